What follows belongs to an exercise in optimizing a design on an open flow for small area, a short achievable clock period and few clock cycles; a production flow would make more cautious choices.
At most, simulation tests tie the RTL to the original design; equivalence was not proved.
Runs are listed by start time; runs that overlapped did not see each other's results, and the first one shown may already differ from the original design.
The series may have gaps, and a smaller design here may also do less where the tests do not look.
Only the layout flow was run in runs 2 and 4; the RTL was not checked for function there.

==> flow/run.sh <==
#!/bin/bash
# synth_recipe.tcl (not shown) runs the flow's synth.tcl, then flattens the netlist and writes it again
# the make line also repeats each setting of config.mk as NAME=value (left out here)
make -C /OpenROAD-flow-scripts/flow DESIGN_CONFIG=/design/flow/config.mk WORK_HOME=/design/flow/orfs CLKGATE_MAP_FILE= SYNTH_SCRIPT=/design/flow/synth_recipe.tcl finish
==> flow/config.mk <==
export PLATFORM = sky130hd
export DESIGN_NAME = mbrtu_server
export DESIGN_NICKNAME = mbrtu_server
export VERILOG_FILES = /design/flow/design.v
export SDC_FILE = /design/flow/constraint.sdc
export NUM_CORES = 4
export LEC_CHECK = 0
export CAP_MARGIN = 20
export CORE_MARGIN = 2
export CORE_UTILIZATION = 40
export SLEW_MARGIN = 20
==> flow/constraint.sdc <==
create_clock -name core_clock -period 10.0 [get_ports {clk}]
set_input_delay 2.0000 -clock core_clock [delete_from_list [all_inputs] [get_ports {clk}]]
set_output_delay 2.0000 -clock core_clock [all_outputs]
set_load 0.01 [all_outputs]
==> flow/design.v <==
module mbrtu_server (
    input  wire         clk,
    input  wire         rst,
    input  wire [7:0]   rx_data,
    input  wire         rx_valid,
    input  wire         rx_last,
    output wire         rx_ready,
    output reg  [7:0]   tx_data,
    output wire         tx_valid,
    output wire         tx_last,
    input  wire         tx_ready,
    input  wire [31:0]  di_in,
    input  wire [127:0] ir_in
);
    localparam BUF_CAP = 68;           
    localparam S_RECV    = 4'd0;
    localparam S_TRY     = 4'd1;
    localparam S_CRC     = 4'd2;
    localparam S_CMP     = 4'd3;
    localparam S_COMPACT = 4'd4;
    localparam S_HDR     = 4'd5;
    localparam S_EXEC    = 4'd6;
    localparam S_WRITE   = 4'd7;
    localparam S_TX      = 4'd8;
    reg [3:0]  state;
    reg [7:0]  rxbuf [0:BUF_CAP-1];
    reg [6:0]  len;        
    reg [6:0]  head;       
    reg [6:0]  idx;        
    reg [15:0] crc;
    reg [7:0]  unit_id;
    reg [7:0]  fc;
    reg [15:0] addr;
    reg [15:0] count;
    reg [7:0]  bcount;
    reg [2:0]  hcnt;
    reg [6:0]  dlen;       
    reg        exc;
    reg [7:0]  exc_code;
    reg [8:0]  txk;        
    reg [8:0]  body_len;   
    reg [15:0] wi;         
    reg        wphase;
    reg [7:0]  whi;
    reg [63:0] coils;
    reg [15:0] hregs [0:31];
    integer i;
    function [15:0] crc_byte(input [15:0] c, input [7:0] d);
        integer k;
        reg [15:0] r;
        begin
            r = c ^ {8'h00, d};
            for (k = 0; k < 8; k = k + 1)
                r = r[0] ? ((r >> 1) ^ 16'hA001) : (r >> 1);
            crc_byte = r;
        end
    endfunction
    wire [7:0] rd_byte = (idx < BUF_CAP) ? rxbuf[idx] : 8'h00;
    wire is_rd_bits = (fc == 8'h01) || (fc == 8'h02);
    wire is_rd_regs = (fc == 8'h03) || (fc == 8'h04);
    wire is_wr_bits = (fc == 8'h0F);
    wire is_wr_regs = (fc == 8'h10);
    wire [15:0] nbytes_bits = (count + 16'd7) >> 3;
    reg ok;
    always @(*) begin
        ok = 1'b0;
        if (is_rd_bits)
            ok = (dlen == 7'd4) && (count >= 16'd1) && (count <= 16'd2000);
        else if (is_rd_regs)
            ok = (dlen == 7'd4) && (count >= 16'd1) && (count <= 16'd125);
        else if (is_wr_bits)
            ok = (dlen >= 7'd5) && (count >= 16'd1) && (count <= 16'd1968) &&
                 ({8'h00, bcount} == nbytes_bits) &&
                 ({9'h000, dlen} == 16'd5 + nbytes_bits);
        else if (is_wr_regs)
            ok = (dlen >= 7'd5) && (count >= 16'd1) && (count <= 16'd123) &&
                 ({8'h00, bcount} == {count[14:0], 1'b0}) &&
                 ({9'h000, dlen} == 16'd5 + {count[14:0], 1'b0});
    end
    wire legal_fc = is_rd_bits || is_rd_regs || is_wr_bits || is_wr_regs;
    wire [8:0]  pk   = txk - 9'd3;                
    wire [15:0] rreg = addr + {8'h00, pk[8:1]};   
    reg  [7:0]  body_byte;
    reg  [15:0] ea;
    reg  [15:0] rv;
    integer b;
    always @(*) begin
        body_byte = 8'h00;
        ea = 16'h0000;
        rv = 16'h0000;
        if (txk == 9'd0)
            body_byte = unit_id;
        else if (txk == 9'd1)
            body_byte = exc ? (fc | 8'h80) : fc;
        else if (exc)
            body_byte = exc_code;
        else if (is_wr_bits || is_wr_regs) begin
            case (txk)
                9'd2: body_byte = addr[15:8];
                9'd3: body_byte = addr[7:0];
                9'd4: body_byte = count[15:8];
                default: body_byte = count[7:0];
            endcase
        end else if (txk == 9'd2) begin
            body_byte = body_len[7:0] - 8'd3;
        end else if (is_rd_bits) begin
            for (b = 0; b < 8; b = b + 1) begin
                ea = addr + {4'h0, pk, 3'b000} + b;
                if ({4'h0, pk, 3'b000} + b < count)
                    body_byte[b] = (fc == 8'h01) ? coils[ea[5:0]] : di_in[ea[4:0]];
            end
        end else begin
            if (fc == 8'h03)
                rv = hregs[rreg[4:0]];
            else
                rv = ir_in[rreg[2:0]*16 +: 16];
            body_byte = pk[0] ? rv[7:0] : rv[15:8];
        end
    end
    assign rx_ready = (state == S_RECV);
    assign tx_valid = (state == S_TX);
    assign tx_last  = (state == S_TX) && (txk == body_len + 9'd1);
    always @(*) begin
        if (txk == body_len)
            tx_data = crc[7:0];
        else if (txk == body_len + 9'd1)
            tx_data = crc[15:8];
        else
            tx_data = body_byte;
    end
    wire [15:0] wea = addr + wi;
    always @(posedge clk) begin
        if (rst) begin
            state    <= S_RECV;
            len      <= 7'd0;
            head     <= 7'd0;
            idx      <= 7'd0;
            crc      <= 16'hFFFF;
            unit_id  <= 8'h00;
            fc       <= 8'h00;
            addr     <= 16'h0000;
            count    <= 16'h0000;
            bcount   <= 8'h00;
            hcnt     <= 3'd0;
            dlen     <= 7'd0;
            exc      <= 1'b0;
            exc_code <= 8'h00;
            txk      <= 9'd0;
            body_len <= 9'd0;
            wi       <= 16'h0000;
            wphase   <= 1'b0;
            whi      <= 8'h00;
            coils    <= 64'h0;
            for (i = 0; i < 32; i = i + 1)
                hregs[i] <= 16'h0000;
        end else begin
            case (state)
            S_RECV: begin
                if (rx_valid) begin
                    rxbuf[len] <= rx_data;
                    len <= len + 7'd1;
                    if (rx_last)
                        state <= S_TRY;
                end
            end
            S_TRY: begin
                if (len - head >= 7'd5) begin
                    crc   <= 16'hFFFF;
                    idx   <= head;
                    state <= S_CRC;
                end else begin
                    idx   <= 7'd0;
                    state <= S_COMPACT;
                end
            end
            S_CRC: begin
                if (idx == len - 7'd2)
                    state <= S_CMP;
                else begin
                    crc <= crc_byte(crc, rd_byte);
                    idx <= idx + 7'd1;
                end
            end
            S_CMP: begin
                if (crc[7:0] == rd_byte && crc[15:8] == rxbuf[idx + 7'd1]) begin
                    idx   <= head;
                    hcnt  <= 3'd0;
                    dlen  <= len - head - 7'd4;
                    state <= S_HDR;
                end else begin
                    head  <= head + 7'd1;
                    state <= S_TRY;
                end
            end
            S_COMPACT: begin
                if (idx == len - head) begin
                    len   <= len - head;
                    head  <= 7'd0;
                    state <= S_RECV;
                end else begin
                    rxbuf[idx] <= rxbuf[head + idx];
                    idx <= idx + 7'd1;
                end
            end
            S_HDR: begin
                case (hcnt)
                    3'd0: unit_id <= rd_byte;
                    3'd1: fc <= rd_byte;
                    3'd2: addr[15:8] <= rd_byte;
                    3'd3: addr[7:0] <= rd_byte;
                    3'd4: count[15:8] <= rd_byte;
                    3'd5: count[7:0] <= rd_byte;
                    default: bcount <= rd_byte;
                endcase
                idx  <= idx + 7'd1;
                hcnt <= hcnt + 3'd1;
                if (hcnt == 3'd6)
                    state <= S_EXEC;
            end
            S_EXEC: begin
                txk <= 9'd0;
                crc <= 16'hFFFF;
                wi  <= 16'h0000;
                wphase <= 1'b0;
                idx <= head + 7'd7;
                if (!legal_fc || !ok) begin
                    exc      <= 1'b1;
                    exc_code <= legal_fc ? 8'h03 : 8'h01;
                    body_len <= 9'd3;
                    state    <= S_TX;
                end else begin
                    exc <= 1'b0;
                    if (is_rd_bits) begin
                        body_len <= 9'd3 + nbytes_bits[8:0];
                        state    <= S_TX;
                    end else if (is_rd_regs) begin
                        body_len <= 9'd3 + {count[7:0], 1'b0};
                        state    <= S_TX;
                    end else begin
                        body_len <= 9'd6;
                        state    <= S_WRITE;
                    end
                end
            end
            S_WRITE: begin
                if (is_wr_bits) begin
                    coils[wea[5:0]] <= rd_byte[wi[2:0]];
                    wi <= wi + 16'd1;
                    if (wi[2:0] == 3'd7)
                        idx <= idx + 7'd1;
                    if (wi + 16'd1 == count)
                        state <= S_TX;
                end else begin
                    wphase <= ~wphase;
                    idx <= idx + 7'd1;
                    if (!wphase)
                        whi <= rd_byte;
                    else begin
                        hregs[wea[4:0]] <= {whi, rd_byte};
                        wi <= wi + 16'd1;
                        if (wi + 16'd1 == count)
                            state <= S_TX;
                    end
                end
            end
            S_TX: begin
                if (tx_ready) begin
                    txk <= txk + 9'd1;
                    if (txk < body_len)
                        crc <= crc_byte(crc, tx_data);
                    if (txk == body_len + 9'd1) begin
                        len   <= 7'd0;
                        head  <= 7'd0;
                        state <= S_RECV;
                    end
                end
            end
            default: state <= S_RECV;
            endcase
        end
    end
endmodule
==> results of run 1 <==
-- layout by cell type (no fill, tap or decap), drive strengths merged, types with 75 or more instances in the layout --
master | netlist | final
mux4 | 849 | 849
a21oi | 208 | 208
ha | 86 | 86
clkbuf | 313 | 184
nor2 | 693 | 693
nand2 | 322 | 322
nand3 | 100 | 100
o21ai | 93 | 93
buf | 152 | 148
and3 | 285 | 285
dfxtp | 224 | 224
clkdlybuf4s50 | 0 | 182
inv | 66 | 75
edfxtp | 1056 | 1056
nor3 | 140 | 140
xor2 | 90 | 90
xnor2 | 138 | 138
-- cell type report --
cell class / count / area, sq um
Timing Repair Buffer: 330 / 3100
Fill cell: 16200 / 100000
Clock inverter: 76 / 771
Inverter: 73 / 274
Tap cell: 2464 / 3080
Sequential cell: 1280 / 36200
Antenna cell: 3 / 7.51
Clock buffer: 184 / 3850
Multi-Input combinational cell: 3592 / 35700
-- how the worst min path moves through the flow --
| stage | start | endpoint | cells past startpoint |
|---|---|---|---|
| floorplan | exc_code[0] | exc_code[0] | 2 |
| global placement | exc_code[0] | exc_code[0] | 2 |
| detailed placement | exc_code[0] | exc_code[0] | 2 |
| CTS | exc_code[0] | exc_code[0] | 2 |
| global route | exc_code[0] | exc_code[0] | 2 |
| finish | exc_code[0] | exc_code[0] | 2 |
-- state kept, by name, indices dropped and copies added, names as in the netlist, 9 cells and up, named ones only --
register / cells
count: 16
rxbuf: 544
txk: 9
wi: 16
addr: 16
coils: 64
crc: 16
hregs: 512
body_len: 9
-- critical path: stages, from the launching register on --
cell	delay, ns
dfxtp_1	0.59
inv_1	0.25
ha_1	0.44
ha_4	0.21
fa_4	1.30
buf_12	0.35
mux4_2	0.37
mux4_2	0.53
nor2b_1	0.17
a2111oi_2	1.01
a21o_1	0.23
a31oi_1	0.27
clkdlybuf4s50_1	0.60
-- metrics by stage --
step / setup WS [ns] / util / hold WS, ns
final: 0.765 / 0.453 / 0.458
after global routing: 0.625 / 0.453 / 0.498
after CTS: 0.724 / 0.453 / 0.459
after detailed placement: 1.61 / 0.427 / 0.448
after global placement: 1.75 / 0.427 / 0.445
after floorplan: 3.18 / - / 0.426
-- cells by family after synthesis --
group | count (synthesis) | share of synthesized area
XOR/XNOR | 231 | 0.0285
AO/OA/AOI/OAI | 589 | 0.0512
AND/OR/NAND/NOR | 1747 | 0.111
adder cells (fa/ha/maj) | 91 | 0.0159
multiplexers | 934 | 0.271
buffers and inverters | 538 | 0.0316
flip-flops | 1280 | 0.491
-- routing by layer --
metal	global-route usage	routed length [um]	part of all wire	vias to the layer above
met1	0.344	92900	0.38	26400
met2	0.414	117000	0.47	3112
met3	0.0514	23400	0.095	577
li1	-	-	-	21400
met5	0	69	0.00028	-
met4	0.131	14100	0.057	10
==> metrics.md, run 1 <==
| Metric | Value |
|---|---|
| Status | `no timing/DRC/antenna violations` |
| Fmax | `0.108 GHz` |
| Kind of critical path | `reg2out` |
| Global-route wire length before repair | `358 mm` |
| Post-route ant nets | `0` |
| Hold/Removal Path Class | `reg2reg` |
| Fin crit share | `0.923` |
| Ys Warns | `1` |
| Most frequent cell after synthesis | `edfxtp_1` |
| Async set or reset register ratio after synthesis | `0` |
| Area leader, netlist | `edfxtp_1` |
| Largest net degree at the start of global routing | `around 110` |
| GRT Total Usage | `0.262` |
| Clk sink count | `between 1000 and 1500` |
| Clk pin slew, worst setup/hold paths | `roughly 0.08 ns` |
| CP Launch Type | `flip-flop` |
| Reg2reg path depth | `17` |
| CTS Root Cell | `clkbuf_16` |
| Area share of the largest cell type after synthesis | `0.430` |
| IO Pins | `about 180` |
| Final instance area | `83000 sq um` |
| Worst reg2reg path endpoint | `crc[15]` |
| Row count | `around 160` |
| Initial drt markers | `6852` |
| Top post-synthesis cells by area | `edfxtp_1 43%, mux4_2 26%, dfxtp_1 6.1%` |
| Worst reg-to-reg setup slack | `~2.7 ns` |
| CTS tree | `done` |
| Setup Buffers After CTS | `0` |
| Final Hold Viols | `0` |
| Dpl hpwl | `~170 mm` |
| Setup TNS | `0 ns` |
| Post-synth EDFFs | `about 1100` |
| Die Area | `188000 sq um` |
| Endpoints failing setup | `0` |
| Syn Nets | `around 5700` |
| Post-Synthesis Cells | `between 5000 and 6000` |
| Initial antenna violation count | `10` |
| Top FF cell, synth | `edfxtp_1` |
| Placed Cells | `approximately 7700` |
| Layout Nets | `about 5700` |
| Average size of a mapped cell | `13.6 sq um` |
| WL/cell | `31.0 um` |
| Slew @ Worst Pin | `1.21 ns` |
| H-tree depth | `4` |
| Num CTS Buffers | `142` |
| Reg2Reg Launch Point | `txk[0]` |
| Number of distinct library cells after synthesis | `97` |
| Seq/Total Area, Yosys | `0.491` |
| Skew-Pair Late Insertion Delay | `roughly 0.79 ns` |
| CP max FO | `53` |
| WP data arrival | `about 7.2 ns` |
| Vias per cell | `around 6.4` |
| Synth-to-layout area growth | `12.5%` |
| Initial core utilization | `0.403` |
| Final cell count without fillers | `8002` |
| I/O Buffers | `183` |
| Final wirelength | `about 250 mm` |
| Buffer levels on the longest clock path | `3` |
| Unrepaired setup endpoints after global routing | `false` |
| Layout cell share with drive strength beyond 1 | `0.240` |
| Post-cts resize count | `0` |
| Worst Setup EP | `tx_data[5]` |
| Via count | `51600` |
| CP Launch Point | `txk[0]` |
| CP Capture Type | `output pin` |
| Mapped cell area | `~74000 sq um` |
| Max transition margin | `0.192` |
| Final-report max-slew violation count | `0` |
| Routability cong. | `0.949` |
| Core area | `183000 sq um` |
| Synth top cells by count | `1056 x edfxtp_1, 849 x mux4_2, 692 x nor2_1` |
| Die width | `~430 um` |
| MaxCap Viol Count | `0` |
| Die height | `433 um` |
| Post-route DRC | `0` |
| Worst Path Required | `8.00 ns` |
| Placed inst area | `roughly 78000 sq um` |
| Vias in the first global route | `roughly 50000` |
| #FFs+latches synth | `1280` |
| Detailed-routing iteration count for the pre-antenna-repair pass | `8` |
| CTS Hold Bufs | `0` |
| Worst Skew | `about 0.039 ns` |
| Total gr overflow | `0` |
| Fin crit period | `slightly above 9 ns` |
Testbench counts, summed over its fixed seeds: cycles 214,342.
Power of run 1 is not shown: the default activity estimate is doubtful for this run.
==> run 2: changes to the inputs <==
==> flow/design.v (replaced) <==
module mbrtu_server (
    input  wire         clk,
    input  wire         rst,
    input  wire [7:0]   rx_data,
    input  wire         rx_valid,
    input  wire         rx_last,
    output wire         rx_ready,
    output reg  [7:0]   tx_data,
    output reg          tx_valid,
    output reg          tx_last,
    input  wire         tx_ready,
    input  wire [31:0]  di_in,
    input  wire [127:0] ir_in
);
    localparam BUF_CAP = 68;           
    function [15:0] crc_byte(input [15:0] c, input [7:0] d);
        integer k;
        reg [15:0] r;
        begin
            r = c ^ {8'h00, d};
            for (k = 0; k < 8; k = k + 1)
                r = r[0] ? ((r >> 1) ^ 16'hA001) : (r >> 1);
            crc_byte = r;
        end
    endfunction
    function [15:0] crc_unstep(input [15:0] c);
        integer k;
        reg [15:0] r;
        begin
            r = c;
            for (k = 0; k < 8; k = k + 1)
                r = {r[14:0] ^ (r[15] ? 15'h2001 : 15'h0000), r[15]};
            crc_unstep = r;
        end
    endfunction
    reg [8*BUF_CAP-1:0] rbv;
    reg [6:0]  wptr;       
    reg [15:0] pcrc;       
    reg [6:0]  blen;       
    reg [6:0]  rptr;       
    reg [6:0]  qidx;       
    reg [7:0]  rd_q;       
    reg        rx_rdy;
    reg        in_v, in_l;
    reg [7:0]  in_d;
    assign rx_ready = rx_rdy;
    localparam R_RECV = 2'd0;
    localparam R_SCAN = 2'd1;
    localparam R_MOVE = 2'd2;
    localparam R_WAIT = 2'd3;
    reg [1:0]  rst_q;      
    reg        prime;      
    reg [15:0] tcrc;       
    reg        fnd;
    reg [6:0]  fs;
    reg        need_ho;    
    reg        need_cm;    
    reg        p_exc;
    reg        p_code3;
    reg [1:0]  cm_st;      
    reg [6:0]  cm_cr;      
    reg [2:0]  cm_lane;
    reg [4:0]  cm_hp;
    reg [4:0]  cm_hc;
    reg        cm_half;
    reg [7:0]  whi;
    reg [63:0] coils;
    reg [511:0] hrv;
    wire       mv_v  = (rst_q == R_MOVE) && !prime;
    wire       ap_v  = in_v | mv_v;
    wire [7:0] ap_d  = in_v ? in_d : rd_q;
    wire       ap_l  = in_v ? in_l : (qidx == blen - 7'd1);
    wire [15:0] ap_crc = crc_byte(pcrc, ap_d);
    wire [6:0] n_new = wptr + 7'd1;
    wire [7:0]  h_fc  = rbv[15:8];
    wire [15:0] h_cnt = {rbv[39:32], rbv[47:40]};
    wire [7:0]  h_bc  = rbv[55:48];
    wire [6:0]  dlen  = n_new - 7'd4;
    wire [16:0] nb17  = {1'b0, h_cnt} + 17'd7;
    wire [13:0] h_nb  = nb17[16:3];
    wire        cnz   = (h_cnt != 16'd0);
    wire f_rb = (h_fc == 8'h01) || (h_fc == 8'h02);
    wire f_rr = (h_fc == 8'h03) || (h_fc == 8'h04);
    wire f_wc = (h_fc == 8'h0F);
    wire f_wr = (h_fc == 8'h10);
    wire ok_rb = (dlen == 7'd4) && cnz && (h_cnt <= 16'd2000);
    wire ok_rr = (dlen == 7'd4) && cnz && (h_cnt <= 16'd125);
    wire ok_wc = cnz && (h_cnt <= 16'd1968) && ({6'd0, h_bc} == h_nb) &&
                 ({7'd0, dlen} == h_nb + 14'd5);
    wire ok_wr = cnz && (h_cnt <= 16'd123) && (h_bc == {h_cnt[6:0], 1'b0}) &&
                 (dlen == {h_cnt[5:0], 1'b0} + 7'd5);
    wire legal = f_rb | f_rr | f_wc | f_wr;
    wire valid = (f_rb & ok_rb) | (f_rr & ok_rr) | (f_wc & ok_wc) | (f_wr & ok_wr);
    wire [15:0] tcrc_n = crc_unstep(tcrc) ^ {8'h00, rd_q};
    wire        s_hit  = (tcrc_n == 16'hFFFF) && (qidx <= blen - 7'd5);
    localparam G_IDLE = 3'd0;
    localparam G_FC   = 3'd1;
    localparam G_B2   = 3'd2;
    localparam G_DATA = 3'd3;
    localparam G_CRCL = 3'd4;
    localparam G_CRCH = 3'd5;
    reg [2:0]  g;
    reg        tx_body;
    reg [15:0] crc;
    reg [7:0]  t_fc, t_aH, t_aL, t_cH, t_cL;
    reg        t_exc, t_rb, t_rr, t_wr;
    reg [1:0]  ws;
    reg        half;
    wire        ld = !tx_valid || tx_ready;
    wire        ho = ld && (g == G_IDLE) && need_ho;
    wire [15:0] crc_cur = tx_body ? crc_byte(crc, tx_data) : crc;
    wire [15:0] t_cnt = {t_cH, t_cL};
    wire [63:0] bsrc = t_fc[1] ? {di_in, di_in} : coils;
    wire [2:0]  bq = t_aL[5:3];
    wire [2:0]  bq1 = bq + 3'd1;
    wire [15:0] bw = {bsrc[bq1*8 +: 8], bsrc[bq*8 +: 8]};
    wire [15:0] bsh = bw >> t_aL[2:0];
    reg  [7:0]  bmask;
    always @(*) begin
        if (t_cnt[10:3] != 8'd0)
            bmask = 8'hFF;
        else
            bmask = ~(8'hFF << t_cnt[2:0]);
    end
    wire [7:0]  bbyte = bsh[7:0] & bmask;
    wire [15:0] rv = t_fc[2] ? ir_in[t_aL[2:0]*16 +: 16] : hrv[t_aL[4:0]*16 +: 16];
    wire [7:0]  rbyte = half ? rv[7:0] : rv[15:8];
    wire [11:0] h_tnb_s = {1'b0, t_cnt[10:0]} + 12'd7;
    wire [8:0]  h_tnb = h_tnb_s[11:3];
    reg [7:0] nb_byte;
    always @(*) begin
        if (t_rb)
            nb_byte = h_tnb[7:0];
        else if (t_rr)
            nb_byte = {t_cL[6:0], 1'b0};
        else
            nb_byte = t_aH;
    end
    reg [7:0] dbyte;
    always @(*) begin
        if (t_rb)
            dbyte = bbyte;
        else if (t_rr)
            dbyte = rbyte;
        else
            case (ws)
                2'd0:    dbyte = t_aL;
                2'd1:    dbyte = t_cH;
                default: dbyte = t_cL;
            endcase
    end
    wire d_last = t_rb ? (t_cnt[10:0] <= 11'd8) :
                  t_rr ? (half && t_cnt[6:0] == 7'd1) :
                         (ws == 2'd2);
    wire tx_reading = (g == G_FC) || (g == G_B2) || (g == G_DATA);
    wire cf_coils = tx_reading && t_rb && !t_fc[1];
    wire cf_hr    = tx_reading && t_rr && !t_fc[2];
    wire is_wc    = (rbv[15:8] == 8'h0F);
    wire cm_go    = need_cm && (cm_st == 2'd0) && !(is_wc ? cf_coils : cf_hr);
    wire [15:0] c_cnt = {rbv[39:32], rbv[47:40]};
    wire [15:0] c_over = c_cnt - 16'd64;
    wire        c_big  = (c_cnt > 16'd64);
    wire [5:0]  c_j0   = c_big ? c_over[8:3] : 6'd0;
    wire [6:0]  c_cr0  = c_big ? {4'b1000, c_over[2:0]} : c_cnt[6:0];
    wire [2:0]  c_r    = rbv[26:24];
    wire [7:0]  c_mask = (cm_cr >= 7'd8) ? 8'hFF : ~(8'hFF << cm_cr[2:0]);
    wire [15:0] c_d16  = {8'h00, rd_q} << c_r;
    wire [15:0] c_m16  = {8'h00, c_mask} << c_r;
    wire [2:0]  cm_lane1 = cm_lane + 3'd1;
    wire        cm_run = (cm_st == 2'd2);
    wire        cm_fin = cm_run && (is_wc ? (cm_cr <= 7'd8) : (cm_half && cm_hc == 5'd1));
    integer i;
    always @(posedge clk) begin
        if (rst) begin
            coils <= 64'h0;
            hrv <= 512'h0;
        end else if (cm_run) begin
            if (is_wc) begin
                for (i = 0; i < 64; i = i + 1) begin
                    if (i / 8 == cm_lane && c_m16[i % 8])
                        coils[i] <= c_d16[i % 8];
                    else if (i / 8 == cm_lane1 && c_m16[8 + i % 8])
                        coils[i] <= c_d16[8 + i % 8];
                end
            end else if (cm_half)
                hrv[cm_hp*16 +: 16] <= {whi, rd_q};
        end
    end
    always @(posedge clk) begin
        if (ap_v)
            rbv[wptr*8 +: 8] <= ap_d;
    end
    always @(posedge clk)
        rd_q <= (rptr < BUF_CAP) ? rbv[rptr*8 +: 8] : 8'h00;
    always @(posedge clk) begin
        if (rst) begin
            rx_rdy  <= 1'b0;
            in_v    <= 1'b0;
            in_l    <= 1'b0;
            rst_q   <= R_RECV;
            wptr    <= 7'd0;
            pcrc    <= 16'hFFFF;
            need_ho <= 1'b0;
            need_cm <= 1'b0;
            cm_st   <= 2'd0;
            prime   <= 1'b0;
        end else begin
            in_v <= rx_valid & rx_rdy;
            in_l <= rx_last;
            in_d <= rx_data;
            if (rx_valid & rx_rdy & rx_last)
                rx_rdy <= 1'b0;
            qidx <= rptr;
            if (ap_v) begin
                wptr <= n_new;
                pcrc <= ap_crc;
            end
            case (rst_q)
            R_RECV: begin
                if (in_v && in_l) begin
                    if (n_new >= 7'd5 && ap_crc == 16'h0000) begin
                        rst_q   <= R_WAIT;
                        need_ho <= 1'b1;
                        need_cm <= valid & (f_wc | f_wr);
                        p_exc   <= ~valid;
                        p_code3 <= legal;
                    end else if (n_new >= 7'd5) begin
                        rst_q <= R_SCAN;
                        blen  <= n_new;
                        rptr  <= wptr;       
                        prime <= 1'b1;
                        tcrc  <= 16'h0000;
                        fnd   <= 1'b0;
                    end else
                        rx_rdy <= 1'b1;
                end else if (!rx_rdy && !in_v)
                    rx_rdy <= 1'b1;
            end
            R_SCAN: begin
                rptr  <= rptr - 7'd1;
                prime <= 1'b0;
                if (!prime) begin
                    tcrc <= tcrc_n;
                    if (s_hit) begin
                        fnd <= 1'b1;
                        fs  <= qidx;
                    end
                    if (qidx == 7'd1) begin
                        rst_q <= R_MOVE;
                        prime <= 1'b1;
                        wptr  <= 7'd0;
                        pcrc  <= 16'hFFFF;
                        if (s_hit)
                            rptr <= qidx;
                        else if (fnd)
                            rptr <= fs;
                        else
                            rptr <= blen - 7'd4;
                    end
                end
            end
            R_MOVE: begin
                rptr  <= rptr + 7'd1;
                prime <= 1'b0;
                if (mv_v && ap_l) begin
                    if (n_new >= 7'd5) begin
                        rst_q   <= R_WAIT;
                        need_ho <= 1'b1;
                        need_cm <= valid & (f_wc | f_wr);
                        p_exc   <= ~valid;
                        p_code3 <= legal;
                    end else begin
                        rst_q  <= R_RECV;
                        rx_rdy <= 1'b1;
                    end
                end
            end
            R_WAIT: begin
                if (ho)
                    need_ho <= 1'b0;
                case (cm_st)
                2'd0: if (cm_go) begin
                    cm_st   <= 2'd1;
                    rptr    <= 7'd7 + (is_wc ? {1'b0, c_j0} : 7'd0);
                    cm_cr   <= c_cr0;
                    cm_lane <= rbv[29:27] + c_j0[2:0];
                    cm_hp   <= rbv[28:24];
                    cm_hc   <= c_cnt[4:0];
                    cm_half <= 1'b0;
                end
                2'd1: begin
                    cm_st <= 2'd2;
                    rptr  <= rptr + 7'd1;
                end
                default: begin
                    rptr    <= rptr + 7'd1;
                    cm_cr   <= cm_cr - 7'd8;
                    cm_lane <= cm_lane1;
                    cm_half <= ~cm_half;
                    if (!cm_half)
                        whi <= rd_q;
                    else begin
                        cm_hp <= cm_hp + 5'd1;
                        cm_hc <= cm_hc - 5'd1;
                    end
                    if (cm_fin) begin
                        cm_st   <= 2'd0;
                        need_cm <= 1'b0;
                    end
                end
                endcase
                if ((!need_ho || ho) && (!need_cm || cm_fin)) begin
                    rst_q  <= R_RECV;
                    wptr   <= 7'd0;
                    pcrc   <= 16'hFFFF;
                    rx_rdy <= 1'b1;
                end
            end
            endcase
        end
    end
    always @(posedge clk) begin
        if (rst) begin
            tx_valid <= 1'b0;
            tx_last  <= 1'b0;
            g        <= G_IDLE;
        end else if (ld) begin
            case (g)
            G_IDLE: begin
                tx_last <= 1'b0;
                if (need_ho) begin
                    tx_valid <= 1'b1;
                    tx_data  <= rbv[7:0];
                    tx_body  <= 1'b1;
                    crc      <= 16'hFFFF;
                    g        <= G_FC;
                    t_fc  <= p_exc ? (rbv[15:8] | 8'h80) : rbv[15:8];
                    t_aH  <= p_exc ? (p_code3 ? 8'h03 : 8'h01) : rbv[23:16];
                    t_aL  <= rbv[31:24];
                    t_cH  <= rbv[39:32];
                    t_cL  <= rbv[47:40];
                    t_exc <= p_exc;
                    t_rb  <= !p_exc && (rbv[15:8] == 8'h01 || rbv[15:8] == 8'h02);
                    t_rr  <= !p_exc && (rbv[15:8] == 8'h03 || rbv[15:8] == 8'h04);
                    t_wr  <= !p_exc && (rbv[15:8] == 8'h0F || rbv[15:8] == 8'h10);
                end else
                    tx_valid <= 1'b0;
            end
            G_FC: begin
                crc     <= crc_cur;
                tx_data <= t_fc;
                g       <= G_B2;
            end
            G_B2: begin
                crc     <= crc_cur;
                tx_data <= nb_byte;
                ws      <= 2'd0;
                half    <= 1'b0;
                g       <= t_exc ? G_CRCL : G_DATA;
            end
            G_DATA: begin
                crc     <= crc_cur;
                tx_data <= dbyte;
                ws      <= ws + 2'd1;
                half    <= ~half;
                if (t_rb) begin
                    t_aL[5:3] <= bq1;
                    {t_cH, t_cL} <= t_cnt - 16'd8;
                end else if (t_rr && half) begin
                    t_aL <= t_aL + 8'd1;
                    {t_cH, t_cL} <= t_cnt - 16'd1;
                end
                if (d_last)
                    g <= G_CRCL;
            end
            G_CRCL: begin
                crc     <= crc_cur;
                tx_data <= crc_cur[7:0];
                tx_body <= 1'b0;
                g       <= G_CRCH;
            end
            default: begin
                tx_data <= crc[15:8];
                tx_last <= 1'b1;
                g       <= G_IDLE;
            end
            endcase
        end
    end
endmodule
==> run 2 against run 1 <==
Net effect:
- non-clock buffer count shrank 33
- setup slack gained 4.1 ns
- core utilization shrank 0.18 points
- global-route usage shrank 2.9 points
- hold slack lost 0.0069 ns
- cell area shrank 5.4%
- highest routed layer unchanged
- still clean on timing, DRC and antenna
==> metrics.md, run 2 <==
| Metric | Value |
|---|---|
| Async set or reset register ratio after synthesis | `0` |
| Most frequent cell after synthesis | `nand2_1` |
| Die width | `~420 um` |
| Hold Path Depth | `2` |
| Endpoints failing setup | `0` |
| Skew-Pair Late Insertion Delay | `0.80 ns` |
| Final instance area | `78500 sq um` |
| Core area | `about 170000 sq um` |
| Worst reg-to-reg setup slack | `slightly below 5 ns` |
| Worst Path Required | `10.50 ns` |
| Die Area | `178000 sq um` |
| GRT Total Usage | `0.233` |
| Top FF cell, synth | `edfxtp_1` |
| I/O Buffers | `around 180` |
| Reg2Reg Launch Point | `in_v` |
| Max FFs per register | `between 500 and 600` |
| CP max FO | `53` |
| H-tree depth | `4` |
| Clk sink count | `~1300` |
| Row count | `153` |
| Layout cell share with drive strength beyond 1 | `0.151` |
| Buffers & Inverters on Critical Path | `2` |
| Mapped cell area | `between 60000 and 70000 sq um` |
| Clk pin slew, worst setup/hold paths | `about 0.060 ns` |
| Most frequent cells in the layout | `844 x nand2_1, 731 x nor2_1, 699 x edfxtp_1, 613 x dfxtp_1, 520 x a21oi_1` |
| Final Hold Viols | `0` |
| Fmax | `0.196 GHz` |
| Die height | `~420 um` |
| MaxCap Viol Count | `0` |
| CP Capture Type | `flip-flop` |
| Commonest non-fill, non-tap cell in the layout | `nand2_1` |
| Total gr overflow | `0` |
| Via count | `between 50000 and 60000` |
| WP data arrival | `about 5.6 ns` |
| Vias per cell | `approximately 5.9` |
| CTS tree | `done` |
| Global-route wire length before repair | `about 320 mm` |
| Vias in the first global route | `approximately 50000` |
| Setup Buffers After CTS | `0` |
| Number of distinct library cells after synthesis | `95` |
| Worst reg2reg path endpoint | `rptr[3]` |
| Placed inst area | `~74000 sq um` |
| Area leader, netlist | `edfxtp_1` |
| Worst Setup Slack, final | `roughly 4.9 ns` |
| CTS Root Cell | `clkbuf_16` |
| Top reg by flops | `rbv` |
| Synth top cells by count | `844 x nand2_1, 750 x nor2_1, 699 x edfxtp_1` |
| Routability cong. | `about 0.94` |
| Layout Nets | `between 6000 and 7000` |
| Num CTS Buffers | `roughly 150` |
| Largest stage delay, worst path | `roughly 0.83 ns` |
| Ys Warns | `1` |
| Slew @ Worst Pin | `1.15 ns` |
| Largest net degree at the start of global routing | `between 200 and 250` |
| WL/cell | `~24 um` |
| Hold/Removal Path Class | `reg2reg` |
| Max transition margin | `0.232` |
| Post-synth EDFFs | `between 600 and 700` |
| Initial drt markers | `around 5300` |
| IO Pins | `about 180` |
| Final-report max-slew violation count | `0` |
| Kind of critical path | `reg2reg` |
| Detailed-routing iteration count for the pre-antenna-repair pass | `5` |
| WHS Endpoint | `hrv[32]` |
| CP top delay family | `XOR/XNOR gates` |
| Final wirelength | `213 mm` |
| Top post-synthesis cells by area | `edfxtp_1 30%, dfxtp_1 18%, mux4_2 13%` |
| Reg2reg path depth | `14` |
| Initial antenna violation count | `3` |
| Fillers | `about 16000` |
| Post-Synthesis Cells | `6537` |
| Status | `no timing/DRC/antenna violations` |
| Worst Skew | `roughly 0.057 ns` |
| CP most frequent cell | `xnor2_1` |
| Post-cts resize count | `0` |
| Placement Setup Slack | `between 4 and 5 ns` |
| Synth-to-layout area growth | `12.3%` |
| Buffer levels on the longest clock path | `3` |
| CTS Hold Bufs | `0` |
| Setup TNS | `0 ns` |
| Post-route DRC | `0` |
| Fin crit share | `0.511` |
| #FFs+latches synth | `about 1300` |
| Average size of a mapped cell | `~11 sq um` |
| Area share of the largest cell type after synthesis | `0.300` |
| Post-route ant nets | `0` |
| Seq/Total Area, Yosys | `0.478` |
| Unrepaired setup endpoints after global routing | `false` |
| Initial core utilization | `0.402` |
| Min-delay src | `hrv[32]` |
| Syn Nets | `between 6000 and 7000` |
| CP max-delay cell | `dfxtp_2` |
| Fin crit period | `approximately 5.1 ns` |
| Dpl hpwl | `between 100 and 150 mm` |
| CP Launch Type | `flip-flop` |
| CP cell instances | `mux2i_4 > buf_4 > xnor2_1 > xnor2_1 > xor2_1 > xnor2_1 > ha_1 > xor2_1 > nor4_1 > and4_1 > nand3_1 > nand2_1 > a221oi_1 > clkbuf_2` |
[run 2: cell types whose count changed after synthesis, moves of 303 or more]
cell and delta:
a21oi_1 +312, dfxtp_1 +398, edfxtp_1 -357, mux2i_1 +368, mux4_2 -441, nand2_1 +522
o21ai_0 +303
[run 2: per-layer routing]
metal	track usage	share of wire
met4	0.0881	0.039
met1	0.315	0.42
met3	0.0396	0.069
met5	0	0.000042
met2	0.374	0.47
[run 2: layout make-up]
type                            instances  area, sq um  share of cell area
Timing Repair Buffer                  297         2760              0.0351
Clock inverter                         61          544             0.00694
Multi-Input combinational cell       4593        34300               0.437
Clock buffer                          209         4230              0.0539
Sequential cell                      1321        33500               0.426
Antenna cell                            1         2.50           0.0000319
Tap cell                             2325         2910              0.0371
Inverter                               68          264             0.00336
[run 2: cell families (layout without fill, tap and decap cells)]
logic type,after synthesis,count (layout),synth area share
buffers and inverters,623,635,0.0351
AND/OR/NAND/NOR,2125,2125,0.131
other,0,1,0
flip-flops,1321,1321,0.478
multiplexers,1005,1005,0.220
AO/OA/AOI/OAI,1221,1221,0.101
XOR/XNOR,183,183,0.0242
adder cells (fa/ha/maj),59,59,0.0107
[run 2: how the worst max path moves through the flow]
stage                     cells after the start       to  start
after global placement                       13  rptr[4]   in_v
after detailed placement                     13  rptr[1]   in_v
final                                        14  rptr[3]   in_v
after global routing                         14  rptr[6]   in_v
after floorplan                               5   rbv[0]   in_v
after CTS                                    13  rptr[3]   in_v
[run 2: through the flow]
| step | hold WS, ns | cells | util |
|---|---|---|---|
| finish | 0.451 | 8875 | 0.451 |
| global route | 0.461 | 8874 | 0.451 |
| CTS | 0.453 | 8870 | 0.451 |
| detailed placement | 0.444 | 8600 | 0.424 |
| global placement | 0.436 | 8600 | 0.424 |
| floorplan | 0.406 | 6537 | - |
[run 2: worst register-to-register path: stages, from the launching register on]
cell and delay [ns]:
dfxtp_2 0.83, mux2i_4 0.34, buf_4 0.61, xnor2_1 0.30, xnor2_1 0.30, xor2_1 0.21
xnor2_1 0.16, ha_1 0.29, xor2_1 0.21, nor4_1 0.07, and4_1 0.21, nand3_1 0.24
nand2_1 0.16, a221oi_1 0.62, clkbuf_2 0.28
Power of run 2 is not shown: the default activity estimate is doubtful for this run.
==> run 3: changes to the inputs <==
==> flow/design.v (replaced) <==
module mbrtu_server (
    input  wire         clk,
    input  wire         rst,
    input  wire [7:0]   rx_data,
    input  wire         rx_valid,
    input  wire         rx_last,
    output wire         rx_ready,
    output reg  [7:0]   tx_data,
    output reg          tx_valid,
    output reg          tx_last,
    input  wire         tx_ready,
    input  wire [31:0]  di_in,
    input  wire [127:0] ir_in
);
    localparam BUF_CAP = 68;           
    function [15:0] crc_byte(input [15:0] c, input [7:0] d);
        integer k;
        reg [15:0] r;
        begin
            r = c ^ {8'h00, d};
            for (k = 0; k < 8; k = k + 1)
                r = r[0] ? ((r >> 1) ^ 16'hA001) : (r >> 1);
            crc_byte = r;
        end
    endfunction
    function [15:0] crc_unstep(input [15:0] c);
        integer k;
        reg [15:0] r;
        begin
            r = c;
            for (k = 0; k < 8; k = k + 1)
                r = {r[14:0] ^ (r[15] ? 15'h2001 : 15'h0000), r[15]};
            crc_unstep = r;
        end
    endfunction
    reg [7:0]  rbe [0:BUF_CAP/2-1];    
    reg [7:0]  rbo [0:BUF_CAP/2-1];    
    reg [6:0]  wptr;       
    reg [15:0] pcrc;       
    reg [6:0]  blen;       
    reg [6:0]  rptr;       
    reg [6:0]  qidx;       
    reg [7:0]  rd_q;       
    reg [7:0]  rd_q1;      
    reg        rx_rdy;
    reg        in_v, in_l;
    reg [7:0]  in_d;
    assign rx_ready = rx_rdy;
    reg [7:0]  h0, h1, h2, h3, h4, h5, h6;
    always @(*) begin
        h0 = rbe[0];
        h1 = rbo[0];
        h2 = rbe[1];
        h3 = rbo[1];
        h4 = rbe[2];
        h5 = rbo[2];
        h6 = rbe[3];
    end
    localparam R_RECV = 3'd0;
    localparam R_CHK  = 3'd1;
    localparam R_SCAN = 3'd2;
    localparam R_MOVE = 3'd3;
    localparam R_HOLD = 3'd4;
    reg [2:0]  rs;         
    reg        prime;      
    reg [15:0] tcrc;       
    reg        fnd;        
    reg [6:0]  fs;         
    reg [6:0]  mv_end;     
    reg        mv_hdr;     
    reg [6:0]  flen;       
    reg [6:0]  fbase;      
    reg        in_q;       
    reg        cm_done;    
    reg        q_v;
    reg [7:0]  q_unit, q_fc, q_aH, q_aL, q_cH, q_cL;
    reg        q_exc, q_rb, q_rr;
    reg [1:0]  cm_st;      
    reg        cm_wc;      
    reg [2:0]  cm_r;
    reg [6:0]  cm_cr;      
    reg [2:0]  cm_lane;
    reg [4:0]  cm_hp;
    reg [4:0]  cm_hc;
    reg [63:0] coils;
    reg [15:0] hregs [0:31];
    reg [31:0] hvld;
    wire       mv_v  = (rs == R_MOVE) && !prime;
    wire       mv_l  = (qidx == mv_end);
    wire       ap_v  = in_v | mv_v;
    wire [7:0] ap_d  = in_v ? in_d : rd_q;
    wire [6:0] n_new = wptr + 7'd1;
    wire [5:0] rptr_h1 = rptr[6:1] + 6'd1;
    wire [15:0] h_cnt = {h4, h5};
    wire [6:0]  dlen  = flen - 7'd4;
    wire [16:0] nb17  = {1'b0, h_cnt} + 17'd7;
    wire [13:0] h_nb  = nb17[16:3];
    wire        cnz   = (h_cnt != 16'd0);
    wire f_rb = (h1 == 8'h01) || (h1 == 8'h02);
    wire f_rr = (h1 == 8'h03) || (h1 == 8'h04);
    wire f_wc = (h1 == 8'h0F);
    wire f_wr = (h1 == 8'h10);
    wire ok_rb = (dlen == 7'd4) && cnz && (h_cnt <= 16'd2000);
    wire ok_rr = (dlen == 7'd4) && cnz && (h_cnt <= 16'd125);
    wire ok_wc = (dlen >= 7'd5) && cnz && (h_cnt <= 16'd1968) && ({6'd0, h6} == h_nb) &&
                 ({7'd0, dlen} == h_nb + 14'd5);
    wire ok_wr = (dlen >= 7'd5) && cnz && (h_cnt <= 16'd123) && (h6 == {h_cnt[6:0], 1'b0}) &&
                 (dlen == {h_cnt[5:0], 1'b0} + 7'd5);
    wire legal = f_rb | f_rr | f_wc | f_wr;
    wire v_rb = f_rb & ok_rb;
    wire v_rr = f_rr & ok_rr;
    wire v_wc = f_wc & ok_wc;
    wire v_wr = f_wr & ok_wr;
    wire valid = v_rb | v_rr | v_wc | v_wr;
    wire [15:0] tcrc_n = crc_unstep(tcrc) ^ {8'h00, rd_q};
    wire        s_hit  = (tcrc_n == 16'hFFFF) && (qidx <= blen - 7'd5);
    localparam G_IDLE = 3'd0;
    localparam G_FC   = 3'd1;
    localparam G_B2   = 3'd2;
    localparam G_DATA = 3'd3;
    localparam G_CRCL = 3'd4;
    localparam G_CRCH = 3'd5;
    reg [2:0]  g;
    reg        tx_body;
    reg [15:0] crc;
    reg [7:0]  t_fc, t_aH, t_aL, t_cH, t_cL;
    reg        t_exc, t_rb, t_rr;
    reg [1:0]  ws;
    reg        half;
    wire        ld = !tx_valid || tx_ready;
    wire        ho = ld && (g == G_IDLE) && q_v && !ho_block;
    wire        ho_block = (cm_st != 2'd0) &&
                           (cm_wc ? (q_rb && !q_fc[1]) : (q_rr && !q_fc[2]));
    wire [15:0] crc_cur = tx_body ? crc_byte(crc, tx_data) : crc;
    wire [15:0] t_cnt = {t_cH, t_cL};
    wire [63:0] bsrc = t_fc[1] ? {di_in, di_in} : coils;
    wire [2:0]  bq  = t_aL[5:3];
    wire [2:0]  bq1 = bq + 3'd1;
    reg  [7:0]  lane0, lane1;
    always @(*) begin
        case (bq)
            3'd0: lane0 = bsrc[7:0];
            3'd1: lane0 = bsrc[15:8];
            3'd2: lane0 = bsrc[23:16];
            3'd3: lane0 = bsrc[31:24];
            3'd4: lane0 = bsrc[39:32];
            3'd5: lane0 = bsrc[47:40];
            3'd6: lane0 = bsrc[55:48];
            default: lane0 = bsrc[63:56];
        endcase
        case (bq1)
            3'd0: lane1 = bsrc[7:0];
            3'd1: lane1 = bsrc[15:8];
            3'd2: lane1 = bsrc[23:16];
            3'd3: lane1 = bsrc[31:24];
            3'd4: lane1 = bsrc[39:32];
            3'd5: lane1 = bsrc[47:40];
            3'd6: lane1 = bsrc[55:48];
            default: lane1 = bsrc[63:56];
        endcase
    end
    wire [15:0] bsh = {lane1, lane0} >> t_aL[2:0];
    wire [7:0]  bmask = (t_cnt[10:3] != 8'd0) ? 8'hFF : ~(8'hFF << t_cnt[2:0]);
    wire [7:0]  bbyte = bsh[7:0] & bmask;
    reg  [15:0] hr_rd, ir_rd;
    always @(*) begin
        hr_rd = hvld[t_aL[4:0]] ? hregs[t_aL[4:0]] : 16'h0000;
        case (t_aL[2:0])
            3'd0: ir_rd = ir_in[15:0];
            3'd1: ir_rd = ir_in[31:16];
            3'd2: ir_rd = ir_in[47:32];
            3'd3: ir_rd = ir_in[63:48];
            3'd4: ir_rd = ir_in[79:64];
            3'd5: ir_rd = ir_in[95:80];
            3'd6: ir_rd = ir_in[111:96];
            default: ir_rd = ir_in[127:112];
        endcase
    end
    wire [15:0] rv = t_fc[2] ? ir_rd : hr_rd;
    wire [7:0]  rbyte = half ? rv[7:0] : rv[15:8];
    wire [11:0] t_nb_s = {1'b0, t_cnt[10:0]} + 12'd7;
    reg  [7:0]  b2_byte;
    always @(*) begin
        if (t_rb)
            b2_byte = t_nb_s[10:3];
        else if (t_rr)
            b2_byte = {t_cL[6:0], 1'b0};
        else
            b2_byte = t_aH;
    end
    reg  [7:0]  dbyte;
    always @(*) begin
        if (t_rb)
            dbyte = bbyte;
        else if (t_rr)
            dbyte = rbyte;
        else
            case (ws)
                2'd0:    dbyte = t_aL;
                2'd1:    dbyte = t_cH;
                default: dbyte = t_cL;
            endcase
    end
    wire d_last = t_rb ? (t_cnt[10:0] <= 11'd8) :
                  t_rr ? (half && t_cnt[6:0] == 7'd1) :
                         (ws == 2'd2);
    wire fr_ok = ((rs == R_CHK) && (pcrc == 16'h0000)) ||
                 (rs == R_HOLD);
    wire dec_wr = v_wc | v_wr;
    wire tx_reading = (g == G_FC) || (g == G_B2) || (g == G_DATA);
    wire q_earlier  = q_v && !in_q;
    wire cf_coils = (tx_reading && t_rb && !t_fc[1]) || (q_earlier && q_rb && !q_fc[1]);
    wire cf_hr    = (tx_reading && t_rr && !t_fc[2]) || (q_earlier && q_rr && !q_fc[2]);
    wire cm_req   = fr_ok && dec_wr && !cm_done;
    wire cm_go    = cm_req && (cm_st == 2'd0) && !(v_wc ? cf_coils : cf_hr);
    wire q_take   = fr_ok && !in_q && (!q_v || ho);
    wire fr_leave = fr_ok && (in_q || q_take) && (!cm_req || cm_go);
    wire [15:0] c_over = h_cnt - 16'd64;
    wire        c_big  = (h_cnt > 16'd64);
    wire [5:0]  c_j0   = c_big ? c_over[8:3] : 6'd0;
    wire [6:0]  c_cr0  = c_big ? {4'b1000, c_over[2:0]} : h_cnt[6:0];
    wire [7:0]  c_mask = (cm_cr >= 7'd8) ? 8'hFF : ~(8'hFF << cm_cr[2:0]);
    wire [15:0] c_d16  = {8'h00, rd_q} << cm_r;
    wire [15:0] c_m16  = {8'h00, c_mask} << cm_r;
    wire [2:0]  cm_lane1 = cm_lane + 3'd1;
    wire        cm_run = (cm_st == 2'd2);
    wire        cm_fin = cm_run && (cm_wc ? (cm_cr <= 7'd8) : (cm_hc == 5'd1));
    integer i;
    always @(posedge clk) begin
        if (rst) begin
            coils <= 64'h0;
        end else if (cm_run && cm_wc) begin
            for (i = 0; i < 64; i = i + 1) begin
                if (i / 8 == cm_lane && c_m16[i % 8])
                    coils[i] <= c_d16[i % 8];
                else if (i / 8 == cm_lane1 && c_m16[8 + i % 8])
                    coils[i] <= c_d16[8 + i % 8];
            end
        end
    end
    always @(posedge clk) begin
        if (rst)
            hvld <= 32'h0;
        else if (cm_run && !cm_wc)
            hvld[cm_hp] <= 1'b1;
    end
    always @(posedge clk) begin
        if (cm_run && !cm_wc)
            hregs[cm_hp] <= {rd_q, rd_q1};
    end
    always @(posedge clk) begin
        if (ap_v)
            if (wptr[0])
                rbo[wptr[6:1]] <= ap_d;
            else
                rbe[wptr[6:1]] <= ap_d;
    end
    always @(posedge clk)
    begin
        rd_q  <= rptr[0] ? rbo[rptr[6:1]] : rbe[rptr[6:1]];
        rd_q1 <= rptr[0] ? rbe[rptr_h1] : rbo[rptr[6:1]];
    end
    always @(posedge clk) begin
        if (rst) begin
            rx_rdy  <= 1'b1;
            in_v    <= 1'b0;
            in_l    <= 1'b0;
            rs      <= R_RECV;
            wptr    <= 7'd0;
            pcrc    <= 16'hFFFF;
            cm_st   <= 2'd0;
            prime   <= 1'b0;
            q_v     <= 1'b0;
        end else begin
            in_v <= rx_valid & rx_rdy;
            in_l <= rx_last;
            in_d <= rx_data;
            if (rx_valid & rx_rdy & rx_last)
                rx_rdy <= 1'b0;
            qidx <= rptr;
            if (ap_v) begin
                wptr <= n_new;
                pcrc <= crc_byte(pcrc, ap_d);
            end
            if (in_v && in_l) begin
                if (n_new >= 7'd5) begin
                    rs      <= R_CHK;
                    flen    <= n_new;
                    fbase   <= 7'd0;
                    in_q    <= 1'b0;
                    cm_done <= 1'b0;
                end else
                    rx_rdy <= 1'b1;
            end
            if (ho)
                q_v <= 1'b0;
            if (q_take) begin
                q_v    <= 1'b1;
                q_unit <= h0;
                q_fc   <= valid ? h1 : (h1 | 8'h80);
                q_aH   <= valid ? h2 : (legal ? 8'h03 : 8'h01);
                q_aL   <= h3;
                q_cH   <= h4;
                q_cL   <= h5;
                q_exc  <= ~valid;
                q_rb   <= v_rb;
                q_rr   <= v_rr;
            end
            case (cm_st)
            2'd0: if (cm_go) begin
                cm_st   <= 2'd1;
                rptr    <= fbase + 7'd7 + (v_wc ? {1'b0, c_j0} : 7'd0);
                cm_wc   <= v_wc;
                cm_r    <= h3[2:0];
                cm_cr   <= c_cr0;
                cm_lane <= h3[5:3] + c_j0[2:0];
                cm_hp   <= h3[4:0];
                cm_hc   <= h5[4:0];
            end
            2'd1: begin
                cm_st <= 2'd2;
                rptr  <= rptr + (cm_wc ? 7'd1 : 7'd2);
            end
            default: begin
                rptr    <= rptr + (cm_wc ? 7'd1 : 7'd2);
                cm_cr   <= cm_cr - 7'd8;
                cm_lane <= cm_lane1;
                cm_hp   <= cm_hp + 5'd1;
                cm_hc   <= cm_hc - 5'd1;
                if (cm_fin)
                    cm_st <= 2'd0;
            end
            endcase
            if (q_take)
                in_q <= 1'b1;
            if (cm_go)
                cm_done <= 1'b1;
            if (fr_leave) begin
                rs     <= R_RECV;
                wptr   <= 7'd0;
                pcrc   <= 16'hFFFF;
                rx_rdy <= 1'b1;
            end
            case (rs)
            R_CHK: begin
                if (pcrc == 16'h0000) begin
                    if (!fr_leave)
                        rs <= R_HOLD;
                end else if (cm_st == 2'd0) begin
                    begin
                        rs    <= R_SCAN;
                        blen  <= wptr;
                        rptr  <= wptr - 7'd1;
                        prime <= 1'b1;
                        tcrc  <= 16'h0000;
                        fnd   <= 1'b0;
                    end
                end
            end
            R_SCAN: begin
                rptr  <= rptr - 7'd1;
                prime <= 1'b0;
                if (!prime) begin
                    tcrc <= tcrc_n;
                    if (s_hit) begin
                        fnd <= 1'b1;
                        fs  <= qidx;
                    end
                    if (qidx == 7'd1) begin
                        rs    <= R_MOVE;
                        prime <= 1'b1;
                        wptr  <= 7'd0;
                        pcrc  <= 16'hFFFF;
                        if (s_hit || fnd) begin
                            rptr   <= s_hit ? qidx : fs;
                            mv_end <= (s_hit ? qidx : fs) + 7'd6;
                            fbase  <= s_hit ? qidx : fs;
                            flen   <= blen - (s_hit ? qidx : fs);
                            mv_hdr <= 1'b1;
                        end else begin
                            rptr   <= blen - 7'd4;
                            mv_end <= blen - 7'd1;
                            mv_hdr <= 1'b0;
                        end
                    end
                end
            end
            R_MOVE: begin
                rptr  <= rptr + 7'd1;
                prime <= 1'b0;
                if (mv_v && mv_l) begin
                    if (mv_hdr) begin
                        rs      <= R_HOLD;
                        in_q    <= 1'b0;
                        cm_done <= 1'b0;
                    end else begin
                        rs     <= R_RECV;
                        rx_rdy <= 1'b1;
                    end
                end
            end
            default: ;
            endcase
        end
    end
    always @(posedge clk) begin
        if (rst) begin
            tx_valid <= 1'b0;
            tx_last  <= 1'b0;
            g        <= G_IDLE;
        end else if (ld) begin
            case (g)
            G_IDLE: begin
                tx_last <= 1'b0;
                if (q_v && !ho_block) begin
                    tx_valid <= 1'b1;
                    tx_data  <= q_unit;
                    tx_body  <= 1'b1;
                    crc      <= 16'hFFFF;
                    g        <= G_FC;
                    t_fc  <= q_fc;
                    t_aH  <= q_aH;
                    t_aL  <= q_aL;
                    t_cH  <= q_cH;
                    t_cL  <= q_cL;
                    t_exc <= q_exc;
                    t_rb  <= q_rb;
                    t_rr  <= q_rr;
                end else
                    tx_valid <= 1'b0;
            end
            G_FC: begin
                crc     <= crc_cur;
                tx_data <= t_fc;
                g       <= G_B2;
            end
            G_B2: begin
                crc     <= crc_cur;
                tx_data <= b2_byte;
                ws      <= 2'd0;
                half    <= 1'b0;
                g       <= t_exc ? G_CRCL : G_DATA;
            end
            G_DATA: begin
                crc     <= crc_cur;
                tx_data <= dbyte;
                ws      <= ws + 2'd1;
                half    <= ~half;
                if (t_rb) begin
                    t_aL[5:3] <= bq1;
                    {t_cH, t_cL} <= t_cnt - 16'd8;
                end else if (t_rr && half) begin
                    t_aL <= t_aL + 8'd1;
                    {t_cH, t_cL} <= t_cnt - 16'd1;
                end
                if (d_last)
                    g <= G_CRCL;
            end
            G_CRCL: begin
                crc     <= crc_cur;
                tx_data <= crc_cur[7:0];
                tx_body <= 1'b0;
                g       <= G_CRCH;
            end
            default: begin
                tx_data <= crc[15:8];
                tx_last <= 1'b1;
                g       <= G_IDLE;
            end
            endcase
        end
    end
endmodule
==> run 3 against run 2 <==
Net effect:
- still clean
- hold slack worse by 0.050 ns
- first-iteration DRC count down 8.6%
- die area up 0.20%
- highest routed layer unchanged
==> metrics.md, run 3 <==
| Metric | Value |
|---|---|
| Die width | `about 420 um` |
| Min-delay src | `q_aH[6]` |
| Worst Skew | `approximately 0.059 ns` |
| Area of the multi-input gates | `between 20000 and 30000 sq um` |
| CP Launch Type | `flip-flop` |
| Dpl hpwl | `between 100 and 150 mm` |
| Ys Warns | `1` |
| Synth top cells by count | `1311 x edfxtp_1, 444 x mux4_2, 394 x nor2_1` |
| Clk sink count | `around 1500` |
| Area leader, netlist | `edfxtp_1` |
| Die height | `422 um` |
| Area share of the largest cell type after synthesis | `0.562` |
| Mapped cell area | `around 70000 sq um` |
| Via count | `43600` |
| Layout Nets | `~5200` |
| Worst Path Required | `between 10 and 15 ns` |
| Row count | `roughly 150` |
| Top FF cell, synth | `edfxtp_1` |
| Most frequent cell after synthesis | `edfxtp_1` |
| Max FFs per register | `roughly 500` |
| Routability cong. | `just over 0.9` |
| Core area | `between 150000 and 200000 sq um` |
| CTS Hold Bufs | `0` |
| Initial antenna violation count | `4` |
| Post-synth EDFFs | `between 1000 and 1500` |
| Final wirelength | `a little over 200 mm` |
| Unrepaired setup endpoints after global routing | `false` |
| Vias per cell | `around 5.9` |
| Hold Path Depth | `0` |
| Vias in the first global route | `roughly 43000` |
| CTS Root Cell | `clkbuf_16` |
| Reg2reg path depth | `26` |
| Largest net degree at the start of global routing | `130` |
| Top post-synthesis cells by area | `edfxtp_1 56%, mux4_2 14%, dfxtp_1 4.5%` |
| Synth-to-layout area growth | `13.9%` |
| Endpoints failing setup | `0` |
| CP Capture Type | `flip-flop` |
| Post-Synthesis Cells | `roughly 4800` |
| Post-route ant nets | `0` |
| IO Pins | `between 150 and 200` |
| Sequential cell area | `around 43000 sq um` |
| Slew @ Worst Pin | `around 1.2 ns` |
| Setup TNS | `0 ns` |
| Util after Layout | `0.459` |
| Worst reg2reg path endpoint | `rptr[5]` |
| GRT Total Usage | `0.224` |
| Top reg by flops | `hregs` |
| Status | `no timing/DRC/antenna violations` |
| Fillers | `about 15000` |
| WP data arrival | `around 7.0 ns` |
| WL/cell | `~27 um` |
| Global-route wire length before repair | `~300 mm` |
| Final Hold Viols | `0` |
| Async set or reset register ratio after synthesis | `0` |
| Post-route DRC | `0` |
| Commonest non-fill, non-tap cell in the layout | `edfxtp_1` |
| Average size of a mapped cell | `between 10 and 15 sq um` |
| Setup Buffers After CTS | `0` |
| WHS Endpoint | `t_aH[6]` |
| Initial drt markers | `between 4000 and 5000` |
| Reg2Reg Launch Point | `rbo[2][1]` |
| MaxCap Viol Count | `0` |
| CP max FO | `15` |
| Fmax | `roughly 0.16 GHz` |
| Number of distinct library cells after synthesis | `93` |
| Most frequent cells in the layout | `1311 x edfxtp_1, 444 x mux4_2, 361 x nor2_1, 288 x nand2_1, 209 x a21oi_1` |
| CP max-delay cell | `edfxtp_1` |
| Die Area | `roughly 180000 sq um` |
| Detailed-routing iteration count for the pre-antenna-repair pass | `6` |
| I/O Buffers | `183` |
| Fin crit share | `0.643` |
| #FFs+latches synth | `around 1500` |
| Kind of critical path | `reg2reg` |
| Fin crit period | `6.43 ns` |
| H-tree depth | `4` |
| Hold/Removal Path Class | `reg2reg` |
| Syn Nets | `between 5000 and 6000` |
| Clk pin slew, worst setup/hold paths | `~0.060 ns` |
| Largest stage delay, worst path | `0.64 ns` |
| Max transition margin | `0.192` |
| Total gr overflow | `0` |
| Seq/Total Area, Yosys | `0.607` |
| Num CTS Buffers | `between 150 and 200` |
| Layout cell share with drive strength beyond 1 | `0.194` |
| Buffer levels on the longest clock path | `3` |
| Post-cts resize count | `0` |
| Worst reg-to-reg setup slack | `around 3.6 ns` |
| Initial core utilization | `0.403` |
| CP most frequent cell | `ha_1` |
| CTS tree | `done` |
| Skew-Pair Late Insertion Delay | `approximately 0.8 ns` |
| Final-report max-slew violation count | `0` |
==> run 3: cell count changes in the layout (fill, tap and decap cells not counted), moves of 99 or more <==
| cell | delta |
|---|---|
| edfxtp_1 | +612 |
| nand2_1 | -556 |
| dfxtp_1 | -466 |
| nor2_1 | -370 |
| a21oi_1 | -311 |
| mux2i_1 | -305 |
| o21ai_0 | -196 |
| nand3_1 | -99 |
==> run 3: cells by family (layout without fill, tap and decap cells) <==
group / Yosys count / after routing / share of synthesized area
flip-flops: 1467 / 1467 / 0.607
AND/OR/NAND/NOR: 1139 / 1139 / 0.0769
AO/OA/AOI/OAI: 791 / 791 / 0.0732
multiplexers: 672 / 672 / 0.177
buffers and inverters: 406 / 681 / 0.0219
XOR/XNOR: 198 / 198 / 0.0265
adder cells (fa/ha/maj): 97 / 97 / 0.0177
other: 0 / 3 / 0
==> run 3: layout make-up <==
| cell class | instances | area share |
|---|---|---|
| antenna | 3 | 0.0000941 |
| sequential | 1467 | 0.533 |
| multi-input combinational | 2897 | 0.328 |
| tap | 2325 | 0.0365 |
| clock inverter | 95 | 0.0112 |
| timing repair buffer | 298 | 0.0344 |
| inverter | 92 | 0.00433 |
| clock buffer | 196 | 0.0524 |
==> run 3: critical path: cells and delay by family, from the launching register on <==
family,cells,cell delay [ns]
compound gates,5,0.93
xor+xnor,3,0.38
fa+ha+maj,5,1.52
buf+inv,4,0.51
flops,1,0.64
simple gates,9,2.22
==> run 3: per-stage QoR <==
stage	std cells	setup WS, ns	hold WS, ns	cell area (sq um)
floorplan	4770	4.20	0.400	70000
global placement	7077	3.62	0.402	74600
detailed placement	7077	3.57	0.405	74700
CTS	7368	3.57	0.409	79700
global route	7370	3.08	0.419	79800
finish	7373	3.57	0.401	79800
==> run 3: routing by layer <==
| metal | GRT usage | vias to the layer above | wire length (um) |
|---|---|---|---|
| met5 | 0 | - | 13 |
| met4 | 0.0729 | 2 | 6210 |
| met3 | 0.0366 | 314 | 14000 |
| met2 | 0.360 | 1831 | 96800 |
| met1 | 0.310 | 22300 | 85100 |
| li1 | - | 19200 | - |
==> run 3: worst max path at each step <==
stage | from | endpoint | cells past startpoint
after floorplan | rbo[2][1] | rptr[5] | 28
after global placement | rbo[2][1] | rptr[5] | 26
after detailed placement | rbo[2][1] | rptr[5] | 26
after CTS | rbo[2][1] | rptr[5] | 26
after global routing | rbo[2][1] | rptr[5] | 27
final | rbo[2][1] | rptr[5] | 26
Testbench counts for the RTL of run 3, summed over its fixed seeds: cycles 78,003.
Power of run 3 is not shown: the default activity estimate is doubtful for this run.
==> run 4: changes to the inputs <==
--- a/flow/design.v
+++ b/flow/design.v
@@ -34,6 +34,5 @@
         end
     endfunction
-    reg [7:0]  rbe [0:BUF_CAP/2-1];    
-    reg [7:0]  rbo [0:BUF_CAP/2-1];    
+    reg [7:0]  rb [0:BUF_CAP-1];
     reg [6:0]  wptr;       
     reg [15:0] pcrc;       
@@ -42,5 +41,4 @@
     reg [6:0]  qidx;       
     reg [7:0]  rd_q;       
-    reg [7:0]  rd_q1;      
     reg        rx_rdy;
     reg        in_v, in_l;
@@ -49,11 +47,11 @@
     reg [7:0]  h0, h1, h2, h3, h4, h5, h6;
     always @(*) begin
-        h0 = rbe[0];
-        h1 = rbo[0];
-        h2 = rbe[1];
-        h3 = rbo[1];
-        h4 = rbe[2];
-        h5 = rbo[2];
-        h6 = rbe[3];
+        h0 = rb[0];
+        h1 = rb[1];
+        h2 = rb[2];
+        h3 = rb[3];
+        h4 = rb[4];
+        h5 = rb[5];
+        h6 = rb[6];
     end
     localparam R_RECV = 3'd0;
@@ -62,4 +60,6 @@
     localparam R_MOVE = 3'd3;
     localparam R_HOLD = 3'd4;
+    localparam R_DEC  = 3'd5;
+    localparam R_MSET = 3'd6;
     reg [2:0]  rs;         
     reg        prime;      
@@ -83,4 +83,6 @@
     reg [4:0]  cm_hp;
     reg [4:0]  cm_hc;
+    reg        cm_half;
+    reg [7:0]  whi;
     reg [63:0] coils;
     reg [15:0] hregs [0:31];
@@ -91,7 +93,5 @@
     wire [7:0] ap_d  = in_v ? in_d : rd_q;
     wire [6:0] n_new = wptr + 7'd1;
-    wire [5:0] rptr_h1 = rptr[6:1] + 6'd1;
     wire [15:0] h_cnt = {h4, h5};
-    wire [6:0]  dlen  = flen - 7'd4;
     wire [16:0] nb17  = {1'b0, h_cnt} + 17'd7;
     wire [13:0] h_nb  = nb17[16:3];
@@ -101,15 +101,30 @@
     wire f_wc = (h1 == 8'h0F);
     wire f_wr = (h1 == 8'h10);
-    wire ok_rb = (dlen == 7'd4) && cnz && (h_cnt <= 16'd2000);
-    wire ok_rr = (dlen == 7'd4) && cnz && (h_cnt <= 16'd125);
-    wire ok_wc = (dlen >= 7'd5) && cnz && (h_cnt <= 16'd1968) && ({6'd0, h6} == h_nb) &&
-                 ({7'd0, dlen} == h_nb + 14'd5);
-    wire ok_wr = (dlen >= 7'd5) && cnz && (h_cnt <= 16'd123) && (h6 == {h_cnt[6:0], 1'b0}) &&
-                 (dlen == {h_cnt[5:0], 1'b0} + 7'd5);
-    wire legal = f_rb | f_rr | f_wc | f_wr;
-    wire v_rb = f_rb & ok_rb;
-    wire v_rr = f_rr & ok_rr;
-    wire v_wc = f_wc & ok_wc;
-    wire v_wr = f_wr & ok_wr;
+    wire [15:0] c_over = h_cnt - 16'd64;
+    wire        c_big  = (h_cnt > 16'd64);
+    wire [5:0]  c_j0   = c_big ? c_over[8:3] : 6'd0;
+    reg        pd_rb, pd_rr, pd_wc, pd_wr, pd_legal;
+    reg [7:0]  pd_len;     
+    reg [6:0]  pd_off;     
+    reg [6:0]  pd_cr0;
+    reg [2:0]  pd_lane;
+    always @(posedge clk) begin
+        pd_rb    <= f_rb && cnz && (h_cnt <= 16'd2000);
+        pd_rr    <= f_rr && cnz && (h_cnt <= 16'd125);
+        pd_wc    <= f_wc && cnz && (h_cnt <= 16'd1968) && ({6'd0, h6} == h_nb);
+        pd_wr    <= f_wr && cnz && (h_cnt <= 16'd123) && (h6 == {h_cnt[6:0], 1'b0});
+        pd_legal <= f_rb | f_rr | f_wc | f_wr;
+        pd_len   <= f_wc ? (h_nb[7:0] + 8'd9) :
+                    f_wr ? ({h_cnt[6:0], 1'b0} + 8'd9) : 8'd8;
+        pd_off   <= f_wc ? (7'd7 + {1'b0, c_j0}) : 7'd7;
+        pd_cr0   <= c_big ? {4'b1000, c_over[2:0]} : h_cnt[6:0];
+        pd_lane  <= h3[5:3] + c_j0[2:0];
+    end
+    wire lenok = (flen >= 7'd8) && ({1'b0, flen} == pd_len);
+    wire legal = pd_legal;
+    wire v_rb = pd_rb & lenok;
+    wire v_rr = pd_rr & lenok;
+    wire v_wc = pd_wc & lenok;
+    wire v_wr = pd_wr & lenok;
     wire valid = v_rb | v_rr | v_wc | v_wr;
     wire [15:0] tcrc_n = crc_unstep(tcrc) ^ {8'h00, rd_q};
@@ -216,8 +231,4 @@
     wire q_take   = fr_ok && !in_q && (!q_v || ho);
     wire fr_leave = fr_ok && (in_q || q_take) && (!cm_req || cm_go);
-    wire [15:0] c_over = h_cnt - 16'd64;
-    wire        c_big  = (h_cnt > 16'd64);
-    wire [5:0]  c_j0   = c_big ? c_over[8:3] : 6'd0;
-    wire [6:0]  c_cr0  = c_big ? {4'b1000, c_over[2:0]} : h_cnt[6:0];
     wire [7:0]  c_mask = (cm_cr >= 7'd8) ? 8'hFF : ~(8'hFF << cm_cr[2:0]);
     wire [15:0] c_d16  = {8'h00, rd_q} << cm_r;
@@ -225,5 +236,5 @@
     wire [2:0]  cm_lane1 = cm_lane + 3'd1;
     wire        cm_run = (cm_st == 2'd2);
-    wire        cm_fin = cm_run && (cm_wc ? (cm_cr <= 7'd8) : (cm_hc == 5'd1));
+    wire        cm_fin = cm_run && (cm_wc ? (cm_cr <= 7'd8) : (cm_half && cm_hc == 5'd1));
     integer i;
     always @(posedge clk) begin
@@ -242,23 +253,17 @@
         if (rst)
             hvld <= 32'h0;
-        else if (cm_run && !cm_wc)
+        else if (cm_run && !cm_wc && cm_half)
             hvld[cm_hp] <= 1'b1;
     end
     always @(posedge clk) begin
-        if (cm_run && !cm_wc)
-            hregs[cm_hp] <= {rd_q, rd_q1};
+        if (cm_run && !cm_wc && cm_half)
+            hregs[cm_hp] <= {whi, rd_q};
     end
     always @(posedge clk) begin
         if (ap_v)
-            if (wptr[0])
-                rbo[wptr[6:1]] <= ap_d;
-            else
-                rbe[wptr[6:1]] <= ap_d;
+            rb[wptr] <= ap_d;
     end
     always @(posedge clk)
-    begin
-        rd_q  <= rptr[0] ? rbo[rptr[6:1]] : rbe[rptr[6:1]];
-        rd_q1 <= rptr[0] ? rbe[rptr_h1] : rbo[rptr[6:1]];
-    end
+        rd_q <= (rptr < BUF_CAP) ? rb[rptr] : 8'h00;
     always @(posedge clk) begin
         if (rst) begin
@@ -310,22 +315,28 @@
             2'd0: if (cm_go) begin
                 cm_st   <= 2'd1;
-                rptr    <= fbase + 7'd7 + (v_wc ? {1'b0, c_j0} : 7'd0);
+                rptr    <= fbase + pd_off;
                 cm_wc   <= v_wc;
                 cm_r    <= h3[2:0];
-                cm_cr   <= c_cr0;
-                cm_lane <= h3[5:3] + c_j0[2:0];
+                cm_cr   <= pd_cr0;
+                cm_lane <= pd_lane;
                 cm_hp   <= h3[4:0];
                 cm_hc   <= h5[4:0];
+                cm_half <= 1'b0;
             end
             2'd1: begin
                 cm_st <= 2'd2;
-                rptr  <= rptr + (cm_wc ? 7'd1 : 7'd2);
+                rptr  <= rptr + 7'd1;
             end
             default: begin
-                rptr    <= rptr + (cm_wc ? 7'd1 : 7'd2);
+                rptr    <= rptr + 7'd1;
                 cm_cr   <= cm_cr - 7'd8;
                 cm_lane <= cm_lane1;
-                cm_hp   <= cm_hp + 5'd1;
-                cm_hc   <= cm_hc - 5'd1;
+                cm_half <= ~cm_half;
+                if (!cm_half)
+                    whi <= rd_q;
+                else begin
+                    cm_hp <= cm_hp + 5'd1;
+                    cm_hc <= cm_hc - 5'd1;
+                end
                 if (cm_fin)
                     cm_st <= 2'd0;
@@ -367,23 +378,27 @@
                         fs  <= qidx;
                     end
-                    if (qidx == 7'd1) begin
-                        rs    <= R_MOVE;
-                        prime <= 1'b1;
-                        wptr  <= 7'd0;
-                        pcrc  <= 16'hFFFF;
-                        if (s_hit || fnd) begin
-                            rptr   <= s_hit ? qidx : fs;
-                            mv_end <= (s_hit ? qidx : fs) + 7'd6;
-                            fbase  <= s_hit ? qidx : fs;
-                            flen   <= blen - (s_hit ? qidx : fs);
-                            mv_hdr <= 1'b1;
-                        end else begin
-                            rptr   <= blen - 7'd4;
-                            mv_end <= blen - 7'd1;
-                            mv_hdr <= 1'b0;
-                        end
-                    end
+                    if (qidx == 7'd1)
+                        rs <= R_MSET;
+                end
+            end
+            R_MSET: begin
+                rs    <= R_MOVE;
+                prime <= 1'b1;
+                wptr  <= 7'd0;
+                pcrc  <= 16'hFFFF;
+                if (fnd) begin
+                    rptr   <= fs;
+                    mv_end <= fs + 7'd6;
+                    fbase  <= fs;
+                    flen   <= blen - fs;
+                    mv_hdr <= 1'b1;
+                end else begin
+                    rptr   <= blen - 7'd4;
+                    mv_end <= blen - 7'd1;
+                    mv_hdr <= 1'b0;
                 end
             end
+            R_DEC:
+                rs <= R_HOLD;
             R_MOVE: begin
                 rptr  <= rptr + 7'd1;
@@ -391,5 +406,5 @@
                 if (mv_v && mv_l) begin
                     if (mv_hdr) begin
-                        rs      <= R_HOLD;
+                        rs      <= R_DEC;
                         in_q    <= 1'b0;
                         cm_done <= 1'b0;
==> run 4 against run 3 <==
Net effect:
- critical endpoint is now tx_data[3]
- via count shrank 5.3%
- critical path depth shrank 18
- setup slack gained 1.4 ns
- clock-buffer cell count grew 5
- non-clock buffer count shrank 17
- synthesized cell count shrank 3.9%
- die area shrank 5.4%
- fmax grew 27%
- wire length shrank 8.9%
- synthesized area shrank 5.4%
- sequential share of layout area grew 2.3 points
==> metrics.md, run 4 <==
| Metric | Value |
|---|---|
| Die height | `between 400 and 500 um` |
| Total gr overflow | `0` |
| Synth-to-layout area growth | `14.3%` |
| WP data arrival | `about 5.6 ns` |
| Fmax | `0.198 GHz` |
| Kind of critical path | `reg2reg` |
| Post-Synthesis Cells | `approximately 4600` |
| Unrepaired setup endpoints after global routing | `false` |
| Initial core utilization | `0.402` |
| Worst reg-to-reg setup slack | `between 4 and 5 ns` |
| MaxCap Viol Count | `0` |
| Clk sink count | `approximately 1500` |
| CP Launch Point | `t_aL[0]` |
| Seq/Total Area, Yosys | `0.636` |
| Largest net degree at the start of global routing | `140` |
| Area leader, netlist | `edfxtp_1` |
| Die width | `a little over 400 um` |
| CP cell instances | `buf_12 > buf_4 > mux4_2 > mux4_2 > a22oi_1 > a21boi_0 > o31ai_1 > a21oi_1` |
| #FFs+latches synth | `1460` |
| CP most frequent cell | `mux4_2` |
| Worst Path Required | `10.53 ns` |
| CTS tree | `done` |
| Largest stage delay, worst path | `approximately 0.86 ns` |
| Most frequent cell after synthesis | `edfxtp_1` |
| Mapped cell area | `between 60000 and 70000 sq um` |
| Fin crit share | `0.506` |
| Top reg by flops | `rb` |
| Post-cts resize count | `0` |
| Top post-synthesis cells by area | `edfxtp_1 58%, mux4_2 11%, dfxtp_1 5.2%` |
| Buffer levels on the longest clock path | `3` |
| Layout cell share with drive strength beyond 1 | `0.160` |
| Average size of a mapped cell | `14.5 sq um` |
| Row count | `149` |
| Dpl hpwl | `between 100 and 150 mm` |
| CTS Hold Bufs | `0` |
| Post-route ant nets | `0` |
| Post-synth EDFFs | `roughly 1300` |
| Num CTS Buffers | `around 160` |
| GRT Total Usage | `0.215` |
| Final-report max-slew violation count | `0` |
| Async set or reset register ratio after synthesis | `0` |
| Layout Nets | `4981` |
| Reg2Reg Launch Point | `t_aL[0]` |
| H-tree depth | `4` |
| Final Hold Viols | `0` |
| Area share of the largest cell type after synthesis | `0.584` |
| Via count | `~41000` |
| Status | `no timing/DRC/antenna violations` |
| Skew-Pair Late Insertion Delay | `0.80 ns` |
| Synth top cells by count | `1288 x edfxtp_1, 356 x nor2_1, 350 x nand2_1` |
| CP top delay family | `compound AO/OA/AOI/OAI gates` |
| Initial antenna violation count | `5` |
| Clk pin slew, worst setup/hold paths | `0.06 ns` |
| IO Pins | `between 150 and 200` |
| CP max-delay cell | `edfxtp_1` |
| Max transition margin | `0.195` |
| Most frequent cells in the layout | `1288 x edfxtp_1, 350 x nand2_1, 337 x nor2_1, 310 x mux4_2` |
| Top FF cell, synth | `edfxtp_1` |
| Setup TNS | `0 ns` |
| WL/cell | `26.2 um` |
| Worst Skew | `0.0589 ns` |
| Number of distinct library cells after synthesis | `88` |
| Core area | `between 150000 and 200000 sq um` |
| Vias in the first global route | `40000` |
| Fin crit period | `between 5 and 6 ns` |
| Vias per cell | `~5.9` |
| Final wirelength | `about 180 mm` |
| CTS Root Cell | `clkbuf_16` |
| Buffers & Inverters on Critical Path | `2` |
| Slew @ Worst Pin | `1.20 ns` |
| Endpoints failing setup | `0` |
| Die Area | `between 150000 and 200000 sq um` |
| CP Launch Type | `flip-flop` |
| Commonest non-fill, non-tap cell in the layout | `edfxtp_1` |
| Post-route DRC | `0` |
| CP Capture Type | `flip-flop` |
| Worst reg2reg path endpoint | `tx_data[3]` |
| Detailed-routing iteration count for the pre-antenna-repair pass | `12` |
| Initial drt markers | `approximately 4900` |
| Hold/Removal Path Class | `reg2reg` |
| WP depth | `8` |
| Syn Nets | `4837` |
| Setup Buffers After CTS | `0` |
| CP max FO | `between 80 and 90` |
| Reg2reg path depth | `8` |
| Ys Warns | `1` |
| Global-route wire length before repair | `roughly 270 mm` |
| I/O Buffers | `~180` |
| Worst Setup EP | `tx_data[3]` |
| Routability cong. | `roughly 0.93` |
| Max FFs per register | `roughly 540` |
[run 4: kinds of logic (layout without fill, tap and decap cells)]
group	count (synthesis)	after routing	synth area share
flops	1460	1460	0.636
compound gates	807	807	0.0808
other cells	0	2	0
xor+xnor	209	209	0.0286
simple gates	1152	1152	0.0804
buf+inv	371	643	0.0226
fa+ha+maj	82	82	0.0158
mux	503	503	0.136
[run 4: worst min-delay path by stage]
stage,startpoint,to,cells past startpoint,slack (ns)
detailed placement,q_aH[7],t_aH[7],0,0.41
global placement,q_aH[5],t_aH[5],0,0.41
CTS,q_fc[0],t_fc[0],0,0.40
global route,q_fc[0],t_fc[0],0,0.42
finish,q_fc[0],t_fc[0],0,0.40
floorplan,rb[5][0],pd_cr0[0],0,0.36
[run 4: layer usage]
layer  vias up  share of wire  track usage
met5         -              0            0
met4         0          0.035       0.0752
met3       329          0.072       0.0329
met2      1817           0.47        0.344
met1     21000           0.42        0.299
li1      18200              -            -
[run 4: final cells by class]
class / count / area [sq um]
Antenna cell: 2 / 5.00
Clock buffer: 201 / 4270
Clock inverter: 84 / 971
Fill cell: 14400 / 89100
Inverter: 77 / 289
Multi-Input combinational cell: 2753 / 22700
Sequential cell: 1460 / 42100
Tap cell: 2189 / 2740
Timing Repair Buffer: 281 / 2640
[run 4: through the flow]
stage               cells   util  cell area [sq um]  hold WS, ns  setup slack (ns)
detailed placement   6758  0.428              70500        0.408              4.88
finish               7047  0.460              75700        0.397              4.94
global route         7045  0.460              75700        0.421              4.65
floorplan            4584      -              66300        0.363              5.22
global placement     6758  0.428              70500        0.405              4.92
CTS                  7043  0.459              75700        0.401              4.86
Power of run 4 is not shown: the default activity estimate is doubtful for this run.
==> run 5: changes to the inputs <==
--- a/flow/design.v
+++ b/flow/design.v
@@ -143,4 +143,7 @@
     reg [1:0]  ws;
     reg        half;
+    reg [15:0] pf;         
+    reg        pf_last;    
+    reg [31:0] hoh;        
     wire        ld = !tx_valid || tx_ready;
     wire        ho = ld && (g == G_IDLE) && q_v && !ho_block;
@@ -178,7 +181,11 @@
     wire [7:0]  bmask = (t_cnt[10:3] != 8'd0) ? 8'hFF : ~(8'hFF << t_cnt[2:0]);
     wire [7:0]  bbyte = bsh[7:0] & bmask;
+    integer i;
     reg  [15:0] hr_rd, ir_rd;
     always @(*) begin
-        hr_rd = hvld[t_aL[4:0]] ? hregs[t_aL[4:0]] : 16'h0000;
+        hr_rd = 16'h0000;
+        for (i = 0; i < 32; i = i + 1)
+            if (hoh[i] && hvld[i])
+                hr_rd = hr_rd | hregs[i];
         case (t_aL[2:0])
             3'd0: ir_rd = ir_in[15:0];
@@ -193,5 +200,6 @@
     end
     wire [15:0] rv = t_fc[2] ? ir_rd : hr_rd;
-    wire [7:0]  rbyte = half ? rv[7:0] : rv[15:8];
+    wire [15:0] pf_next = t_rb ? {8'h00, bbyte} : rv;
+    wire [7:0]  rbyte = half ? pf[7:0] : pf[15:8];
     wire [11:0] t_nb_s = {1'b0, t_cnt[10:0]} + 12'd7;
     reg  [7:0]  b2_byte;
@@ -207,5 +215,5 @@
     always @(*) begin
         if (t_rb)
-            dbyte = bbyte;
+            dbyte = pf[7:0];
         else if (t_rr)
             dbyte = rbyte;
@@ -217,5 +225,5 @@
             endcase
     end
-    wire d_last = t_rb ? (t_cnt[10:0] <= 11'd8) :
+    wire d_last = t_rb ? pf_last :
                   t_rr ? (half && t_cnt[6:0] == 7'd1) :
                          (ws == 2'd2);
@@ -237,5 +245,4 @@
     wire        cm_run = (cm_st == 2'd2);
     wire        cm_fin = cm_run && (cm_wc ? (cm_cr <= 7'd8) : (cm_half && cm_hc == 5'd1));
-    integer i;
     always @(posedge clk) begin
         if (rst) begin
@@ -437,4 +444,6 @@
                     t_aH  <= q_aH;
                     t_aL  <= q_aL;
+                    for (i = 0; i < 32; i = i + 1)
+                        hoh[i] <= (q_aL[4:0] == i);
                     t_cH  <= q_cH;
                     t_cL  <= q_cL;
@@ -455,4 +464,10 @@
                 ws      <= 2'd0;
                 half    <= 1'b0;
+                pf      <= pf_next;
+                pf_last <= (t_cnt[10:0] <= 11'd8);
+                if (t_rb) begin
+                    t_aL[5:3] <= bq1;
+                    {t_cH, t_cL} <= t_cnt - 16'd8;
+                end
                 g       <= t_exc ? G_CRCL : G_DATA;
             end
@@ -462,11 +477,14 @@
                 ws      <= ws + 2'd1;
                 half    <= ~half;
+                pf      <= pf_next;
+                pf_last <= (t_cnt[10:0] <= 11'd8);
                 if (t_rb) begin
                     t_aL[5:3] <= bq1;
                     {t_cH, t_cL} <= t_cnt - 16'd8;
-                end else if (t_rr && half) begin
+                end else if (t_rr && !half) begin
                     t_aL <= t_aL + 8'd1;
+                    hoh  <= {hoh[30:0], hoh[31]};
+                end else if (t_rr)
                     {t_cH, t_cL} <= t_cnt - 16'd1;
-                end
                 if (d_last)
                     g <= G_CRCL;
==> run 5 against run 4 <==
Net effect:
- synthesized area up 1.2%
- hold slack better by 0.024 ns
- clock skew grew 0.010 ns
- non-clock buffer count grew 7
- wire length increased by 14%
- flip-flop and latch count is 49 higher
- core utilization about the same
- highest routed layer is now met5
- critical path depth fell by 3
- final cell count grew 4.5%
- fmax grew 23%
==> metrics.md, run 5 <==
| Metric | Value |
|---|---|
| Average size of a mapped cell | `about 14 sq um` |
| Number of distinct library cells after synthesis | `between 100 and 150` |
| Skew-Pair Late Insertion Delay | `about 0.8 ns` |
| MaxCap Viol Count | `0` |
| Largest net degree at the start of global routing | `roughly 120` |
| Fillers | `14600` |
| Synth-to-layout area growth | `14.2%` |
| Post-cts resize count | `0` |
| Area leader, netlist | `edfxtp_1` |
| Final Hold Viols | `0` |
| Worst Skew | `0.0690 ns` |
| Top reg by flops | `rb` |
| Post-synth EDFFs | `~1300` |
| Worst reg-to-reg setup slack | `approximately 6 ns` |
| Fin crit share | `0.411` |
| GRT Total Usage | `0.242` |
| Detailed-routing iteration count for the pre-antenna-repair pass | `8` |
| Seq/Total Area, Yosys | `0.650` |
| Syn Nets | `5160` |
| Hold Path Depth | `0` |
| Max FFs per register | `544` |
| WL/cell | `around 29 um` |
| Die height | `413 um` |
| Top post-synthesis cells by area | `edfxtp_1 60%, dfxtp_1 5.1%, mux4_2 4.4%` |
| Core area | `~170000 sq um` |
| Most frequent cell after synthesis | `edfxtp_1` |
| Via count | `between 40000 and 50000` |
| Total gr overflow | `0` |
| CTS Hold Bufs | `0` |
| Final wirelength | `211 mm` |
| Unrepaired setup endpoints after global routing | `false` |
| CP Launch Type | `flip-flop` |
| Async set or reset register ratio after synthesis | `0` |
| Synth top cells by count | `1337 x edfxtp_1, 353 x nand2_1, 321 x nor2_1` |
| Post-route ant nets | `0` |
| Hold/Removal Path Class | `reg2reg` |
| Area share of the largest cell type after synthesis | `0.599` |
| Num CTS Buffers | `about 160` |
| Most frequent cells in the layout | `1337 x edfxtp_1, 353 x nand2_1, 288 x nor2_1, 236 x a21oi_1` |
| Max transition margin | `0.225` |
| Layout cell share with drive strength beyond 1 | `0.121` |
| Routability cong. | `0.912` |
| Fin crit period | `4.11 ns` |
| Mapped cell area | `~67000 sq um` |
| H-tree depth | `4` |
| Clk pin slew, worst setup/hold paths | `0.06 ns` |
| Top FF cell, synth | `edfxtp_1` |
| Min-delay src | `q_fc[7]` |
| Fmax | `approximately 0.24 GHz` |
| Layout Nets | `about 5300` |
| Die width | `about 410 um` |
| Endpoints failing setup | `0` |
| CP max FO | `25` |
| Setup TNS | `0 ns` |
| WP data arrival | `4.53 ns` |
| Status | `no timing/DRC/antenna violations` |
| Dpl hpwl | `around 130 mm` |
| Worst Path Required | `roughly 10 ns` |
| Row count | `150` |
| CP Capture Type | `flip-flop` |
| Worst reg2reg path endpoint | `rb[52][6]` |
| WHS Endpoint | `t_fc[7]` |
| Clk sink count | `about 1500` |
| Global-route wire length before repair | `approximately 300 mm` |
| IO Pins | `184` |
| Initial antenna violation count | `7` |
| Post-route DRC | `0` |
| Initial core utilization | `0.402` |
| Reg2Reg Launch Point | `rs[1]` |
| Kind of critical path | `reg2reg` |
| Reg2reg path depth | `5` |
| Buffer levels on the longest clock path | `3` |
| #FFs+latches synth | `1509` |
| Ys Warns | `1` |
| CTS Root Cell | `clkbuf_16` |
| CTS tree | `done` |
| Post-Synthesis Cells | `4907` |
| Slew @ Worst Pin | `~1.2 ns` |
| I/O Buffers | `roughly 180` |
| Commonest non-fill, non-tap cell in the layout | `edfxtp_1` |
| Initial drt markers | `5500` |
| Vias per cell | `between 6 and 7` |
| Die Area | `about 170000 sq um` |
| Vias in the first global route | `approximately 43000` |
| Final-report max-slew violation count | `0` |
| Setup Buffers After CTS | `0` |
==> run 5: changes by cell type after synthesis, moves of 48 or more <==
cell	change
mux4_2	-179
a221oi_1	+88
a22o_1	+84
clkbuf_1	+73
a22oi_1	+50
edfxtp_1	+49
a21oi_1	+48
==> run 5: logic make-up after synthesis <==
group,Yosys count,synth area share
buffers and inverters,425,0.0245
xor gates and xnor gates,194,0.0271
muxes,315,0.0728
and+or+nand+nor,1207,0.0860
adders and majority gates,81,0.0154
DFF,1509,0.650
AOI/OAI and AO/OA,1176,0.124
==> run 5: layer usage <==
layer / vias up / GRT usage / part of all wire / wire length, um
met1: 22700 / 0.328 / 0.40 / 84700
met4: 4 / 0.0848 / 0.036 / 7560
met2: 2397 / 0.393 / 0.47 / 99400
met3: 427 / 0.0431 / 0.091 / 19200
met5: - / 0 / 0.00014 / 29
li1: 19500 / - / - / -
==> run 5: worst max-delay path, stage by stage (launching register included) <==
cell and delay, ns:
dfxtp_1 0.76, nand3b_1 0.27, or2_2 0.39, nand2b_1 0.62, nand3_1 0.79, nor2_1 0.89
==> run 5: area by class of cell <==
class | count | area (sq um) | share of cell area
diodes | 3 | 7.51 | 0.0000980
clock buffers | 200 | 4260 | 0.0556
clock inverters | 90 | 850 | 0.0111
flip-flops and latches | 1509 | 43600 | 0.569
multi-input cells | 2973 | 22100 | 0.289
well taps | 2204 | 2760 | 0.0360
inverters | 99 | 372 | 0.00485
repair buffers | 288 | 2650 | 0.0346
==> run 5: how the worst max path moves through the flow <==
| stage | from | to | slack [ns] | cells past startpoint |
|---|---|---|---|---|
| 6_report | rs[1] | rb[52][6] | 5.89 | 5 |
| 5_1_grt | rs[1] | rb[63][2] | 5.67 | 5 |
| 4_1_cts | rs[1] | rb[60][4] | 5.94 | 5 |
| 3_5_place_dp | tx_ready | pcrc[12] | 5.31 | 8 |
| 3_3_place_gp | tx_ready | t_cH[2] | 5.06 | 6 |
| 2_1_floorplan | rst | hoh[0] | 5.10 | 3 |
==> run 5: per-stage QoR <==
stage | setup slack (ns) | std cells | hold WS [ns] | util | cell area (sq um)
after floorplan | 5.10 | 4907 | 0.363 | - | 67100
after global placement | 5.06 | 7072 | 0.405 | 0.428 | 71400
after detailed placement | 5.31 | 7072 | 0.408 | 0.428 | 71500
after CTS | 5.94 | 7362 | 0.422 | 0.459 | 76600
after global routing | 5.67 | 7364 | 0.433 | 0.459 | 76600
final | 5.89 | 7366 | 0.421 | 0.459 | 76600
Testbench counts for the RTL of run 5, summed over its fixed seeds: cycles 79,906.
Power of run 5 is not shown: the default activity estimate is doubtful for this run.
==> run 6: changes to the inputs <==
--- a/flow/design.v
+++ b/flow/design.v
@@ -121,5 +121,9 @@
         pd_lane  <= h3[5:3] + c_j0[2:0];
     end
-    wire lenok = (flen >= 7'd8) && ({1'b0, flen} == pd_len);
+    wire fast = (rs == R_RECV) && in_v && in_l && (n_new >= 7'd5) &&
+                (pcrc == {8'h00, in_d});
+    wire [6:0] flen_e  = fast ? n_new : flen;
+    wire [6:0] fbase_e = fast ? 7'd0 : fbase;
+    wire lenok = (flen_e >= 7'd8) && ({1'b0, flen_e} == pd_len);
     wire legal = pd_legal;
     wire v_rb = pd_rb & lenok;
@@ -137,5 +141,7 @@
     localparam G_CRCH = 3'd5;
     reg [2:0]  g;
-    reg        tx_body;
+    reg        s_valid;    
+    reg        s_last;
+    reg [7:0]  s_data;
     reg [15:0] crc;
     reg [7:0]  t_fc, t_aH, t_aL, t_cH, t_cL;
@@ -146,9 +152,8 @@
     reg        pf_last;    
     reg [31:0] hoh;        
-    wire        ld = !tx_valid || tx_ready;
+    wire        ld = !s_valid;
     wire        ho = ld && (g == G_IDLE) && q_v && !ho_block;
     wire        ho_block = (cm_st != 2'd0) &&
                            (cm_wc ? (q_rb && !q_fc[1]) : (q_rr && !q_fc[2]));
-    wire [15:0] crc_cur = tx_body ? crc_byte(crc, tx_data) : crc;
     wire [15:0] t_cnt = {t_cH, t_cL};
     wire [63:0] bsrc = t_fc[1] ? {di_in, di_in} : coils;
@@ -228,15 +233,15 @@
                   t_rr ? (half && t_cnt[6:0] == 7'd1) :
                          (ws == 2'd2);
-    wire fr_ok = ((rs == R_CHK) && (pcrc == 16'h0000)) ||
-                 (rs == R_HOLD);
+    wire fr_ok = fast || (rs == R_HOLD);
     wire dec_wr = v_wc | v_wr;
     wire tx_reading = (g == G_FC) || (g == G_B2) || (g == G_DATA);
-    wire q_earlier  = q_v && !in_q;
+    wire q_earlier  = q_v;      
+    wire in_q_e     = in_q && !fast;
     wire cf_coils = (tx_reading && t_rb && !t_fc[1]) || (q_earlier && q_rb && !q_fc[1]);
     wire cf_hr    = (tx_reading && t_rr && !t_fc[2]) || (q_earlier && q_rr && !q_fc[2]);
-    wire cm_req   = fr_ok && dec_wr && !cm_done;
+    wire cm_req   = fr_ok && dec_wr && !(cm_done && !fast);
     wire cm_go    = cm_req && (cm_st == 2'd0) && !(v_wc ? cf_coils : cf_hr);
-    wire q_take   = fr_ok && !in_q && (!q_v || ho);
-    wire fr_leave = fr_ok && (in_q || q_take) && (!cm_req || cm_go);
+    wire q_take   = fr_ok && !in_q_e && (!q_v || ho);
+    wire fr_leave = fr_ok && (in_q_e || q_take) && (!cm_req || cm_go);
     wire [7:0]  c_mask = (cm_cr >= 7'd8) ? 8'hFF : ~(8'hFF << cm_cr[2:0]);
     wire [15:0] c_d16  = {8'h00, rd_q} << cm_r;
@@ -297,5 +302,5 @@
             if (in_v && in_l) begin
                 if (n_new >= 7'd5) begin
-                    rs      <= R_CHK;
+                    rs      <= fast ? R_HOLD : R_CHK;
                     flen    <= n_new;
                     fbase   <= 7'd0;
@@ -322,5 +327,5 @@
             2'd0: if (cm_go) begin
                 cm_st   <= 2'd1;
-                rptr    <= fbase + pd_off;
+                rptr    <= fbase_e + pd_off;
                 cm_wc   <= v_wc;
                 cm_r    <= h3[2:0];
@@ -362,8 +367,5 @@
             case (rs)
             R_CHK: begin
-                if (pcrc == 16'h0000) begin
-                    if (!fr_leave)
-                        rs <= R_HOLD;
-                end else if (cm_st == 2'd0) begin
+                if (cm_st == 2'd0) begin
                     begin
                         rs    <= R_SCAN;
@@ -426,19 +428,50 @@
         end
     end
+    reg  [7:0]  gb;
+    reg         gv, gl;
+    always @(*) begin
+        gv = ld;
+        gl = 1'b0;
+        case (g)
+            G_IDLE:  begin gb = q_unit; gv = ho; end
+            G_FC:    gb = t_fc;
+            G_B2:    gb = b2_byte;
+            G_DATA:  gb = dbyte;
+            G_CRCL:  gb = crc[7:0];
+            default: begin gb = crc[15:8]; gl = 1'b1; end
+        endcase
+    end
+    wire [15:0] crc_nx = crc_byte((g == G_IDLE) ? 16'hFFFF : crc, gb);
     always @(posedge clk) begin
         if (rst) begin
             tx_valid <= 1'b0;
             tx_last  <= 1'b0;
-            g        <= G_IDLE;
+            s_valid  <= 1'b0;
+        end else if (!tx_valid || tx_ready) begin
+            if (s_valid) begin
+                tx_data  <= s_data;
+                tx_last  <= s_last;
+                tx_valid <= 1'b1;
+                s_valid  <= 1'b0;
+            end else begin
+                tx_data  <= gb;
+                tx_last  <= gl;
+                tx_valid <= gv;
+            end
+        end else if (gv) begin
+            s_data  <= gb;
+            s_last  <= gl;
+            s_valid <= 1'b1;
+        end
+    end
+    always @(posedge clk) begin
+        if (rst) begin
+            g <= G_IDLE;
         end else if (ld) begin
             case (g)
             G_IDLE: begin
-                tx_last <= 1'b0;
-                if (q_v && !ho_block) begin
-                    tx_valid <= 1'b1;
-                    tx_data  <= q_unit;
-                    tx_body  <= 1'b1;
-                    crc      <= 16'hFFFF;
-                    g        <= G_FC;
+                if (ho) begin
+                    crc   <= crc_nx;
+                    g     <= G_FC;
                     t_fc  <= q_fc;
                     t_aH  <= q_aH;
@@ -451,15 +484,12 @@
                     t_rb  <= q_rb;
                     t_rr  <= q_rr;
-                end else
-                    tx_valid <= 1'b0;
+                end
             end
             G_FC: begin
-                crc     <= crc_cur;
-                tx_data <= t_fc;
-                g       <= G_B2;
+                crc <= crc_nx;
+                g   <= G_B2;
             end
             G_B2: begin
-                crc     <= crc_cur;
-                tx_data <= b2_byte;
+                crc     <= crc_nx;
                 ws      <= 2'd0;
                 half    <= 1'b0;
@@ -473,6 +503,5 @@
             end
             G_DATA: begin
-                crc     <= crc_cur;
-                tx_data <= dbyte;
+                crc     <= crc_nx;
                 ws      <= ws + 2'd1;
                 half    <= ~half;
@@ -490,15 +519,8 @@
                     g <= G_CRCL;
             end
-            G_CRCL: begin
-                crc     <= crc_cur;
-                tx_data <= crc_cur[7:0];
-                tx_body <= 1'b0;
-                g       <= G_CRCH;
-            end
-            default: begin
-                tx_data <= crc[15:8];
-                tx_last <= 1'b1;
-                g       <= G_IDLE;
-            end
+            G_CRCL:
+                g <= G_CRCH;
+            default:
+                g <= G_IDLE;
             endcase
         end
==> flow/flow/run.sh (new file) <==
#!/bin/bash
# The standard layout (standard.sh: standard synthesis, floorplan, place,
# CTS, route, finish) with two changes to how it is made:
#  - the input and output ports are buffered with buf_4 instead of the
#    buffer buffer_ports picks by default (a slow delay cell);
#  - repair_timing aims for 6.5 ns of setup slack at the design's period,
#    so the layout is sized for the period it can reach.
# The clock, its period and the constraints are the design's (constraint.sdc).
set -euo pipefail
export BUFFER_PORTS_ARGS="-buffer_cell sky130_fd_sc_hd__buf_4"
export SETUP_SLACK_MARGIN=6.5
bash standard.sh > standard_run.log 2>&1
==> flow/standard.sh (new file) <==
#!/bin/bash
# synth_recipe.tcl (not shown) runs the flow's synth.tcl, then flattens the netlist and writes it again
# the make line also repeats each setting of config.mk as NAME=value (left out here)
make -C /OpenROAD-flow-scripts/flow DESIGN_CONFIG=/design/flow/config.mk WORK_HOME=/design/flow/orfs CLKGATE_MAP_FILE= SYNTH_SCRIPT=/design/flow/synth_recipe.tcl "${@:-finish}"
removed: flow/run.sh
==> run 6 against run 5 <==
Net effect:
- final cell count increased by 2.1%
- via count increased by 1.1%
- clock skew decreased by 0.0072 ns
==> metrics.md, run 6 <==
| Metric | Value |
|---|---|
| Status | `no timing/DRC/antenna violations` |
| Vias per cell | `between 6 and 7` |
| Area share of the largest cell type after synthesis | `0.598` |
| Skew-Pair Late Insertion Delay | `0.83 ns` |
| Hold/Removal Path Class | `reg2reg` |
| I/O Buffers | `between 150 and 200` |
| Via count | `~45000` |
| Slew @ Worst Pin | `between 1 and 1.5 ns` |
| Die width | `415 um` |
| Placement Setup Slack | `around 5.6 ns` |
| Gr busiest metal | `met2` |
| Kind of critical path | `reg2reg` |
| Final-report max-slew violation count | `0` |
| Max transition margin | `0.221` |
| IO Pins | `about 180` |
| Post-synth EDFFs | `between 1000 and 1500` |
| Post-Synthesis Cells | `about 5000` |
| Layout Nets | `between 5000 and 6000` |
| Commonest non-fill, non-tap cell in the layout | `edfxtp_1` |
| Layout cell share with drive strength beyond 1 | `0.185` |
| CP Capture Type | `flip-flop` |
| CTS Hold Bufs | `0` |
| Global-route wire length before repair | `~310 mm` |
| Post-route DRC | `0` |
| Fmax | `approximately 0.26 GHz` |
| Num CTS Buffers | `161` |
| Worst Setup Slack, final | `roughly 6.2 ns` |
| Detailed-routing iteration count for the pre-antenna-repair pass | `8` |
| #FFs+latches synth | `approximately 1500` |
| Mapped cell area | `around 68000 sq um` |
| Fillers | `14700` |
| Die height | `415 um` |
| H-tree depth | `4` |
| Syn Nets | `5260` |
| Dpl hpwl | `135 mm` |
| Number of distinct library cells after synthesis | `96` |
| Endpoints failing setup | `0` |
| Ys Warns | `1` |
| Unrepaired setup endpoints after global routing | `true` |
| Area leader, netlist | `edfxtp_1` |
| CP Launch Type | `flip-flop` |
| Fin crit period | `3.83 ns` |
| Max FFs per register | `544` |
| Largest net degree at the start of global routing | `between 80 and 90` |
| Row count | `150` |
| Initial core utilization | `0.403` |
| Top FF cell, synth | `edfxtp_1` |
| Clk sink count | `between 1500 and 2000` |
| Initial drt markers | `approximately 5700` |
| MaxCap Viol Count | `0` |
| WL/cell | `roughly 28 um` |
| Most frequent cells in the layout | `1345 x edfxtp_1, 329 x buf_4, 323 x nand2_1, 306 x nor2_1, 225 x o21ai_0` |
| Top post-synthesis cells by area | `edfxtp_1 60%, dfxtp_1 5.1%, mux4_2 3.7%` |
| Average size of a mapped cell | `13.5 sq um` |
| Clk pin slew, worst setup/hold paths | `0.06 ns` |
| Routability cong. | `~0.94` |
| Final hold slack | `between 0.3 and 0.4 ns` |
| Fin crit share | `0.383` |
| Synth top cells by count | `1345 x edfxtp_1, 407 x nor2_1, 324 x nand2_1` |
| GR Layer Usage met2 | `0.388` |
| Routing usage on met1 | `0.318` |
| Worst Path Required | `roughly 11 ns` |
| Worst reg-to-reg setup slack | `between 6 and 7 ns` |
| Setup TNS | `0 ns` |
| Worst Skew | `0.0618 ns` |
| Most frequent cell after synthesis | `edfxtp_1` |
| Vias in the first global route | `between 40000 and 50000` |
| Final wirelength | `~210 mm` |
| Top reg by flops | `rb` |
| Met3 usage | `0.0409` |
| Initial antenna violation count | `4` |
| Async set or reset register ratio after synthesis | `0` |
| Seq/Total Area, Yosys | `0.650` |
| CTS tree | `done` |
| Total gr overflow | `0` |
| Die Area | `between 150000 and 200000 sq um` |
| Final Hold Viols | `0` |
| Core area | `167000 sq um` |
| Post-route ant nets | `0` |
| Buffer levels on the longest clock path | `3` |
| Synth-to-layout area growth | `15.8%` |
| CTS Root Cell | `clkbuf_16` |
| CP max FO | `5` |
| WP data arrival | `roughly 4.4 ns` |
| GRT Total Usage | `0.240` |
[run 6: changes by cell type after synthesis, moves of 14 or more]
cell,delta
xnor2_1,+25
a221oi_1,-27
a311oi_1,-18
o21ai_0,+52
a21oi_1,-24
mux2i_1,+52
nor2_1,+86
o211ai_1,-36
nand4_1,-15
nand2b_1,-16
mux4_2,-20
nand2_1,-29
o31ai_1,+14
a22oi_1,+26
[run 6: kinds of logic (layout without fill, tap and decap cells)]
logic type	Yosys count	in the layout	share of synthesized area
buf+inv	434	736	0.0250
xor+xnor	218	218	0.0289
mux	338	338	0.0719
flops	1518	1518	0.650
compound gates	1187	1187	0.124
fa+ha+maj	80	80	0.0151
other cells	0	4	0
simple gates	1234	1234	0.0853
[run 6: worst paths after layout]
kind | from | endpoint | depth (start not counted)
hold / removal | q_fc[3] | t_fc[3] | 0
setup / recovery | in_d[3] | rptr[6] | 16
hold reg to reg | q_fc[3] | t_fc[3] | 0
setup reg to reg | in_d[3] | rptr[6] | 16
[run 6: repair_timing]
action                                  4_1_cts  5_1_grt
pin swaps                                     4       20
setup buffers                                18       37
resized for setup                           138       74
endpoints found under the setup margin      667      439
[run 6: final cells by class]
| cell class | instances | area (sq um) | area share |
|---|---|---|---|
| sequential | 1518 | 43900 | 0.562 |
| timing repair buffer | 345 | 2680 | 0.0343 |
| clock inverter | 80 | 983 | 0.0126 |
| tap | 2204 | 2760 | 0.0353 |
| clock buffer | 214 | 4360 | 0.0558 |
| multi-input combinational | 3057 | 23100 | 0.295 |
| inverter | 97 | 388 | 0.00496 |
| antenna | 4 | 10.0 | 0.000128 |
[run 6: critical path, cell delays in order, from the launching register on]
cell and delay (ns):
edfxtp_1 0.43, xnor2_2 0.21, nand4_1 0.21, nor4_4 0.47
o21ai_4 0.16, and2_4 0.17, ha_2 0.18, fa_2 0.34
a21o_1 0.17, a21oi_2 0.18, o21bai_1 0.08, a21oi_1 0.17
xnor2_1 0.16, xnor2_1 0.09, nor4_1 0.29, o31a_1 0.18
o21ai_1 0.07
[run 6: metal layers]
metal  routed length, um  up-vias
li1                    -    19800
met1               85600    23000
met2              100000     2259
met3               16700      447
met4                9720        0
met5                   0        -
[run 6: through the flow]
stage	instances	instance area [sq um]	utilization
finish	7519	78100	0.467
global route	7516	78100	0.467
CTS	7477	77500	0.463
detailed placement	7165	71500	0.427
global placement	7165	71500	0.427
floorplan	5009	67700	-
Testbench counts for the RTL of run 6, summed over its fixed seeds: cycles 79,329.
Power of run 6 is not shown: the default activity estimate is doubtful for this run.
==> run 7: changes to the inputs <==
--- a/flow/design.v
+++ b/flow/design.v
@@ -39,9 +39,10 @@
     reg [6:0]  blen;       
     reg [6:0]  rptr;       
-    reg [6:0]  qidx;       
+    wire [6:0] qidx = rptr + 7'd1;    
     reg [7:0]  rd_q;       
     reg        rx_rdy;
-    reg        in_v, in_l;
-    reg [7:0]  in_d;
+    wire       in_v = rx_valid & rx_rdy;
+    wire       in_l = rx_last;
+    wire [7:0] in_d = rx_data;
     assign rx_ready = rx_rdy;
     reg [7:0]  h0, h1, h2, h3, h4, h5, h6;
@@ -64,8 +65,6 @@
     reg [2:0]  rs;         
     reg        prime;      
-    reg [15:0] tcrc;       
     reg        fnd;        
-    reg [6:0]  fs;         
-    reg [6:0]  mv_end;     
+    reg [2:0]  mv_left;    
     reg        mv_hdr;     
     reg [6:0]  flen;       
@@ -84,12 +83,12 @@
     reg [4:0]  cm_hc;
     reg        cm_half;
-    reg [7:0]  whi;
     reg [63:0] coils;
     reg [15:0] hregs [0:31];
     reg [31:0] hvld;
-    wire       mv_v  = (rs == R_MOVE) && !prime;
-    wire       mv_l  = (qidx == mv_end);
+    reg        mvq;        
+    wire       mv_v  = mvq;
+    wire       mv_l  = (mv_left == 3'd1);
     wire       ap_v  = in_v | mv_v;
-    wire [7:0] ap_d  = in_v ? in_d : rd_q;
+    wire [7:0] ap_d  = mvq ? rd_q : in_d;
     wire [6:0] n_new = wptr + 7'd1;
     wire [15:0] h_cnt = {h4, h5};
@@ -121,9 +120,10 @@
         pd_lane  <= h3[5:3] + c_j0[2:0];
     end
-    wire fast = (rs == R_RECV) && in_v && in_l && (n_new >= 7'd5) &&
-                (pcrc == {8'h00, in_d});
-    wire [6:0] flen_e  = fast ? n_new : flen;
-    wire [6:0] fbase_e = fast ? 7'd0 : fbase;
-    wire lenok = (flen_e >= 7'd8) && ({1'b0, flen_e} == pd_len);
+    wire found = (rs == R_RECV) && in_v && in_l && (n_new >= 7'd5) &&
+                 (pcrc == {8'h00, in_d});
+    wire fast  = found && !pd_wc && !pd_wr;
+    wire lenok = fast ? ((n_new >= 7'd8) && ({1'b0, n_new} == pd_len)) :
+                        ((flen >= 7'd8) && ({1'b0, flen} == pd_len));
+    wire lenok_h = (flen >= 7'd8) && ({1'b0, flen} == pd_len);
     wire legal = pd_legal;
     wire v_rb = pd_rb & lenok;
@@ -132,5 +132,5 @@
     wire v_wr = pd_wr & lenok;
     wire valid = v_rb | v_rr | v_wc | v_wr;
-    wire [15:0] tcrc_n = crc_unstep(tcrc) ^ {8'h00, rd_q};
+    wire [15:0] tcrc_n = crc_unstep(pcrc) ^ {8'h00, rd_q};
     wire        s_hit  = (tcrc_n == 16'hFFFF) && (qidx <= blen - 7'd5);
     localparam G_IDLE = 3'd0;
@@ -151,5 +151,11 @@
     reg [15:0] pf;         
     reg        pf_last;    
-    reg [31:0] hoh;        
+    wire [31:0] hoh;       
+    genvar gi;
+    generate
+        for (gi = 0; gi < 32; gi = gi + 1) begin : g_hoh
+            assign hoh[gi] = (t_aL[4:0] == gi);
+        end
+    endgenerate
     wire        ld = !s_valid;
     wire        ho = ld && (g == G_IDLE) && q_v && !ho_block;
@@ -234,5 +240,6 @@
                          (ws == 2'd2);
     wire fr_ok = fast || (rs == R_HOLD);
-    wire dec_wr = v_wc | v_wr;
+    wire v_wc_h = pd_wc & lenok_h;
+    wire dec_wr = v_wc_h | (pd_wr & lenok_h);
     wire tx_reading = (g == G_FC) || (g == G_B2) || (g == G_DATA);
     wire q_earlier  = q_v;      
@@ -240,6 +247,6 @@
     wire cf_coils = (tx_reading && t_rb && !t_fc[1]) || (q_earlier && q_rb && !q_fc[1]);
     wire cf_hr    = (tx_reading && t_rr && !t_fc[2]) || (q_earlier && q_rr && !q_fc[2]);
-    wire cm_req   = fr_ok && dec_wr && !(cm_done && !fast);
-    wire cm_go    = cm_req && (cm_st == 2'd0) && !(v_wc ? cf_coils : cf_hr);
+    wire cm_req   = (rs == R_HOLD) && dec_wr && !cm_done;
+    wire cm_go    = cm_req && (cm_st == 2'd0) && !(v_wc_h ? cf_coils : cf_hr);
     wire q_take   = fr_ok && !in_q_e && (!q_v || ho);
     wire fr_leave = fr_ok && (in_q_e || q_take) && (!cm_req || cm_go);
@@ -269,6 +276,10 @@
     end
     always @(posedge clk) begin
-        if (cm_run && !cm_wc && cm_half)
-            hregs[cm_hp] <= {whi, rd_q};
+        if (cm_run && !cm_wc) begin
+            if (cm_half)
+                hregs[cm_hp][7:0] <= rd_q;
+            else
+                hregs[cm_hp][15:8] <= rd_q;
+        end
     end
     always @(posedge clk) begin
@@ -281,6 +292,4 @@
         if (rst) begin
             rx_rdy  <= 1'b1;
-            in_v    <= 1'b0;
-            in_l    <= 1'b0;
             rs      <= R_RECV;
             wptr    <= 7'd0;
@@ -288,12 +297,9 @@
             cm_st   <= 2'd0;
             prime   <= 1'b0;
+            mvq     <= 1'b0;
             q_v     <= 1'b0;
         end else begin
-            in_v <= rx_valid & rx_rdy;
-            in_l <= rx_last;
-            in_d <= rx_data;
             if (rx_valid & rx_rdy & rx_last)
                 rx_rdy <= 1'b0;
-            qidx <= rptr;
             if (ap_v) begin
                 wptr <= n_new;
@@ -302,5 +308,5 @@
             if (in_v && in_l) begin
                 if (n_new >= 7'd5) begin
-                    rs      <= fast ? R_HOLD : R_CHK;
+                    rs      <= found ? R_HOLD : R_CHK;
                     flen    <= n_new;
                     fbase   <= 7'd0;
@@ -327,6 +333,6 @@
             2'd0: if (cm_go) begin
                 cm_st   <= 2'd1;
-                rptr    <= fbase_e + pd_off;
-                cm_wc   <= v_wc;
+                rptr    <= fbase + pd_off;
+                cm_wc   <= v_wc_h;
                 cm_r    <= h3[2:0];
                 cm_cr   <= pd_cr0;
@@ -345,7 +351,5 @@
                 cm_lane <= cm_lane1;
                 cm_half <= ~cm_half;
-                if (!cm_half)
-                    whi <= rd_q;
-                else begin
+                if (cm_half) begin
                     cm_hp <= cm_hp + 5'd1;
                     cm_hc <= cm_hc - 5'd1;
@@ -373,5 +377,5 @@
                         rptr  <= wptr - 7'd1;
                         prime <= 1'b1;
-                        tcrc  <= 16'h0000;
+                        pcrc  <= 16'h0000;
                         fnd   <= 1'b0;
                     end
@@ -382,8 +386,8 @@
                 prime <= 1'b0;
                 if (!prime) begin
-                    tcrc <= tcrc_n;
+                    pcrc <= tcrc_n;
                     if (s_hit) begin
                         fnd <= 1'b1;
-                        fs  <= qidx;
+                        fbase <= qidx;    
                     end
                     if (qidx == 7'd1)
@@ -397,12 +401,11 @@
                 pcrc  <= 16'hFFFF;
                 if (fnd) begin
-                    rptr   <= fs;
-                    mv_end <= fs + 7'd6;
-                    fbase  <= fs;
-                    flen   <= blen - fs;
+                    rptr    <= fbase;
+                    mv_left <= 3'd7;
+                    flen    <= blen - fbase;
                     mv_hdr <= 1'b1;
                 end else begin
-                    rptr   <= blen - 7'd4;
-                    mv_end <= blen - 7'd1;
+                    rptr    <= blen - 7'd4;
+                    mv_left <= 3'd4;
                     mv_hdr <= 1'b0;
                 end
@@ -413,4 +416,7 @@
                 rptr  <= rptr + 7'd1;
                 prime <= 1'b0;
+                mvq   <= !(mvq && mv_l);
+                if (mvq)
+                    mv_left <= mv_left - 3'd1;
                 if (mv_v && mv_l) begin
                     if (mv_hdr) begin
@@ -477,6 +483,4 @@
                     t_aH  <= q_aH;
                     t_aL  <= q_aL;
-                    for (i = 0; i < 32; i = i + 1)
-                        hoh[i] <= (q_aL[4:0] == i);
                     t_cH  <= q_cH;
                     t_cL  <= q_cL;
@@ -513,5 +517,4 @@
                 end else if (t_rr && !half) begin
                     t_aL <= t_aL + 8'd1;
-                    hoh  <= {hoh[30:0], hoh[31]};
                 end else if (t_rr)
                     {t_cH, t_cL} <= t_cnt - 16'd1;
--- a/flow/config.mk
+++ b/flow/config.mk
@@ -8,4 +8,6 @@
 export CAP_MARGIN = 20
 export CORE_MARGIN = 2
-export CORE_UTILIZATION = 40
+export CORE_UTILIZATION = 60
+export CTS_CLUSTER_DIAMETER = 100
+export CTS_CLUSTER_SIZE = 20
 export SLEW_MARGIN = 20
==> run 7 against run 6 <==
Net effect:
- global-route usage increased by 12 points
- clock skew decreased by 0.013 ns
- hold slack got worse by 0.0025 ns
- final cell count decreased by 17%
- clock-buffer cell count decreased by 100
- fmax increased by 4.7%
- wire length decreased by 5.9%
- flip-flop and latch count decreased by 83
- largest cell class unchanged
==> metrics.md, run 7 <==
| Metric | Value |
|---|---|
| Placed inst area | `slightly below 70000 sq um` |
| Top post-synthesis cells by area | `edfxtp_1 59%, mux4_2 6.2%, dfxtp_1 5.3%` |
| CP most frequent cell | `buf_4` |
| Die width | `332 um` |
| Final-report max-slew violation count | `0` |
| Dpl hpwl | `approximately 130 mm` |
| Endpoints failing setup | `0` |
| Commonest non-fill, non-tap cell in the layout | `edfxtp_1` |
| Post-Synthesis Cells | `4692` |
| Mapped cell area | `64700 sq um` |
| I/O Buffers | `183` |
| CTS Root Cell | `clkbuf_16` |
| Fmax | `approximately 0.27 GHz` |
| MaxCap Viol Count | `0` |
| Synth top cells by count | `1263 x edfxtp_1, 398 x nor2_1, 268 x nand2_1` |
| Post-route DRC | `0` |
| WL/cell | `roughly 32 um` |
| Setup TNS | `0 ns` |
| Async set or reset register ratio after synthesis | `0` |
| Fin crit period | `~3.7 ns` |
| Detailed-routing iteration count for the pre-antenna-repair pass | `8` |
| IO Pins | `~180` |
| Syn Nets | `4947` |
| Unrepaired setup endpoints after global routing | `true` |
| Area leader, netlist | `edfxtp_1` |
| Post-route ant nets | `0` |
| Most frequent cells in the layout | `1263 x edfxtp_1, 321 x nor2_1, 316 x buf_4, 264 x nand2_1, 217 x a21oi_1` |
| Via count | `approximately 43000` |
| Vias per cell | `6.96` |
| Fin crit share | `0.366` |
| Clk pin slew, worst setup/hold paths | `approximately 0.090 ns` |
| Max FFs per register | `between 500 and 600` |
| Top reg by flops | `rb` |
| Top FF cell, synth | `edfxtp_1` |
| Slew @ Worst Pin | `1.24 ns` |
| Final wirelength | `200 mm` |
| Placement Setup Slack | `between 5 and 6 ns` |
| Largest net degree at the start of global routing | `between 100 and 150` |
| Number of distinct library cells after synthesis | `94` |
| Layout Nets | `just over 5000` |
| Synth-to-layout area growth | `10.6%` |
| Clk sink count | `1435` |
| Layout cell share with drive strength beyond 1 | `0.194` |
| Initial core utilization | `0.605` |
| CP max FO | `14` |
| Area share of the largest cell type after synthesis | `0.587` |
| Buffer levels on the longest clock path | `3` |
| Hold/Removal Path Class | `reg2reg` |
| Status | `no timing/DRC/antenna violations` |
| Final Hold Viols | `0` |
| Die height | `332 um` |
| Num CTS Buffers | `82` |
| WP data arrival | `approximately 4.0 ns` |
| Initial antenna violation count | `4` |
| Row count | `120` |
| Worst Skew | `between 0.04 and 0.05 ns` |
| Routability cong. | `slightly above 0.9` |
| Area of the multi-input gates | `between 20000 and 25000 sq um` |
| CP max-delay cell | `nand3_1` |
| Worst Path Required | `a little over 10 ns` |
| CP cell instances | `buf_4 > a21oi_1 > buf_4 > nor2_1 > nand3_1 > nor2_2` |
| Core area | `roughly 110000 sq um` |
| Fillers | `between 7000 and 8000` |
| #FFs+latches synth | `~1400` |
| CP Launch Type | `input port` |
| Worst Setup Slack, final | `between 6 and 7 ns` |
| Largest stage delay, worst path | `around 0.7 ns` |
| Global-route wire length before repair | `roughly 290 mm` |
| H-tree depth | `3` |
| Sequential cell area | `about 41000 sq um` |
| CP Capture Type | `flip-flop` |
| Seq/Total Area, Yosys | `0.640` |
| Final instance area | `about 70000 sq um` |
| Skew-Pair Late Insertion Delay | `about 0.73 ns` |
| Average size of a mapped cell | `~14 sq um` |
| Total gr overflow | `0` |
| Ys Warns | `1` |
| Initial drt markers | `6044` |
| CTS tree | `done` |
| Max transition margin | `0.172` |
| Most frequent cell after synthesis | `edfxtp_1` |
| Vias in the first global route | `41100` |
| CTS Hold Bufs | `0` |
| GRT Total Usage | `0.355` |
| Kind of critical path | `in2reg` |
| Post-synth EDFFs | `around 1300` |
| Die Area | `between 100000 and 150000 sq um` |
## run 7: path summary, 6_finish.rpt
| check | start | endpoint | slack [ns] | depth (start not counted) |
|---|---|---|---|---|
| setup / recovery | rx_valid | rb[46][2] | 6.34 | 6 |
| hold / removal | q_exc | t_exc | 0.39 | 0 |
| setup reg to reg | t_aL[0] | pf[13] | 6.49 | 10 |
| hold reg to reg | q_exc | t_exc | 0.39 | 0 |
## run 7: kinds of logic (layout without fill, tap and decap cells)
group           Yosys count  count (layout)  share of synthesized area
compound gates         1065            1065                      0.116
xor+xnor                202             202                     0.0290
buf+inv                 425             567                     0.0254
other cells               0               1                          0
fa+ha+maj                83              83                     0.0164
simple gates           1134            1135                     0.0834
flops                  1435            1435                      0.640
mux                     348             352                     0.0898
## run 7: final cells by class
cell class,instances,area share
Multi-Input combinational cell,2837,0.319
Clock inverter,9,0.00247
Clock buffer,114,0.0305
Timing Repair Buffer,341,0.0391
Inverter,103,0.00557
Tap cell,1403,0.0246
Sequential cell,1435,0.579
Antenna cell,1,0.0000350
## run 7: through the flow
stage / utilization / cells / hold WS (ns)
after floorplan: - / 4692 / 0.363
final: 0.669 / 6243 / 0.392
after global routing: 0.669 / 6243 / 0.405
after CTS: 0.662 / 6214 / 0.399
after global placement: 0.633 / 6053 / 0.402
after detailed placement: 0.633 / 6054 / 0.405
## run 7: critical path: cells and delay by family
kind	cells	cell delay (ns)
buf+inv	2	0.35
compound gates	1	0.06
simple gates	3	1.57
## run 7: routing by layer
metal  wire length, um  part of all wire  track usage
met2             92300              0.46        0.554
met1             77700              0.39        0.505
met4              8400             0.042        0.136
met5                27           0.00014            0
met3             21100              0.11       0.0616
## run 7: repair_timing
action,CTS,global route
pin swaps,8,24
setup buffers,31,23
hold endpoints to repair,0,0
resized for setup,110,109
endpoints found under the setup margin,488,487
gates cloned,6,3
Testbench counts for the RTL of run 7, summed over its fixed seeds: cycles 78,894.
Power of run 7 is not shown: the default activity estimate is doubtful for this run.
==> run 8: changes to the inputs <==
--- a/flow/config.mk
+++ b/flow/config.mk
@@ -9,5 +9,3 @@
 export CORE_MARGIN = 2
 export CORE_UTILIZATION = 60
-export CTS_CLUSTER_DIAMETER = 100
-export CTS_CLUSTER_SIZE = 20
 export SLEW_MARGIN = 20
==> run 8 against run 7 <==
Net effect:
- non-clock buffer count rose by 3
- clock-buffer cell count rose by 68
- die area did not move
- largest cell class unchanged
- hold slack improved by 0.0093 ns
- synthesized cell count did not move
- still clean
- critical path type unchanged
==> metrics.md, run 8 <==
| Metric | Value |
|---|---|
| Synthesized-area fraction occupied by adder cells | `0.0164` |
| Vias per cell | `6.86` |
| Vias in the first global route | `around 42000` |
| Top reg by flops | `rb` |
| Commonest non-fill, non-tap cell in the layout | `edfxtp_1` |
| CP Capture Type | `flip-flop` |
| Simple-gate share of the synthesized area | `0.0834` |
| Dpl hpwl | `between 100 and 150 mm` |
| Detailed-routing iteration count for the pre-antenna-repair pass | `8` |
| Post-route DRC | `0` |
| WL/cell | `about 31 um` |
| Fillers | `7471` |
| Final-report max-slew violation count | `0` |
| Global-route wire length before repair | `289 mm` |
| Die height | `332 um` |
| Endpoints failing setup | `0` |
| Via count | `roughly 44000` |
| Worst reg-to-reg setup slack | `between 6 and 7 ns` |
| Initial drt markers | `6392` |
| Slew @ Worst Pin | `between 1 and 1.5 ns` |
| CP max FO | `14` |
| Number of distinct library cells after synthesis | `94` |
| Post-synth EDFFs | `around 1300` |
| Seq/Total Area, Yosys | `0.640` |
| Synth top cells by count | `1263 x edfxtp_1, 398 x nor2_1, 268 x nand2_1` |
| Min-delay src | `q_exc` |
| Unrepaired setup endpoints after global routing | `true` |
| Area of the multi-input gates | `roughly 23000 sq um` |
| Synth-to-layout area growth | `14.2%` |
| #FFs+latches synth | `approximately 1400` |
| Fin crit share | `0.367` |
| Core area | `around 110000 sq um` |
| Top post-synthesis cells by area | `edfxtp_1 59%, mux4_2 6.2%, dfxtp_1 5.3%` |
| WP data arrival | `4.07 ns` |
| Compound-Gate Fraction of Synth Area | `0.116` |
| Mapped cell area | `around 65000 sq um` |
| Area leader, netlist | `edfxtp_1` |
| Status | `no timing/DRC/antenna violations` |
| CP Launch Type | `input port` |
| Die Area | `~110000 sq um` |
| Row count | `120` |
| Hold Path Depth | `0` |
| Clk sink count | `approximately 1400` |
| Final Hold Viols | `0` |
| Mux share of post-synthesis cell area | `0.0898` |
| Setup TNS | `0 ns` |
| XOR/XNOR share of the synthesized area | `0.0290` |
| Average size of a mapped cell | `between 10 and 15 sq um` |
| Total gr overflow | `0` |
| Reg2Reg Launch Point | `t_aL[1]` |
| CTS tree | `done` |
| MaxCap Viol Count | `0` |
| Skew-Pair Late Insertion Delay | `between 0.7 and 0.8 ns` |
| Largest net degree at the start of global routing | `132` |
| Post-Synthesis Cells | `4692` |
| Die width | `332 um` |
| Most frequent cell after synthesis | `edfxtp_1` |
| Max transition margin | `0.205` |
| Largest family of logic cells by synthesized area | `compound AO/OA/AOI/OAI gates` |
| Async set or reset register ratio after synthesis | `0` |
| I/O Buffers | `~180` |
| Clk pin slew, worst setup/hold paths | `approximately 0.06 ns` |
| Hold/Removal Path Class | `reg2reg` |
| Worst reg2reg path endpoint | `pf[13]` |
| Sequential cell area | `41400 sq um` |
| Post-route ant nets | `0` |
| Area share of the largest cell type after synthesis | `0.587` |
| Worst Skew | `between 0.03 and 0.04 ns` |
| Initial core utilization | `0.605` |
| Kind of critical path | `in2reg` |
| Initial antenna violation count | `1` |
| WHS Endpoint | `t_exc` |
| Most frequent cells in the layout | `1263 x edfxtp_1, 339 x nor2_1, 321 x buf_4, 266 x nand2_1, 218 x a21oi_1` |
| Buffer levels on the longest clock path | `3` |
| Syn Nets | `slightly below 5000` |
| IO Pins | `between 150 and 200` |
| Routability cong. | `around 0.93` |
| Worst Path Required | `approximately 10 ns` |
| Ys Warns | `1` |
| Fin crit period | `3.67 ns` |
| Reg2reg path depth | `11` |
| Layout cell share with drive strength beyond 1 | `0.208` |
| CTS Root Cell | `clkbuf_16` |
| CTS Hold Bufs | `0` |
| Num CTS Buffers | `148` |
| Fmax | `roughly 0.27 GHz` |
| GRT Total Usage | `0.359` |
| Top FF cell, synth | `edfxtp_1` |
| H-tree depth | `4` |
| Layout Nets | `roughly 5100` |
| Placed inst area | `67700 sq um` |
| Antenna Cells | `0` |
| Final instance area | `73800 sq um` |
| Max FFs per register | `544` |
| Final wirelength | `201 mm` |
run 8: cell counts after synthesis:
No cell type changed its count.
run 8: worst max-delay path by stage:
stage	to	slack (ns)	start
final	rb[60][3]	6.33	rx_valid
after global routing	rb[42][1]	6.27	rx_valid
after CTS	rb[50][3]	6.38	rx_valid
after detailed placement	q_aH[1]	5.24	rx_data[7]
after global placement	q_aH[1]	5.38	rx_data[7]
after floorplan	q_aH[0]	5.76	rx_data[0]
run 8: final cells by class:
cell class,count,area share
clock buffer,182,0.0532
tap,1403,0.0238
timing repair buffer,344,0.0380
multi-input combinational,2835,0.308
clock inverter,83,0.0113
sequential,1435,0.561
inverter,103,0.00539
run 8: timing repair:
action                                  in CTS  in global routing
cloned                                       5                  2
pin swaps                                    8                 23
endpoints found under the setup margin     371                484
resized for setup                           94                100
setup buffers                               32                 27
run 8: worst max-delay path, stage by stage:
cell and delay [ns]:
buf_4 0.11, a21oi_1 0.06, buf_4 0.25, nor2_1 0.14, nand3_1 0.77, nor2_2 0.72
run 8: layer usage:
layer,part of all wire,global-route usage,vias up
met3,0.10,0.0700,487
met2,0.46,0.563,2830
met5,0.000065,0,-
met4,0.043,0.142,2
li1,-,-,18700
met1,0.39,0.500,21800
run 8: stage by stage:
step                      utilization  setup slack (ns)  std cells  hold slack (ns)
final                           0.691              6.33       6385            0.402
after global placement          0.633              5.38       6053            0.402
after detailed placement        0.633              5.24       6054            0.405
after floorplan                     -              5.76       4692            0.363
after global routing            0.691              6.27       6385            0.418
after CTS                       0.685              6.38       6356            0.406
run 8: cells by family after synthesis:
family,after synthesis
compound gates,1065
flops,1435
xor+xnor,202
simple gates,1134
fa+ha+maj,83
buf+inv,425
mux,348
Power of run 8 is not shown: the default activity estimate is doubtful for this run.
==> run 9: changes to the inputs <==
--- a/flow/design.v
+++ b/flow/design.v
@@ -284,5 +284,5 @@
     end
     always @(posedge clk) begin
-        if (ap_v)
+        if (rx_rdy || mv_v)
             rb[wptr] <= ap_d;
     end
==> flow/flow/run.sh (replaced) <==
#!/bin/bash
# The standard layout (standard.sh: standard synthesis, floorplan, place,
# CTS, route, finish) with two changes to how it is made:
#  - the input and output ports are buffered with buf_4 instead of the
#    buffer buffer_ports picks by default (a slow delay cell);
#  - repair_timing aims for 6.8 ns of setup slack at the design's period,
#    so the layout is sized for the period it can reach.
# The clock, its period and the constraints are the design's (constraint.sdc).
set -euo pipefail
export BUFFER_PORTS_ARGS="-buffer_cell sky130_fd_sc_hd__buf_4"
export SETUP_SLACK_MARGIN=6.8
bash standard.sh > standard_run.log 2>&1
--- a/flow/config.mk
+++ b/flow/config.mk
@@ -9,3 +9,5 @@
 export CORE_MARGIN = 2
 export CORE_UTILIZATION = 60
+export CTS_CLUSTER_DIAMETER = 100
+export CTS_CLUSTER_SIZE = 20
 export SLEW_MARGIN = 20
==> run 9 against run 8 <==
Net effect:
- still clean
- flip-flop and latch count unchanged
- die area up 0.15%
- clock-buffer cell count decreased by 64
- final cell count fell by 0.25%
- hold slack improved by 0.023 ns
==> metrics.md, run 9 <==
| Metric | Value |
|---|---|
| Clk sink count | `~1400` |
| Endpoints failing setup | `0` |
| Largest family of logic cells by synthesized area | `compound AO/OA/AOI/OAI gates` |
| Synth-to-layout area growth | `13.1%` |
| Initial drt markers | `~6400` |
| Max FFs per register | `approximately 540` |
| CTS Root Cell | `clkbuf_16` |
| Worst Skew | `a little under 0.04 ns` |
| Number of distinct library cells after synthesis | `between 90 and 100` |
| Vias in the first global route | `a little over 40000` |
| Clk pin slew, worst setup/hold paths | `0.08 ns` |
| Die Area | `111000 sq um` |
| Compound-Gate Fraction of Synth Area | `0.109` |
| WL/cell | `between 30 and 40 um` |
| Worst reg2reg path endpoint | `q_aH[1]` |
| Hold/Removal Path Class | `reg2reg` |
| Detailed-routing iteration count for the pre-antenna-repair pass | `8` |
| Final instance area | `73200 sq um` |
| Post-route DRC | `0` |
| IO Pins | `184` |
| Skew-Pair Late Insertion Delay | `approximately 0.7 ns` |
| #FFs+latches synth | `~1400` |
| Reg2reg path depth | `8` |
| Final-report max-slew violation count | `0` |
| Largest stage delay, worst path | `0.35 ns` |
| Die height | `about 330 um` |
| Post-route ant nets | `0` |
| Fin crit share | `0.363` |
| Synthesized-area fraction occupied by adder cells | `0.0165` |
| GRT Total Usage | `0.357` |
| Placed inst area | `roughly 68000 sq um` |
| Synth top cells by count | `1263 x edfxtp_1, 408 x nor2_1, 305 x nand2_1` |
| Seq/Total Area, Yosys | `0.639` |
| Status | `no timing/DRC/antenna violations` |
| MaxCap Viol Count | `0` |
| Most frequent cells in the layout | `1263 x edfxtp_1, 354 x nor2_1, 347 x buf_4, 299 x nand2_1, 205 x a21oi_1` |
| CTS Hold Bufs | `0` |
| WHS Endpoint | `t_exc` |
| Initial antenna violation count | `3` |
| Layout Nets | `5179` |
| Fillers | `about 7600` |
| Core area | `~110000 sq um` |
| Global-route wire length before repair | `about 290 mm` |
| Row count | `between 100 and 150` |
| Kind of critical path | `in2reg` |
| Routability cong. | `~0.94` |
| Buffer levels on the longest clock path | `3` |
| Sequential cell area | `41400 sq um` |
| CTS tree | `done` |
| Worst reg-to-reg setup slack | `about 6.6 ns` |
| Antenna Cells | `0` |
| Most frequent cell after synthesis | `edfxtp_1` |
| Final wirelength | `approximately 200 mm` |
| WP data arrival | `4.07 ns` |
| Async set or reset register ratio after synthesis | `0` |
| Top reg by flops | `rb` |
| Unrepaired setup endpoints after global routing | `true` |
| CP cell instances | `buf_6 > xnor2_2 > nand3_2 > nor3_4 > o311ai_4 > nor3_4 > mux2_4 > a22o_4 > mux2_4` |
| Fin crit period | `between 3 and 4 ns` |
| Area share of the largest cell type after synthesis | `0.586` |
| Slew @ Worst Pin | `roughly 1.2 ns` |
| Post-Synthesis Cells | `between 4000 and 5000` |
| Top post-synthesis cells by area | `edfxtp_1 59%, mux4_2 6.1%, dfxtp_1 5.3%` |
| Fmax | `between 0.2 and 0.3 GHz` |
| Hold Path Depth | `0` |
| I/O Buffers | `183` |
| Initial core utilization | `0.605` |
| Max transition margin | `0.181` |
| CP max FO | `4` |
| Commonest non-fill, non-tap cell in the layout | `edfxtp_1` |
| Simple-gate share of the synthesized area | `0.0862` |
| Post-synth EDFFs | `around 1300` |
| Min-delay src | `q_exc` |
| H-tree depth | `3` |
| Layout cell share with drive strength beyond 1 | `0.216` |
| Worst Path Required | `10.44 ns` |
| Via count | `43800` |
| Total gr overflow | `0` |
| Reg2Reg Launch Point | `wptr[3]` |
| Die width | `between 300 and 400 um` |
| Ys Warns | `1` |
| CP Launch Type | `input port` |
| Top FF cell, synth | `edfxtp_1` |
| Largest net degree at the start of global routing | `between 100 and 150` |
| Average size of a mapped cell | `approximately 14 sq um` |
| Mapped cell area | `about 65000 sq um` |
| Final Hold Viols | `0` |
| Num CTS Buffers | `82` |
| Area of the multi-input gates | `approximately 24000 sq um` |
| Vias per cell | `6.88` |
| Util after Layout | `0.684` |
| Setup TNS | `0 ns` |
| Area leader, netlist | `edfxtp_1` |
| XOR/XNOR share of the synthesized area | `0.0288` |
| Dpl hpwl | `around 130 mm` |
| Syn Nets | `4986` |
| CP Capture Type | `flip-flop` |
| Mux share of post-synthesis cell area | `0.0966` |
| CP max-delay cell | `mux2_4` |
## run 9: changes by cell type after synthesis, moves of 10 or more
cell / change
a211oi_1: -10
a221oi_1: -10
a222oi_1: -16
inv_1: -19
mux2_2: +15
mux2i_1: +29
nand2_1: +37
nand3_1: +19
nor2_1: +10
nor3_1: +17
o211ai_1: -16
o21ai_0: -17
o21ai_1: +29
## run 9: kinds of logic after synthesis
group,Yosys count
multiplexers,393
AO/OA/AOI/OAI,1006
XOR/XNOR,204
flip-flops,1435
AND/OR/NAND/NOR,1199
adder cells (fa/ha/maj),84
buffers and inverters,410
## run 9: layer usage
layer	share of wire	global-route usage
met2	0.46	0.557
met5	0.00014	0
met4	0.045	0.141
met3	0.10	0.0575
met1	0.39	0.510
## run 9: stage by stage
step	setup WS (ns)	hold slack (ns)	std cells
5_1_grt	6.34	0.433	6369
4_1_cts	6.42	0.422	6308
3_5_place_dp	5.34	0.405	6090
6_report	6.37	0.425	6369
3_3_place_gp	5.36	0.403	6089
2_1_floorplan	5.85	0.363	4731
## run 9: worst max path at each step
stage	start	end	slack [ns]	cells after the start
after floorplan	rx_data[7]	q_aH[0]	5.85	7
after global placement	rx_data[5]	q_aH[1]	5.36	9
after detailed placement	rx_data[5]	q_aH[1]	5.34	9
after CTS	rx_data[6]	pcrc[15]	6.42	10
after global routing	rx_data[0]	q_aH[1]	6.34	9
final	rx_data[6]	q_aH[1]	6.37	9
## run 9: worst max-delay path, delay by kind of cell
kind                      cells  cell delay (ns)
buffers and inverters         1             0.13
xor gates and xnor gates      1             0.16
muxes                         2             0.65
and+or+nand+nor               3             0.67
AOI/OAI and AO/OA             2             0.46
## run 9: final cells by class
cell class	count	area share
inverter	89	0.00480
multi-input combinational	2903	0.323
clock buffer	118	0.0306
tap	1403	0.0240
timing repair inverter	1	0.000103
timing repair buffer	412	0.0505
sequential	1435	0.565
clock inverter	8	0.00198
## run 9: repair_timing
action                     CTS  global route
pin swaps                   45            59
gates cloned                20            10
setup endpoints to repair  268           394
setup buffers               72            51
resized for setup          192           135
Testbench counts for the RTL of run 9, summed over its fixed seeds: cycles 78,894.
Power of run 9 is not shown: the default activity estimate is doubtful for this run.
==> run 10: changes to the inputs <==
==> flow/flow/run.sh (replaced) <==
#!/bin/bash
# The standard layout (standard.sh: standard synthesis, floorplan, place,
# CTS, route, finish) with two changes to how it is made:
#  - the input and output ports are buffered with buf_4 instead of the
#    buffer buffer_ports picks by default (a slow delay cell);
#  - repair_timing aims for 6.5 ns of setup slack at the design's period,
#    so the layout is sized for the period it can reach.
# The clock, its period and the constraints are the design's (constraint.sdc).
set -euo pipefail
export BUFFER_PORTS_ARGS="-buffer_cell sky130_fd_sc_hd__buf_4"
export SETUP_SLACK_MARGIN=6.5
bash standard.sh > standard_run.log 2>&1
==> run 10 against run 9 <==
Net effect:
- synthesized area did not move
- core utilization down 1.2 points
- via count is 0.55% lower
- final cell count is 0.93% lower
- global-route usage increased by 1.2 points
- still clean
- critical path depth up 1
- register-to-register slack got worse by 0.20 ns
- die area stayed put
- highest routed layer is now met4
- largest cell class unchanged
- cell area decreased by 1.7%
- sequential share of layout area increased by 0.97 points
- setup slack worse by 0.045 ns
==> metrics.md, run 10 <==
| Metric | Value |
|---|---|
| XOR/XNOR share of the synthesized area | `0.0288` |
| Most frequent cells in the layout | `1263 x edfxtp_1, 378 x nor2_1, 312 x buf_4, 304 x nand2_1, 207 x a21oi_1` |
| Status | `no timing/DRC/antenna violations` |
| Slew @ Worst Pin | `1.21 ns` |
| Top FF cell, synth | `edfxtp_1` |
| Simple-gate share of the synthesized area | `0.0862` |
| Hold/Removal Path Class | `reg2reg` |
| Top post-synthesis cells by area | `edfxtp_1 59%, mux4_2 6.1%, dfxtp_1 5.3%` |
| IO Pins | `184` |
| Clk sink count | `1435` |
| Total gr overflow | `0` |
| CP max-delay cell | `mux2_4` |
| Skew-Pair Late Insertion Delay | `around 0.71 ns` |
| Die width | `approximately 330 um` |
| Area of the multi-input gates | `about 23000 sq um` |
| Average size of a mapped cell | `13.7 sq um` |
| Synth top cells by count | `1263 x edfxtp_1, 408 x nor2_1, 305 x nand2_1` |
| Endpoints failing setup | `0` |
| Final Hold Viols | `0` |
| Async set or reset register ratio after synthesis | `0` |
| Final wirelength | `slightly above 200 mm` |
| I/O Buffers | `roughly 180` |
| Synthesized-area fraction occupied by adder cells | `0.0165` |
| Buffer levels on the longest clock path | `3` |
| Vias per cell | `~6.9` |
| Max FFs per register | `544` |
| Post-synth EDFFs | `approximately 1300` |
| Layout cell share with drive strength beyond 1 | `0.188` |
| Seq/Total Area, Yosys | `0.639` |
| Unrepaired setup endpoints after global routing | `true` |
| Vias in the first global route | `approximately 40000` |
| Initial antenna violation count | `4` |
| Worst Path Required | `roughly 10 ns` |
| H-tree depth | `3` |
| CP max FO | `5` |
| CTS Hold Bufs | `0` |
| Dpl hpwl | `roughly 130 mm` |
| Global-route wire length before repair | `295 mm` |
| Largest net degree at the start of global routing | `~140` |
| Most frequent cell after synthesis | `edfxtp_1` |
| Post-Synthesis Cells | `around 4700` |
| CTS tree | `done` |
| Mapped cell area | `64800 sq um` |
| Core area | `about 110000 sq um` |
| Die height | `about 330 um` |
| Largest stage delay, worst path | `around 0.34 ns` |
| Post-route ant nets | `0` |
| Sequential cell area | `just over 40000 sq um` |
| Initial core utilization | `0.605` |
| Detailed-routing iteration count for the pre-antenna-repair pass | `6` |
| Die Area | `about 110000 sq um` |
| Initial drt markers | `6614` |
| MaxCap Viol Count | `0` |
| CP Launch Type | `input port` |
| Synth-to-layout area growth | `11.1%` |
| Kind of critical path | `in2reg` |
| WL/cell | `~33 um` |
| #FFs+latches synth | `1435` |
| Routability cong. | `1.01` |
| Fin crit share | `0.367` |
| Fin crit period | `between 3 and 4 ns` |
| Layout Nets | `between 5000 and 6000` |
| Syn Nets | `4986` |
| GRT Total Usage | `0.369` |
| Compound-Gate Fraction of Synth Area | `0.109` |
| Row count | `120` |
| Buffers & Inverters on Critical Path | `2` |
| Number of distinct library cells after synthesis | `92` |
| Setup TNS | `0 ns` |
| Fmax | `0.272 GHz` |
| Top reg by flops | `rb` |
| Commonest non-fill, non-tap cell in the layout | `edfxtp_1` |
| Ys Warns | `1` |
| Via count | `roughly 44000` |
| CTS Root Cell | `clkbuf_16` |
| Worst Skew | `0.0428 ns` |
| CP top delay family | `multiplexers` |
| Mux share of post-synthesis cell area | `0.0966` |
| Max transition margin | `0.191` |
| Fillers | `slightly below 8000` |
| Final-report max-slew violation count | `0` |
| Num CTS Buffers | `83` |
| Area leader, netlist | `edfxtp_1` |
| Largest family of logic cells by synthesized area | `compound AO/OA/AOI/OAI gates` |
| Area share of the largest cell type after synthesis | `0.586` |
| CP Capture Type | `flip-flop` |
| WP data arrival | `a little over 4 ns` |
| Clk pin slew, worst setup/hold paths | `approximately 0.10 ns` |
| CP cell instances | `buf_12 > xnor2_4 > nand4_1 > nor3_4 > o311ai_4 > buf_4 > nor3_4 > mux2_4 > a22o_4 > mux2_4` |
| Post-route DRC | `0` |
## run 10: cell counts after synthesis
No cell type changed its count.
## run 10: path summary, 6_finish.rpt
kind	cells after the start	from	slack, ns	end
setup / recovery	10	rx_data[0]	6.33	q_aH[1]
hold / removal	0	q_aH[0]	0.42	t_aH[0]
setup reg to reg	10	t_aL[1]	6.42	pf[14]
hold reg to reg	0	q_aH[0]	0.42	t_aH[0]
## run 10: per-stage QoR
step	hold WS, ns	instance area (sq um)	instances	util	setup slack [ns]
3_3_place_gp	0.403	67800	6095	0.633	5.38
2_1_floorplan	0.363	65100	4731	-	5.85
4_1_cts	0.409	71300	6277	0.666	6.40
6_report	0.421	72000	6310	0.672	6.33
3_5_place_dp	0.405	67800	6097	0.633	5.37
5_1_grt	0.425	72000	6308	0.672	6.27
## run 10: area by class of cell
class                      instances  area share
sequential                      1435       0.575
multi-input combinational       2899       0.319
timing repair buffer             351      0.0422
clock buffer                     117      0.0311
tap                             1403      0.0244
inverter                          89     0.00473
clock inverter                    13     0.00318
antenna                            3    0.000104
## run 10: worst reg2reg max path: stages (launching register included)
cell and delay [ns]:
edfxtp_1 0.54, inv_2 0.22, ha_1 0.24, buf_4 0.26, and3_1 0.23, buf_4 0.26, a22o_1 0.30, a221oi_1 0.38
nand4_1 0.21, nor3_1 0.60, a211oi_1 0.10
## run 10: cell families after synthesis
kind of cell,Yosys count
DFF,1435
and+or+nand+nor,1199
AOI/OAI and AO/OA,1006
buffers and inverters,410
muxes,393
xor gates and xnor gates,204
adders and majority gates,84
## run 10: metal layers
layer / vias to the layer above / global-route usage / wire (um)
met3: 425 / 0.0603 / 22500
met2: 2832 / 0.572 / 94600
met1: 21800 / 0.530 / 79600
li1: 18500 / - / -
met4: 0 / 0.143 / 9450
met5: - / 0 / 0
## run 10: timing repair
item                       4_1_cts  5_1_grt
pin swaps                       17       17
setup buffers                   33       22
setup endpoints to repair      145      211
resized for setup               90       86
gates cloned                    17        6
Power of run 10 is not shown: the default activity estimate is doubtful for this run.
==> run 11: changes to the inputs <==
--- a/flow/design.v
+++ b/flow/design.v
@@ -313,4 +313,12 @@
                     in_q    <= 1'b0;
                     cm_done <= 1'b0;
+                    if (!found && cm_st == 2'd0) begin
+                        rs    <= R_SCAN;
+                        blen  <= n_new;
+                        rptr  <= wptr;
+                        prime <= 1'b1;
+                        pcrc  <= 16'h0000;
+                        fnd   <= 1'b0;
+                    end
                 end else
                     rx_rdy <= 1'b1;
@@ -502,5 +510,5 @@
                 if (t_rb) begin
                     t_aL[5:3] <= bq1;
-                    {t_cH, t_cL} <= t_cnt - 16'd8;
+                    {t_cH[2:0], t_cL} <= t_cnt[10:0] - 11'd8;
                 end
                 g       <= t_exc ? G_CRCL : G_DATA;
@@ -514,9 +522,9 @@
                 if (t_rb) begin
                     t_aL[5:3] <= bq1;
-                    {t_cH, t_cL} <= t_cnt - 16'd8;
+                    {t_cH[2:0], t_cL} <= t_cnt[10:0] - 11'd8;
                 end else if (t_rr && !half) begin
                     t_aL <= t_aL + 8'd1;
                 end else if (t_rr)
-                    {t_cH, t_cL} <= t_cnt - 16'd1;
+                    {t_cH[2:0], t_cL} <= t_cnt[10:0] - 11'd1;
                 if (d_last)
                     g <= G_CRCL;
==> run 11 against run 10 <==
Net effect:
- hold slack better by 0.0030 ns
- clock-buffer cell count up 5
- clock skew down 0.011 ns
- synthesized cell count down 0.40%
- synthesized area about the same
- critical path depth unchanged
- critical path type unchanged
- first-iteration DRC count down 4.6%
- global-route usage down 1.7 points
- still clean on timing, DRC and antenna
- non-clock buffer count down 26
==> metrics.md, run 11 <==
| Metric | Value |
|---|---|
| Status | `no timing/DRC/antenna violations` |
| Commonest non-fill, non-tap cell in the layout | `edfxtp_1` |
| Seq/Total Area, Yosys | `0.639` |
| Fillers | `~7600` |
| Global-route wire length before repair | `283 mm` |
| Post-Synthesis Cells | `around 4700` |
| Most frequent cells in the layout | `1263 x edfxtp_1, 375 x nor2_1, 292 x buf_4, 286 x nand2_1, 202 x a21oi_1` |
| Final Hold Viols | `0` |
| Worst reg2reg path endpoint | `hregs[9][8]` |
| Top post-synthesis cells by area | `edfxtp_1 59%, mux4_2 6.2%, dfxtp_1 5.3%` |
| #FFs+latches synth | `about 1400` |
| WHS Endpoint | `t_fc[4]` |
| Final cell count without fillers | `around 6300` |
| Hold Path Depth | `0` |
| Vias in the first global route | `40700` |
| Post-route DRC | `0` |
| Clk pin slew, worst setup/hold paths | `around 0.09 ns` |
| Total gr overflow | `0` |
| MaxCap Viol Count | `0` |
| I/O Buffers | `183` |
| Layout cell share with drive strength beyond 1 | `0.183` |
| Sequential cell area | `41400 sq um` |
| CP Capture Type | `flip-flop` |
| Setup TNS | `0 ns` |
| GRT Total Usage | `0.352` |
| Initial drt markers | `approximately 6300` |
| Syn Nets | `between 4000 and 5000` |
| WP data arrival | `4.21 ns` |
| CTS tree | `done` |
| Top FF cell, synth | `edfxtp_1` |
| Buffer levels on the longest clock path | `3` |
| Top reg by flops | `rb` |
| Die width | `between 300 and 400 um` |
| WL/cell | `approximately 32 um` |
| Worst Path Required | `approximately 11 ns` |
| Via count | `about 43000` |
| Synth top cells by count | `1263 x edfxtp_1, 404 x nor2_1, 288 x nand2_1` |
| Reg2reg path depth | `3` |
| Layout Nets | `approximately 5000` |
| Slew @ Worst Pin | `1.22 ns` |
| Fin crit period | `roughly 3.6 ns` |
| Skew-Pair Late Insertion Delay | `between 0.7 and 0.8 ns` |
| Hold/Removal Path Class | `reg2reg` |
| Mapped cell area | `64700 sq um` |
| CP max FO | `7` |
| Row count | `between 100 and 150` |
| Die Area | `approximately 110000 sq um` |
| Kind of critical path | `in2reg` |
| Post-route ant nets | `0` |
| Worst Skew | `between 0.03 and 0.04 ns` |
| Max FFs per register | `544` |
| Max transition margin | `0.182` |
| Post-synth EDFFs | `between 1000 and 1500` |
| Final-report max-slew violation count | `0` |
| Initial antenna violation count | `1` |
| Min-delay src | `q_fc[4]` |
| H-tree depth | `3` |
| Placed Cells | `~6000` |
| Area of the multi-input gates | `roughly 23000 sq um` |
| Routability cong. | `approximately 0.94` |
| Clk sink count | `roughly 1400` |
| CP Launch Type | `input port` |
| Endpoints failing setup | `0` |
| CTS Root Cell | `clkbuf_16` |
| Fmax | `0.276 GHz` |
| IO Pins | `184` |
| Vias per cell | `around 7` |
| Worst reg-to-reg setup slack | `approximately 6.5 ns` |
| Ys Warns | `1` |
| Final wirelength | `between 150 and 200 mm` |
| Reg2Reg Launch Point | `cm_wc` |
| Fin crit share | `0.362` |
| Core area | `107000 sq um` |
| Area share of the largest cell type after synthesis | `0.586` |
| Largest net degree at the start of global routing | `approximately 140` |
| Unrepaired setup endpoints after global routing | `true` |
| Initial core utilization | `0.604` |
| Average size of a mapped cell | `around 14 sq um` |
| Num CTS Buffers | `between 80 and 90` |
| Area leader, netlist | `edfxtp_1` |
| Async set or reset register ratio after synthesis | `0` |
| Dpl hpwl | `127 mm` |
| Detailed-routing iteration count for the pre-antenna-repair pass | `8` |
| Number of distinct library cells after synthesis | `100` |
| Most frequent cell after synthesis | `edfxtp_1` |
| Die height | `about 330 um` |
| Synth-to-layout area growth | `10.8%` |
## run 11: metrics by stage
stage | hold slack (ns) | utilization | worst slack (ns) | area [sq um]
2_1_floorplan | 0.363 | - | 5.78 | 65100
5_1_grt | 0.428 | 0.670 | 6.35 | 71700
4_1_cts | 0.421 | 0.664 | 6.37 | 71100
3_3_place_gp | 0.405 | 0.630 | 5.14 | 67500
3_5_place_dp | 0.405 | 0.631 | 5.14 | 67500
6_report | 0.423 | 0.670 | 6.38 | 71700
## run 11: kinds of logic after synthesis
| kind of cell | synth area share |
|---|---|
| muxes | 0.0916 |
| DFF | 0.639 |
| buffers and inverters | 0.0258 |
| and+or+nand+nor | 0.0848 |
| AOI/OAI and AO/OA | 0.112 |
| xor gates and xnor gates | 0.0293 |
| adders and majority gates | 0.0173 |
## run 11: critical path: stages
cell and delay, ns:
buf_12 0.11, mux2_8 0.34, xnor2_4 0.21, xnor2_2 0.14, xnor3_2 0.49, xnor2_2 0.18, nor2_1 0.12, a211oi_2 0.06
o311a_1 0.33, a211o_1 0.22
## run 11: final cells by class
| cell class | count | share of cell area |
|---|---|---|
| timing repair buffer | 325 | 0.0391 |
| clock inverter | 10 | 0.00286 |
| tap | 1403 | 0.0245 |
| multi-input combinational | 2864 | 0.320 |
| clock buffer | 122 | 0.0312 |
| timing repair inverter | 1 | 0.0000698 |
| inverter | 95 | 0.00520 |
| sequential | 1435 | 0.577 |
| antenna | 2 | 0.0000698 |
## run 11: how the worst max path moves through the flow
stage | start | cells past startpoint | to | slack (ns)
2_1_floorplan | rx_data[4] | 9 | pcrc[15] | 5.78
4_1_cts | rptr[0] | 12 | fbase[1] | 6.37
6_report | rx_data[3] | 10 | pcrc[15] | 6.38
3_3_place_gp | rx_valid | 10 | pcrc[15] | 5.14
5_1_grt | rx_data[3] | 10 | pcrc[15] | 6.35
3_5_place_dp | rx_valid | 10 | pcrc[15] | 5.14
## run 11: metal layers
layer / vias up / GRT usage / part of all wire
met4: 0 / 0.130 / 0.042
met5: - / 0 / 0
met1: 21900 / 0.500 / 0.39
met2: 2594 / 0.555 / 0.47
met3: 438 / 0.0595 / 0.099
li1: 18500 / - / -
## run 11: repair_timing
action,4_1_cts,5_1_grt
pin swaps,20,26
resized for setup,120,78
endpoints found under the setup margin,175,208
setup buffers,33,22
cloned,15,4
hold buffers,0,0
Testbench counts for the RTL of run 11, summed over its fixed seeds: cycles 78,733.
Power of run 11 is not shown: the default activity estimate is doubtful for this run.
==> run 12: changes to the inputs <==
--- a/flow/config.mk
+++ b/flow/config.mk
@@ -8,5 +8,5 @@
 export CAP_MARGIN = 20
 export CORE_MARGIN = 2
-export CORE_UTILIZATION = 60
+export CORE_UTILIZATION = 70
 export CTS_CLUSTER_DIAMETER = 100
 export CTS_CLUSTER_SIZE = 20
==> run 12 against run 11 <==
Net effect:
- global-route usage up 7.8 points
- final cell count down 3.3%
- via count up 4.9%
- die area down 14%
- cell area down 0.54%
- non-clock buffer count up 10
- critical path type is now reg2reg
- largest cell class unchanged
==> metrics.md, run 12 <==
| Metric | Value |
|---|---|
| Status | `no timing/DRC/antenna violations` |
| Area share of the largest cell type after synthesis | `0.586` |
| I/O Buffers | `183` |
| Final-report max-slew violation count | `0` |
| Max FFs per register | `around 540` |
| Final Hold Viols | `0` |
| Top post-synthesis cells by area | `edfxtp_1 59%, mux4_2 6.2%, dfxtp_1 5.3%` |
| Synth top cells by count | `1263 x edfxtp_1, 404 x nor2_1, 288 x nand2_1` |
| Mux share of post-synthesis cell area | `0.0916` |
| Post-route DRC | `0` |
| Syn Nets | `just under 5000` |
| Placed Cells | `between 5000 and 6000` |
| WL/cell | `roughly 34 um` |
| Dpl hpwl | `about 130 mm` |
| IO Pins | `approximately 180` |
| Top reg by flops | `rb` |
| WP data arrival | `slightly above 4 ns` |
| Routability cong. | `0.973` |
| Max transition margin | `0.187` |
| Synth-to-layout area growth | `10.2%` |
| Reg2Reg Launch Point | `cm_wc` |
| Fin crit period | `3.75 ns` |
| H-tree depth | `3` |
| Commonest non-fill, non-tap cell in the layout | `edfxtp_1` |
| Post-Synthesis Cells | `4712` |
| Die height | `308 um` |
| Fin crit share | `0.375` |
| Fillers | `about 5400` |
| Worst reg-to-reg setup slack | `6.25 ns` |
| Die width | `approximately 300 um` |
| Sequential cell area | `slightly above 40000 sq um` |
| XOR/XNOR share of the synthesized area | `0.0293` |
| GRT Total Usage | `0.431` |
| Largest net degree at the start of global routing | `90` |
| Clk sink count | `~1400` |
| Gr busiest metal | `met2` |
| Unrepaired setup endpoints after global routing | `true` |
| Worst Path Required | `between 10 and 15 ns` |
| Mapped cell area | `between 60000 and 70000 sq um` |
| Compound-Gate Fraction of Synth Area | `0.112` |
| Core area | `91700 sq um` |
| Vias in the first global route | `approximately 43000` |
| Average size of a mapped cell | `about 14 sq um` |
| Largest family of logic cells by synthesized area | `compound AO/OA/AOI/OAI gates` |
| Row count | `around 110` |
| GR Layer Usage met2 | `0.660` |
| Num CTS Buffers | `a little over 80` |
| Most frequent cell after synthesis | `edfxtp_1` |
| Kind of critical path | `reg2reg` |
| Post-synth EDFFs | `~1300` |
| CP Launch Type | `flip-flop` |
| Final cell count without fillers | `a little over 6000` |
| CP cell instances | `nor2b_1 > nor2b_1 > nand2_1 > nor2_1` |
| Detailed-routing iteration count for the pre-antenna-repair pass | `8` |
| CTS Root Cell | `clkbuf_16` |
| Die Area | `94900 sq um` |
| Hold/Removal Path Class | `reg2reg` |
| Via count | `45500` |
| Fmax | `approximately 0.27 GHz` |
| Post-route ant nets | `0` |
| Initial antenna violation count | `16` |
| Area of the multi-input gates | `22800 sq um` |
| Simple-gate share of the synthesized area | `0.0848` |
| Global-route wire length before repair | `roughly 290 mm` |
| Layout cell share with drive strength beyond 1 | `0.181` |
| Clk pin slew, worst setup/hold paths | `around 0.090 ns` |
| Area leader, netlist | `edfxtp_1` |
| Layout Nets | `5072` |
| Worst Setup EP | `hregs[3][2]` |
| Met3 usage | `0.117` |
| Util after Layout | `0.778` |
| Initial drt markers | `7573` |
| Vias per cell | `7.51` |
| CP Launch Point | `cm_wc` |
| Largest stage delay, worst path | `~1.1 ns` |
| Most frequent cells in the layout | `1263 x edfxtp_1, 385 x nor2_1, 295 x buf_4, 286 x nand2_1, 202 x a21oi_1` |
| Reg2reg path depth | `4` |
| Ys Warns | `1` |
| Worst Skew | `roughly 0.054 ns` |
| CP max FO | `8` |
| Slew @ Worst Pin | `1.21 ns` |
| Worst reg2reg path endpoint | `hregs[3][2]` |
| Synthesized-area fraction occupied by adder cells | `0.0173` |
| Skew-Pair Late Insertion Delay | `approximately 0.71 ns` |
| Top FF cell, synth | `edfxtp_1` |
| Number of distinct library cells after synthesis | `100` |
| Setup TNS | `0 ns` |
| Routing usage on met1 | `0.573` |
| Endpoints failing setup | `0` |
| MaxCap Viol Count | `0` |
| Seq/Total Area, Yosys | `0.639` |
| Initial core utilization | `0.706` |
| #FFs+latches synth | `between 1000 and 1500` |
| CTS tree | `done` |
| CP max-delay cell | `nor2_1` |
| Buffer levels on the longest clock path | `3` |
| Async set or reset register ratio after synthesis | `0` |
| CP most frequent cell | `nor2b_1` |
| Final wirelength | `207 mm` |
| Total gr overflow | `0` |
| CP Capture Type | `flip-flop` |
[run 12: cell counts after synthesis]
Identical to the previous run, type by type.
[run 12: critical path, delay by kind of cell, from the launching register on]
kind / cells / cell delay [ns]
and+or+nand+nor: 4 / 2.86
DFF: 1 / 0.54
[run 12: logic make-up after synthesis]
kind of cell,after synthesis
compound gates,1030
xor+xnor,207
fa+ha+maj,88
buf+inv,427
flops,1435
mux,360
simple gates,1165
[run 12: cell type report]
cell class	count	area share
Clock buffer	126	0.0317
Multi-Input combinational cell	2864	0.320
Sequential cell	1435	0.581
Antenna cell	6	0.000211
Timing Repair Buffer	335	0.0403
Timing Repair inverter	1	0.0000702
Clock inverter	5	0.00142
Inverter	95	0.00520
Tap cell	1186	0.0208
[run 12: worst min-delay path by stage]
stage,endpoint,slack (ns),start,cells past startpoint
after detailed placement,t_aH[7],0.41,q_aH[7],0
after CTS,t_fc[0],0.42,q_fc[0],0
final,t_fc[0],0.41,q_fc[0],0
after global routing,t_fc[0],0.43,q_fc[0],0
after global placement,t_fc[3],0.40,q_fc[3],0
after floorplan,pd_cr0[0],0.36,rb[5][0],0
[run 12: per-layer routing]
metal	share of wire	vias to the layer above
met5	0.00063	-
met4	0.063	16
met3	0.14	795
met2	0.46	4073
met1	0.34	22100
li1	-	18500
[run 12: metrics by stage]
step	setup slack [ns]	hold slack, ns	cell area [sq um]
after detailed placement	5.12	0.405	67100
final	6.25	0.413	71300
after floorplan	5.78	0.363	65100
after global placement	5.19	0.404	67100
after CTS	6.41	0.420	70500
after global routing	6.35	0.430	71300
[run 12: what timing repair did]
| action | in CTS | in global routing |
|---|---|---|
| endpoints found under the setup margin | 157 | 241 |
| setup buffers | 42 | 33 |
| resized for setup | 88 | 83 |
| pin swaps | 22 | 30 |
| hold buffers | 0 | 0 |
| cloned | 16 | 7 |
Power of run 12 is not shown: the default activity estimate is doubtful for this run.
==> run 13: changes to the inputs <==
--- a/flow/design.v
+++ b/flow/design.v
@@ -85,5 +85,4 @@
     reg [63:0] coils;
     reg [15:0] hregs [0:31];
-    reg [31:0] hvld;
     reg        mvq;        
     wire       mv_v  = mvq;
@@ -197,5 +196,5 @@
         hr_rd = 16'h0000;
         for (i = 0; i < 32; i = i + 1)
-            if (hoh[i] && hvld[i])
+            if (hoh[i])
                 hr_rd = hr_rd | hregs[i];
         case (t_aL[2:0])
@@ -269,12 +268,9 @@
         end
     end
+    wire cm_clr = (cm_st == 2'd3);
     always @(posedge clk) begin
-        if (rst)
-            hvld <= 32'h0;
-        else if (cm_run && !cm_wc && cm_half)
-            hvld[cm_hp] <= 1'b1;
-    end
-    always @(posedge clk) begin
-        if (cm_run && !cm_wc) begin
+        if (cm_clr)
+            hregs[cm_hp] <= 16'h0000;
+        else if (cm_run && !cm_wc) begin
             if (cm_half)
                 hregs[cm_hp][7:0] <= rd_q;
@@ -295,5 +291,7 @@
             wptr    <= 7'd0;
             pcrc    <= 16'hFFFF;
-            cm_st   <= 2'd0;
+            cm_st   <= 2'd3;
+            cm_hp   <= 5'd0;
+            cm_wc   <= 1'b0;
             prime   <= 1'b0;
             mvq     <= 1'b0;
@@ -354,4 +352,9 @@
                 rptr  <= rptr + 7'd1;
             end
+            2'd3: begin
+                cm_hp <= cm_hp + 5'd1;
+                if (cm_hp == 5'd31)
+                    cm_st <= 2'd0;
+            end
             default: begin
                 rptr    <= rptr + 7'd1;
--- a/flow/config.mk
+++ b/flow/config.mk
@@ -8,5 +8,5 @@
 export CAP_MARGIN = 20
 export CORE_MARGIN = 2
-export CORE_UTILIZATION = 70
+export CORE_UTILIZATION = 60
 export CTS_CLUSTER_DIAMETER = 100
 export CTS_CLUSTER_SIZE = 20
==> run 13 against run 12 <==
Net effect:
- still clean
- non-clock buffer count is 34 higher
- first-iteration DRC count is 16% lower
- register-to-register slack better by 0.26 ns
- flip-flop and latch count is 32 lower
- final cell count is 4.1% higher
- sequential share of layout area is 0.86 points lower
- global-route usage is 7.2 points lower
- critical path depth is 9 higher
- via count is 3.8% lower
- hold slack better by 0.011 ns
- core utilization is 11 points lower
- largest cell class unchanged
==> metrics.md, run 13 <==
| Metric | Value |
|---|---|
| Syn Nets | `around 5000` |
| Fin crit share | `0.362` |
| GRT Total Usage | `0.359` |
| Initial drt markers | `about 6400` |
| Synth top cells by count | `1257 x edfxtp_1, 341 x nor2_1, 310 x nand2_1` |
| Min-delay src | `q_fc[6]` |
| Global-route wire length before repair | `284 mm` |
| Worst reg-to-reg setup slack | `around 6.5 ns` |
| Post-synth EDFFs | `about 1300` |
| #FFs+latches synth | `~1400` |
| Synth-to-layout area growth | `10.9%` |
| Skew-Pair Late Insertion Delay | `approximately 0.72 ns` |
| Async set or reset register ratio after synthesis | `0` |
| Layout Nets | `approximately 5000` |
| Max FFs per register | `544` |
| MaxCap Viol Count | `0` |
| Setup TNS | `0 ns` |
| Kind of critical path | `in2reg` |
| Fmax | `between 0.2 and 0.3 GHz` |
| Worst Path Required | `10.60 ns` |
| CP max FO | `5` |
| WL/cell | `~32 um` |
| Initial core utilization | `0.607` |
| Num CTS Buffers | `slightly above 80` |
| Final Hold Viols | `0` |
| Dpl hpwl | `~130 mm` |
| CTS Root Cell | `clkbuf_16` |
| CTS tree | `done` |
| Worst Skew | `between 0.04 and 0.05 ns` |
| Core area | `106000 sq um` |
| Most frequent cells in the layout | `1257 x edfxtp_1, 324 x buf_4, 317 x nor2_1, 306 x nand2_1, 196 x a21oi_1` |
| Total gr overflow | `0` |
| Clk sink count | `around 1400` |
| Reg2reg path depth | `11` |
| CP Capture Type | `flip-flop` |
| Fin crit period | `about 3.6 ns` |
| Die height | `between 300 and 400 um` |
| Vias per cell | `slightly below 7` |
| Die width | `between 300 and 400 um` |
| Die Area | `approximately 110000 sq um` |
| H-tree depth | `3` |
| Layout cell share with drive strength beyond 1 | `0.174` |
| Routability cong. | `approximately 0.94` |
| Hold/Removal Path Class | `reg2reg` |
| Via count | `between 40000 and 50000` |
| Util after Layout | `0.673` |
| Status | `no timing/DRC/antenna violations` |
| Detailed-routing iteration count for the pre-antenna-repair pass | `9` |
| Average size of a mapped cell | `about 14 sq um` |
| Largest net degree at the start of global routing | `roughly 110` |
| Ys Warns | `1` |
| IO Pins | `184` |
| Post-route ant nets | `0` |
| Post-route DRC | `0` |
| Top post-synthesis cells by area | `edfxtp_1 59%, dfxtp_1 4.6%, mux4_2 4.2%` |
| Most frequent cell after synthesis | `edfxtp_1` |
| Top reg by flops | `rb` |
| Final-report max-slew violation count | `0` |
| Hold Path Depth | `0` |
| Final wirelength | `200 mm` |
| Area leader, netlist | `edfxtp_1` |
| Buffer levels on the longest clock path | `3` |
| Mapped cell area | `around 64000 sq um` |
| Number of distinct library cells after synthesis | `between 100 and 150` |
| WP data arrival | `about 4.2 ns` |
| Top FF cell, synth | `edfxtp_1` |
| Row count | `roughly 120` |
| Max transition margin | `0.198` |
| Initial antenna violation count | `4` |
| Endpoints failing setup | `0` |
| Clk pin slew, worst setup/hold paths | `about 0.070 ns` |
| I/O Buffers | `approximately 180` |
| Seq/Total Area, Yosys | `0.634` |
| Worst reg2reg path endpoint | `pf[5]` |
| Vias in the first global route | `41100` |
| Area share of the largest cell type after synthesis | `0.589` |
| Post-Synthesis Cells | `about 4700` |
| Reg2Reg Launch Point | `t_aL[1]` |
| Unrepaired setup endpoints after global routing | `true` |
| Slew @ Worst Pin | `roughly 1.2 ns` |
| CP Launch Type | `input port` |
| Commonest non-fill, non-tap cell in the layout | `edfxtp_1` |
| WHS Endpoint | `t_fc[6]` |
[run 13: worst max-delay path by stage]
stage | startpoint | end | cells after the start
CTS | rx_data[0] | rptr[6] | 10
detailed placement | rptr[0] | fbase[2] | 12
global placement | rx_data[4] | rptr[6] | 10
finish | rx_data[2] | pcrc[11] | 13
floorplan | rx_data[2] | q_aH[0] | 7
global route | rx_data[3] | pcrc[14] | 13
[run 13: final cells by class]
class                   count  area, sq um
flip-flops and latches   1403        40700
multi-input cells        2913        22700
fillers                  7679        34600
repair inverters            1         5.00
repair buffers            369         3210
inverters                 103          405
well taps                1391         1740
clock inverters            12          204
diodes                      2         5.00
clock buffers             105         2140
[run 13: worst max-delay path, stage by stage]
cell	delay, ns
buf_4	0.16
xnor2_2	0.12
nand4_1	0.15
buf_4	0.18
nor4_4	0.38
o311ai_4	0.17
buf_6	0.18
buf_6	0.12
a221oi_4	0.28
buf_6	0.16
buf_6	0.11
a21oi_1	0.04
o211ai_1	0.15
[run 13: cells by family (layout without fill, tap and decap cells)]
kind of cell,Yosys count,count (layout),share of synthesized area
mux,351,353,0.0797
xor+xnor,195,195,0.0281
flops,1403,1403,0.634
simple gates,1121,1122,0.0830
buf+inv,430,590,0.0270
other cells,0,2,0
fa+ha+maj,92,92,0.0182
compound gates,1151,1151,0.130
[run 13: repair_timing]
item	in CTS	in global routing
gates cloned	7	11
setup endpoints to repair	182	164
resized for setup	78	89
pin swaps	7	35
hold buffers	0	0
setup buffers	22	36
[run 13: per-layer routing]
metal | global-route usage | vias up | share of wire
met3 | 0.0723 | 457 | 0.12
met1 | 0.508 | 21600 | 0.39
met4 | 0.132 | 4 | 0.043
met2 | 0.556 | 2888 | 0.45
met5 | 0 | - | 0.00014
li1 | - | 18800 | -
[run 13: metrics by stage]
stage | worst slack [ns] | instance area (sq um) | hold WS, ns | instances
2_1_floorplan | 5.62 | 64500 | 0.363 | 4743
3_3_place_gp | 5.34 | 67100 | 0.403 | 6102
3_5_place_dp | 5.28 | 67100 | 0.405 | 6102
4_1_cts | 6.47 | 70200 | 0.424 | 6248
5_1_grt | 6.30 | 71100 | 0.429 | 6297
6_report | 6.38 | 71100 | 0.424 | 6299
Testbench counts for the RTL of run 13, summed over its fixed seeds: cycles 78,751.
Power of run 13 is not shown: the default activity estimate is doubtful for this run.

[re-timing with driven ports]
No port has a modelled driver above. Below, the same layouts with a new extraction and two added sets of constraints. Step 1 (the two cells are an assumption about what drives the block):
set clk [get_ports {clk}]
set_driving_cell -lib_cell sky130_fd_sc_hd__clkbuf_16 $clk
set_driving_cell -lib_cell sky130_fd_sc_hd__buf_2 [delete_from_list [all_inputs] $clk]
Step 2, shift: input delay + t, output delay - t, t = (earliest + latest rising clock arrival at the registers) / 2. This alone moves slack from input paths to output paths. a / b / c = ideal / step 1 / step 2; a / b = the first two.
run	t, ns	slack for setup (ns)	worst slew at a driven data input, ns
run 1	0.849	0.765 / 0.686 / 1.535	0.09
run 2	0.847	4.895 / 4.895 / 4.864	0.11
run 3	0.874	3.573 / 3.573 / 3.573	0.07
run 4	0.850	4.944 / 4.944 / 4.896	0.09
run 5	0.858	5.890 / 5.890 / 5.133	0.14
run 6	0.879	6.170 / 6.170 / 5.760	0.10
run 7	0.774	6.341 / 6.389 / 5.615	0.07
run 8	0.835	6.328 / 6.379 / 5.543	0.07
run 9	0.756	6.370 / 6.394 / 5.638	0.18
run 10	0.767	6.325 / 6.356 / 5.589	0.09
run 11	0.775	6.382 / 6.410 / 5.635	0.10
run 12	0.766	6.247 / 6.247 / 5.667	0.10
run 13	0.774	6.380 / 6.426 / 5.653	0.09
After both steps every run listed still meets setup and hold. For run 8, which loses most, drivers alone change the setup slack by +0.051 ns; drivers and shift together by -0.785 ns.
